What follows belongs to an exercise in optimizing a design on an open flow for small area; a production flow would make more cautious choices.
Where RTL was checked, it was by simulation tests only, not by an equivalence proof against the original.
Order is by start time. A run may have started before the one above it ended, and the first run may already hold edits.
Some runs may be left out. An edit can pass the tests and still lose a function that they never use.
Only the layout flow was run in runs 2, 3 and 6; the RTL was not checked for function there.
No activity file was given, so power comes from the tool's default toggle rates.

<file path="flow/config.mk">
export PLATFORM = sky130hd
export DESIGN_NAME = ws_core
export DESIGN_NICKNAME = ws_core
export VERILOG_FILES = /design/flow/design.v
export SDC_FILE = /design/flow/constraint.sdc
export NUM_CORES = 4
export LEC_CHECK = 0
export ABC_AREA = 1
export CAP_MARGIN = 20
export CORE_MARGIN = 2
export CORE_UTILIZATION = 25
export PLACE_DENSITY = 0.4
export SLEW_MARGIN = 20
export SYNTH_MEMORY_MAX_BITS = 65536
</file>
<file path="flow/constraint.sdc">
create_clock -name core_clock -period 60.0 [get_ports {clk}]
set_input_delay 12.0000 -clock core_clock [delete_from_list [all_inputs] [get_ports {clk}]]
set_output_delay 12.0000 -clock core_clock [all_outputs]
set_load 0.01 [all_outputs]
</file>
<file path="flow/design.v">
module ws_core (
    input  wire        clk,
    input  wire        rst,           
    input  wire        cmd_valid,
    input  wire [7:0]  cmd,
    output wire        cmd_ready,
    output wire [7:0]  status,
    output wire [31:0] t_out,
    output wire [31:0] h_out,
    output wire [31:0] p_out,
    output wire        bus_req,
    output wire        bus_we,
    output wire [7:0]  bus_addr,
    output wire [3:0]  bus_len,
    output wire [7:0]  bus_wdata,
    input  wire        bus_ack,
    input  wire        bus_fail,
    input  wire [63:0] bus_rdata
);
    localparam [4:0] O_IDLE = 5'd0, O_LD = 5'd1, O_ADD = 5'd2, O_SUB = 5'd3,
                     O_MUL = 5'd4, O_SRA = 5'd5, O_SRL = 5'd6, O_SHL = 5'd7,
                     O_ST = 5'd8, O_DIV = 5'd9, O_MVA = 5'd10, O_MVB = 5'd11,
                     O_SKN = 5'd12, O_SKP = 5'd13, O_SKNZ = 5'd14, O_JMP = 5'd15,
                     O_BW = 5'd16, O_BR = 5'd17, O_BRAW = 5'd18, O_INS = 5'd19,
                     O_ENDI = 5'd20, O_ENDG = 5'd21;
    localparam [2:0] S_N = 3'd0, S_W = 3'd1, S_C = 3'd2, S_K = 3'd3, S_R = 3'd4;
    reg  [7:0]  pc;
    reg         ph;
    reg  [4:0]  cnt;
    reg  [31:0] acc, ma, mb;
    reg  [31:0] w0, w1, w2, w3;      
    reg  [15:0] cr [0:15];
    reg  [3:0]  cph;
    reg         lc, rvalid, esticky;
    reg  [1:0]  err;
    wire busy = (pc != 8'd0);
    assign cmd_ready = !busy;
    assign status    = {2'b00, err, esticky, rvalid, lc, busy};
    assign t_out = w0;
    assign h_out = w1;
    assign p_out = w2;
    reg [4:0] op;
    reg [2:0] sk;
    reg [7:0] arg;
    reg [1:0] aux;
    reg [3:0] blen;
    reg [7:0] wd;
    always @(*) begin
        op = O_IDLE; sk = S_N; arg = 8'd0; aux = 2'd0; blen = 4'd0; wd = 8'd0;
        case (pc)
            8'd0: begin op = 5'd0; sk = 3'd0; arg = 8'd0; aux = 2'd0; blen = 4'd0; wd = 8'd0; end
            8'd1: begin op = 5'd16; sk = 3'd0; arg = 8'd245; aux = 2'd0; blen = 4'd1; wd = 8'd16; end
            8'd2: begin op = 5'd16; sk = 3'd0; arg = 8'd244; aux = 2'd0; blen = 4'd1; wd = 8'd36; end
            8'd3: begin op = 5'd16; sk = 3'd0; arg = 8'd242; aux = 2'd0; blen = 4'd1; wd = 8'd1; end
            8'd4: begin op = 5'd17; sk = 3'd4; arg = 8'd136; aux = 2'd0; blen = 4'd2; wd = 8'd0; end
            8'd5: begin op = 5'd19; sk = 3'd0; arg = 8'd4; aux = 2'd0; blen = 4'd0; wd = 8'd0; end
            8'd6: begin op = 5'd17; sk = 3'd4; arg = 8'd138; aux = 2'd0; blen = 4'd2; wd = 8'd0; end
            8'd7: begin op = 5'd19; sk = 3'd0; arg = 8'd5; aux = 2'd0; blen = 4'd0; wd = 8'd0; end
            8'd8: begin op = 5'd17; sk = 3'd4; arg = 8'd140; aux = 2'd0; blen = 4'd2; wd = 8'd0; end
            8'd9: begin op = 5'd19; sk = 3'd0; arg = 8'd6; aux = 2'd0; blen = 4'd0; wd = 8'd0; end
            8'd10: begin op = 5'd17; sk = 3'd4; arg = 8'd142; aux = 2'd0; blen = 4'd2; wd = 8'd0; end
            8'd11: begin op = 5'd19; sk = 3'd0; arg = 8'd7; aux = 2'd0; blen = 4'd0; wd = 8'd0; end
            8'd12: begin op = 5'd17; sk = 3'd4; arg = 8'd144; aux = 2'd0; blen = 4'd2; wd = 8'd0; end
            8'd13: begin op = 5'd19; sk = 3'd0; arg = 8'd8; aux = 2'd0; blen = 4'd0; wd = 8'd0; end
            8'd14: begin op = 5'd17; sk = 3'd4; arg = 8'd146; aux = 2'd0; blen = 4'd2; wd = 8'd0; end
            8'd15: begin op = 5'd19; sk = 3'd0; arg = 8'd9; aux = 2'd0; blen = 4'd0; wd = 8'd0; end
            8'd16: begin op = 5'd17; sk = 3'd4; arg = 8'd148; aux = 2'd0; blen = 4'd2; wd = 8'd0; end
            8'd17: begin op = 5'd19; sk = 3'd0; arg = 8'd10; aux = 2'd0; blen = 4'd0; wd = 8'd0; end
            8'd18: begin op = 5'd17; sk = 3'd4; arg = 8'd150; aux = 2'd0; blen = 4'd2; wd = 8'd0; end
            8'd19: begin op = 5'd19; sk = 3'd0; arg = 8'd11; aux = 2'd0; blen = 4'd0; wd = 8'd0; end
            8'd20: begin op = 5'd17; sk = 3'd4; arg = 8'd152; aux = 2'd0; blen = 4'd2; wd = 8'd0; end
            8'd21: begin op = 5'd19; sk = 3'd0; arg = 8'd12; aux = 2'd0; blen = 4'd0; wd = 8'd0; end
            8'd22: begin op = 5'd17; sk = 3'd4; arg = 8'd154; aux = 2'd0; blen = 4'd2; wd = 8'd0; end
            8'd23: begin op = 5'd19; sk = 3'd0; arg = 8'd13; aux = 2'd0; blen = 4'd0; wd = 8'd0; end
            8'd24: begin op = 5'd17; sk = 3'd4; arg = 8'd156; aux = 2'd0; blen = 4'd2; wd = 8'd0; end
            8'd25: begin op = 5'd19; sk = 3'd0; arg = 8'd14; aux = 2'd0; blen = 4'd0; wd = 8'd0; end
            8'd26: begin op = 5'd17; sk = 3'd4; arg = 8'd158; aux = 2'd0; blen = 4'd2; wd = 8'd0; end
            8'd27: begin op = 5'd19; sk = 3'd0; arg = 8'd15; aux = 2'd0; blen = 4'd0; wd = 8'd0; end
            8'd28: begin op = 5'd17; sk = 3'd4; arg = 8'd161; aux = 2'd1; blen = 4'd1; wd = 8'd0; end
            8'd29: begin op = 5'd7; sk = 3'd0; arg = 8'd8; aux = 2'd0; blen = 4'd0; wd = 8'd0; end
            8'd30: begin op = 5'd8; sk = 3'd0; arg = 8'd3; aux = 2'd0; blen = 4'd0; wd = 8'd0; end
            8'd31: begin op = 5'd17; sk = 3'd4; arg = 8'd225; aux = 2'd0; blen = 4'd2; wd = 8'd0; end
            8'd32: begin op = 5'd19; sk = 3'd0; arg = 8'd0; aux = 2'd0; blen = 4'd0; wd = 8'd0; end
            8'd33: begin op = 5'd17; sk = 3'd4; arg = 8'd227; aux = 2'd1; blen = 4'd1; wd = 8'd0; end
            8'd34: begin op = 5'd2; sk = 3'd1; arg = 8'd3; aux = 2'd0; blen = 4'd0; wd = 8'd0; end
            8'd35: begin op = 5'd19; sk = 3'd0; arg = 8'd1; aux = 2'd0; blen = 4'd0; wd = 8'd0; end
            8'd36: begin op = 5'd17; sk = 3'd4; arg = 8'd228; aux = 2'd1; blen = 4'd1; wd = 8'd0; end
            8'd37: begin op = 5'd8; sk = 3'd0; arg = 8'd0; aux = 2'd0; blen = 4'd0; wd = 8'd0; end
            8'd38: begin op = 5'd17; sk = 3'd4; arg = 8'd229; aux = 2'd2; blen = 4'd1; wd = 8'd0; end
            8'd39: begin op = 5'd8; sk = 3'd0; arg = 8'd1; aux = 2'd0; blen = 4'd0; wd = 8'd0; end
            8'd40: begin op = 5'd17; sk = 3'd4; arg = 8'd230; aux = 2'd1; blen = 4'd1; wd = 8'd0; end
            8'd41: begin op = 5'd7; sk = 3'd0; arg = 8'd8; aux = 2'd0; blen = 4'd0; wd = 8'd0; end
            8'd42: begin op = 5'd2; sk = 3'd1; arg = 8'd1; aux = 2'd0; blen = 4'd0; wd = 8'd0; end
            8'd43: begin op = 5'd8; sk = 3'd0; arg = 8'd1; aux = 2'd0; blen = 4'd0; wd = 8'd0; end
            8'd44: begin op = 5'd17; sk = 3'd4; arg = 8'd229; aux = 2'd3; blen = 4'd1; wd = 8'd0; end
            8'd45: begin op = 5'd2; sk = 3'd1; arg = 8'd1; aux = 2'd0; blen = 4'd0; wd = 8'd0; end
            8'd46: begin op = 5'd19; sk = 3'd0; arg = 8'd3; aux = 2'd0; blen = 4'd0; wd = 8'd0; end
            8'd47: begin op = 5'd17; sk = 3'd4; arg = 8'd231; aux = 2'd1; blen = 4'd1; wd = 8'd0; end
            8'd48: begin op = 5'd7; sk = 3'd0; arg = 8'd8; aux = 2'd0; blen = 4'd0; wd = 8'd0; end
            8'd49: begin op = 5'd2; sk = 3'd1; arg = 8'd0; aux = 2'd0; blen = 4'd0; wd = 8'd0; end
            8'd50: begin op = 5'd19; sk = 3'd0; arg = 8'd2; aux = 2'd0; blen = 4'd0; wd = 8'd0; end
            8'd51: begin op = 5'd20; sk = 3'd0; arg = 8'd0; aux = 2'd0; blen = 4'd0; wd = 8'd0; end
            8'd52: begin op = 5'd16; sk = 3'd0; arg = 8'd244; aux = 2'd0; blen = 4'd1; wd = 8'd37; end
            8'd53: begin op = 5'd18; sk = 3'd0; arg = 8'd247; aux = 2'd0; blen = 4'd8; wd = 8'd0; end
            8'd54: begin op = 5'd1; sk = 3'd1; arg = 8'd0; aux = 2'd0; blen = 4'd0; wd = 8'd0; end
            8'd55: begin op = 5'd5; sk = 3'd0; arg = 8'd4; aux = 2'd0; blen = 4'd0; wd = 8'd0; end
            8'd56: begin op = 5'd3; sk = 3'd2; arg = 8'd20; aux = 2'd0; blen = 4'd0; wd = 8'd0; end
            8'd57: begin op = 5'd8; sk = 3'd0; arg = 8'd3; aux = 2'd0; blen = 4'd0; wd = 8'd0; end
            8'd58: begin op = 5'd4; sk = 3'd1; arg = 8'd3; aux = 2'd0; blen = 4'd0; wd = 8'd0; end
            8'd59: begin op = 5'd5; sk = 3'd0; arg = 8'd12; aux = 2'd0; blen = 4'd0; wd = 8'd0; end
            8'd60: begin op = 5'd4; sk = 3'd2; arg = 8'd6; aux = 2'd0; blen = 4'd0; wd = 8'd0; end
            8'd61: begin op = 5'd5; sk = 3'd0; arg = 8'd14; aux = 2'd0; blen = 4'd0; wd = 8'd0; end
            8'd62: begin op = 5'd8; sk = 3'd0; arg = 8'd3; aux = 2'd0; blen = 4'd0; wd = 8'd0; end
            8'd63: begin op = 5'd1; sk = 3'd1; arg = 8'd0; aux = 2'd0; blen = 4'd0; wd = 8'd0; end
            8'd64: begin op = 5'd5; sk = 3'd0; arg = 8'd3; aux = 2'd0; blen = 4'd0; wd = 8'd0; end
            8'd65: begin op = 5'd3; sk = 3'd2; arg = 8'd20; aux = 2'd0; blen = 4'd0; wd = 8'd0; end
            8'd66: begin op = 5'd3; sk = 3'd2; arg = 8'd20; aux = 2'd0; blen = 4'd0; wd = 8'd0; end
            8'd67: begin op = 5'd4; sk = 3'd2; arg = 8'd5; aux = 2'd0; blen = 4'd0; wd = 8'd0; end
            8'd68: begin op = 5'd5; sk = 3'd0; arg = 8'd11; aux = 2'd0; blen = 4'd0; wd = 8'd0; end
            8'd69: begin op = 5'd2; sk = 3'd1; arg = 8'd3; aux = 2'd0; blen = 4'd0; wd = 8'd0; end
            8'd70: begin op = 5'd8; sk = 3'd0; arg = 8'd0; aux = 2'd0; blen = 4'd0; wd = 8'd0; end
            8'd71: begin op = 5'd1; sk = 3'd1; arg = 8'd0; aux = 2'd0; blen = 4'd0; wd = 8'd0; end
            8'd72: begin op = 5'd3; sk = 3'd3; arg = 8'd0; aux = 2'd0; blen = 4'd0; wd = 8'd0; end
            8'd73: begin op = 5'd4; sk = 3'd2; arg = 8'd99; aux = 2'd0; blen = 4'd0; wd = 8'd0; end
            8'd74: begin op = 5'd8; sk = 3'd0; arg = 8'd3; aux = 2'd0; blen = 4'd0; wd = 8'd0; end
            8'd75: begin op = 5'd1; sk = 3'd2; arg = 8'd34; aux = 2'd0; blen = 4'd0; wd = 8'd0; end
            8'd76: begin op = 5'd7; sk = 3'd0; arg = 8'd4; aux = 2'd0; blen = 4'd0; wd = 8'd0; end
            8'd77: begin op = 5'd2; sk = 3'd2; arg = 8'd83; aux = 2'd0; blen = 4'd0; wd = 8'd0; end
            8'd78: begin op = 5'd7; sk = 3'd0; arg = 8'd6; aux = 2'd0; blen = 4'd0; wd = 8'd0; end
            8'd79: begin op = 5'd3; sk = 3'd1; arg = 8'd1; aux = 2'd0; blen = 4'd0; wd = 8'd0; end
            8'd80: begin op = 5'd4; sk = 3'd3; arg = 8'd13; aux = 2'd0; blen = 4'd0; wd = 8'd0; end
            8'd81: begin op = 5'd3; sk = 3'd1; arg = 8'd3; aux = 2'd0; blen = 4'd0; wd = 8'd0; end
            8'd82: begin op = 5'd2; sk = 3'd3; arg = 8'd1; aux = 2'd0; blen = 4'd0; wd = 8'd0; end
            8'd83: begin op = 5'd5; sk = 3'd0; arg = 8'd15; aux = 2'd0; blen = 4'd0; wd = 8'd0; end
            8'd84: begin op = 5'd8; sk = 3'd0; arg = 8'd1; aux = 2'd0; blen = 4'd0; wd = 8'd0; end
            8'd85: begin op = 5'd1; sk = 3'd1; arg = 8'd0; aux = 2'd0; blen = 4'd0; wd = 8'd0; end
            8'd86: begin op = 5'd3; sk = 3'd3; arg = 8'd0; aux = 2'd0; blen = 4'd0; wd = 8'd0; end
            8'd87: begin op = 5'd4; sk = 3'd2; arg = 8'd33; aux = 2'd0; blen = 4'd0; wd = 8'd0; end
            8'd88: begin op = 5'd5; sk = 3'd0; arg = 8'd11; aux = 2'd0; blen = 4'd0; wd = 8'd0; end
            8'd89: begin op = 5'd2; sk = 3'd3; arg = 8'd2; aux = 2'd0; blen = 4'd0; wd = 8'd0; end
            8'd90: begin op = 5'd8; sk = 3'd0; arg = 8'd3; aux = 2'd0; blen = 4'd0; wd = 8'd0; end
            8'd91: begin op = 5'd1; sk = 3'd1; arg = 8'd0; aux = 2'd0; blen = 4'd0; wd = 8'd0; end
            8'd92: begin op = 5'd3; sk = 3'd3; arg = 8'd0; aux = 2'd0; blen = 4'd0; wd = 8'd0; end
            8'd93: begin op = 5'd4; sk = 3'd2; arg = 8'd66; aux = 2'd0; blen = 4'd0; wd = 8'd0; end
            8'd94: begin op = 5'd5; sk = 3'd0; arg = 8'd10; aux = 2'd0; blen = 4'd0; wd = 8'd0; end
            8'd95: begin op = 5'd4; sk = 3'd1; arg = 8'd3; aux = 2'd0; blen = 4'd0; wd = 8'd0; end
            8'd96: begin op = 5'd5; sk = 3'd0; arg = 8'd10; aux = 2'd0; blen = 4'd0; wd = 8'd0; end
            8'd97: begin op = 5'd2; sk = 3'd3; arg = 8'd3; aux = 2'd0; blen = 4'd0; wd = 8'd0; end
            8'd98: begin op = 5'd4; sk = 3'd2; arg = 8'd0; aux = 2'd0; blen = 4'd0; wd = 8'd0; end
            8'd99: begin op = 5'd2; sk = 3'd3; arg = 8'd4; aux = 2'd0; blen = 4'd0; wd = 8'd0; end
            8'd100: begin op = 5'd5; sk = 3'd0; arg = 8'd14; aux = 2'd0; blen = 4'd0; wd = 8'd0; end
            8'd101: begin op = 5'd4; sk = 3'd1; arg = 8'd1; aux = 2'd0; blen = 4'd0; wd = 8'd0; end
            8'd102: begin op = 5'd8; sk = 3'd0; arg = 8'd1; aux = 2'd0; blen = 4'd0; wd = 8'd0; end
            8'd103: begin op = 5'd5; sk = 3'd0; arg = 8'd15; aux = 2'd0; blen = 4'd0; wd = 8'd0; end
            8'd104: begin op = 5'd8; sk = 3'd0; arg = 8'd3; aux = 2'd0; blen = 4'd0; wd = 8'd0; end
            8'd105: begin op = 5'd4; sk = 3'd1; arg = 8'd3; aux = 2'd0; blen = 4'd0; wd = 8'd0; end
            8'd106: begin op = 5'd5; sk = 3'd0; arg = 8'd7; aux = 2'd0; blen = 4'd0; wd = 8'd0; end
            8'd107: begin op = 5'd4; sk = 3'd2; arg = 8'd49; aux = 2'd0; blen = 4'd0; wd = 8'd0; end
            8'd108: begin op = 5'd5; sk = 3'd0; arg = 8'd4; aux = 2'd0; blen = 4'd0; wd = 8'd0; end
            8'd109: begin op = 5'd4; sk = 3'd3; arg = 8'd11; aux = 2'd0; blen = 4'd0; wd = 8'd0; end
            8'd110: begin op = 5'd2; sk = 3'd1; arg = 8'd1; aux = 2'd0; blen = 4'd0; wd = 8'd0; end
            8'd111: begin op = 5'd5; sk = 3'd0; arg = 8'd12; aux = 2'd0; blen = 4'd0; wd = 8'd0; end
            8'd112: begin op = 5'd13; sk = 3'd0; arg = 8'd0; aux = 2'd0; blen = 4'd0; wd = 8'd0; end
            8'd113: begin op = 5'd1; sk = 3'd0; arg = 8'd0; aux = 2'd0; blen = 4'd0; wd = 8'd0; end
            8'd114: begin op = 5'd3; sk = 3'd3; arg = 8'd10; aux = 2'd0; blen = 4'd0; wd = 8'd0; end
            8'd115: begin op = 5'd12; sk = 3'd0; arg = 8'd0; aux = 2'd0; blen = 4'd0; wd = 8'd0; end
            8'd116: begin op = 5'd1; sk = 3'd3; arg = 8'd11; aux = 2'd0; blen = 4'd0; wd = 8'd0; end
            8'd117: begin op = 5'd2; sk = 3'd3; arg = 8'd10; aux = 2'd0; blen = 4'd0; wd = 8'd0; end
            8'd118: begin op = 5'd8; sk = 3'd0; arg = 8'd1; aux = 2'd0; blen = 4'd0; wd = 8'd0; end
            8'd119: begin op = 5'd1; sk = 3'd1; arg = 8'd0; aux = 2'd0; blen = 4'd0; wd = 8'd0; end
            8'd120: begin op = 5'd5; sk = 3'd0; arg = 8'd1; aux = 2'd0; blen = 4'd0; wd = 8'd0; end
            8'd121: begin op = 5'd3; sk = 3'd3; arg = 8'd5; aux = 2'd0; blen = 4'd0; wd = 8'd0; end
            8'd122: begin op = 5'd5; sk = 3'd0; arg = 8'd2; aux = 2'd0; blen = 4'd0; wd = 8'd0; end
            8'd123: begin op = 5'd8; sk = 3'd0; arg = 8'd3; aux = 2'd0; blen = 4'd0; wd = 8'd0; end
            8'd124: begin op = 5'd4; sk = 3'd1; arg = 8'd3; aux = 2'd0; blen = 4'd0; wd = 8'd0; end
            8'd125: begin op = 5'd5; sk = 3'd0; arg = 8'd11; aux = 2'd0; blen = 4'd0; wd = 8'd0; end
            8'd126: begin op = 5'd4; sk = 3'd2; arg = 8'd12; aux = 2'd0; blen = 4'd0; wd = 8'd0; end
            8'd127: begin op = 5'd8; sk = 3'd0; arg = 8'd3; aux = 2'd0; blen = 4'd0; wd = 8'd0; end
            8'd128: begin op = 5'd1; sk = 3'd1; arg = 8'd0; aux = 2'd0; blen = 4'd0; wd = 8'd0; end
            8'd129: begin op = 5'd5; sk = 3'd0; arg = 8'd1; aux = 2'd0; blen = 4'd0; wd = 8'd0; end
            8'd130: begin op = 5'd3; sk = 3'd3; arg = 8'd5; aux = 2'd0; blen = 4'd0; wd = 8'd0; end
            8'd131: begin op = 5'd4; sk = 3'd2; arg = 8'd11; aux = 2'd0; blen = 4'd0; wd = 8'd0; end
            8'd132: begin op = 5'd7; sk = 3'd0; arg = 8'd1; aux = 2'd0; blen = 4'd0; wd = 8'd0; end
            8'd133: begin op = 5'd2; sk = 3'd1; arg = 8'd3; aux = 2'd0; blen = 4'd0; wd = 8'd0; end
            8'd134: begin op = 5'd5; sk = 3'd0; arg = 8'd2; aux = 2'd0; blen = 4'd0; wd = 8'd0; end
            8'd135: begin op = 5'd8; sk = 3'd0; arg = 8'd3; aux = 2'd0; blen = 4'd0; wd = 8'd0; end
            8'd136: begin op = 5'd1; sk = 3'd2; arg = 8'd10; aux = 2'd0; blen = 4'd0; wd = 8'd0; end
            8'd137: begin op = 5'd7; sk = 3'd0; arg = 8'd16; aux = 2'd0; blen = 4'd0; wd = 8'd0; end
            8'd138: begin op = 5'd2; sk = 3'd1; arg = 8'd3; aux = 2'd0; blen = 4'd0; wd = 8'd0; end
            8'd139: begin op = 5'd5; sk = 3'd0; arg = 8'd12; aux = 2'd0; blen = 4'd0; wd = 8'd0; end
            8'd140: begin op = 5'd2; sk = 3'd1; arg = 8'd2; aux = 2'd0; blen = 4'd0; wd = 8'd0; end
            8'd141: begin op = 5'd3; sk = 3'd3; arg = 8'd12; aux = 2'd0; blen = 4'd0; wd = 8'd0; end
            8'd142: begin op = 5'd4; sk = 3'd3; arg = 8'd6; aux = 2'd0; blen = 4'd0; wd = 8'd0; end
            8'd143: begin op = 5'd8; sk = 3'd0; arg = 8'd2; aux = 2'd0; blen = 4'd0; wd = 8'd0; end
            8'd144: begin op = 5'd1; sk = 3'd1; arg = 8'd0; aux = 2'd0; blen = 4'd0; wd = 8'd0; end
            8'd145: begin op = 5'd5; sk = 3'd0; arg = 8'd1; aux = 2'd0; blen = 4'd0; wd = 8'd0; end
            8'd146: begin op = 5'd3; sk = 3'd3; arg = 8'd5; aux = 2'd0; blen = 4'd0; wd = 8'd0; end
            8'd147: begin op = 5'd5; sk = 3'd0; arg = 8'd2; aux = 2'd0; blen = 4'd0; wd = 8'd0; end
            8'd148: begin op = 5'd8; sk = 3'd0; arg = 8'd3; aux = 2'd0; blen = 4'd0; wd = 8'd0; end
            8'd149: begin op = 5'd4; sk = 3'd1; arg = 8'd3; aux = 2'd0; blen = 4'd0; wd = 8'd0; end
            8'd150: begin op = 5'd5; sk = 3'd0; arg = 8'd13; aux = 2'd0; blen = 4'd0; wd = 8'd0; end
            8'd151: begin op = 5'd4; sk = 3'd2; arg = 8'd9; aux = 2'd0; blen = 4'd0; wd = 8'd0; end
            8'd152: begin op = 5'd5; sk = 3'd0; arg = 8'd3; aux = 2'd0; blen = 4'd0; wd = 8'd0; end
            8'd153: begin op = 5'd8; sk = 3'd0; arg = 8'd3; aux = 2'd0; blen = 4'd0; wd = 8'd0; end
            8'd154: begin op = 5'd1; sk = 3'd1; arg = 8'd0; aux = 2'd0; blen = 4'd0; wd = 8'd0; end
            8'd155: begin op = 5'd5; sk = 3'd0; arg = 8'd1; aux = 2'd0; blen = 4'd0; wd = 8'd0; end
            8'd156: begin op = 5'd3; sk = 3'd3; arg = 8'd5; aux = 2'd0; blen = 4'd0; wd = 8'd0; end
            8'd157: begin op = 5'd4; sk = 3'd2; arg = 8'd8; aux = 2'd0; blen = 4'd0; wd = 8'd0; end
            8'd158: begin op = 5'd5; sk = 3'd0; arg = 8'd1; aux = 2'd0; blen = 4'd0; wd = 8'd0; end
            8'd159: begin op = 5'd2; sk = 3'd1; arg = 8'd3; aux = 2'd0; blen = 4'd0; wd = 8'd0; end
            8'd160: begin op = 5'd5; sk = 3'd0; arg = 8'd18; aux = 2'd0; blen = 4'd0; wd = 8'd0; end
            8'd161: begin op = 5'd2; sk = 3'd3; arg = 8'd2; aux = 2'd0; blen = 4'd0; wd = 8'd0; end
            8'd162: begin op = 5'd4; sk = 3'd2; arg = 8'd23; aux = 2'd0; blen = 4'd0; wd = 8'd0; end
            8'd163: begin op = 5'd5; sk = 3'd0; arg = 8'd15; aux = 2'd0; blen = 4'd0; wd = 8'd0; end
            8'd164: begin op = 5'd14; sk = 3'd0; arg = 8'd0; aux = 2'd0; blen = 4'd0; wd = 8'd0; end
            8'd165: begin op = 5'd15; sk = 3'd0; arg = 8'd193; aux = 2'd0; blen = 4'd0; wd = 8'd0; end
            8'd166: begin op = 5'd10; sk = 3'd0; arg = 8'd0; aux = 2'd0; blen = 4'd0; wd = 8'd0; end
            8'd167: begin op = 5'd1; sk = 3'd1; arg = 8'd2; aux = 2'd0; blen = 4'd0; wd = 8'd0; end
            8'd168: begin op = 5'd12; sk = 3'd0; arg = 8'd0; aux = 2'd0; blen = 4'd0; wd = 8'd0; end
            8'd169: begin op = 5'd7; sk = 3'd0; arg = 8'd1; aux = 2'd0; blen = 4'd0; wd = 8'd0; end
            8'd170: begin op = 5'd11; sk = 3'd0; arg = 8'd0; aux = 2'd0; blen = 4'd0; wd = 8'd0; end
            8'd171: begin op = 5'd1; sk = 3'd0; arg = 8'd0; aux = 2'd0; blen = 4'd0; wd = 8'd0; end
            8'd172: begin op = 5'd9; sk = 3'd0; arg = 8'd0; aux = 2'd0; blen = 4'd0; wd = 8'd0; end
            8'd173: begin op = 5'd1; sk = 3'd1; arg = 8'd2; aux = 2'd0; blen = 4'd0; wd = 8'd0; end
            8'd174: begin op = 5'd6; sk = 3'd0; arg = 8'd31; aux = 2'd0; blen = 4'd0; wd = 8'd0; end
            8'd175: begin op = 5'd2; sk = 3'd3; arg = 8'd9; aux = 2'd0; blen = 4'd0; wd = 8'd0; end
            8'd176: begin op = 5'd4; sk = 3'd0; arg = 8'd0; aux = 2'd0; blen = 4'd0; wd = 8'd0; end
            8'd177: begin op = 5'd8; sk = 3'd0; arg = 8'd2; aux = 2'd0; blen = 4'd0; wd = 8'd0; end
            8'd178: begin op = 5'd6; sk = 3'd0; arg = 8'd3; aux = 2'd0; blen = 4'd0; wd = 8'd0; end
            8'd179: begin op = 5'd8; sk = 3'd0; arg = 8'd3; aux = 2'd0; blen = 4'd0; wd = 8'd0; end
            8'd180: begin op = 5'd4; sk = 3'd1; arg = 8'd3; aux = 2'd0; blen = 4'd0; wd = 8'd0; end
            8'd181: begin op = 5'd6; sk = 3'd0; arg = 8'd13; aux = 2'd0; blen = 4'd0; wd = 8'd0; end
            8'd182: begin op = 5'd4; sk = 3'd2; arg = 8'd15; aux = 2'd0; blen = 4'd0; wd = 8'd0; end
            8'd183: begin op = 5'd5; sk = 3'd0; arg = 8'd12; aux = 2'd0; blen = 4'd0; wd = 8'd0; end
            8'd184: begin op = 5'd8; sk = 3'd0; arg = 8'd3; aux = 2'd0; blen = 4'd0; wd = 8'd0; end
            8'd185: begin op = 5'd1; sk = 3'd1; arg = 8'd2; aux = 2'd0; blen = 4'd0; wd = 8'd0; end
            8'd186: begin op = 5'd6; sk = 3'd0; arg = 8'd2; aux = 2'd0; blen = 4'd0; wd = 8'd0; end
            8'd187: begin op = 5'd4; sk = 3'd2; arg = 8'd14; aux = 2'd0; blen = 4'd0; wd = 8'd0; end
            8'd188: begin op = 5'd5; sk = 3'd0; arg = 8'd13; aux = 2'd0; blen = 4'd0; wd = 8'd0; end
            8'd189: begin op = 5'd2; sk = 3'd1; arg = 8'd3; aux = 2'd0; blen = 4'd0; wd = 8'd0; end
            8'd190: begin op = 5'd2; sk = 3'd2; arg = 8'd13; aux = 2'd0; blen = 4'd0; wd = 8'd0; end
            8'd191: begin op = 5'd5; sk = 3'd0; arg = 8'd4; aux = 2'd0; blen = 4'd0; wd = 8'd0; end
            8'd192: begin op = 5'd2; sk = 3'd1; arg = 8'd2; aux = 2'd0; blen = 4'd0; wd = 8'd0; end
            8'd193: begin op = 5'd8; sk = 3'd0; arg = 8'd2; aux = 2'd0; blen = 4'd0; wd = 8'd0; end
            8'd194: begin op = 5'd1; sk = 3'd1; arg = 8'd0; aux = 2'd0; blen = 4'd0; wd = 8'd0; end
            8'd195: begin op = 5'd4; sk = 3'd3; arg = 8'd7; aux = 2'd0; blen = 4'd0; wd = 8'd0; end
            8'd196: begin op = 5'd2; sk = 3'd3; arg = 8'd8; aux = 2'd0; blen = 4'd0; wd = 8'd0; end
            8'd197: begin op = 5'd5; sk = 3'd0; arg = 8'd8; aux = 2'd0; blen = 4'd0; wd = 8'd0; end
            8'd198: begin op = 5'd8; sk = 3'd0; arg = 8'd0; aux = 2'd0; blen = 4'd0; wd = 8'd0; end
            8'd199: begin op = 5'd21; sk = 3'd0; arg = 8'd0; aux = 2'd0; blen = 4'd0; wd = 8'd0; end
            default: ;
        endcase
    end
    assign bus_req   = (op == O_BW) || (op == O_BR) || (op == O_BRAW);
    assign bus_we    = (op == O_BW);
    assign bus_addr  = arg;
    assign bus_len   = blen;
    assign bus_wdata = wd;
    wire [15:0] cw = cr[15];
    reg  [31:0] xk, xc, xr, xw, x;
    always @(*) begin
        case (arg[3:0])
            4'd0: xk = 32'd76800;
            4'd1: xk = 32'd16384;
            4'd2: xk = 32'd32768;
            4'd3: xk = 32'd2097152;
            4'd4: xk = 32'd8192;
            4'd5: xk = 32'd64000;
            4'd6: xk = 32'd4294964171;
            4'd7: xk = 32'd5;
            4'd8: xk = 32'd128;
            4'd9: xk = 32'd1;
            4'd10: xk = 32'd102401;
            4'd11: xk = 32'd4294967295;
            4'd12: xk = 32'd1048576;
            4'd13: xk = 32'd4294950912;
            default: xk = 32'd0;
        endcase
        case (arg[6:4])
            3'd0: xc = {{16{cw[15]}}, cw};
            3'd1: xc = {16'd0, cw};
            3'd2: xc = {24'd0, cw[7:0]};
            3'd3: xc = {24'd0, cw[15:8]};
            3'd4: xc = {{24{cw[15]}}, cw[15:8]};
            3'd5: xc = {28'd0, cw[3:0]};
            default: xc = {20'd0, cw[15:4]};
        endcase
        case (aux)
            2'd0: xr = {16'd0, bus_rdata[15:0]};
            2'd1: xr = {24'd0, bus_rdata[7:0]};
            2'd2: xr = {28'd0, bus_rdata[3:0]};
            default: xr = {24'd0, bus_rdata[7:4], 4'd0};
        endcase
        case (arg[1:0])
            2'd0: xw = w0;
            2'd1: xw = w1;
            2'd2: xw = w2;
            default: xw = w3;
        endcase
        case (sk)
            S_W: x = xw;
            S_C: x = xc;
            S_K: x = xk;
            S_R: x = xr;
            default: x = 32'd0;
        endcase
    end
    wire slot_ok  = (cph == arg[3:0]);
    wire ready    = (sk != S_C) || slot_ok;
    wire bus_done = bus_req && bus_ack;
    wire        step    = ph && ((op == O_MUL) || (op == O_DIV));
    wire        is_div  = (op == O_DIV);
    wire        is_sub  = (op == O_SUB);
    wire        a_zero  = (op == O_LD) || (op == O_BR);
    wire [31:0] a_in    = a_zero ? 32'd0 : step ? {acc[30:0], is_div & mb[31]} : acc;
    wire [31:0] b_in    = step ? (is_div ? ~ma : (mb[31] ? ma : 32'd0)) : (is_sub ? ~x : x);
    wire        cin     = is_sub || (step && is_div);
    wire [32:0] sum     = {1'b0, a_in} + {1'b0, b_in} + {32'd0, cin};
    wire        ge      = acc[31] || sum[32];
    integer i;
    always @(posedge clk) begin
        for (i = 1; i < 16; i = i + 1)
            cr[i] <= cr[i-1];
        cr[0] <= (busy && op == O_INS && slot_ok) ? acc[15:0] : cr[15];
        cph   <= rst ? 4'd0 : cph + 4'd1;
    end
    always @(posedge clk) begin
        if (rst) begin
            pc      <= 8'd0;
            ph      <= 1'b0;
            lc      <= 1'b0;
            rvalid  <= 1'b0;
            esticky <= 1'b0;
            err     <= 2'd0;
        end else if (!busy) begin
            ph <= 1'b0;
            if (cmd_valid) begin
                if (cmd == 8'h01 && !lc) begin
                    pc <= 8'd1;
                end else if (cmd == 8'h02 && lc) begin
                    pc     <= 8'd52;
                    rvalid <= 1'b0;
                end else if (cmd == 8'h01 || cmd == 8'h02) begin
                    err     <= 2'd2;
                    esticky <= 1'b1;
                end else begin
                    err     <= 2'd1;
                    esticky <= 1'b1;
                end
            end
        end else begin
            case (op)
                O_LD, O_ADD, O_SUB: if (ready) begin
                    acc <= sum[31:0];
                    pc  <= pc + 8'd1;
                end
                O_MUL, O_DIV: begin
                    if (!ph) begin
                        if (ready) begin
                            if (op == O_MUL) begin
                                ma <= acc;
                                if (sk != S_N) mb <= x;
                            end
                            cnt <= 5'd31;
                            ph  <= 1'b1;
                        end
                    end else begin
                        acc <= (is_div && !ge) ? a_in : sum[31:0];
                        mb  <= {mb[30:0], is_div & ge};
                        cnt <= cnt - 5'd1;
                        if (cnt == 5'd0) begin
                            ph <= 1'b0;
                            pc <= pc + 8'd1;
                        end
                    end
                end
                O_SRA, O_SRL, O_SHL: begin
                    if (!ph) begin
                        cnt <= arg[4:0] - 5'd1;
                        ph  <= 1'b1;
                    end else begin
                        if (op == O_SHL)      acc <= {acc[30:0], 1'b0};
                        else if (op == O_SRA) acc <= {acc[31], acc[31:1]};
                        else                  acc <= {1'b0, acc[31:1]};
                        cnt <= cnt - 5'd1;
                        if (cnt == 5'd0) begin
                            ph <= 1'b0;
                            pc <= pc + 8'd1;
                        end
                    end
                end
                O_ST: begin
                    case (arg[1:0])
                        2'd0: w0 <= acc;
                        2'd1: w1 <= acc;
                        2'd2: w2 <= acc;
                        default: w3 <= acc;
                    endcase
                    pc <= pc + 8'd1;
                end
                O_MVA: begin ma <= acc; pc <= pc + 8'd1; end
                O_MVB: begin mb <= acc; pc <= pc + 8'd1; end
                O_SKN:  pc <= pc + (acc[31] ? 8'd2 : 8'd1);
                O_SKP:  pc <= pc + (acc[31] ? 8'd1 : 8'd2);
                O_SKNZ: pc <= pc + ((acc != 32'd0) ? 8'd2 : 8'd1);
                O_JMP:  pc <= arg;
                O_INS:  if (slot_ok) pc <= pc + 8'd1;
                O_BW, O_BR, O_BRAW: if (bus_ack) begin
                    if (bus_fail) begin
                        err     <= 2'd3;
                        esticky <= 1'b1;
                        pc      <= 8'd0;
                    end else begin
                        if (op == O_BR) acc <= sum[31:0];
                        if (op == O_BRAW) begin
                            w0 <= {12'd0, bus_rdata[31:24], bus_rdata[39:32], bus_rdata[47:44]};
                            w1 <= {16'd0, bus_rdata[55:48], bus_rdata[63:56]};
                            w2 <= {12'd0, bus_rdata[7:0], bus_rdata[15:8], bus_rdata[23:20]};
                        end
                        pc <= pc + 8'd1;
                    end
                end
                O_ENDI: begin
                    lc  <= 1'b1;
                    err <= 2'd0;
                    pc  <= 8'd0;
                end
                O_ENDG: begin
                    rvalid <= 1'b1;
                    err    <= 2'd0;
                    pc     <= 8'd0;
                end
                default: pc <= 8'd0;
            endcase
        end
    end
endmodule
</file>
<file path="flow/run.sh">
#!/bin/bash
# synth_recipe.tcl (not shown) runs the flow's synth.tcl, then flattens the netlist and writes it again
# the make line also repeats each setting of config.mk as NAME=value (left out here)
make -C /OpenROAD-flow-scripts/flow DESIGN_CONFIG=/design/flow/config.mk WORK_HOME=/design/flow/orfs CLKGATE_MAP_FILE= SYNTH_SCRIPT=/design/flow/synth_recipe.tcl finish
</file>
==> flow_metrics.env, run 1 <==
export IMPL_status="no timing/DRC/antenna violations"
export IMPL_fin_crit_ps=18130
export IMPL_area_growth_pct=21.0
export IMPL_setup_worst_path_start_class="primary input"
export IMPL_cp_buffers_inverters=4
export IMPL_cp_slowest_cell="clkinv_1"
export IMPL_synth_cells=3008
export IMPL_num_vias=22500
export IMPL_crit_family="compound AO/OA/AOI/OAI gates"
export IMPL_clock_latency_ps=660
export IMPL_start_util_pct=25.1
export IMPL_clock_sinks=527
export IMPL_avgSynthCellArea_um2=8.32
export IMPL_worstPathRequired_ps=60350
export IMPL_relSlewSlack_pct=22.2
export IMPL_dp_final_hpwl_um=73800
export IMPL_n_antenna_cell=0
export IMPL_hold_buffers=0
export IMPL_synth_edf_count=229
export IMPL_dominantRegCellSynth="dfxtp_1"
export IMPL_layout_common_cells="795 x nand2_1, 298 x dfxtp_1, 282 x o21ai_0"
export IMPL_p_leak_nw=12.3
export IMPL_power_density_nw_per_um2=45.9
export IMPL_cts_buffer_depth=3
export IMPL_die_w_um=320
export IMPL_syn_area_um2=25000
export IMPL_fp_dieH_um=320
export IMPL_grt_pass1_vias=21300
export IMPL_ys_top_cells_by_area="edfxtp_1 27%, dfxtp_1 24%, nand2_1 12%, o21ai_0 5.6%, a21oi_1 4.7%"
export IMPL_clock_skew_ps=38.9
export IMPL_path_clk_slew_ps=60
export IMPL_report_final_setup_viol=0
export IMPL_cp_max_fo=38
export IMPL_switching_share_pct=42.3
export IMPL_htreeDepth=2
export IMPL_cts_made_buffers=59
export IMPL_num_io_pins=204
export IMPL_regToRegSetupSlack_ps=50800
export IMPL_fin_crit_sh_pct=30.2
export IMPL_hold_ws_ps=316
export IMPL_final_common_cell="nand2_1"
export IMPL_synth_yosys_seq_area_share_pct=51.3
export IMPL_clock_power_share_pct=26.4
export IMPL_wl_per_cell_um=23.4
export IMPL_fp_coreArea_um2=99600
export IMPL_grt_usage_pct=20.1
export IMPL_dieArea_um2=103000
export IMPL_cts_tree="built"
export IMPL_timing_fmax_mhz=55.2
export IMPL_grt_overflow=0
export IMPL_antenna_found_initial=2
export IMPL_cts_setup_buffers=0
export IMPL_drt_iter0_drc=2391
export IMPL_synth_distinct_cells=59
export IMPL_cts_resized=0
export IMPL_cp_cell_sequence="clkdlybuf4s50_1 > inv_1 > o221ai_1 > xor2_1 > nand2_1 > nand2_1 > fa_1 > fa_1 > inv_1 > nand2_1 > o21ai_1 > a21oi_1 > o21bai_1 > a21boi_2 > o21ai_0 > a21oi_1 > nand3_2 > clkinv_1 > a21oi_1 > o21ai_0"
export IMPL_cellInternalPower_w=0.000802
export IMPL_layout_drive_gt1_share_pct=7.46
export IMPL_finalPower_w=0.00139
export IMPL_final_hold_viol_count=0
export IMPL_row_count=116
export IMPL_wl_um=106000
export IMPL_drtAntennaViolNets=0
export IMPL_ys_async_sr_fraction_pct=0
export IMPL_design_area_um2=30300
export IMPL_grt_max_degree=65
export IMPL_ir_drop_mv=0.0202
export IMPL_crit_type="in -> reg"
export IMPL_maxCapViolations=0
export IMPL_slowest_delay_ps=1160
export IMPL_p_seq_share_pct=33.2
export IMPL_synth_seq_cells=527
export IMPL_endpoint_kind="flop"
export IMPL_slew_viol_final=0
export IMPL_tightest_slew_ps=1150
export IMPL_portBuffers=188
export IMPL_critPathArrivalTime_ps=18480
export IMPL_cts_root_buf="clkbuf_16"
export IMPL_switchingPower_w=0.000588
export IMPL_gp_congestion=0.921
export IMPL_hold_path_class="reg -> reg"
export IMPL_dr_pass1_iters=6
export IMPL_grt_pass1_wl_um=153000
export IMPL_yosys_area_top_type="edfxtp_1"
export IMPL_comb_power_share_pct=40.5
export IMPL_yosys_warnings=2
export IMPL_nets=3302
export IMPL_rsz0062_at_grt="no"
export IMPL_viasPerCell=5.01
export IMPL_tns_ps=0
export IMPL_drc=0
export IMPL_dpl_cell_area_um2=28300
export IMPL_synthDominantCellAreaShare_pct=27.5
[per-stage QoR]
step,util [%],std cells,setup slack [ps]
2_1_floorplan,-,3014,44410
3_3_place_gp,28.4,4396,41430
3_5_place_dp,28.4,4396,41440
4_1_cts,30.4,4501,42110
5_1_grt,30.4,4501,41710
6_report,30.4,4501,41870
[kinds of logic (layout without fill, tap and decap cells)]
kind of cell,after synthesis,count (layout),share of synthesized area (%)
xor gates and xnor gates,48,48,1.68
and+or+nand+nor,1244,1244,20.7
AOI/OAI and AO/OA,716,716,16.1
buffers and inverters,401,590,6.61
muxes,5,5,0.200
adders and majority gates,66,66,3.39
other,1,7,0.0150
DFF,527,527,51.3
[routing by layer]
layer / GRT usage, % / wire length [um] / up-vias
met5: 0 / 13 / -
met4: 5.81 / 2970 / 2
met3: 3.20 / 7430 / 176
met2: 30.6 / 45800 / 936
met1: 29.1 / 49300 / 11000
li1: - / - / 10500
[worst paths after layout]
kind                     startpoint                 to  cells after the start
setup / recovery       bus_rdata[0]  acc[23]$_DFFE_PP_                     20
hold / removal    cr[7][11]$_DFF_P_  cr[8][11]$_DFF_P_                      0
setup reg to reg      op[0]$_DFF_P_  acc[23]$_DFFE_PP_                     27
hold reg to reg   cr[7][11]$_DFF_P_  cr[8][11]$_DFF_P_                      0
[registers in the layout (all words and copies together), names as in the netlist, 4 cells and up]
signal  flops
w0         32
cnt         5
cph         4
op          5
w3         32
ma         32
w1         32
acc        32
w2         32
cr        256
pc          8
mb         32
arg         8
[area by class of cell]
type | instances | area (um2)
Fill cell | 10600 | 69300
Sequential cell | 527 | 12800
Multi-Input combinational cell | 2086 | 10700
Timing Repair Buffer | 230 | 2200
Clock buffer | 79 | 1760
Tap cell | 1298 | 1620
Inverter | 255 | 957
Clock inverter | 26 | 209
[Yosys cell counts, types with 5 or more instances]
library cell / n
xnor2_1: 17
a21o_1: 5
nand2_1: 795
o21ai_0: 282
nand4_1: 22
a211oi_1: 5
inv_1: 229
nor2_1: 197
or2_2: 11
nor3_1: 16
nor2_2: 11
buf_2: 19
o221ai_1: 6
mux2i_1: 5
o21ai_1: 19
dfxtp_1: 298
a31oi_1: 34
a21oi_1: 234
a31o_2: 12
o211ai_1: 49
buf_4: 25
nand3_1: 156
edfxtp_1: 229
clkbuf_1: 94
ha_1: 63
nor4_1: 11
a22oi_1: 13
o22ai_1: 23
nand2_2: 8
inv_2: 22
xor2_1: 31
[worst reg2reg max path, cell delays in order, from the launching register on]
cell and delay [ps]:
dfxtp_1 450, inv_2 70, nor2_2 220, inv_2 130, nor2_4 110, buf_4 450
nor2_2 350, nor2_4 140, buf_4 530, buf_4 580, inv_2 50, buf_4 300
nand2_1 160, nand2_1 90, fa_1 460, fa_1 480, inv_1 70, nand2_1 50
o21ai_1 290, a21oi_1 220, o21bai_1 430, a21boi_2 170, o21ai_0 420, a21oi_1 240
nand3_2 780, clkinv_1 1170, a21oi_1 380, o21ai_0 130
[power groups by stage]
stage | sequential, W | combinational [W] | clock, W
CTS | 0.000461 | 0.000555 | 0.000377
detailed placement | 0.000469 | 0.000552 | 0
finish | 0.000461 | 0.000562 | 0.000367
global placement | 0.000468 | 0.000557 | 0
floorplan | 0.000452 | 0.000366 | 0
global route | 0.000464 | 0.000617 | 0.000391
==> run 2: changes to the inputs <==
==> flow/design.v (replaced) <==
module ws_core (
    input  wire        clk,
    input  wire        rst,           
    input  wire        cmd_valid,
    input  wire [7:0]  cmd,
    output wire        cmd_ready,
    output wire [7:0]  status,
    output wire [31:0] t_out,
    output wire [31:0] h_out,
    output wire [31:0] p_out,
    output wire        bus_req,
    output wire        bus_we,
    output wire [7:0]  bus_addr,
    output wire [3:0]  bus_len,
    output wire [7:0]  bus_wdata,
    input  wire        bus_ack,
    input  wire        bus_fail,
    input  wire [63:0] bus_rdata
);
    localparam [4:0] O_IDLE = 5'd0, O_LD = 5'd1, O_ADD = 5'd2, O_SUB = 5'd3,
                     O_MUL = 5'd4, O_SRA = 5'd5, O_SRL = 5'd6, O_SHL = 5'd7,
                     O_ST = 5'd8, O_DIV = 5'd9, O_MVA = 5'd10, O_LDMB = 5'd11,
                     O_SKN = 5'd12, O_SKP = 5'd13, O_SKNZ = 5'd14, O_JMP = 5'd15,
                     O_BW = 5'd16, O_BR = 5'd17, O_BRAW = 5'd18, O_INS = 5'd19,
                     O_ENDI = 5'd20, O_ENDG = 5'd21, O_BRL = 5'd22, O_INSL = 5'd23;
    localparam [2:0] S_N = 3'd0, S_W = 3'd1, S_C = 3'd2, S_K = 3'd3,
                     S_R16 = 3'd4, S_R8 = 3'd5, S_RNL = 3'd6, S_RNH = 3'd7;
    reg  [7:0]  pc;
    reg         ph;
    reg  [4:0]  cnt;
    reg  [31:0] acc, ma, mb;
    reg         acc32;               
    reg  [31:0] w0, w1, w2, w3;      
    reg  [1:0]  wph;                 
    reg  [255:0] cr;                 
    reg  [3:0]  cph;                 
    reg         lc, rvalid, esticky;
    reg  [1:0]  err;
    wire busy = (pc != 8'd0);
    assign cmd_ready = !busy;
    assign status    = {2'b00, err, esticky, rvalid, lc, busy};
    assign t_out = w0;
    assign h_out = w1;
    assign p_out = w2;
    reg [4:0] op;
    reg [2:0] sk;
    reg [7:0] arg;
    always @(*) begin
        op = O_IDLE; sk = S_N; arg = 8'd0;
        case (pc)
            8'd0: begin op = 5'd0; sk = 3'd0; arg = 8'd0; end
            8'd1: begin op = 5'd16; sk = 3'd0; arg = 8'd245; end
            8'd2: begin op = 5'd16; sk = 3'd0; arg = 8'd244; end
            8'd3: begin op = 5'd16; sk = 3'd0; arg = 8'd242; end
            8'd4: begin op = 5'd22; sk = 3'd0; arg = 8'd0; end
            8'd5: begin op = 5'd23; sk = 3'd0; arg = 8'd0; end
            8'd6: begin op = 5'd17; sk = 3'd5; arg = 8'd161; end
            8'd7: begin op = 5'd7; sk = 3'd0; arg = 8'd8; end
            8'd8: begin op = 5'd8; sk = 3'd0; arg = 8'd3; end
            8'd9: begin op = 5'd17; sk = 3'd4; arg = 8'd225; end
            8'd10: begin op = 5'd19; sk = 3'd0; arg = 8'd0; end
            8'd11: begin op = 5'd17; sk = 3'd5; arg = 8'd227; end
            8'd12: begin op = 5'd2; sk = 3'd1; arg = 8'd3; end
            8'd13: begin op = 5'd19; sk = 3'd0; arg = 8'd1; end
            8'd14: begin op = 5'd17; sk = 3'd5; arg = 8'd228; end
            8'd15: begin op = 5'd8; sk = 3'd0; arg = 8'd0; end
            8'd16: begin op = 5'd17; sk = 3'd6; arg = 8'd229; end
            8'd17: begin op = 5'd8; sk = 3'd0; arg = 8'd1; end
            8'd18: begin op = 5'd17; sk = 3'd5; arg = 8'd230; end
            8'd19: begin op = 5'd7; sk = 3'd0; arg = 8'd8; end
            8'd20: begin op = 5'd2; sk = 3'd1; arg = 8'd1; end
            8'd21: begin op = 5'd8; sk = 3'd0; arg = 8'd1; end
            8'd22: begin op = 5'd17; sk = 3'd7; arg = 8'd229; end
            8'd23: begin op = 5'd2; sk = 3'd1; arg = 8'd1; end
            8'd24: begin op = 5'd19; sk = 3'd0; arg = 8'd3; end
            8'd25: begin op = 5'd17; sk = 3'd5; arg = 8'd231; end
            8'd26: begin op = 5'd7; sk = 3'd0; arg = 8'd8; end
            8'd27: begin op = 5'd2; sk = 3'd1; arg = 8'd0; end
            8'd28: begin op = 5'd19; sk = 3'd0; arg = 8'd2; end
            8'd29: begin op = 5'd20; sk = 3'd0; arg = 8'd0; end
            8'd30: begin op = 5'd16; sk = 3'd0; arg = 8'd244; end
            8'd31: begin op = 5'd18; sk = 3'd0; arg = 8'd247; end
            8'd32: begin op = 5'd1; sk = 3'd1; arg = 8'd0; end
            8'd33: begin op = 5'd5; sk = 3'd0; arg = 8'd4; end
            8'd34: begin op = 5'd3; sk = 3'd2; arg = 8'd20; end
            8'd35: begin op = 5'd8; sk = 3'd0; arg = 8'd3; end
            8'd36: begin op = 5'd4; sk = 3'd1; arg = 8'd3; end
            8'd37: begin op = 5'd5; sk = 3'd0; arg = 8'd12; end
            8'd38: begin op = 5'd4; sk = 3'd2; arg = 8'd6; end
            8'd39: begin op = 5'd5; sk = 3'd0; arg = 8'd14; end
            8'd40: begin op = 5'd8; sk = 3'd0; arg = 8'd3; end
            8'd41: begin op = 5'd1; sk = 3'd1; arg = 8'd0; end
            8'd42: begin op = 5'd5; sk = 3'd0; arg = 8'd3; end
            8'd43: begin op = 5'd3; sk = 3'd2; arg = 8'd20; end
            8'd44: begin op = 5'd3; sk = 3'd2; arg = 8'd20; end
            8'd45: begin op = 5'd4; sk = 3'd2; arg = 8'd5; end
            8'd46: begin op = 5'd5; sk = 3'd0; arg = 8'd11; end
            8'd47: begin op = 5'd2; sk = 3'd1; arg = 8'd3; end
            8'd48: begin op = 5'd8; sk = 3'd0; arg = 8'd0; end
            8'd49: begin op = 5'd1; sk = 3'd1; arg = 8'd0; end
            8'd50: begin op = 5'd3; sk = 3'd3; arg = 8'd0; end
            8'd51: begin op = 5'd4; sk = 3'd2; arg = 8'd99; end
            8'd52: begin op = 5'd8; sk = 3'd0; arg = 8'd3; end
            8'd53: begin op = 5'd1; sk = 3'd2; arg = 8'd34; end
            8'd54: begin op = 5'd7; sk = 3'd0; arg = 8'd4; end
            8'd55: begin op = 5'd2; sk = 3'd2; arg = 8'd83; end
            8'd56: begin op = 5'd7; sk = 3'd0; arg = 8'd6; end
            8'd57: begin op = 5'd3; sk = 3'd1; arg = 8'd1; end
            8'd58: begin op = 5'd4; sk = 3'd3; arg = 8'd13; end
            8'd59: begin op = 5'd3; sk = 3'd1; arg = 8'd3; end
            8'd60: begin op = 5'd2; sk = 3'd3; arg = 8'd1; end
            8'd61: begin op = 5'd5; sk = 3'd0; arg = 8'd15; end
            8'd62: begin op = 5'd8; sk = 3'd0; arg = 8'd1; end
            8'd63: begin op = 5'd1; sk = 3'd1; arg = 8'd0; end
            8'd64: begin op = 5'd3; sk = 3'd3; arg = 8'd0; end
            8'd65: begin op = 5'd4; sk = 3'd2; arg = 8'd33; end
            8'd66: begin op = 5'd5; sk = 3'd0; arg = 8'd11; end
            8'd67: begin op = 5'd2; sk = 3'd3; arg = 8'd2; end
            8'd68: begin op = 5'd8; sk = 3'd0; arg = 8'd3; end
            8'd69: begin op = 5'd1; sk = 3'd1; arg = 8'd0; end
            8'd70: begin op = 5'd3; sk = 3'd3; arg = 8'd0; end
            8'd71: begin op = 5'd4; sk = 3'd2; arg = 8'd66; end
            8'd72: begin op = 5'd5; sk = 3'd0; arg = 8'd10; end
            8'd73: begin op = 5'd4; sk = 3'd1; arg = 8'd3; end
            8'd74: begin op = 5'd5; sk = 3'd0; arg = 8'd10; end
            8'd75: begin op = 5'd2; sk = 3'd3; arg = 8'd3; end
            8'd76: begin op = 5'd4; sk = 3'd2; arg = 8'd0; end
            8'd77: begin op = 5'd2; sk = 3'd3; arg = 8'd4; end
            8'd78: begin op = 5'd5; sk = 3'd0; arg = 8'd14; end
            8'd79: begin op = 5'd4; sk = 3'd1; arg = 8'd1; end
            8'd80: begin op = 5'd8; sk = 3'd0; arg = 8'd1; end
            8'd81: begin op = 5'd5; sk = 3'd0; arg = 8'd15; end
            8'd82: begin op = 5'd8; sk = 3'd0; arg = 8'd3; end
            8'd83: begin op = 5'd4; sk = 3'd1; arg = 8'd3; end
            8'd84: begin op = 5'd5; sk = 3'd0; arg = 8'd7; end
            8'd85: begin op = 5'd4; sk = 3'd2; arg = 8'd49; end
            8'd86: begin op = 5'd5; sk = 3'd0; arg = 8'd4; end
            8'd87: begin op = 5'd4; sk = 3'd3; arg = 8'd11; end
            8'd88: begin op = 5'd2; sk = 3'd1; arg = 8'd1; end
            8'd89: begin op = 5'd5; sk = 3'd0; arg = 8'd12; end
            8'd90: begin op = 5'd13; sk = 3'd0; arg = 8'd0; end
            8'd91: begin op = 5'd1; sk = 3'd0; arg = 8'd0; end
            8'd92: begin op = 5'd3; sk = 3'd3; arg = 8'd10; end
            8'd93: begin op = 5'd12; sk = 3'd0; arg = 8'd0; end
            8'd94: begin op = 5'd1; sk = 3'd3; arg = 8'd11; end
            8'd95: begin op = 5'd2; sk = 3'd3; arg = 8'd10; end
            8'd96: begin op = 5'd8; sk = 3'd0; arg = 8'd1; end
            8'd97: begin op = 5'd1; sk = 3'd1; arg = 8'd0; end
            8'd98: begin op = 5'd5; sk = 3'd0; arg = 8'd1; end
            8'd99: begin op = 5'd3; sk = 3'd3; arg = 8'd5; end
            8'd100: begin op = 5'd5; sk = 3'd0; arg = 8'd2; end
            8'd101: begin op = 5'd8; sk = 3'd0; arg = 8'd3; end
            8'd102: begin op = 5'd4; sk = 3'd1; arg = 8'd3; end
            8'd103: begin op = 5'd5; sk = 3'd0; arg = 8'd11; end
            8'd104: begin op = 5'd4; sk = 3'd2; arg = 8'd12; end
            8'd105: begin op = 5'd8; sk = 3'd0; arg = 8'd3; end
            8'd106: begin op = 5'd1; sk = 3'd1; arg = 8'd0; end
            8'd107: begin op = 5'd5; sk = 3'd0; arg = 8'd1; end
            8'd108: begin op = 5'd3; sk = 3'd3; arg = 8'd5; end
            8'd109: begin op = 5'd4; sk = 3'd2; arg = 8'd11; end
            8'd110: begin op = 5'd7; sk = 3'd0; arg = 8'd1; end
            8'd111: begin op = 5'd2; sk = 3'd1; arg = 8'd3; end
            8'd112: begin op = 5'd5; sk = 3'd0; arg = 8'd2; end
            8'd113: begin op = 5'd8; sk = 3'd0; arg = 8'd3; end
            8'd114: begin op = 5'd1; sk = 3'd2; arg = 8'd10; end
            8'd115: begin op = 5'd7; sk = 3'd0; arg = 8'd16; end
            8'd116: begin op = 5'd2; sk = 3'd1; arg = 8'd3; end
            8'd117: begin op = 5'd5; sk = 3'd0; arg = 8'd12; end
            8'd118: begin op = 5'd2; sk = 3'd1; arg = 8'd2; end
            8'd119: begin op = 5'd3; sk = 3'd3; arg = 8'd12; end
            8'd120: begin op = 5'd4; sk = 3'd3; arg = 8'd6; end
            8'd121: begin op = 5'd8; sk = 3'd0; arg = 8'd2; end
            8'd122: begin op = 5'd1; sk = 3'd1; arg = 8'd0; end
            8'd123: begin op = 5'd5; sk = 3'd0; arg = 8'd1; end
            8'd124: begin op = 5'd3; sk = 3'd3; arg = 8'd5; end
            8'd125: begin op = 5'd5; sk = 3'd0; arg = 8'd2; end
            8'd126: begin op = 5'd8; sk = 3'd0; arg = 8'd3; end
            8'd127: begin op = 5'd4; sk = 3'd1; arg = 8'd3; end
            8'd128: begin op = 5'd5; sk = 3'd0; arg = 8'd13; end
            8'd129: begin op = 5'd4; sk = 3'd2; arg = 8'd9; end
            8'd130: begin op = 5'd5; sk = 3'd0; arg = 8'd3; end
            8'd131: begin op = 5'd8; sk = 3'd0; arg = 8'd3; end
            8'd132: begin op = 5'd1; sk = 3'd1; arg = 8'd0; end
            8'd133: begin op = 5'd5; sk = 3'd0; arg = 8'd1; end
            8'd134: begin op = 5'd3; sk = 3'd3; arg = 8'd5; end
            8'd135: begin op = 5'd4; sk = 3'd2; arg = 8'd8; end
            8'd136: begin op = 5'd5; sk = 3'd0; arg = 8'd1; end
            8'd137: begin op = 5'd2; sk = 3'd1; arg = 8'd3; end
            8'd138: begin op = 5'd5; sk = 3'd0; arg = 8'd18; end
            8'd139: begin op = 5'd2; sk = 3'd3; arg = 8'd2; end
            8'd140: begin op = 5'd4; sk = 3'd2; arg = 8'd23; end
            8'd141: begin op = 5'd5; sk = 3'd0; arg = 8'd15; end
            8'd142: begin op = 5'd14; sk = 3'd0; arg = 8'd0; end
            8'd143: begin op = 5'd15; sk = 3'd0; arg = 8'd0; end
            8'd144: begin op = 5'd10; sk = 3'd0; arg = 8'd0; end
            8'd145: begin op = 5'd1; sk = 3'd1; arg = 8'd2; end
            8'd146: begin op = 5'd12; sk = 3'd0; arg = 8'd0; end
            8'd147: begin op = 5'd7; sk = 3'd0; arg = 8'd1; end
            8'd148: begin op = 5'd8; sk = 3'd0; arg = 8'd3; end
            8'd149: begin op = 5'd11; sk = 3'd1; arg = 8'd3; end
            8'd150: begin op = 5'd9; sk = 3'd0; arg = 8'd0; end
            8'd151: begin op = 5'd1; sk = 3'd1; arg = 8'd2; end
            8'd152: begin op = 5'd6; sk = 3'd0; arg = 8'd31; end
            8'd153: begin op = 5'd2; sk = 3'd3; arg = 8'd9; end
            8'd154: begin op = 5'd4; sk = 3'd0; arg = 8'd0; end
            8'd155: begin op = 5'd8; sk = 3'd0; arg = 8'd2; end
            8'd156: begin op = 5'd6; sk = 3'd0; arg = 8'd3; end
            8'd157: begin op = 5'd8; sk = 3'd0; arg = 8'd3; end
            8'd158: begin op = 5'd4; sk = 3'd1; arg = 8'd3; end
            8'd159: begin op = 5'd6; sk = 3'd0; arg = 8'd13; end
            8'd160: begin op = 5'd4; sk = 3'd2; arg = 8'd15; end
            8'd161: begin op = 5'd5; sk = 3'd0; arg = 8'd12; end
            8'd162: begin op = 5'd8; sk = 3'd0; arg = 8'd3; end
            8'd163: begin op = 5'd1; sk = 3'd1; arg = 8'd2; end
            8'd164: begin op = 5'd6; sk = 3'd0; arg = 8'd2; end
            8'd165: begin op = 5'd4; sk = 3'd2; arg = 8'd14; end
            8'd166: begin op = 5'd5; sk = 3'd0; arg = 8'd13; end
            8'd167: begin op = 5'd2; sk = 3'd1; arg = 8'd3; end
            8'd168: begin op = 5'd2; sk = 3'd2; arg = 8'd13; end
            8'd169: begin op = 5'd5; sk = 3'd0; arg = 8'd4; end
            8'd170: begin op = 5'd2; sk = 3'd1; arg = 8'd2; end
            8'd171: begin op = 5'd8; sk = 3'd0; arg = 8'd2; end
            8'd172: begin op = 5'd1; sk = 3'd1; arg = 8'd0; end
            8'd173: begin op = 5'd4; sk = 3'd3; arg = 8'd7; end
            8'd174: begin op = 5'd2; sk = 3'd3; arg = 8'd8; end
            8'd175: begin op = 5'd5; sk = 3'd0; arg = 8'd8; end
            8'd176: begin op = 5'd8; sk = 3'd0; arg = 8'd0; end
            8'd177: begin op = 5'd21; sk = 3'd0; arg = 8'd0; end
            default: ;
        endcase
    end
    wire is_brl = (op == O_BRL);
    assign bus_req   = (op == O_BW) || (op == O_BR) || ((op == O_BRAW) && w0ph) || is_brl;
    assign bus_we    = (op == O_BW);
    assign bus_addr  = is_brl ? {3'b100, cnt[3:0], 1'b0} : arg;
    assign bus_len   = (op == O_BRAW) ? 4'd8 : (is_brl || sk == S_R16) ? 4'd2 : 4'd1;
    wire a00 = (arg[1:0] == 2'b00);
    assign bus_wdata = {2'b00, a00, arg[1:0] == 2'b01, 1'b0, a00, 1'b0,
                        arg[1:0] == 2'b10 || (a00 && lc)};
    wire [15:0] cw = cr[255:240];
    wire        step = ph && ((op == O_MUL) || (op == O_DIV));
    reg  [31:0] xk, xc, x;
    always @(*) begin
        case (arg[3:0])
            4'd0: xk = 32'd76800;
            4'd1: xk = 32'd16384;
            4'd2: xk = 32'd32768;
            4'd3: xk = 32'd2097152;
            4'd4: xk = 32'd8192;
            4'd5: xk = 32'd64000;
            4'd6: xk = 32'd4294964171;
            4'd7: xk = 32'd5;
            4'd8: xk = 32'd128;
            4'd9: xk = 32'd1;
            4'd10: xk = 32'd102401;
            4'd11: xk = 32'd4294967295;
            4'd12: xk = 32'd1048576;
            4'd13: xk = 32'd4294950912;
            default: xk = 32'd0;
        endcase
        case (arg[6:4])
            3'd0: xc = {{16{cw[15]}}, cw};
            3'd1: xc = {16'd0, cw};
            3'd2: xc = {24'd0, cw[7:0]};
            3'd3: xc = {24'd0, cw[15:8]};
            3'd4: xc = {{24{cw[15]}}, cw[15:8]};
            3'd5: xc = {28'd0, cw[3:0]};
            default: xc = {20'd0, cw[15:4]};
        endcase
        if (step)
            x = (op == O_DIV || mb[31]) ? ma : 32'd0;
        else if (is_brl)
            x = {16'd0, bus_rdata[15:0]};
        else case (sk)
            S_W:   x = w0;
            S_C:   x = xc;
            S_K:   x = xk;
            S_R16: x = {16'd0, bus_rdata[15:0]};
            S_R8:  x = {24'd0, bus_rdata[7:0]};
            S_RNL: x = {28'd0, bus_rdata[3:0]};
            S_RNH: x = {24'd0, bus_rdata[7:4], 4'd0};
            default: x = 32'd0;
        endcase
    end
    wire slot_ok  = (cph == arg[3:0]);
    wire wslot_ok = (wph == arg[1:0]);
    wire ready    = (sk == S_C) ? slot_ok : (sk == S_W) ? wslot_ok : 1'b1;
    wire at_end   = (op == O_ENDI) || (op == O_ENDG) || (op == O_BRAW);
    wire w0ph     = (wph == 2'd0);
    wire        is_div = (op == O_DIV);
    wire        shl_a  = step || (op == O_SHL);
    wire        shr_a  = (op == O_SRA) || (op == O_SRL);
    wire        zero_a = (op == O_LD) || (op == O_BR) || is_brl || (is_div && !ph);
    wire        inv    = (op == O_SUB) || (step && is_div && !acc32);
    wire [31:0] a_in   = zero_a ? 32'd0 :
                         shl_a  ? {acc[30:0], is_div & mb[31]} :
                         shr_a  ? {(op == O_SRA) & acc[31], acc[31:1]} : acc;
    wire [32:0] sum    = {1'b0, a_in} + {1'b0, x ^ {32{inv}}} + {32'd0, inv};
    wire        rsign  = acc[31] ^ inv ^ sum[32];      
    wire st_now = (op == O_ST) && wslot_ok;
    wire rot    = busy && !(at_end && w0ph);
    always @(posedge clk) begin
        if (rst)
            wph <= 2'd0;
        else if (rot)
            wph <= wph + 2'd1;
        if (rot) begin
            w0 <= w1;
            w1 <= w2;
            w2 <= w3;
            w3 <= st_now ? acc : w0;
        end else if (op == O_BRAW && bus_req && bus_ack) begin
            w0 <= {12'd0, bus_rdata[31:24], bus_rdata[39:32], bus_rdata[47:44]};
            w1 <= {16'd0, bus_rdata[55:48], bus_rdata[63:56]};
            w2 <= {12'd0, bus_rdata[7:0], bus_rdata[15:8], bus_rdata[23:20]};
        end
    end
    wire ins_slot = (op == O_INSL) ? (cph == cnt[3:0]) : slot_ok;
    wire ins_now  = busy && ins_slot && (op == O_INS || op == O_INSL);
    always @(posedge clk) begin
        cr  <= {cr[239:0], ins_now ? acc[15:0] : cw};
        cph <= rst ? 4'd0 : cph + 4'd1;
    end
    wire        last = (cnt == 5'd0);
    always @(posedge clk) begin
        if (rst) begin
            pc      <= 8'd0;
            ph      <= 1'b0;
            lc      <= 1'b0;
            rvalid  <= 1'b0;
            esticky <= 1'b0;
            err     <= 2'd0;
        end else if (!busy) begin
            ph  <= 1'b0;
            cnt <= 5'd4;
            if (cmd_valid) begin
                if (cmd == 8'h01 && !lc) begin
                    pc <= 8'd1;
                end else if (cmd == 8'h02 && lc) begin
                    pc     <= 8'd30;
                    rvalid <= 1'b0;
                end else if (cmd == 8'h01 || cmd == 8'h02) begin
                    err     <= 2'd2;
                    esticky <= 1'b1;
                end else begin
                    err     <= 2'd1;
                    esticky <= 1'b1;
                end
            end
        end else begin
            case (op)
                O_LD, O_ADD, O_SUB: if (ready) begin
                    acc <= sum[31:0];
                    pc  <= pc + 8'd1;
                end
                O_MUL, O_DIV, O_SRA, O_SRL, O_SHL: begin
                    if (!ph) begin
                        if (ready) begin
                            if (op == O_MUL) begin
                                ma <= acc;
                                if (sk != S_N) mb <= x;
                            end
                            if (is_div) begin
                                acc   <= sum[31:0];      
                                acc32 <= 1'b0;
                            end
                            cnt <= (op == O_MUL || is_div) ? 5'd31 : arg[4:0] - 5'd1;
                            ph  <= 1'b1;
                        end
                    end else begin
                        acc <= sum[31:0];
                        if (step) mb <= {mb[30:0], !rsign};
                        acc32 <= rsign;
                        cnt <= cnt - 5'd1;
                        if (last) begin
                            ph <= 1'b0;
                            pc <= pc + 8'd1;
                        end
                    end
                end
                O_ST: if (wslot_ok) pc <= pc + 8'd1;
                O_MVA:  begin ma <= acc; pc <= pc + 8'd1; end
                O_LDMB: if (ready) begin mb <= x; pc <= pc + 8'd1; end
                O_SKN:  pc <= pc + (acc[31] ? 8'd2 : 8'd1);
                O_SKP:  pc <= pc + (acc[31] ? 8'd1 : 8'd2);
                O_SKNZ: pc <= pc + ((acc != 32'd0) ? 8'd2 : 8'd1);
                O_JMP:  pc <= 8'd171;
                O_INS:  if (slot_ok) pc <= pc + 8'd1;
                O_INSL: if (ins_slot) begin
                    cnt <= cnt + 5'd1;
                    pc  <= (cnt[3:0] == 4'd15) ? pc + 8'd1 : pc - 8'd1;
                end
                O_BW, O_BR, O_BRAW, O_BRL: if (bus_req && bus_ack) begin
                    if (bus_fail) begin
                        err     <= 2'd3;
                        esticky <= 1'b1;
                        pc      <= 8'd0;
                    end else begin
                        if (op == O_BR || is_brl) acc <= sum[31:0];
                        pc <= pc + 8'd1;
                    end
                end
                O_ENDI: if (w0ph) begin
                    lc  <= 1'b1;
                    err <= 2'd0;
                    pc  <= 8'd0;
                end
                O_ENDG: if (w0ph) begin
                    rvalid <= 1'b1;
                    err    <= 2'd0;
                    pc     <= 8'd0;
                end
                default: pc <= 8'd0;
            endcase
        end
    end
endmodule
--- a/flow/config.mk
+++ b/flow/config.mk
@@ -9,6 +9,7 @@
 export CAP_MARGIN = 20
 export CORE_MARGIN = 2
 export CORE_UTILIZATION = 25
+export CTS_BUF_LIST = sky130_fd_sc_hd__clkbuf_4
 export PLACE_DENSITY = 0.4
 export SLEW_MARGIN = 20
 export SYNTH_MEMORY_MAX_BITS = 65536
==> run 2 against run 1 <==
Effect of this change: sequential cell count fell by 5; non-clock buffer count fell by 11; final cell count fell by 1.0%.
==> flow_metrics.env, run 2 <==
export IMPL_avgSynthCellArea_um2=8.63
export IMPL_clock_skew_ps=78.0
export IMPL_fp_coreArea_um2=96300
export IMPL_fin_crit_sh_pct=27.5
export IMPL_cts_buffer_depth=3
export IMPL_clock_power_share_pct=17.6
export IMPL_dr_pass1_iters=5
export IMPL_cts_setup_buffers=0
export IMPL_drt_iter0_drc=1654
export IMPL_synth_edf_count=230
export IMPL_p_seq_share_pct=30.9
export IMPL_final_hold_viol_count=0
export IMPL_start_util_pct=25.1
export IMPL_cp_buffers_inverters=2
export IMPL_grt_overflow=0
export IMPL_cts_root_buf="clkbuf_4"
export IMPL_hold_path_class="reg -> reg"
export IMPL_yosys_area_share_simple_pct=21.8
export IMPL_yosys_area_top_type="edfxtp_1"
export IMPL_rsz0062_at_grt="no"
export IMPL_maxCapViolations=0
export IMPL_area_growth_pct=21.4
export IMPL_synth_fa_ha_area_share_pct=3.53
export IMPL_timing_fmax_mhz=60.5
export IMPL_grt_usage_pct=18.4
export IMPL_layout_drive_gt1_share_pct=12.0
export IMPL_synth_xor_area_share_pct=2.68
export IMPL_power_density_nw_per_um2=63.9
export IMPL_nets=3208
export IMPL_dieArea_um2=99300
export IMPL_viasPerCell=4.70
export IMPL_grt_max_degree=92
export IMPL_synthMostInstantiatedCell="nand2_1"
export IMPL_crit_type="in -> reg"
export IMPL_yosys_warnings=1
export IMPL_cp_max_fo=4
export IMPL_hold_buffers=0
export IMPL_htreeDepth=4
export IMPL_crit_top_cell="nand2_1"
export IMPL_fp_dieH_um=315
export IMPL_slowest_delay_ps=670
export IMPL_switching_share_pct=48.2
export IMPL_dp_final_hpwl_um=68400
export IMPL_die_w_um=315
export IMPL_grt_pass1_vias=20800
export IMPL_dominantRegCellSynth="dfxtp_1"
export IMPL_syn_area_um2=24200
export IMPL_switchingPower_w=0.000905
export IMPL_report_final_setup_viol=0
export IMPL_ir_drop_mv=0.0338
export IMPL_setup_worst_path_start_class="primary input"
export IMPL_cts_made_buffers=147
export IMPL_synth_distinct_cells=58
export IMPL_clock_sinks=522
export IMPL_synth_comb_area_leader="simple AND/OR/NAND/NOR gates"
export IMPL_synth_yosys_seq_area_share_pct=52.7
export IMPL_gp_congestion=0.924
export IMPL_comb_power_share_pct=51.5
export IMPL_num_io_pins=204
export IMPL_antenna_found_initial=5
export IMPL_final_common_cell="nand2_1"
export IMPL_tns_ps=0
export IMPL_grt_pass1_wl_um=136000
export IMPL_drtAntennaViolNets=0
export IMPL_portBuffers=188
export IMPL_row_count=114
export IMPL_relSlewSlack_pct=33.6
export IMPL_wl_um=92500
export IMPL_ys_top_cells_by_area="edfxtp_1 29%, dfxtp_1 24%, nand2_1 12%, o21ai_0 3.9%, inv_1 3.6%"
export IMPL_final_core_util_pct=30.5
export IMPL_cp_slowest_cell="clkdlybuf4s50_1"
export IMPL_clock_latency_ps=970
export IMPL_worstPathRequired_ps=60670
export IMPL_fin_crit_ps=16520
export IMPL_synth_common_cells="780 x nand2_1, 292 x dfxtp_1, 235 x inv_1"
export IMPL_slew_viol_final=0
export IMPL_synth_compound_area_share_pct=11.1
export IMPL_ys_async_sr_fraction_pct=0
export IMPL_cellInternalPower_w=0.000972
export IMPL_synth_seq_cells=522
export IMPL_regMostFlops="cr"
export IMPL_cts_tree="built"
export IMPL_largest_reg_flops=256
export IMPL_synthDominantCellAreaShare_pct=28.5
export IMPL_critPathArrivalTime_ps=17190
export IMPL_cts_resized=0
export IMPL_drc=0
export IMPL_status="no timing/DRC/antenna violations"
export IMPL_synth_cells=2806
export IMPL_crit_family="compound AO/OA/AOI/OAI gates"
export IMPL_cp_cell_sequence="clkdlybuf4s50_1 > inv_1 > o221a_2 > nand2_1 > nand3_1 > nand2_1 > nand2_1 > nand2_1 > nand2_1 > fa_1 > o21ai_0 > a21oi_1 > o21ai_0 > a21boi_0 > o21ai_0 > nand3_1 > o211ai_1 > nand2_1 > o21ai_0 > a21oi_1 > xnor2_1"
export IMPL_path_clk_slew_ps=70
export IMPL_p_leak_nw=12.8
export IMPL_num_vias=20900
export IMPL_wl_per_cell_um=20.8
export IMPL_tightest_slew_ps=996
export IMPL_synthMuxAreaShare_pct=1.95
export IMPL_layout_common_cells="779 x nand2_1, 292 x dfxtp_1, 234 x inv_1"
export IMPL_endpoint_kind="flop"
run 2: changes by cell type after synthesis, moves of 10 or more:
cell / before / now
a21oi_1: 234 / 119
a221oi_1: 2 / 12
a31o_2: 12 / 0
clkbuf_1: 94 / 63
mux2_2: 0 / 41
nand2_1: 795 / 780
nor2_1: 197 / 219
nor3_1: 16 / 26
o211ai_1: 49 / 18
o21ai_0: 282 / 187
o22ai_1: 23 / 2
xor2_1: 31 / 65
run 2: routing by layer:
metal | up-vias | track usage, % | part of all wire, % | routed length (um)
li1 | 9993 | - | - | -
met1 | 10000 | 26.2 | 48 | 44200
met2 | 775 | 27.9 | 43 | 40200
met3 | 131 | 3.74 | 6.5 | 5980
met4 | 2 | 5.87 | 2.3 | 2160
met5 | - | 0 | 0.014 | 13
run 2: area by class of cell:
class                   count  area, um2
diodes                      5       12.5
clock buffers             207       1550
clock inverters            52        349
fillers                 10300      66900
inverters                 255        958
multi-input cells        1919      10000
flip-flops and latches    522      12800
well taps                1276       1600
repair buffers            219       2140
run 2: kinds of logic (layout without fill, tap and decap cells):
family,count (synthesis),after routing
and+or+nand+nor,1266,1266
DFF,522,522
AOI/OAI and AO/OA,463,463
buffers and inverters,371,733
xor gates and xnor gates,74,74
adders and majority gates,67,67
muxes,42,42
other,1,12
run 2: worst paths after layout:
kind | startpoint | cells past startpoint | slack (ps) | endpoint
worst min register to register | cr[1]$_DFF_P_ | 0 | 280 | cr[17]$_DFF_P_
worst max-delay path | bus_rdata[0] | 21 | 43480 | acc[28]$_DFFE_PP_
worst max register to register | op[4]$_DFF_P_ | 23 | 53240 | acc[28]$_DFFE_PP_
worst min-delay path | cr[1]$_DFF_P_ | 0 | 280 | cr[17]$_DFF_P_
run 2: power groups by stage:
stage	Sequential, W	Clock [W]	Combinational [W]
after global placement	0.000586	0	0.000971
after floorplan	0.000579	0	0.000578
final	0.000580	0.000330	0.000967
after global routing	0.000590	0.000365	0.00107
after CTS	0.000581	0.000345	0.000970
after detailed placement	0.000588	0	0.000966
run 2: through the flow:
stage / area, um2 / power (W) / cells / worst slack [ps] / hold slack, ps
final: 29400 / 0.00188 / 4455 / 43480 / 279
after global routing: 29400 / 0.00202 / 4455 / 43210 / 294
after CTS: 29400 / 0.00190 / 4450 / 43630 / 273
after detailed placement: 27500 / 0.00155 / 4191 / 42570 / 312
after global placement: 27400 / 0.00156 / 4190 / 42570 / 311
after floorplan: 24200 / 0.00116 / 2812 / 40520 / 310
==> run 3: changes to the inputs <==
--- a/flow/config.mk
+++ b/flow/config.mk
@@ -9,7 +9,7 @@
 export CAP_MARGIN = 20
 export CORE_MARGIN = 2
 export CORE_UTILIZATION = 25
-export CTS_BUF_LIST = sky130_fd_sc_hd__clkbuf_4
+export CTS_BUF_LIST = sky130_fd_sc_hd__clkbuf_2
 export PLACE_DENSITY = 0.4
 export SLEW_MARGIN = 20
 export SYNTH_MEMORY_MAX_BITS = 65536
==> run 3 against run 2 <==
Effect of this change: maximum frequency is 1.7% higher; still clean on timing, DRC and antenna; sequential cell count is the same; synthesized cell count unchanged; clock skew increased by 53 ps; via count is essentially flat; highest routed layer unchanged; combinational power about the same; total power shrank 3.4%; sequential power is essentially flat; clock power decreased by about 20%; non-clock buffer count unchanged; area after synthesis stayed put; core utilization shrank 0.56 points.
==> flow_metrics.env, run 3 <==
export IMPL_status="no timing/DRC/antenna violations"
export IMPL_cts_made_buffers=146
export IMPL_layout_drive_gt1_share_pct=11.9
export IMPL_synth_comb_area_leader="simple AND/OR/NAND/NOR gates"
export IMPL_hold_ws_ps=280
export IMPL_gp_congestion=0.924
export IMPL_crit_type="in -> reg"
export IMPL_cts_root_buf="clkbuf_2"
export IMPL_yosys_area_share_simple_pct=21.8
export IMPL_wl_per_cell_um=20.8
export IMPL_die_w_um=315
export IMPL_drtAntennaViolNets=0
export IMPL_synth_distinct_cells=58
export IMPL_syn_area_um2=24200
export IMPL_setup_worst_path_start_class="primary input"
export IMPL_dieArea_um2=99300
export IMPL_dp_final_hpwl_um=68400
export IMPL_top_usage_layer="met2"
export IMPL_ir_drop_mv=0.0337
export IMPL_regMostFlops="cr"
export IMPL_yosys_area_top_type="edfxtp_1"
export IMPL_synth_edf_count=230
export IMPL_antenna_found_initial=8
export IMPL_p_leak_nw=12.7
export IMPL_report_final_setup_viol=0
export IMPL_layout_common_cells="779 x nand2_1, 292 x dfxtp_1, 234 x inv_1"
export IMPL_yosys_warnings=1
export IMPL_timing_fmax_mhz=61.6
export IMPL_start_util_pct=25.1
export IMPL_clock_latency_ps=1320
export IMPL_cts_resized=0
export IMPL_worstPathRequired_ps=60980
export IMPL_tightest_slew_ps=1000
export IMPL_tns_ps=0
export IMPL_row_count=114
export IMPL_drt_iter0_drc=1763
export IMPL_num_vias=21000
export IMPL_portBuffers=188
export IMPL_synth_cells=2806
export IMPL_grt_usage_pct=18.5
export IMPL_htreeDepth=4
export IMPL_fp_coreArea_um2=96300
export IMPL_grt_use_met3_pct=3.99
export IMPL_synthMostInstantiatedCell="nand2_1"
export IMPL_nets=3207
export IMPL_synth_xor_area_share_pct=2.68
export IMPL_fin_crit_sh_pct=27.1
export IMPL_nFillCells=10300
export IMPL_ys_async_sr_fraction_pct=0
export IMPL_cp_max_fo=4
export IMPL_clock_skew_ps=131
export IMPL_num_io_pins=204
export IMPL_cts_tree="built"
export IMPL_synth_compound_area_share_pct=11.1
export IMPL_hold_buffers=0
export IMPL_fin_crit_ps=16230
export IMPL_final_hold_viol_count=0
export IMPL_synthDominantCellAreaShare_pct=28.5
export IMPL_largest_reg_flops=256
export IMPL_ys_top_cells_by_area="edfxtp_1 29%, dfxtp_1 24%, nand2_1 12%, o21ai_0 3.9%, inv_1 3.6%"
export IMPL_critPathArrivalTime_ps=17210
export IMPL_fp_dieH_um=315
export IMPL_power_density_nw_per_um2=62.9
export IMPL_slew_viol_final=0
export IMPL_final_common_cell="nand2_1"
export IMPL_drc=0
export IMPL_wl_um=92700
export IMPL_endpoint_kind="flop"
export IMPL_synth_common_cells="780 x nand2_1, 292 x dfxtp_1, 235 x inv_1"
export IMPL_clock_sinks=522
export IMPL_dominantRegCellSynth="dfxtp_1"
export IMPL_grt_pass1_wl_um=136000
export IMPL_grt_pass1_vias=20700
export IMPL_relSlewSlack_pct=33.0
export IMPL_grt_overflow=0
export IMPL_synth_fa_ha_area_share_pct=3.53
export IMPL_use_met1_pct=26.1
export IMPL_synth_yosys_seq_area_share_pct=52.7
export IMPL_synth_seq_cells=522
export IMPL_synthMuxAreaShare_pct=1.95
export IMPL_met2_usage_pct=28.0
export IMPL_grt_max_degree=92
export IMPL_avgSynthCellArea_um2=8.63
export IMPL_area_growth_pct=19.2
export IMPL_viasPerCell=4.71
export IMPL_path_clk_slew_ps=90
export IMPL_rsz0062_at_grt="no"
export IMPL_dr_pass1_iters=6
export IMPL_maxCapViolations=0
export IMPL_cts_setup_buffers=0
export IMPL_hold_path_class="reg -> reg"
export IMPL_cts_buffer_depth=3
-- run 3: logic make-up after synthesis --
group,count (synthesis)
and+or+nand+nor,1266
DFF,522
AOI/OAI and AO/OA,463
buffers and inverters,371
xor gates and xnor gates,74
adders and majority gates,67
muxes,42
other,1
-- run 3: metrics by stage --
step	std cells	utilization, %	power [W]	setup slack, ps	instance area (um2)
floorplan	2812	-	0.00116	40520	24200
global placement	4190	28.5	0.00156	42570	27400
detailed placement	4191	28.5	0.00155	42570	27500
CTS	4447	29.9	0.00183	44000	28800
global route	4452	30.0	0.00196	43620	28800
finish	4452	30.0	0.00181	43770	28800
-- run 3: worst max-delay path: stages --
cell             delay (ps)
clkdlybuf4s50_1         670
inv_1                   160
o221a_2                 310
nand2_1                 100
nand3_1                  90
nand2_1                 160
nand2_1                 110
nand2_1                 140
nand2_1                 120
fa_1                    470
o21ai_0                 360
a21oi_1                 180
o21ai_0                 310
a21boi_0                220
o21ai_0                 570
nand3_1                 130
o211ai_1                220
nand2_1                 140
o21ai_0                 410
a21oi_1                 170
xnor2_1                 180
-- run 3: layout make-up --
type	instances	area, um2	share of cell area [%]
Inverter	255	958	3.32
Sequential cell	522	12800	44.2
Clock inverter	48	319	1.11
Antenna cell	5	12.5	0.0434
Multi-Input combinational cell	1919	10000	34.8
Timing Repair Buffer	219	2140	7.41
Tap cell	1276	1600	5.54
Clock buffer	208	1040	3.61
-- run 3: where the power goes --
| part | switching (W) | internal (W) |
|---|---|---|
| clock | 0.000161 | 0.000103 |
| combinational | 0.000671 | 0.000298 |
| sequential | 0.0000737 | 0.000505 |
| total | 0.000907 | 0.000907 |
-- run 3: final timing paths --
path / startpoint / endpoint / slack [ps] / cells after the start
setup / recovery: bus_rdata[0] / acc[28]$_DFFE_PP_ / 43770 / 21
hold / removal: cr[118]$_DFF_P_ / cr[134]$_DFF_P_ / 280 / 0
setup reg to reg: op[4]$_DFF_P_ / acc[28]$_DFFE_PP_ / 53170 / 23
hold reg to reg: cr[118]$_DFF_P_ / cr[134]$_DFF_P_ / 280 / 0
-- run 3: layer usage --
metal  vias up  part of all wire, %
met1     10100                   48
li1       9972                    -
met2       720                   44
met5         -                0.014
met4         2                  2.3
met3       128                  6.4
==> run 4: changes to the inputs <==
==> flow/design.v (replaced) <==
module ws_core (
    input  wire        clk,
    input  wire        rst,           
    input  wire        cmd_valid,
    input  wire [7:0]  cmd,
    output wire        cmd_ready,
    output wire [7:0]  status,
    output wire [31:0] t_out,
    output wire [31:0] h_out,
    output wire [31:0] p_out,
    output wire        bus_req,
    output wire        bus_we,
    output wire [7:0]  bus_addr,
    output wire [3:0]  bus_len,
    output wire [7:0]  bus_wdata,
    input  wire        bus_ack,
    input  wire        bus_fail,
    input  wire [63:0] bus_rdata
);
    localparam [4:0] O_IDLE = 5'd0, O_LD = 5'd1, O_ADD = 5'd2, O_SUB = 5'd3,
                     O_MUL = 5'd4, O_SRA = 5'd5, O_SRL = 5'd6, O_SHL = 5'd7,
                     O_ST = 5'd8, O_DIV = 5'd9, O_MVA = 5'd10, O_LDMB = 5'd11,
                     O_SKN = 5'd12, O_SKP = 5'd13, O_SKNZ = 5'd14, O_JMP = 5'd15,
                     O_BW = 5'd16, O_BR = 5'd17, O_BRAW = 5'd18, O_INS = 5'd19,
                     O_ENDI = 5'd20, O_ENDG = 5'd21, O_BRL = 5'd22, O_INSL = 5'd23;
    localparam [2:0] S_N = 3'd0, S_W = 3'd1, S_C = 3'd2, S_K = 3'd3,
                     S_R16 = 3'd4, S_R8 = 3'd5, S_RNL = 3'd6, S_RNH = 3'd7;
    reg  [7:0]  pc;
    reg         ph;
    reg  [4:0]  cnt;
    reg  [31:0] acc, ma, mb;
    reg         acc32;               
    reg  [31:0] w0, w1, w2, w3;      
    reg  [1:0]  wph;                 
    reg  [255:0] cr;                 
    reg  [3:0]  cph;                 
    reg         lc, rvalid, esticky;
    reg  [1:0]  err;
    wire busy = (pc != 8'd0);
    assign cmd_ready = !busy;
    assign status    = {2'b00, err, esticky, rvalid, lc, busy};
    assign t_out = w0;
    assign h_out = w1;
    assign p_out = w2;
    wire [15:0] rom_word;
    assign rom_word[0] = (pc == 8'd1) | (pc == 8'd6) | (pc == 8'd8) | (pc == 8'd9) | (pc == 8'd11) | (pc == 8'd12) | (pc == 8'd13) | (pc == 8'd16) | (pc == 8'd17) | (pc == 8'd20) | (pc == 8'd21) | (pc == 8'd22) | (pc == 8'd23) | (pc == 8'd24) | (pc == 8'd25) | (pc == 8'd31) | (pc == 8'd35) | (pc == 8'd36) | (pc == 8'd40) | (pc == 8'd42) | (pc == 8'd45) | (pc == 8'd46) | (pc == 8'd47) | (pc == 8'd51) | (pc == 8'd52) | (pc == 8'd55) | (pc == 8'd57) | (pc == 8'd58) | (pc == 8'd59) | (pc == 8'd60) | (pc == 8'd61) | (pc == 8'd62) | (pc == 8'd65) | (pc == 8'd66) | (pc == 8'd68) | (pc == 8'd73) | (pc == 8'd75) | (pc == 8'd79) | (pc == 8'd80) | (pc == 8'd81) | (pc == 8'd82) | (pc == 8'd83) | (pc == 8'd84) | (pc == 8'd85) | (pc == 8'd87) | (pc == 8'd88) | (pc == 8'd94) | (pc == 8'd96) | (pc == 8'd98) | (pc == 8'd99) | (pc == 8'd101) | (pc == 8'd102) | (pc == 8'd103) | (pc == 8'd105) | (pc == 8'd107) | (pc == 8'd108) | (pc == 8'd109) | (pc == 8'd110) | (pc == 8'd111) | (pc == 8'd113) | (pc == 8'd116) | (pc == 8'd123) | (pc == 8'd124) | (pc == 8'd126) | (pc == 8'd127) | (pc == 8'd128) | (pc == 8'd129) | (pc == 8'd130) | (pc == 8'd131) | (pc == 8'd133) | (pc == 8'd134) | (pc == 8'd136) | (pc == 8'd137) | (pc == 8'd140) | (pc == 8'd141) | (pc == 8'd147) | (pc == 8'd148) | (pc == 8'd149) | (pc == 8'd152) | (pc == 8'd153) | (pc == 8'd156) | (pc == 8'd157) | (pc == 8'd158) | (pc == 8'd159) | (pc == 8'd160) | (pc == 8'd162) | (pc == 8'd166) | (pc == 8'd167) | (pc == 8'd168) | (pc == 8'd173);
    assign rom_word[1] = (pc == 8'd3) | (pc == 8'd8) | (pc == 8'd11) | (pc == 8'd12) | (pc == 8'd18) | (pc == 8'd24) | (pc == 8'd25) | (pc == 8'd28) | (pc == 8'd31) | (pc == 8'd35) | (pc == 8'd36) | (pc == 8'd38) | (pc == 8'd39) | (pc == 8'd40) | (pc == 8'd42) | (pc == 8'd46) | (pc == 8'd47) | (pc == 8'd51) | (pc == 8'd52) | (pc == 8'd53) | (pc == 8'd55) | (pc == 8'd56) | (pc == 8'd59) | (pc == 8'd61) | (pc == 8'd66) | (pc == 8'd67) | (pc == 8'd68) | (pc == 8'd71) | (pc == 8'd72) | (pc == 8'd73) | (pc == 8'd74) | (pc == 8'd75) | (pc == 8'd78) | (pc == 8'd81) | (pc == 8'd82) | (pc == 8'd83) | (pc == 8'd84) | (pc == 8'd87) | (pc == 8'd92) | (pc == 8'd94) | (pc == 8'd95) | (pc == 8'd100) | (pc == 8'd101) | (pc == 8'd102) | (pc == 8'd103) | (pc == 8'd105) | (pc == 8'd109) | (pc == 8'd111) | (pc == 8'd112) | (pc == 8'd113) | (pc == 8'd114) | (pc == 8'd116) | (pc == 8'd118) | (pc == 8'd120) | (pc == 8'd121) | (pc == 8'd125) | (pc == 8'd126) | (pc == 8'd127) | (pc == 8'd130) | (pc == 8'd131) | (pc == 8'd137) | (pc == 8'd138) | (pc == 8'd139) | (pc == 8'd140) | (pc == 8'd141) | (pc == 8'd145) | (pc == 8'd148) | (pc == 8'd149) | (pc == 8'd151) | (pc == 8'd152) | (pc == 8'd155) | (pc == 8'd156) | (pc == 8'd157) | (pc == 8'd158) | (pc == 8'd160) | (pc == 8'd162) | (pc == 8'd163) | (pc == 8'd164) | (pc == 8'd165) | (pc == 8'd167) | (pc == 8'd170) | (pc == 8'd171) | (pc == 8'd173);
    assign rom_word[2] = (pc == 8'd1) | (pc == 8'd2) | (pc == 8'd14) | (pc == 8'd16) | (pc == 8'd18) | (pc == 8'd22) | (pc == 8'd25) | (pc == 8'd30) | (pc == 8'd31) | (pc == 8'd33) | (pc == 8'd34) | (pc == 8'd37) | (pc == 8'd38) | (pc == 8'd39) | (pc == 8'd43) | (pc == 8'd44) | (pc == 8'd45) | (pc == 8'd54) | (pc == 8'd56) | (pc == 8'd58) | (pc == 8'd61) | (pc == 8'd77) | (pc == 8'd78) | (pc == 8'd81) | (pc == 8'd84) | (pc == 8'd86) | (pc == 8'd89) | (pc == 8'd99) | (pc == 8'd104) | (pc == 8'd108) | (pc == 8'd117) | (pc == 8'd119) | (pc == 8'd120) | (pc == 8'd124) | (pc == 8'd128) | (pc == 8'd134) | (pc == 8'd140) | (pc == 8'd141) | (pc == 8'd152) | (pc == 8'd159) | (pc == 8'd160) | (pc == 8'd161) | (pc == 8'd165) | (pc == 8'd166) | (pc == 8'd168) | (pc == 8'd169) | (pc == 8'd173);
    assign rom_word[3] = (pc == 8'd7) | (pc == 8'd19) | (pc == 8'd26) | (pc == 8'd37) | (pc == 8'd39) | (pc == 8'd46) | (pc == 8'd58) | (pc == 8'd61) | (pc == 8'd66) | (pc == 8'd72) | (pc == 8'd74) | (pc == 8'd78) | (pc == 8'd81) | (pc == 8'd87) | (pc == 8'd89) | (pc == 8'd92) | (pc == 8'd94) | (pc == 8'd95) | (pc == 8'd103) | (pc == 8'd104) | (pc == 8'd109) | (pc == 8'd114) | (pc == 8'd117) | (pc == 8'd119) | (pc == 8'd128) | (pc == 8'd129) | (pc == 8'd135) | (pc == 8'd141) | (pc == 8'd152) | (pc == 8'd153) | (pc == 8'd159) | (pc == 8'd160) | (pc == 8'd161) | (pc == 8'd165) | (pc == 8'd166) | (pc == 8'd168) | (pc == 8'd174) | (pc == 8'd175);
    assign rom_word[4] = (pc == 8'd1) | (pc == 8'd2) | (pc == 8'd3) | (pc == 8'd30) | (pc == 8'd31) | (pc == 8'd34) | (pc == 8'd43) | (pc == 8'd44) | (pc == 8'd55) | (pc == 8'd85) | (pc == 8'd115) | (pc == 8'd138) | (pc == 8'd140) | (pc == 8'd152);
    assign rom_word[5] = (pc == 8'd1) | (pc == 8'd2) | (pc == 8'd3) | (pc == 8'd6) | (pc == 8'd9) | (pc == 8'd11) | (pc == 8'd14) | (pc == 8'd16) | (pc == 8'd18) | (pc == 8'd22) | (pc == 8'd25) | (pc == 8'd30) | (pc == 8'd31) | (pc == 8'd51) | (pc == 8'd53) | (pc == 8'd65) | (pc == 8'd85);
    assign rom_word[6] = (pc == 8'd1) | (pc == 8'd2) | (pc == 8'd3) | (pc == 8'd9) | (pc == 8'd11) | (pc == 8'd14) | (pc == 8'd16) | (pc == 8'd18) | (pc == 8'd22) | (pc == 8'd25) | (pc == 8'd30) | (pc == 8'd31) | (pc == 8'd51) | (pc == 8'd55) | (pc == 8'd71);
    assign rom_word[7] = (pc == 8'd1) | (pc == 8'd2) | (pc == 8'd3) | (pc == 8'd6) | (pc == 8'd9) | (pc == 8'd11) | (pc == 8'd14) | (pc == 8'd16) | (pc == 8'd18) | (pc == 8'd22) | (pc == 8'd25) | (pc == 8'd30) | (pc == 8'd31);
    assign rom_word[8] = (pc == 8'd6) | (pc == 8'd11) | (pc == 8'd12) | (pc == 8'd14) | (pc == 8'd18) | (pc == 8'd20) | (pc == 8'd22) | (pc == 8'd23) | (pc == 8'd25) | (pc == 8'd27) | (pc == 8'd32) | (pc == 8'd36) | (pc == 8'd41) | (pc == 8'd47) | (pc == 8'd49) | (pc == 8'd50) | (pc == 8'd57) | (pc == 8'd58) | (pc == 8'd59) | (pc == 8'd60) | (pc == 8'd63) | (pc == 8'd64) | (pc == 8'd67) | (pc == 8'd69) | (pc == 8'd70) | (pc == 8'd73) | (pc == 8'd75) | (pc == 8'd77) | (pc == 8'd79) | (pc == 8'd83) | (pc == 8'd87) | (pc == 8'd88) | (pc == 8'd92) | (pc == 8'd94) | (pc == 8'd95) | (pc == 8'd97) | (pc == 8'd99) | (pc == 8'd102) | (pc == 8'd106) | (pc == 8'd108) | (pc == 8'd111) | (pc == 8'd116) | (pc == 8'd118) | (pc == 8'd119) | (pc == 8'd120) | (pc == 8'd122) | (pc == 8'd124) | (pc == 8'd127) | (pc == 8'd132) | (pc == 8'd134) | (pc == 8'd137) | (pc == 8'd139) | (pc == 8'd145) | (pc == 8'd149) | (pc == 8'd151) | (pc == 8'd153) | (pc == 8'd158) | (pc == 8'd163) | (pc == 8'd167) | (pc == 8'd170) | (pc == 8'd172) | (pc == 8'd173) | (pc == 8'd174);
    assign rom_word[9] = (pc == 8'd16) | (pc == 8'd22) | (pc == 8'd34) | (pc == 8'd38) | (pc == 8'd43) | (pc == 8'd44) | (pc == 8'd45) | (pc == 8'd50) | (pc == 8'd51) | (pc == 8'd53) | (pc == 8'd55) | (pc == 8'd58) | (pc == 8'd60) | (pc == 8'd64) | (pc == 8'd65) | (pc == 8'd67) | (pc == 8'd70) | (pc == 8'd71) | (pc == 8'd75) | (pc == 8'd76) | (pc == 8'd77) | (pc == 8'd85) | (pc == 8'd87) | (pc == 8'd92) | (pc == 8'd94) | (pc == 8'd95) | (pc == 8'd99) | (pc == 8'd104) | (pc == 8'd108) | (pc == 8'd109) | (pc == 8'd114) | (pc == 8'd119) | (pc == 8'd120) | (pc == 8'd124) | (pc == 8'd129) | (pc == 8'd134) | (pc == 8'd135) | (pc == 8'd139) | (pc == 8'd140) | (pc == 8'd153) | (pc == 8'd160) | (pc == 8'd165) | (pc == 8'd168) | (pc == 8'd173) | (pc == 8'd174);
    assign rom_word[10] = (pc == 8'd6) | (pc == 8'd9) | (pc == 8'd11) | (pc == 8'd14) | (pc == 8'd16) | (pc == 8'd18) | (pc == 8'd22) | (pc == 8'd25);
    assign rom_word[11] = (pc == 8'd5) | (pc == 8'd6) | (pc == 8'd7) | (pc == 8'd9) | (pc == 8'd10) | (pc == 8'd11) | (pc == 8'd13) | (pc == 8'd14) | (pc == 8'd16) | (pc == 8'd18) | (pc == 8'd19) | (pc == 8'd22) | (pc == 8'd24) | (pc == 8'd25) | (pc == 8'd26) | (pc == 8'd28) | (pc == 8'd32) | (pc == 8'd33) | (pc == 8'd34) | (pc == 8'd37) | (pc == 8'd39) | (pc == 8'd41) | (pc == 8'd42) | (pc == 8'd43) | (pc == 8'd44) | (pc == 8'd46) | (pc == 8'd49) | (pc == 8'd50) | (pc == 8'd53) | (pc == 8'd54) | (pc == 8'd56) | (pc == 8'd57) | (pc == 8'd59) | (pc == 8'd61) | (pc == 8'd63) | (pc == 8'd64) | (pc == 8'd66) | (pc == 8'd69) | (pc == 8'd70) | (pc == 8'd72) | (pc == 8'd74) | (pc == 8'd78) | (pc == 8'd81) | (pc == 8'd84) | (pc == 8'd86) | (pc == 8'd89) | (pc == 8'd90) | (pc == 8'd91) | (pc == 8'd92) | (pc == 8'd94) | (pc == 8'd97) | (pc == 8'd98) | (pc == 8'd99) | (pc == 8'd100) | (pc == 8'd103) | (pc == 8'd106) | (pc == 8'd107) | (pc == 8'd108) | (pc == 8'd110) | (pc == 8'd112) | (pc == 8'd114) | (pc == 8'd115) | (pc == 8'd117) | (pc == 8'd119) | (pc == 8'd122) | (pc == 8'd123) | (pc == 8'd124) | (pc == 8'd125) | (pc == 8'd128) | (pc == 8'd130) | (pc == 8'd132) | (pc == 8'd133) | (pc == 8'd134) | (pc == 8'd136) | (pc == 8'd138) | (pc == 8'd141) | (pc == 8'd143) | (pc == 8'd145) | (pc == 8'd147) | (pc == 8'd149) | (pc == 8'd150) | (pc == 8'd151) | (pc == 8'd161) | (pc == 8'd163) | (pc == 8'd166) | (pc == 8'd169) | (pc == 8'd172) | (pc == 8'd175) | (pc == 8'd177);
    assign rom_word[12] = (pc == 8'd4) | (pc == 8'd5) | (pc == 8'd7) | (pc == 8'd10) | (pc == 8'd12) | (pc == 8'd13) | (pc == 8'd19) | (pc == 8'd20) | (pc == 8'd23) | (pc == 8'd24) | (pc == 8'd26) | (pc == 8'd27) | (pc == 8'd28) | (pc == 8'd31) | (pc == 8'd34) | (pc == 8'd43) | (pc == 8'd44) | (pc == 8'd47) | (pc == 8'd50) | (pc == 8'd54) | (pc == 8'd55) | (pc == 8'd56) | (pc == 8'd57) | (pc == 8'd59) | (pc == 8'd60) | (pc == 8'd64) | (pc == 8'd67) | (pc == 8'd70) | (pc == 8'd75) | (pc == 8'd77) | (pc == 8'd88) | (pc == 8'd92) | (pc == 8'd95) | (pc == 8'd99) | (pc == 8'd108) | (pc == 8'd110) | (pc == 8'd111) | (pc == 8'd115) | (pc == 8'd116) | (pc == 8'd118) | (pc == 8'd119) | (pc == 8'd124) | (pc == 8'd134) | (pc == 8'd137) | (pc == 8'd139) | (pc == 8'd142) | (pc == 8'd143) | (pc == 8'd144) | (pc == 8'd147) | (pc == 8'd149) | (pc == 8'd152) | (pc == 8'd153) | (pc == 8'd156) | (pc == 8'd159) | (pc == 8'd164) | (pc == 8'd167) | (pc == 8'd168) | (pc == 8'd170) | (pc == 8'd174);
    assign rom_word[13] = (pc == 8'd4) | (pc == 8'd5) | (pc == 8'd7) | (pc == 8'd19) | (pc == 8'd26) | (pc == 8'd29) | (pc == 8'd33) | (pc == 8'd36) | (pc == 8'd37) | (pc == 8'd38) | (pc == 8'd39) | (pc == 8'd42) | (pc == 8'd45) | (pc == 8'd46) | (pc == 8'd51) | (pc == 8'd54) | (pc == 8'd56) | (pc == 8'd58) | (pc == 8'd61) | (pc == 8'd65) | (pc == 8'd66) | (pc == 8'd71) | (pc == 8'd72) | (pc == 8'd73) | (pc == 8'd74) | (pc == 8'd76) | (pc == 8'd78) | (pc == 8'd79) | (pc == 8'd81) | (pc == 8'd83) | (pc == 8'd84) | (pc == 8'd85) | (pc == 8'd86) | (pc == 8'd87) | (pc == 8'd89) | (pc == 8'd90) | (pc == 8'd93) | (pc == 8'd98) | (pc == 8'd100) | (pc == 8'd102) | (pc == 8'd103) | (pc == 8'd104) | (pc == 8'd107) | (pc == 8'd109) | (pc == 8'd110) | (pc == 8'd112) | (pc == 8'd115) | (pc == 8'd117) | (pc == 8'd120) | (pc == 8'd123) | (pc == 8'd125) | (pc == 8'd127) | (pc == 8'd128) | (pc == 8'd129) | (pc == 8'd130) | (pc == 8'd133) | (pc == 8'd135) | (pc == 8'd136) | (pc == 8'd138) | (pc == 8'd140) | (pc == 8'd141) | (pc == 8'd142) | (pc == 8'd143) | (pc == 8'd146) | (pc == 8'd147) | (pc == 8'd152) | (pc == 8'd154) | (pc == 8'd156) | (pc == 8'd158) | (pc == 8'd159) | (pc == 8'd160) | (pc == 8'd161) | (pc == 8'd164) | (pc == 8'd165) | (pc == 8'd166) | (pc == 8'd169) | (pc == 8'd173) | (pc == 8'd175) | (pc == 8'd177);
    assign rom_word[14] = (pc == 8'd8) | (pc == 8'd15) | (pc == 8'd17) | (pc == 8'd21) | (pc == 8'd35) | (pc == 8'd40) | (pc == 8'd48) | (pc == 8'd52) | (pc == 8'd62) | (pc == 8'd68) | (pc == 8'd80) | (pc == 8'd82) | (pc == 8'd90) | (pc == 8'd93) | (pc == 8'd96) | (pc == 8'd101) | (pc == 8'd105) | (pc == 8'd113) | (pc == 8'd121) | (pc == 8'd126) | (pc == 8'd131) | (pc == 8'd142) | (pc == 8'd143) | (pc == 8'd144) | (pc == 8'd146) | (pc == 8'd148) | (pc == 8'd149) | (pc == 8'd150) | (pc == 8'd155) | (pc == 8'd157) | (pc == 8'd162) | (pc == 8'd171) | (pc == 8'd176);
    assign rom_word[15] = (pc == 8'd1) | (pc == 8'd2) | (pc == 8'd3) | (pc == 8'd4) | (pc == 8'd5) | (pc == 8'd6) | (pc == 8'd9) | (pc == 8'd10) | (pc == 8'd11) | (pc == 8'd13) | (pc == 8'd14) | (pc == 8'd16) | (pc == 8'd18) | (pc == 8'd22) | (pc == 8'd24) | (pc == 8'd25) | (pc == 8'd28) | (pc == 8'd29) | (pc == 8'd30) | (pc == 8'd31) | (pc == 8'd177);
    wire [4:0] op;
    wire [2:0] sk;
    wire [7:0] arg;
    assign {op, sk, arg} = rom_word;
    wire is_brl = (op == O_BRL);
    assign bus_req   = (op == O_BW) || (op == O_BR) || ((op == O_BRAW) && w0ph) || is_brl;
    assign bus_we    = (op == O_BW);
    assign bus_addr  = is_brl ? {3'b100, cnt[3:0], 1'b0} : arg;
    assign bus_len   = (op == O_BRAW) ? 4'd8 : (is_brl || sk == S_R16) ? 4'd2 : 4'd1;
    wire a00 = (arg[1:0] == 2'b00);
    assign bus_wdata = {2'b00, a00, arg[1:0] == 2'b01, 1'b0, a00, 1'b0,
                        arg[1:0] == 2'b10 || (a00 && lc)};
    wire [15:0] cw = cr[255:240];
    wire        step = ph && ((op == O_MUL) || (op == O_DIV));
    reg  [31:0] xk, xc, x;
    always @(*) begin
        case (arg[3:0])
            4'd0: xk = 32'd76800;
            4'd1: xk = 32'd16384;
            4'd2: xk = 32'd32768;
            4'd3: xk = 32'd2097152;
            4'd4: xk = 32'd8192;
            4'd5: xk = 32'd64000;
            4'd6: xk = 32'd4294964171;
            4'd7: xk = 32'd5;
            4'd8: xk = 32'd128;
            4'd9: xk = 32'd1;
            4'd10: xk = 32'd102401;
            4'd11: xk = 32'd4294967295;
            4'd12: xk = 32'd1048576;
            4'd13: xk = 32'd4294950912;
            default: xk = 32'd0;
        endcase
        case (arg[6:4])
            3'd0: xc = {{16{cw[15]}}, cw};
            3'd1: xc = {16'd0, cw};
            3'd2: xc = {24'd0, cw[7:0]};
            3'd3: xc = {24'd0, cw[15:8]};
            3'd4: xc = {{24{cw[15]}}, cw[15:8]};
            3'd5: xc = {28'd0, cw[3:0]};
            default: xc = {20'd0, cw[15:4]};
        endcase
        if (step)
            x = (op == O_DIV || mb[31]) ? ma : 32'd0;
        else if (is_brl)
            x = {16'd0, bus_rdata[15:0]};
        else case (sk)
            S_W:   x = w0;
            S_C:   x = xc;
            S_K:   x = xk;
            S_R16: x = {16'd0, bus_rdata[15:0]};
            S_R8:  x = {24'd0, bus_rdata[7:0]};
            S_RNL: x = {28'd0, bus_rdata[3:0]};
            S_RNH: x = {24'd0, bus_rdata[7:4], 4'd0};
            default: x = 32'd0;
        endcase
    end
    wire slot_ok  = (cph == arg[3:0]);
    wire wslot_ok = (wph == arg[1:0]);
    wire ready    = (sk == S_C) ? slot_ok : (sk == S_W) ? wslot_ok : 1'b1;
    wire at_end   = (op == O_ENDI) || (op == O_ENDG) || (op == O_BRAW);
    wire w0ph     = (wph == 2'd0);
    wire        is_div = (op == O_DIV);
    wire        shl_a  = step || (op == O_SHL);
    wire        shr_a  = (op == O_SRA) || (op == O_SRL);
    wire        zero_a = (op == O_LD) || (op == O_BR) || is_brl || (is_div && !ph);
    wire        inv    = (op == O_SUB) || (step && is_div && !acc32);
    wire [31:0] a_in   = zero_a ? 32'd0 :
                         shl_a  ? {acc[30:0], is_div & mb[31]} :
                         shr_a  ? {(op == O_SRA) & acc[31], acc[31:1]} : acc;
    wire [32:0] sum    = {1'b0, a_in} + {1'b0, x ^ {32{inv}}} + {32'd0, inv};
    wire        rsign  = acc[31] ^ inv ^ sum[32];      
    wire st_now = (op == O_ST) && wslot_ok;
    wire rot    = busy && !(at_end && w0ph);
    always @(posedge clk) begin
        if (rst)
            wph <= 2'd0;
        else if (rot)
            wph <= wph + 2'd1;
        if (rot) begin
            w0 <= w1;
            w1 <= w2;
            w2 <= w3;
            w3 <= st_now ? acc : w0;
        end else if (op == O_BRAW && bus_req && bus_ack) begin
            w0 <= {12'd0, bus_rdata[31:24], bus_rdata[39:32], bus_rdata[47:44]};
            w1 <= {16'd0, bus_rdata[55:48], bus_rdata[63:56]};
            w2 <= {12'd0, bus_rdata[7:0], bus_rdata[15:8], bus_rdata[23:20]};
        end
    end
    wire ins_slot = (op == O_INSL) ? (cph == cnt[3:0]) : slot_ok;
    wire ins_now  = busy && ins_slot && (op == O_INS || op == O_INSL);
    always @(posedge clk) begin
        cr  <= {cr[239:0], ins_now ? acc[15:0] : cw};
        cph <= rst ? 4'd0 : cph + 4'd1;
    end
    wire        last = (cnt == 5'd0);
    always @(posedge clk) begin
        if (rst) begin
            pc      <= 8'd0;
            ph      <= 1'b0;
            lc      <= 1'b0;
            rvalid  <= 1'b0;
            esticky <= 1'b0;
            err     <= 2'd0;
        end else if (!busy) begin
            ph  <= 1'b0;
            cnt <= 5'd4;
            if (cmd_valid) begin
                if (cmd == 8'h01 && !lc) begin
                    pc <= 8'd1;
                end else if (cmd == 8'h02 && lc) begin
                    pc     <= 8'd30;
                    rvalid <= 1'b0;
                end else if (cmd == 8'h01 || cmd == 8'h02) begin
                    err     <= 2'd2;
                    esticky <= 1'b1;
                end else begin
                    err     <= 2'd1;
                    esticky <= 1'b1;
                end
            end
        end else begin
            case (op)
                O_LD, O_ADD, O_SUB: if (ready) begin
                    acc <= sum[31:0];
                    pc  <= pc + 8'd1;
                end
                O_MUL, O_DIV, O_SRA, O_SRL, O_SHL: begin
                    if (!ph) begin
                        if (ready) begin
                            if (op == O_MUL) begin
                                ma <= acc;
                                if (sk != S_N) mb <= x;
                            end
                            if (is_div) begin
                                acc   <= sum[31:0];      
                                acc32 <= 1'b0;
                            end
                            cnt <= (op == O_MUL || is_div) ? 5'd31 : arg[4:0] - 5'd1;
                            ph  <= 1'b1;
                        end
                    end else begin
                        acc <= sum[31:0];
                        if (step) mb <= {mb[30:0], !rsign};
                        acc32 <= rsign;
                        cnt <= cnt - 5'd1;
                        if (last) begin
                            ph <= 1'b0;
                            pc <= pc + 8'd1;
                        end
                    end
                end
                O_ST: if (wslot_ok) pc <= pc + 8'd1;
                O_MVA:  begin ma <= acc; pc <= pc + 8'd1; end
                O_LDMB: if (ready) begin mb <= x; pc <= pc + 8'd1; end
                O_SKN:  pc <= pc + (acc[31] ? 8'd2 : 8'd1);
                O_SKP:  pc <= pc + (acc[31] ? 8'd1 : 8'd2);
                O_SKNZ: pc <= pc + ((acc != 32'd0) ? 8'd2 : 8'd1);
                O_JMP:  pc <= 8'd171;
                O_INS:  if (slot_ok) pc <= pc + 8'd1;
                O_INSL: if (ins_slot) begin
                    cnt <= cnt + 5'd1;
                    pc  <= (cnt[3:0] == 4'd15) ? pc + 8'd1 : pc - 8'd1;
                end
                O_BW, O_BR, O_BRAW, O_BRL: if (bus_req && bus_ack) begin
                    if (bus_fail) begin
                        err     <= 2'd3;
                        esticky <= 1'b1;
                        pc      <= 8'd0;
                    end else begin
                        if (op == O_BR || is_brl) acc <= sum[31:0];
                        pc <= pc + 8'd1;
                    end
                end
                O_ENDI: if (w0ph) begin
                    lc  <= 1'b1;
                    err <= 2'd0;
                    pc  <= 8'd0;
                end
                O_ENDG: if (w0ph) begin
                    rvalid <= 1'b1;
                    err    <= 2'd0;
                    pc     <= 8'd0;
                end
                default: pc <= 8'd0;
            endcase
        end
    end
endmodule
==> flow/flow/run.sh (new file) <==
#!/bin/bash
# Own layout flow: the standard flow, with
#  - the combinational logic of the synthesis mapped again by ABC with an
#    area-oriented script (flow/better.script) and without the full-adder
#    extraction; the registers are those of the standard synthesis (the flow
#    checks their names and cell types and falls back to the standard
#    netlist if they differ);
#  - smaller port buffers and a clock tree of smaller buffers.
# Every tool's output goes to a log file of its own in this folder.
set -uo pipefail
W=$(pwd)
RES=$W/orfs/results/${FLOW_PLATFORM}/ws_core/base
LOGS=$W/logs_own
mkdir -p $LOGS

# 1. standard synthesis
bash standard.sh synth > $LOGS/1_standard_synth.log 2>&1 || exit 1

# 2. the same synthesis with another ABC script, in a work folder of its own
sed "s|log_cmd abc {\*}\$abc_args|log_cmd abc {*}[lreplace \$abc_args 1 1 $W/flow/better.script]|" \
    $FLOW_HOME/scripts/synth.tcl > $W/flow_synth_orfs.tcl
sed "s|source \$::env(SCRIPTS_DIR)/synth.tcl|source $W/flow_synth_orfs.tcl|" \
    $W/synth_recipe.tcl > $W/flow_synth.tcl
SYN=$W/orfs_own
make -C $FLOW_HOME DESIGN_CONFIG=$W/config.mk WORK_HOME=$SYN CLKGATE_MAP_FILE= \
    SYNTH_SCRIPT=$W/flow_synth.tcl ADDER_MAP_FILE= \
    $SYN/results/${FLOW_PLATFORM}/ws_core/base/1_2_yosys.v > $LOGS/2_own_synth.log 2>&1
OWN=$SYN/results/${FLOW_PLATFORM}/ws_core/base/1_2_yosys.v

# 3. keep it only if its registers are the standard synthesis's
regs() { python3 $W/flow/regs.py "$1"; }
if [[ -s $OWN ]] && regs $RES/1_2_yosys.v > $LOGS/regs_std.txt && regs $OWN > $LOGS/regs_own.txt \
   && cmp -s $LOGS/regs_std.txt $LOGS/regs_own.txt; then
    echo "own synthesis kept" > $LOGS/3_choice.log
    cp $OWN $RES/1_2_yosys.v
    rm -f $RES/1_synth.odb $RES/1_synth.sdc
else
    echo "standard synthesis kept" > $LOGS/3_choice.log
fi

# 4. the rest of the standard flow
bash standard.sh \
    "BUFFER_PORTS_ARGS=-buffer_cell sky130_fd_sc_hd__buf_1" \
    "CTS_ARGS=-sink_clustering_enable -repair_clock_nets -buf_list sky130_fd_sc_hd__clkbuf_8 -dont_use_dummy_load -sink_clustering_size 16 -sink_clustering_max_diameter 50" \
    finish > $LOGS/4_standard_finish.log 2>&1 || exit 1
==> flow/flow/better.script (new file) <==
strash
&get -n
&deepsyn -T 40
&put
&get -n
&dch -f
&nf -R 1000
&put
==> flow/flow/regs.py (new file) <==
#!/usr/bin/env python3
"""List the flip-flop instances of a mapped netlist: cell type (without drive) and name."""
import re, sys
txt = open(sys.argv[1]).read()
regs = []
for m in re.finditer(r'^\s*(sky130_fd_sc_hd__\w+)\s+(\S+)\s*\(', txt, re.M):
    cell, name = m.groups()
    if re.match(r'sky130_fd_sc_hd__(s?e?df|dl|sdl)', cell):
        regs.append(re.sub(r'_\d+$', '', cell) + ' ' + name)
if not regs:
    sys.exit(1)
print('\n'.join(sorted(regs)))
==> flow/standard.sh (new file) <==
#!/bin/bash
# synth_recipe.tcl (not shown) runs the flow's synth.tcl, then flattens the netlist and writes it again
# the make line also repeats each setting of config.mk as NAME=value (left out here)
make -C /OpenROAD-flow-scripts/flow DESIGN_CONFIG=/design/flow/config.mk WORK_HOME=/design/flow/orfs CLKGATE_MAP_FILE= SYNTH_SCRIPT=/design/flow/synth_recipe.tcl "${@:-finish}"
--- a/flow/config.mk
+++ b/flow/config.mk
@@ -9,7 +9,6 @@
 export CAP_MARGIN = 20
 export CORE_MARGIN = 2
 export CORE_UTILIZATION = 25
-export CTS_BUF_LIST = sky130_fd_sc_hd__clkbuf_2
 export PLACE_DENSITY = 0.4
 export SLEW_MARGIN = 20
 export SYNTH_MEMORY_MAX_BITS = 65536
removed: flow/run.sh
==> run 4 against run 3 <==
Effect of this change: setup slack lost 5200 ps; clock-buffer cell count is 149 lower; maximum frequency decreased by 24%; routed wire length is 17% lower; sequential cell count fell by 16; via count decreased by 27%; clock skew fell by 63 ps.
==> flow_metrics.env, run 4 <==
export IMPL_path_clk_slew_ps=90
export IMPL_dieArea_um2=82300
export IMPL_clock_latency_ps=690
export IMPL_report_final_setup_viol=0
export IMPL_final_common_cell="dfxtp_1"
export IMPL_tightest_slew_ps=1030
export IMPL_nets=2090
export IMPL_worstPathRequired_ps=60370
export IMPL_rsz0062_at_grt="no"
export IMPL_wl_per_cell_um=25.1
export IMPL_layout_common_cells="276 x dfxtp_1, 230 x edfxtp_1, 189 x nor2_1"
export IMPL_crit_type="in -> reg"
export IMPL_start_util_pct=25.3
export IMPL_timing_fmax_mhz=46.6
export IMPL_antenna_found_initial=3
export IMPL_slew_viol_final=0
export IMPL_cts_setup_buffers=0
export IMPL_viasPerCell=5.00
export IMPL_slowest_delay_ps=410
export IMPL_num_vias=15300
export IMPL_grt_overflow=0
export IMPL_synth_cells=1712
export IMPL_yosys_warnings=1
export IMPL_grt_pass1_vias=15100
export IMPL_cts_root_buf="clkbuf_8"
export IMPL_gp_congestion=0.912
export IMPL_status="no timing/DRC/antenna violations"
export IMPL_fp_coreArea_um2=79100
export IMPL_regMostFlops="cr"
export IMPL_critPathArrivalTime_ps=21830
export IMPL_fp_dieH_um=287
export IMPL_drt_iter0_drc=1247
export IMPL_clock_sinks=506
export IMPL_area_growth_pct=16.4
export IMPL_cts_buffer_depth=3
export IMPL_dp_final_hpwl_um=55700
export IMPL_cts_resized=0
export IMPL_grt_max_degree=62
export IMPL_htreeDepth=2
export IMPL_dr_pass1_iters=8
export IMPL_tns_ps=0
export IMPL_cp_slowest_cell="maj3_1"
export IMPL_endpoint_kind="flop"
export IMPL_hold_buffers=0
export IMPL_fin_crit_ps=21450
export IMPL_setup_worst_path_start_class="primary input"
export IMPL_cts_tree="built"
export IMPL_layout_drive_gt1_share_pct=6.46
export IMPL_relSlewSlack_pct=30.8
export IMPL_wl_um=77000
export IMPL_grt_usage_pct=18.2
export IMPL_cp_max_fo=3
export IMPL_final_hold_viol_count=0
export IMPL_cts_made_buffers=59
export IMPL_die_w_um=287
export IMPL_hold_path_class="reg -> reg"
export IMPL_clock_skew_ps=68.5
export IMPL_avgSynthCellArea_um2=11.7
export IMPL_maxCapViolations=0
export IMPL_grt_pass1_wl_um=110000
export IMPL_largest_reg_flops=256
export IMPL_drtAntennaViolNets=0
export IMPL_portBuffers=188
export IMPL_num_io_pins=204
export IMPL_crit_top_cell="o21a_1"
export IMPL_syn_area_um2=20000
export IMPL_fin_crit_sh_pct=35.8
export IMPL_drc=0
export IMPL_row_count=103
-- run 4: cell types whose count changed in the layout (fill, tap and decap cells not counted), sizes merged, moves of 39 or more --
cell	change
clkbuf	-149
mux2	+73
nand3	-137
and2	+47
o21ai	-123
buf	+216
inv	-262
xnor2	+51
ha	-65
nor2	-39
clkdlybuf4s50	-188
nand2	-662
-- run 4: per-layer routing --
layer / global-route usage [%] / wire length, um / vias up
met5: 0 / 27 / -
met1: 24.6 / 34800 / 7728
met4: 5.51 / 2100 / 4
met3: 2.39 / 3580 / 109
li1: - / - / 6969
met2: 30.3 / 36400 / 501
-- run 4: area by class of cell --
| class | instances | area [um2] |
|---|---|---|
| Fill cell | 8305 | 55800 |
| Sequential cell | 506 | 12400 |
| Multi-Input combinational cell | 1184 | 7520 |
| Tap cell | 1050 | 1310 |
| Timing Repair Buffer | 247 | 1150 |
| Clock buffer | 59 | 812 |
| Inverter | 15 | 56.3 |
| Antenna cell | 2 | 5.00 |
-- run 4: final timing paths --
check / slack [ps] / cells after the start / endpoint / start
max: 38550 / 46 / mb[0]$_DFFE_PP_ / bus_rdata[0]
min: 270 / 0 / cr[217]$_DFF_P_ / cr[201]$_DFF_P_
max reg2reg: 44800 / 57 / mb[0]$_DFFE_PP_ / pc[7]$_SDFFE_PP0P_
min reg2reg: 270 / 0 / cr[217]$_DFF_P_ / cr[201]$_DFF_P_
-- run 4: worst max-delay path, delay by kind of cell --
kind / cells / cell delay (ps)
muxes: 2 / 400
adders and majority gates: 8 / 3220
and+or+nand+nor: 10 / 1220
AOI/OAI and AO/OA: 25 / 4800
buffers and inverters: 1 / 130
-- run 4: stage by stage --
| stage | area (um2) | util [%] | worst slack, ps | cells | hold WS (ps) |
|---|---|---|---|---|---|
| after detailed placement | 22500 | 28.4 | 38040 | 3002 | 312 |
| after CTS | 23300 | 29.4 | 38630 | 3061 | 272 |
| after global routing | 23300 | 29.4 | 37830 | 3063 | 267 |
| after global placement | 22500 | 28.4 | 38040 | 3002 | 310 |
| after floorplan | 20000 | - | 39390 | 1718 | 310 |
| final | 23300 | 29.4 | 38550 | 3063 | 274 |
Power of run 4 is not shown: the default activity estimate is doubtful for this run.
==> run 5: changes to the inputs <==
--- a/flow/flow/run.sh
+++ b/flow/flow/run.sh
@@ -41,5 +41,5 @@
 # 4. the rest of the standard flow
 bash standard.sh \
     "BUFFER_PORTS_ARGS=-buffer_cell sky130_fd_sc_hd__buf_1" \
-    "CTS_ARGS=-sink_clustering_enable -repair_clock_nets -buf_list sky130_fd_sc_hd__clkbuf_8 -dont_use_dummy_load -sink_clustering_size 16 -sink_clustering_max_diameter 50" \
+    "CTS_ARGS=-sink_clustering_enable -repair_clock_nets -buf_list sky130_fd_sc_hd__clkbuf_16 -dont_use_dummy_load -sink_clustering_size 30 -sink_clustering_max_diameter 80" \
     finish > $LOGS/4_standard_finish.log 2>&1 || exit 1
==> run 5 against run 4 <==
Effect of this change: routed wire length shrank 0.91%; synthesized cell count unchanged; core utilization fell by 0.081 points; hold slack worse by 1.8 ps; critical path depth unchanged; die area unchanged; cell area is 0.27% lower.
==> flow_metrics.env, run 5 <==
export IMPL_cts_resized=0
export IMPL_use_met1_pct=24.5
export IMPL_yosys_warnings=1
export IMPL_wl_um=76300
export IMPL_layout_drive_gt1_share_pct=5.10
export IMPL_layout_common_cells="276 x dfxtp_1, 230 x edfxtp_1, 189 x nor2_1"
export IMPL_grt_usage_pct=18.0
export IMPL_antenna_found_initial=3
export IMPL_fin_crit_sh_pct=35.7
export IMPL_critPathArrivalTime_ps=21780
export IMPL_met2_usage_pct=30.3
export IMPL_tns_ps=0
export IMPL_drt_iter0_drc=1236
export IMPL_wl_per_cell_um=25.2
export IMPL_gp_congestion=0.912
export IMPL_hold_buffers=0
export IMPL_grt_pass1_vias=14900
export IMPL_area_growth_pct=16.1
export IMPL_status="no timing/DRC/antenna violations"
export IMPL_num_io_pins=204
export IMPL_drc=0
export IMPL_path_clk_slew_ps=100
export IMPL_portBuffers=188
export IMPL_start_util_pct=25.3
export IMPL_dieArea_um2=82300
export IMPL_hold_path_class="reg -> reg"
export IMPL_worstPathRequired_ps=60340
export IMPL_htreeDepth=1
export IMPL_cts_setup_buffers=0
export IMPL_slew_viol_final=0
export IMPL_num_vias=15100
export IMPL_final_seq_area_um2=12400
export IMPL_dr_pass1_iters=6
export IMPL_clock_latency_ps=620
export IMPL_crit_type="in -> reg"
export IMPL_report_final_setup_viol=0
export IMPL_grt_overflow=0
export IMPL_multi_input_area_um2=7520
export IMPL_rsz0062_at_grt="no"
export IMPL_fp_coreArea_um2=79100
export IMPL_grt_use_met3_pct=2.16
export IMPL_die_w_um=287
export IMPL_synth_cells=1712
export IMPL_final_hold_viol_count=0
export IMPL_final_common_cell="dfxtp_1"
export IMPL_timing_fmax_mhz=46.6
export IMPL_slowest_delay_ps=410
export IMPL_clock_skew_ps=56.9
export IMPL_largest_reg_flops=256
export IMPL_clock_sinks=506
export IMPL_setup_worst_path_start_class="primary input"
export IMPL_syn_area_um2=20000
export IMPL_tightest_slew_ps=1040
export IMPL_nFillCells=8280
export IMPL_cts_tree="built"
export IMPL_regToRegSetupSlack_ps=44910
export IMPL_fin_crit_ps=21440
export IMPL_dp_final_hpwl_um=55700
export IMPL_fin_ws_ps=38560
export IMPL_cp_slowest_cell="maj3_1"
export IMPL_pre_cts_ws_ps=38040
export IMPL_grt_max_degree=62
export IMPL_relSlewSlack_pct=30.1
export IMPL_grt_pass1_wl_um=109000
export IMPL_endpoint_kind="flop"
export IMPL_crit_top_cell="o21a_1"
export IMPL_viasPerCell=4.99
export IMPL_final_core_util_pct=29.4
export IMPL_cts_buffer_depth=3
export IMPL_regMostFlops="cr"
export IMPL_nets=2061
export IMPL_drtAntennaViolNets=0
export IMPL_avgSynthCellArea_um2=11.7
export IMPL_row_count=103
export IMPL_fp_dieH_um=287
export IMPL_cts_root_buf="clkbuf_16"
export IMPL_place_inst=3002
export IMPL_maxCapViolations=0
export IMPL_cts_made_buffers=30
export IMPL_stdcell_count=3033
export IMPL_top_usage_layer="met2"
export IMPL_cp_max_fo=3
-- run 5: final timing paths --
check                           from         endpoint  cells past startpoint
hold / removal        cr[71]$_DFF_P_   cr[87]$_DFF_P_                      0
hold reg to reg       cr[71]$_DFF_P_   cr[87]$_DFF_P_                      0
setup / recovery        bus_rdata[0]  mb[0]$_DFFE_PP_                     46
setup reg to reg  pc[7]$_SDFFE_PP0P_  mb[0]$_DFFE_PP_                     57
-- run 5: critical path: cells and delay by family --
| kind | cells | cell delay (ps) |
|---|---|---|
| AOI/OAI and AO/OA | 25 | 4800 |
| adders and majority gates | 8 | 3220 |
| buffers and inverters | 1 | 130 |
| muxes | 2 | 400 |
| and+or+nand+nor | 10 | 1230 |
-- run 5: routing by layer --
| metal | routed length, um | up-vias |
|---|---|---|
| met1 | 34600 | 7653 |
| met5 | 25 | - |
| met3 | 3500 | 93 |
| met4 | 1820 | 4 |
| met2 | 36400 | 465 |
| li1 | - | 6921 |
-- run 5: cell type report --
cell class,instances,area share [%]
flip-flops and latches,506,53.5
multi-input cells,1184,32.4
well taps,1050,5.66
repair buffers,247,4.95
clock buffers,30,3.23
inverters,15,0.242
diodes,1,0.0108
-- run 5: per-stage QoR --
stage	instance area, um2	hold slack [ps]
floorplan	20000	310
detailed placement	22500	312
finish	23200	272
global placement	22500	310
global route	23200	273
CTS	23200	270
Power of run 5 is not shown: the default activity estimate is doubtful for this run.
==> run 6: changes to the inputs <==
==> flow/design.v (replaced) <==
module ws_core (
    input  wire        clk,
    input  wire        rst,           
    input  wire        cmd_valid,
    input  wire [7:0]  cmd,
    output wire        cmd_ready,
    output wire [7:0]  status,
    output wire [31:0] t_out,
    output wire [31:0] h_out,
    output wire [31:0] p_out,
    output wire        bus_req,
    output wire        bus_we,
    output wire [7:0]  bus_addr,
    output wire [3:0]  bus_len,
    output wire [7:0]  bus_wdata,
    input  wire        bus_ack,
    input  wire        bus_fail,
    input  wire [63:0] bus_rdata
);
    localparam [4:0] O_IDLE = 5'd0, O_LD = 5'd1, O_ADD = 5'd2, O_SUB = 5'd3,
                     O_MUL = 5'd4, O_SRA = 5'd5, O_SRL = 5'd6, O_SHL = 5'd7,
                     O_ST = 5'd8, O_DIV = 5'd9, O_MVA = 5'd10, O_LDMB = 5'd11,
                     O_SKN = 5'd12, O_SKP = 5'd13, O_SKNZ = 5'd14, O_JMP = 5'd15,
                     O_BW = 5'd16, O_BR = 5'd17, O_BRAW = 5'd18, O_INS = 5'd19,
                     O_ENDI = 5'd20, O_ENDG = 5'd21, O_BRL = 5'd22, O_INSL = 5'd23;
    localparam [2:0] S_N = 3'd0, S_W = 3'd1, S_C = 3'd2, S_K = 3'd3,
                     S_R16 = 3'd4, S_R8 = 3'd5, S_RNL = 3'd6, S_RNH = 3'd7;
    reg  [7:0]  pc;
    reg         ph;
    reg  [4:0]  cnt;
    reg  [31:0] acc, ma, mb;
    reg         acc32;               
    reg  [31:0] w0, w1, w2, w3;      
    reg  [1:0]  wph;                 
    reg  [255:0] cr;                 
    reg  [3:0]  cph;                 
    reg         lc, rvalid, esticky;
    reg  [1:0]  err;
    wire busy = (pc != 8'd0);
    assign cmd_ready = !busy;
    assign status    = {2'b00, err, esticky, rvalid, lc, busy};
    assign t_out = w0;
    assign h_out = w1;
    assign p_out = w2;
    wire [15:0] rom_word;
    assign rom_word[0] = (pc == 8'd1) | (pc == 8'd6) | (pc == 8'd8) | (pc == 8'd9) | (pc == 8'd11) | (pc == 8'd12) | (pc == 8'd13) | (pc == 8'd16) | (pc == 8'd17) | (pc == 8'd20) | (pc == 8'd21) | (pc == 8'd22) | (pc == 8'd23) | (pc == 8'd24) | (pc == 8'd25) | (pc == 8'd31) | (pc == 8'd35) | (pc == 8'd36) | (pc == 8'd40) | (pc == 8'd42) | (pc == 8'd45) | (pc == 8'd46) | (pc == 8'd47) | (pc == 8'd51) | (pc == 8'd53) | (pc == 8'd54) | (pc == 8'd55) | (pc == 8'd57) | (pc == 8'd60) | (pc == 8'd61) | (pc == 8'd62) | (pc == 8'd63) | (pc == 8'd64) | (pc == 8'd67) | (pc == 8'd68) | (pc == 8'd70) | (pc == 8'd75) | (pc == 8'd77) | (pc == 8'd81) | (pc == 8'd82) | (pc == 8'd83) | (pc == 8'd84) | (pc == 8'd85) | (pc == 8'd86) | (pc == 8'd87) | (pc == 8'd89) | (pc == 8'd90) | (pc == 8'd91) | (pc == 8'd95) | (pc == 8'd99) | (pc == 8'd100) | (pc == 8'd102) | (pc == 8'd103) | (pc == 8'd105) | (pc == 8'd106) | (pc == 8'd107) | (pc == 8'd109) | (pc == 8'd111) | (pc == 8'd112) | (pc == 8'd113) | (pc == 8'd114) | (pc == 8'd115) | (pc == 8'd117) | (pc == 8'd120) | (pc == 8'd122) | (pc == 8'd123) | (pc == 8'd125) | (pc == 8'd129) | (pc == 8'd130) | (pc == 8'd132) | (pc == 8'd133) | (pc == 8'd134) | (pc == 8'd135) | (pc == 8'd136) | (pc == 8'd137) | (pc == 8'd139) | (pc == 8'd140) | (pc == 8'd142) | (pc == 8'd143) | (pc == 8'd146) | (pc == 8'd147) | (pc == 8'd153) | (pc == 8'd154) | (pc == 8'd155) | (pc == 8'd158) | (pc == 8'd162) | (pc == 8'd163) | (pc == 8'd164) | (pc == 8'd165) | (pc == 8'd166) | (pc == 8'd168) | (pc == 8'd172) | (pc == 8'd173) | (pc == 8'd174) | (pc == 8'd181);
    assign rom_word[1] = (pc == 8'd3) | (pc == 8'd8) | (pc == 8'd11) | (pc == 8'd12) | (pc == 8'd18) | (pc == 8'd24) | (pc == 8'd25) | (pc == 8'd28) | (pc == 8'd31) | (pc == 8'd35) | (pc == 8'd36) | (pc == 8'd38) | (pc == 8'd39) | (pc == 8'd40) | (pc == 8'd42) | (pc == 8'd46) | (pc == 8'd47) | (pc == 8'd49) | (pc == 8'd51) | (pc == 8'd52) | (pc == 8'd53) | (pc == 8'd55) | (pc == 8'd56) | (pc == 8'd57) | (pc == 8'd60) | (pc == 8'd61) | (pc == 8'd63) | (pc == 8'd68) | (pc == 8'd69) | (pc == 8'd70) | (pc == 8'd73) | (pc == 8'd74) | (pc == 8'd75) | (pc == 8'd76) | (pc == 8'd77) | (pc == 8'd80) | (pc == 8'd83) | (pc == 8'd84) | (pc == 8'd85) | (pc == 8'd86) | (pc == 8'd89) | (pc == 8'd91) | (pc == 8'd97) | (pc == 8'd104) | (pc == 8'd105) | (pc == 8'd106) | (pc == 8'd107) | (pc == 8'd109) | (pc == 8'd113) | (pc == 8'd115) | (pc == 8'd116) | (pc == 8'd117) | (pc == 8'd118) | (pc == 8'd120) | (pc == 8'd122) | (pc == 8'd123) | (pc == 8'd124) | (pc == 8'd125) | (pc == 8'd126) | (pc == 8'd127) | (pc == 8'd131) | (pc == 8'd132) | (pc == 8'd133) | (pc == 8'd136) | (pc == 8'd137) | (pc == 8'd143) | (pc == 8'd144) | (pc == 8'd145) | (pc == 8'd146) | (pc == 8'd147) | (pc == 8'd151) | (pc == 8'd154) | (pc == 8'd155) | (pc == 8'd157) | (pc == 8'd158) | (pc == 8'd161) | (pc == 8'd162) | (pc == 8'd163) | (pc == 8'd164) | (pc == 8'd166) | (pc == 8'd168) | (pc == 8'd169) | (pc == 8'd170) | (pc == 8'd171) | (pc == 8'd173) | (pc == 8'd176) | (pc == 8'd177) | (pc == 8'd179) | (pc == 8'd181);
    assign rom_word[2] = (pc == 8'd1) | (pc == 8'd2) | (pc == 8'd14) | (pc == 8'd16) | (pc == 8'd18) | (pc == 8'd22) | (pc == 8'd25) | (pc == 8'd30) | (pc == 8'd31) | (pc == 8'd33) | (pc == 8'd34) | (pc == 8'd37) | (pc == 8'd38) | (pc == 8'd39) | (pc == 8'd43) | (pc == 8'd44) | (pc == 8'd45) | (pc == 8'd50) | (pc == 8'd52) | (pc == 8'd56) | (pc == 8'd63) | (pc == 8'd79) | (pc == 8'd80) | (pc == 8'd83) | (pc == 8'd86) | (pc == 8'd88) | (pc == 8'd92) | (pc == 8'd103) | (pc == 8'd108) | (pc == 8'd112) | (pc == 8'd121) | (pc == 8'd126) | (pc == 8'd130) | (pc == 8'd134) | (pc == 8'd140) | (pc == 8'd146) | (pc == 8'd147) | (pc == 8'd158) | (pc == 8'd165) | (pc == 8'd166) | (pc == 8'd167) | (pc == 8'd171) | (pc == 8'd172) | (pc == 8'd174) | (pc == 8'd175) | (pc == 8'd181);
    assign rom_word[3] = (pc == 8'd7) | (pc == 8'd19) | (pc == 8'd26) | (pc == 8'd37) | (pc == 8'd39) | (pc == 8'd46) | (pc == 8'd56) | (pc == 8'd63) | (pc == 8'd68) | (pc == 8'd74) | (pc == 8'd76) | (pc == 8'd80) | (pc == 8'd83) | (pc == 8'd92) | (pc == 8'd95) | (pc == 8'd97) | (pc == 8'd99) | (pc == 8'd107) | (pc == 8'd108) | (pc == 8'd113) | (pc == 8'd118) | (pc == 8'd121) | (pc == 8'd123) | (pc == 8'd134) | (pc == 8'd135) | (pc == 8'd141) | (pc == 8'd147) | (pc == 8'd158) | (pc == 8'd159) | (pc == 8'd165) | (pc == 8'd166) | (pc == 8'd167) | (pc == 8'd171) | (pc == 8'd172) | (pc == 8'd174) | (pc == 8'd182);
    assign rom_word[4] = (pc == 8'd1) | (pc == 8'd2) | (pc == 8'd3) | (pc == 8'd30) | (pc == 8'd31) | (pc == 8'd34) | (pc == 8'd43) | (pc == 8'd44) | (pc == 8'd51) | (pc == 8'd87) | (pc == 8'd119) | (pc == 8'd144) | (pc == 8'd146) | (pc == 8'd158);
    assign rom_word[5] = (pc == 8'd1) | (pc == 8'd2) | (pc == 8'd3) | (pc == 8'd6) | (pc == 8'd9) | (pc == 8'd11) | (pc == 8'd14) | (pc == 8'd16) | (pc == 8'd18) | (pc == 8'd22) | (pc == 8'd25) | (pc == 8'd30) | (pc == 8'd31) | (pc == 8'd49) | (pc == 8'd60) | (pc == 8'd67) | (pc == 8'd87);
    assign rom_word[6] = (pc == 8'd1) | (pc == 8'd2) | (pc == 8'd3) | (pc == 8'd9) | (pc == 8'd11) | (pc == 8'd14) | (pc == 8'd16) | (pc == 8'd18) | (pc == 8'd22) | (pc == 8'd25) | (pc == 8'd30) | (pc == 8'd31) | (pc == 8'd51) | (pc == 8'd60) | (pc == 8'd73);
    assign rom_word[7] = (pc == 8'd1) | (pc == 8'd2) | (pc == 8'd3) | (pc == 8'd6) | (pc == 8'd9) | (pc == 8'd11) | (pc == 8'd14) | (pc == 8'd16) | (pc == 8'd18) | (pc == 8'd22) | (pc == 8'd25) | (pc == 8'd30) | (pc == 8'd31);
    assign rom_word[8] = (pc == 8'd6) | (pc == 8'd11) | (pc == 8'd12) | (pc == 8'd14) | (pc == 8'd18) | (pc == 8'd20) | (pc == 8'd22) | (pc == 8'd23) | (pc == 8'd25) | (pc == 8'd27) | (pc == 8'd32) | (pc == 8'd36) | (pc == 8'd41) | (pc == 8'd47) | (pc == 8'd54) | (pc == 8'd55) | (pc == 8'd58) | (pc == 8'd59) | (pc == 8'd61) | (pc == 8'd62) | (pc == 8'd65) | (pc == 8'd66) | (pc == 8'd69) | (pc == 8'd71) | (pc == 8'd72) | (pc == 8'd75) | (pc == 8'd77) | (pc == 8'd79) | (pc == 8'd81) | (pc == 8'd85) | (pc == 8'd90) | (pc == 8'd91) | (pc == 8'd95) | (pc == 8'd97) | (pc == 8'd99) | (pc == 8'd101) | (pc == 8'd103) | (pc == 8'd106) | (pc == 8'd110) | (pc == 8'd112) | (pc == 8'd115) | (pc == 8'd120) | (pc == 8'd123) | (pc == 8'd124) | (pc == 8'd125) | (pc == 8'd126) | (pc == 8'd128) | (pc == 8'd130) | (pc == 8'd133) | (pc == 8'd138) | (pc == 8'd140) | (pc == 8'd143) | (pc == 8'd145) | (pc == 8'd151) | (pc == 8'd155) | (pc == 8'd157) | (pc == 8'd159) | (pc == 8'd164) | (pc == 8'd169) | (pc == 8'd173) | (pc == 8'd176) | (pc == 8'd178) | (pc == 8'd180) | (pc == 8'd181);
    assign rom_word[9] = (pc == 8'd16) | (pc == 8'd22) | (pc == 8'd34) | (pc == 8'd38) | (pc == 8'd43) | (pc == 8'd44) | (pc == 8'd45) | (pc == 8'd49) | (pc == 8'd51) | (pc == 8'd58) | (pc == 8'd60) | (pc == 8'd62) | (pc == 8'd66) | (pc == 8'd67) | (pc == 8'd69) | (pc == 8'd72) | (pc == 8'd73) | (pc == 8'd77) | (pc == 8'd78) | (pc == 8'd79) | (pc == 8'd87) | (pc == 8'd95) | (pc == 8'd97) | (pc == 8'd99) | (pc == 8'd103) | (pc == 8'd108) | (pc == 8'd112) | (pc == 8'd113) | (pc == 8'd118) | (pc == 8'd123) | (pc == 8'd126) | (pc == 8'd130) | (pc == 8'd135) | (pc == 8'd140) | (pc == 8'd141) | (pc == 8'd145) | (pc == 8'd146) | (pc == 8'd159) | (pc == 8'd166) | (pc == 8'd171) | (pc == 8'd174) | (pc == 8'd181);
    assign rom_word[10] = (pc == 8'd6) | (pc == 8'd9) | (pc == 8'd11) | (pc == 8'd14) | (pc == 8'd16) | (pc == 8'd18) | (pc == 8'd22) | (pc == 8'd25);
    assign rom_word[11] = (pc == 8'd5) | (pc == 8'd6) | (pc == 8'd7) | (pc == 8'd9) | (pc == 8'd10) | (pc == 8'd11) | (pc == 8'd13) | (pc == 8'd14) | (pc == 8'd16) | (pc == 8'd18) | (pc == 8'd19) | (pc == 8'd22) | (pc == 8'd24) | (pc == 8'd25) | (pc == 8'd26) | (pc == 8'd28) | (pc == 8'd32) | (pc == 8'd33) | (pc == 8'd34) | (pc == 8'd37) | (pc == 8'd39) | (pc == 8'd41) | (pc == 8'd42) | (pc == 8'd43) | (pc == 8'd44) | (pc == 8'd46) | (pc == 8'd49) | (pc == 8'd50) | (pc == 8'd52) | (pc == 8'd54) | (pc == 8'd55) | (pc == 8'd56) | (pc == 8'd58) | (pc == 8'd59) | (pc == 8'd63) | (pc == 8'd65) | (pc == 8'd66) | (pc == 8'd68) | (pc == 8'd71) | (pc == 8'd72) | (pc == 8'd74) | (pc == 8'd76) | (pc == 8'd80) | (pc == 8'd83) | (pc == 8'd86) | (pc == 8'd88) | (pc == 8'd90) | (pc == 8'd91) | (pc == 8'd92) | (pc == 8'd93) | (pc == 8'd94) | (pc == 8'd95) | (pc == 8'd97) | (pc == 8'd98) | (pc == 8'd101) | (pc == 8'd102) | (pc == 8'd103) | (pc == 8'd104) | (pc == 8'd107) | (pc == 8'd110) | (pc == 8'd111) | (pc == 8'd112) | (pc == 8'd114) | (pc == 8'd116) | (pc == 8'd118) | (pc == 8'd119) | (pc == 8'd121) | (pc == 8'd123) | (pc == 8'd124) | (pc == 8'd125) | (pc == 8'd128) | (pc == 8'd129) | (pc == 8'd130) | (pc == 8'd131) | (pc == 8'd134) | (pc == 8'd136) | (pc == 8'd138) | (pc == 8'd139) | (pc == 8'd140) | (pc == 8'd142) | (pc == 8'd144) | (pc == 8'd147) | (pc == 8'd149) | (pc == 8'd151) | (pc == 8'd153) | (pc == 8'd155) | (pc == 8'd156) | (pc == 8'd157) | (pc == 8'd167) | (pc == 8'd169) | (pc == 8'd172) | (pc == 8'd175) | (pc == 8'd178) | (pc == 8'd179) | (pc == 8'd182) | (pc == 8'd184);
    assign rom_word[12] = (pc == 8'd4) | (pc == 8'd5) | (pc == 8'd7) | (pc == 8'd10) | (pc == 8'd12) | (pc == 8'd13) | (pc == 8'd19) | (pc == 8'd20) | (pc == 8'd23) | (pc == 8'd24) | (pc == 8'd26) | (pc == 8'd27) | (pc == 8'd28) | (pc == 8'd31) | (pc == 8'd34) | (pc == 8'd43) | (pc == 8'd44) | (pc == 8'd47) | (pc == 8'd50) | (pc == 8'd51) | (pc == 8'd52) | (pc == 8'd55) | (pc == 8'd56) | (pc == 8'd59) | (pc == 8'd61) | (pc == 8'd62) | (pc == 8'd66) | (pc == 8'd69) | (pc == 8'd72) | (pc == 8'd77) | (pc == 8'd79) | (pc == 8'd91) | (pc == 8'd95) | (pc == 8'd99) | (pc == 8'd103) | (pc == 8'd112) | (pc == 8'd114) | (pc == 8'd115) | (pc == 8'd119) | (pc == 8'd120) | (pc == 8'd124) | (pc == 8'd125) | (pc == 8'd130) | (pc == 8'd140) | (pc == 8'd143) | (pc == 8'd145) | (pc == 8'd148) | (pc == 8'd149) | (pc == 8'd150) | (pc == 8'd153) | (pc == 8'd155) | (pc == 8'd158) | (pc == 8'd159) | (pc == 8'd162) | (pc == 8'd165) | (pc == 8'd170) | (pc == 8'd173) | (pc == 8'd174) | (pc == 8'd176) | (pc == 8'd179) | (pc == 8'd180) | (pc == 8'd181);
    assign rom_word[13] = (pc == 8'd4) | (pc == 8'd5) | (pc == 8'd7) | (pc == 8'd19) | (pc == 8'd26) | (pc == 8'd29) | (pc == 8'd33) | (pc == 8'd36) | (pc == 8'd37) | (pc == 8'd38) | (pc == 8'd39) | (pc == 8'd42) | (pc == 8'd45) | (pc == 8'd46) | (pc == 8'd50) | (pc == 8'd52) | (pc == 8'd56) | (pc == 8'd60) | (pc == 8'd63) | (pc == 8'd67) | (pc == 8'd68) | (pc == 8'd73) | (pc == 8'd74) | (pc == 8'd75) | (pc == 8'd76) | (pc == 8'd78) | (pc == 8'd80) | (pc == 8'd81) | (pc == 8'd83) | (pc == 8'd85) | (pc == 8'd86) | (pc == 8'd87) | (pc == 8'd88) | (pc == 8'd92) | (pc == 8'd93) | (pc == 8'd96) | (pc == 8'd98) | (pc == 8'd102) | (pc == 8'd104) | (pc == 8'd106) | (pc == 8'd107) | (pc == 8'd108) | (pc == 8'd111) | (pc == 8'd113) | (pc == 8'd114) | (pc == 8'd116) | (pc == 8'd119) | (pc == 8'd121) | (pc == 8'd126) | (pc == 8'd129) | (pc == 8'd131) | (pc == 8'd133) | (pc == 8'd134) | (pc == 8'd135) | (pc == 8'd136) | (pc == 8'd139) | (pc == 8'd141) | (pc == 8'd142) | (pc == 8'd144) | (pc == 8'd146) | (pc == 8'd147) | (pc == 8'd148) | (pc == 8'd149) | (pc == 8'd152) | (pc == 8'd153) | (pc == 8'd158) | (pc == 8'd160) | (pc == 8'd162) | (pc == 8'd164) | (pc == 8'd165) | (pc == 8'd166) | (pc == 8'd167) | (pc == 8'd170) | (pc == 8'd171) | (pc == 8'd172) | (pc == 8'd175) | (pc == 8'd179) | (pc == 8'd182) | (pc == 8'd184);
    assign rom_word[14] = (pc == 8'd8) | (pc == 8'd15) | (pc == 8'd17) | (pc == 8'd21) | (pc == 8'd35) | (pc == 8'd40) | (pc == 8'd48) | (pc == 8'd53) | (pc == 8'd57) | (pc == 8'd64) | (pc == 8'd70) | (pc == 8'd82) | (pc == 8'd84) | (pc == 8'd89) | (pc == 8'd93) | (pc == 8'd96) | (pc == 8'd98) | (pc == 8'd100) | (pc == 8'd105) | (pc == 8'd109) | (pc == 8'd117) | (pc == 8'd122) | (pc == 8'd127) | (pc == 8'd132) | (pc == 8'd137) | (pc == 8'd148) | (pc == 8'd149) | (pc == 8'd150) | (pc == 8'd152) | (pc == 8'd154) | (pc == 8'd155) | (pc == 8'd156) | (pc == 8'd161) | (pc == 8'd163) | (pc == 8'd168) | (pc == 8'd177) | (pc == 8'd183);
    assign rom_word[15] = (pc == 8'd1) | (pc == 8'd2) | (pc == 8'd3) | (pc == 8'd4) | (pc == 8'd5) | (pc == 8'd6) | (pc == 8'd9) | (pc == 8'd10) | (pc == 8'd11) | (pc == 8'd13) | (pc == 8'd14) | (pc == 8'd16) | (pc == 8'd18) | (pc == 8'd22) | (pc == 8'd24) | (pc == 8'd25) | (pc == 8'd28) | (pc == 8'd29) | (pc == 8'd30) | (pc == 8'd31) | (pc == 8'd184);
    wire [4:0] op;
    wire [2:0] sk;
    wire [7:0] arg;
    assign {op, sk, arg} = rom_word;
    wire is_brl = (op == O_BRL);
    assign bus_req   = (op == O_BW) || (op == O_BR) || ((op == O_BRAW) && w0ph) || is_brl;
    assign bus_we    = (op == O_BW);
    assign bus_addr  = is_brl ? {3'b100, cnt[3:0], 1'b0} : arg;
    assign bus_len   = (op == O_BRAW) ? 4'd8 : (is_brl || sk == S_R16) ? 4'd2 : 4'd1;
    wire a00 = (arg[1:0] == 2'b00);
    assign bus_wdata = {2'b00, a00, arg[1:0] == 2'b01, 1'b0, a00, 1'b0,
                        arg[1:0] == 2'b10 || (a00 && lc)};
    wire slot_ok  = (cph == arg[3:0]);
    wire wslot_ok = (wph == arg[1:0]);
    wire [15:0] cw = cr[255:240];
    wire        step = ph && ((op == O_MUL) || (op == O_DIV));
    reg  [31:0] xk, xc, x;
    always @(*) begin
        case (arg[3:0])
            4'd0: xk = 32'd76800;
            4'd1: xk = 32'd16384;
            4'd2: xk = 32'd32768;
            4'd3: xk = 32'd2097152;
            4'd4: xk = 32'd8192;
            4'd5: xk = 32'd64000;
            4'd6: xk = 32'd3125;
            4'd7: xk = 32'd128;
            4'd8: xk = 32'd1;
            4'd9: xk = 32'd102401;
            4'd10: xk = 32'd102400;
            4'd11: xk = 32'd1048576;
            default: xk = 32'd0;
        endcase
        case (arg[6:4])
            3'd0: xc = {{16{cw[15]}}, cw};
            3'd1: xc = {16'd0, cw};
            3'd2: xc = {24'd0, cw[7:0]};
            3'd3: xc = {24'd0, cw[15:8]};
            3'd4: xc = {{24{cw[15]}}, cw[15:8]};
            3'd5: xc = {28'd0, cw[3:0]};
            default: xc = {20'd0, cw[15:4]};
        endcase
        if (step)
            x = (op == O_DIV || mb[31]) ? ma : 32'd0;
        else if (is_brl)
            x = {16'd0, bus_rdata[15:0]};
        else case (sk)
            S_W:   x = wslot_ok ? w0 : 32'd0;
            S_C:   x = slot_ok ? xc : 32'd0;
            S_K:   x = xk;
            S_R16: x = {16'd0, bus_rdata[15:0]};
            S_R8:  x = {24'd0, bus_rdata[7:0]};
            S_RNL: x = {28'd0, bus_rdata[3:0]};
            S_RNH: x = {24'd0, bus_rdata[7:4], 4'd0};
            default: x = 32'd0;
        endcase
    end
    wire ready    = (sk == S_C) ? slot_ok : (sk == S_W) ? wslot_ok : 1'b1;
    wire at_end   = (op == O_ENDI) || (op == O_ENDG) || (op == O_BRAW);
    wire w0ph     = (wph == 2'd0);
    wire        is_div = (op == O_DIV);
    wire        shl_a  = step || (ph && op == O_SHL);
    wire        shr_a  = ph && ((op == O_SRA) || (op == O_SRL));
    wire        zero_a = (op == O_LD) || (op == O_BR) || is_brl || (is_div && !ph);
    wire        inv    = (op == O_SUB) || (step && is_div && !acc32);
    wire [31:0] a_in   = zero_a ? 32'd0 :
                         shl_a  ? {acc[30:0], is_div & mb[31]} :
                         shr_a  ? {(op == O_SRA) & acc[31], acc[31:1]} : acc;
    wire [32:0] sum    = {1'b0, a_in} + {1'b0, x ^ {32{inv}}} + {32'd0, inv};
    wire        rsign  = acc[31] ^ inv ^ sum[32];      
    wire st_now = (op == O_ST) && wslot_ok;
    wire rot    = busy && !(at_end && w0ph);
    always @(posedge clk) begin
        if (rst)
            wph <= 2'd0;
        else if (rot)
            wph <= wph + 2'd1;
        if (rot) begin
            w0 <= w1;
            w1 <= w2;
            w2 <= w3;
            w3 <= st_now ? acc : w0;
        end else if (op == O_BRAW && bus_req && bus_ack) begin
            w0 <= {12'd0, bus_rdata[31:24], bus_rdata[39:32], bus_rdata[47:44]};
            w1 <= {16'd0, bus_rdata[55:48], bus_rdata[63:56]};
            w2 <= {12'd0, bus_rdata[7:0], bus_rdata[15:8], bus_rdata[23:20]};
        end
    end
    wire ins_slot = (op == O_INSL) ? (cph == cnt[3:0]) : slot_ok;
    wire ins_now  = busy && ins_slot && (op == O_INS || op == O_INSL);
    always @(posedge clk) begin
        cr  <= {cr[239:0], ins_now ? acc[15:0] : cw};
        cph <= rst ? 4'd0 : cph + 4'd1;
    end
    always @(posedge clk)
        acc <= sum[31:0];
    wire        last = (cnt == 5'd0);
    always @(posedge clk) begin
        if (rst) begin
            pc      <= 8'd0;
            ph      <= 1'b0;
            lc      <= 1'b0;
            rvalid  <= 1'b0;
            esticky <= 1'b0;
            err     <= 2'd0;
        end else if (!busy) begin
            ph  <= 1'b0;
            cnt <= 5'd4;
            if (cmd_valid) begin
                if (cmd == 8'h01 && !lc) begin
                    pc <= 8'd1;
                end else if (cmd == 8'h02 && lc) begin
                    pc     <= 8'd30;
                    rvalid <= 1'b0;
                end else if (cmd == 8'h01 || cmd == 8'h02) begin
                    err     <= 2'd2;
                    esticky <= 1'b1;
                end else begin
                    err     <= 2'd1;
                    esticky <= 1'b1;
                end
            end
        end else begin
            case (op)
                O_LD, O_ADD, O_SUB: if (ready) pc <= pc + 8'd1;
                O_MUL, O_DIV, O_SRA, O_SRL, O_SHL: begin
                    if (!ph) begin
                        if (ready) begin
                            if (op == O_MUL) begin
                                ma <= acc;
                                if (sk != S_N) mb <= x;
                            end
                            if (is_div) acc32 <= 1'b0;
                            cnt <= (op == O_MUL || is_div) ? 5'd31 : arg[4:0] - 5'd1;
                            ph  <= 1'b1;
                        end
                    end else begin
                        if (step) mb <= {mb[30:0], !rsign};
                        acc32 <= rsign;
                        cnt <= cnt - 5'd1;
                        if (last) begin
                            ph <= 1'b0;
                            pc <= pc + 8'd1;
                        end
                    end
                end
                O_ST: if (wslot_ok) pc <= pc + 8'd1;
                O_MVA:  begin ma <= acc; pc <= pc + 8'd1; end
                O_LDMB: if (ready) begin mb <= x; pc <= pc + 8'd1; end
                O_SKN:  pc <= pc + (acc[31] ? 8'd2 : 8'd1);
                O_SKP:  pc <= pc + (acc[31] ? 8'd1 : 8'd2);
                O_SKNZ: pc <= pc + ((acc != 32'd0) ? 8'd2 : 8'd1);
                O_JMP:  pc <= 8'd177;
                O_INS:  if (slot_ok) pc <= pc + 8'd1;
                O_INSL: if (ins_slot) begin
                    cnt <= cnt + 5'd1;
                    pc  <= (cnt[3:0] == 4'd15) ? pc + 8'd1 : pc - 8'd1;
                end
                O_BW, O_BR, O_BRAW, O_BRL: if (bus_req && bus_ack) begin
                    if (bus_fail) begin
                        err     <= 2'd3;
                        esticky <= 1'b1;
                        pc      <= 8'd0;
                    end else begin
                        pc <= pc + 8'd1;
                    end
                end
                O_ENDI: if (w0ph) begin
                    lc  <= 1'b1;
                    err <= 2'd0;
                    pc  <= 8'd0;
                end
                O_ENDG: if (w0ph) begin
                    rvalid <= 1'b1;
                    err    <= 2'd0;
                    pc     <= 8'd0;
                end
                default: pc <= 8'd0;
            endcase
        end
    end
endmodule
--- a/flow/config.mk
+++ b/flow/config.mk
@@ -6,9 +6,9 @@
 export NUM_CORES = 4
 export LEC_CHECK = 0
 export ABC_AREA = 1
-export CAP_MARGIN = 20
+export CAP_MARGIN = 10
 export CORE_MARGIN = 2
-export CORE_UTILIZATION = 25
-export PLACE_DENSITY = 0.4
-export SLEW_MARGIN = 20
+export CORE_UTILIZATION = 50
+export PLACE_DENSITY = 0.6
+export SLEW_MARGIN = 10
 export SYNTH_MEMORY_MAX_BITS = 65536
==> run 6 against run 5 <==
Effect of this change: first-iteration DRC count grew 19%; die area shrank 51%; via count shrank 0.51%; core utilization grew 27 points.
==> flow_metrics.env, run 6 <==
export IMPL_wl_per_cell_um=25.8
export IMPL_power_density_nw_per_um2=53.2
export IMPL_yosys_warnings=1
export IMPL_avgSynthCellArea_um2=11.7
export IMPL_dpl_cell_area_um2=21300
export IMPL_cts_buffer_depth=3
export IMPL_cts_setup_buffers=0
export IMPL_htreeDepth=1
export IMPL_rsz0062_at_grt="no"
export IMPL_cts_resized=0
export IMPL_worstPathRequired_ps=60430
export IMPL_status="no timing/DRC/antenna violations"
export IMPL_regToRegSetupSlack_ps=39920
export IMPL_n_antenna_cell=0
export IMPL_drtAntennaViolNets=0
export IMPL_final_core_util_pct=56.5
export IMPL_crit_top_cell="maj3_1"
export IMPL_grt_usage_pct=30.4
export IMPL_switchingPower_w=0.000464
export IMPL_p_leak_nw=7.72
export IMPL_grt_pass1_vias=14800
export IMPL_p_seq_share_pct=45.9
export IMPL_nets=1999
export IMPL_setup_worst_path_start_class="primary input"
export IMPL_cp_slowest_cell="maj3_1"
export IMPL_dr_pass1_iters=6
export IMPL_clock_latency_ps=570
export IMPL_die_w_um=202
export IMPL_grt_pass1_wl_um=93500
export IMPL_largest_reg_flops=256
export IMPL_top_usage_layer="met2"
export IMPL_critPathArrivalTime_ps=25560
export IMPL_crit_path_start="bus_rdata[0]"
export IMPL_gp_congestion=1.01
export IMPL_clock_sinks=506
export IMPL_layout_common_cells="308 x dfxtp_1, 198 x edfxtp_1, 188 x buf_1"
export IMPL_path_clk_slew_ps=110
export IMPL_crit_type="in -> reg"
export IMPL_clock_skew_ps=75.0
export IMPL_area_growth_pct=11.6
export IMPL_clock_power_share_pct=14.5
export IMPL_design_area_um2=21800
export IMPL_tns_ps=0
export IMPL_fp_dieH_um=202
export IMPL_endpoint="mb[0]$_DFFE_PP_"
export IMPL_dp_final_hpwl_um=44700
export IMPL_viasPerCell=6.18
export IMPL_layout_drive_gt1_share_pct=4.17
export IMPL_fp_coreArea_um2=38600
export IMPL_endpoint_kind="flop"
export IMPL_antenna_found_initial=0
export IMPL_cp_max_fo=4
export IMPL_tightest_slew_ps=1270
export IMPL_cts_root_buf="clkbuf_16"
export IMPL_dieArea_um2=40700
export IMPL_slowest_delay_ps=440
export IMPL_ir_drop_mv=0.0604
export IMPL_cts_made_buffers=23
export IMPL_r2r_end="mb[0]$_DFFE_PP_"
export IMPL_worstRegToRegCells=59
export IMPL_wl_um=62800
export IMPL_hold_buffers=0
export IMPL_switching_share_pct=39.9
export IMPL_report_final_setup_viol=0
export IMPL_relSlewSlack_pct=14.4
export IMPL_syn_area_um2=19600
export IMPL_grt_overflow=0
export IMPL_fin_crit_ps=25120
export IMPL_cts_tree="built"
export IMPL_grt_use_met3_pct=4.69
export IMPL_row_count=72
export IMPL_fin_crit_sh_pct=41.9
export IMPL_timing_fmax_mhz=39.8
export IMPL_final_hold_viol_count=0
export IMPL_met2_usage_pct=47.3
export IMPL_slew_viol_final=0
export IMPL_grt_max_degree=73
export IMPL_regMostFlops="cr"
export IMPL_use_met1_pct=41.4
export IMPL_num_vias=15100
export IMPL_synth_cells=1674
export IMPL_portBuffers=188
export IMPL_rr_startpoint="pc[1]$_SDFFE_PP0P_"
export IMPL_num_io_pins=204
export IMPL_comb_power_share_pct=39.6
export IMPL_cellInternalPower_w=0.000697
export IMPL_maxCapViolations=0
export IMPL_drt_iter0_drc=1474
export IMPL_start_util_pct=50.6
export IMPL_drc=0
export IMPL_hold_path_class="reg -> reg"
export IMPL_final_common_cell="dfxtp_1"
## run 6: critical path: cells and delay by family
family                   cells  cell delay [ps]
multiplexers                 1              280
AO/OA/AOI/OAI               14             3050
adder cells (fa/ha/maj)     23             9580
AND/OR/NAND/NOR              5              530
buffers and inverters        1               90
## run 6: how the worst min path moves through the flow
stage                    start              end  slack [ps]  cells after the start
2_1_floorplan   cr[84]$_DFF_P_  cr[100]$_DFF_P_         310                      0
3_5_place_dp   cr[131]$_DFF_P_  cr[147]$_DFF_P_         310                      0
6_report       cr[143]$_DFF_P_  cr[159]$_DFF_P_         290                      0
4_1_cts        cr[143]$_DFF_P_  cr[159]$_DFF_P_         300                      0
3_3_place_gp   cr[173]$_DFF_P_  cr[189]$_DFF_P_         310                      0
5_1_grt        cr[143]$_DFF_P_  cr[159]$_DFF_P_         300                      0
## run 6: cell type report
type	count	area, um2
Multi-Input combinational cell	1138	7390
Fill cell	3326	16800
Sequential cell	506	12100
Clock buffer	23	576
Tap cell	518	648
Timing Repair Buffer	230	1020
Inverter	23	86.3
## run 6: power by group through the flow
stage | Combinational [W] | Clock (W) | Sequential [W]
2_1_floorplan | 0.000287 | 0 | 0.000548
3_3_place_gp | 0.000448 | 0 | 0.000538
3_5_place_dp | 0.000457 | 0 | 0.000540
4_1_cts | 0.000459 | 0.000171 | 0.000533
5_1_grt | 0.000499 | 0.000183 | 0.000542
6_report | 0.000459 | 0.000169 | 0.000533
## run 6: metal layers
metal / routed length (um) / vias to the layer above
li1: - / 6679
met1: 26600 / 7408
met2: 27900 / 768
met3: 4650 / 204
met4: 3730 / 0
met5: 0 / -
## run 6: through the flow
step	instances	setup slack, ps	hold WS [ps]	power, W
2_1_floorplan	1680	35460	310	0.000836
3_3_place_gp	2415	34560	310	0.000985
3_5_place_dp	2415	34430	312	0.000997
4_1_cts	2438	34950	298	0.00116
5_1_grt	2438	34310	299	0.00122
6_report	2438	34880	292	0.00116
==> run 7: changes to the inputs <==
==> flow/design.v (replaced) <==
module ws_core (
    input  wire        clk,
    input  wire        rst,           
    input  wire        cmd_valid,
    input  wire [7:0]  cmd,
    output wire        cmd_ready,
    output wire [7:0]  status,
    output wire [31:0] t_out,
    output wire [31:0] h_out,
    output wire [31:0] p_out,
    output wire        bus_req,
    output wire        bus_we,
    output wire [7:0]  bus_addr,
    output wire [3:0]  bus_len,
    output wire [7:0]  bus_wdata,
    input  wire        bus_ack,
    input  wire        bus_fail,
    input  wire [63:0] bus_rdata
);
    localparam [4:0] O_IDLE = 5'd0, O_LD = 5'd1, O_ADD = 5'd2, O_SUB = 5'd3,
                     O_MUL = 5'd4, O_SRA = 5'd5, O_SRL = 5'd6, O_SHL = 5'd7,
                     O_ST = 5'd8, O_DIV = 5'd9, O_MVA = 5'd10, O_LDMB = 5'd11,
                     O_SKN = 5'd12, O_SKP = 5'd13, O_SKNZ = 5'd14, O_JMP = 5'd15,
                     O_BW = 5'd16, O_BR = 5'd17, O_BRAW = 5'd18, O_INS = 5'd19,
                     O_ENDI = 5'd20, O_ENDG = 5'd21, O_BRL = 5'd22;
    localparam [2:0] S_N = 3'd0, S_W = 3'd1, S_C = 3'd2, S_K = 3'd3,
                     S_R16 = 3'd4, S_R8 = 3'd5, S_RNL = 3'd6, S_RNH = 3'd7;
    reg  [7:0]  pc;
    reg         ph;
    reg  [4:0]  cnt;
    reg  [31:0] acc, ma, mb;
    reg         acc32;               
    reg  [31:0] w0, w1, w2, w3;      
    reg  [1:0]  wph;                 
    reg  [255:0] cr;                 
    reg  [3:0]  cph;                 
    reg         lc, rvalid, esticky;
    reg  [1:0]  err;
    wire busy = (pc != 8'd0);
    assign cmd_ready = !busy;
    assign status    = {2'b00, err, esticky, rvalid, lc, busy};
    assign t_out = w0;
    assign h_out = w1;
    assign p_out = w2;
    wire [15:0] rom_word;
    assign rom_word[0] = (pc == 8'd1) | (pc == 8'd5) | (pc == 8'd7) | (pc == 8'd8) | (pc == 8'd10) | (pc == 8'd11) | (pc == 8'd12) | (pc == 8'd15) | (pc == 8'd16) | (pc == 8'd19) | (pc == 8'd20) | (pc == 8'd21) | (pc == 8'd22) | (pc == 8'd23) | (pc == 8'd24) | (pc == 8'd30) | (pc == 8'd35) | (pc == 8'd36) | (pc == 8'd40) | (pc == 8'd43) | (pc == 8'd46) | (pc == 8'd47) | (pc == 8'd48) | (pc == 8'd52) | (pc == 8'd54) | (pc == 8'd55) | (pc == 8'd58) | (pc == 8'd60) | (pc == 8'd63) | (pc == 8'd64) | (pc == 8'd65) | (pc == 8'd66) | (pc == 8'd67) | (pc == 8'd70) | (pc == 8'd71) | (pc == 8'd73) | (pc == 8'd78) | (pc == 8'd80) | (pc == 8'd84) | (pc == 8'd85) | (pc == 8'd86) | (pc == 8'd87) | (pc == 8'd88) | (pc == 8'd89) | (pc == 8'd90) | (pc == 8'd92) | (pc == 8'd93) | (pc == 8'd94) | (pc == 8'd98) | (pc == 8'd102) | (pc == 8'd103) | (pc == 8'd105) | (pc == 8'd106) | (pc == 8'd108) | (pc == 8'd109) | (pc == 8'd110) | (pc == 8'd112) | (pc == 8'd114) | (pc == 8'd115) | (pc == 8'd116) | (pc == 8'd117) | (pc == 8'd118) | (pc == 8'd120) | (pc == 8'd123) | (pc == 8'd125) | (pc == 8'd130) | (pc == 8'd132) | (pc == 8'd136) | (pc == 8'd137) | (pc == 8'd139) | (pc == 8'd140) | (pc == 8'd141) | (pc == 8'd142) | (pc == 8'd143) | (pc == 8'd144) | (pc == 8'd146) | (pc == 8'd147) | (pc == 8'd149) | (pc == 8'd150) | (pc == 8'd153) | (pc == 8'd154) | (pc == 8'd160) | (pc == 8'd161) | (pc == 8'd162) | (pc == 8'd165) | (pc == 8'd169) | (pc == 8'd170) | (pc == 8'd171) | (pc == 8'd172) | (pc == 8'd173) | (pc == 8'd175) | (pc == 8'd179) | (pc == 8'd180) | (pc == 8'd181) | (pc == 8'd188);
    assign rom_word[1] = (pc == 8'd3) | (pc == 8'd7) | (pc == 8'd10) | (pc == 8'd11) | (pc == 8'd17) | (pc == 8'd23) | (pc == 8'd24) | (pc == 8'd27) | (pc == 8'd30) | (pc == 8'd35) | (pc == 8'd36) | (pc == 8'd38) | (pc == 8'd39) | (pc == 8'd40) | (pc == 8'd48) | (pc == 8'd50) | (pc == 8'd52) | (pc == 8'd53) | (pc == 8'd54) | (pc == 8'd58) | (pc == 8'd59) | (pc == 8'd60) | (pc == 8'd63) | (pc == 8'd64) | (pc == 8'd72) | (pc == 8'd73) | (pc == 8'd76) | (pc == 8'd77) | (pc == 8'd78) | (pc == 8'd79) | (pc == 8'd80) | (pc == 8'd83) | (pc == 8'd87) | (pc == 8'd88) | (pc == 8'd92) | (pc == 8'd94) | (pc == 8'd100) | (pc == 8'd105) | (pc == 8'd107) | (pc == 8'd108) | (pc == 8'd109) | (pc == 8'd112) | (pc == 8'd114) | (pc == 8'd116) | (pc == 8'd117) | (pc == 8'd118) | (pc == 8'd119) | (pc == 8'd120) | (pc == 8'd121) | (pc == 8'd123) | (pc == 8'd125) | (pc == 8'd126) | (pc == 8'd129) | (pc == 8'd130) | (pc == 8'd131) | (pc == 8'd132) | (pc == 8'd133) | (pc == 8'd134) | (pc == 8'd136) | (pc == 8'd138) | (pc == 8'd139) | (pc == 8'd140) | (pc == 8'd141) | (pc == 8'd144) | (pc == 8'd146) | (pc == 8'd149) | (pc == 8'd150) | (pc == 8'd151) | (pc == 8'd152) | (pc == 8'd153) | (pc == 8'd158) | (pc == 8'd160) | (pc == 8'd161) | (pc == 8'd162) | (pc == 8'd164) | (pc == 8'd168) | (pc == 8'd170) | (pc == 8'd171) | (pc == 8'd172) | (pc == 8'd173) | (pc == 8'd175) | (pc == 8'd176) | (pc == 8'd177) | (pc == 8'd178) | (pc == 8'd179) | (pc == 8'd180) | (pc == 8'd183) | (pc == 8'd184) | (pc == 8'd186) | (pc == 8'd188);
    assign rom_word[2] = (pc == 8'd1) | (pc == 8'd2) | (pc == 8'd13) | (pc == 8'd15) | (pc == 8'd17) | (pc == 8'd21) | (pc == 8'd24) | (pc == 8'd29) | (pc == 8'd30) | (pc == 8'd32) | (pc == 8'd34) | (pc == 8'd37) | (pc == 8'd38) | (pc == 8'd42) | (pc == 8'd44) | (pc == 8'd45) | (pc == 8'd46) | (pc == 8'd47) | (pc == 8'd51) | (pc == 8'd71) | (pc == 8'd77) | (pc == 8'd79) | (pc == 8'd82) | (pc == 8'd91) | (pc == 8'd95) | (pc == 8'd105) | (pc == 8'd106) | (pc == 8'd107) | (pc == 8'd110) | (pc == 8'd111) | (pc == 8'd114) | (pc == 8'd115) | (pc == 8'd117) | (pc == 8'd119) | (pc == 8'd124) | (pc == 8'd127) | (pc == 8'd128) | (pc == 8'd133) | (pc == 8'd136) | (pc == 8'd137) | (pc == 8'd138) | (pc == 8'd143) | (pc == 8'd146) | (pc == 8'd147) | (pc == 8'd149) | (pc == 8'd151) | (pc == 8'd153) | (pc == 8'd160) | (pc == 8'd169) | (pc == 8'd173) | (pc == 8'd174) | (pc == 8'd177) | (pc == 8'd178) | (pc == 8'd181) | (pc == 8'd182) | (pc == 8'd186) | (pc == 8'd188);
    assign rom_word[3] = (pc == 8'd6) | (pc == 8'd18) | (pc == 8'd25) | (pc == 8'd51) | (pc == 8'd53) | (pc == 8'd89) | (pc == 8'd91) | (pc == 8'd98) | (pc == 8'd100) | (pc == 8'd102) | (pc == 8'd105) | (pc == 8'd107) | (pc == 8'd111) | (pc == 8'd114) | (pc == 8'd116) | (pc == 8'd117) | (pc == 8'd119) | (pc == 8'd121) | (pc == 8'd130) | (pc == 8'd136) | (pc == 8'd138) | (pc == 8'd142) | (pc == 8'd143) | (pc == 8'd146) | (pc == 8'd148) | (pc == 8'd149) | (pc == 8'd151) | (pc == 8'd160) | (pc == 8'd166) | (pc == 8'd169) | (pc == 8'd173) | (pc == 8'd177) | (pc == 8'd178) | (pc == 8'd181) | (pc == 8'd182) | (pc == 8'd186) | (pc == 8'd189);
    assign rom_word[4] = (pc == 8'd1) | (pc == 8'd2) | (pc == 8'd3) | (pc == 8'd6) | (pc == 8'd18) | (pc == 8'd25) | (pc == 8'd29) | (pc == 8'd30) | (pc == 8'd32) | (pc == 8'd33) | (pc == 8'd34) | (pc == 8'd37) | (pc == 8'd39) | (pc == 8'd42) | (pc == 8'd43) | (pc == 8'd44) | (pc == 8'd45) | (pc == 8'd47) | (pc == 8'd51) | (pc == 8'd52) | (pc == 8'd53) | (pc == 8'd56) | (pc == 8'd57) | (pc == 8'd59) | (pc == 8'd66) | (pc == 8'd71) | (pc == 8'd77) | (pc == 8'd79) | (pc == 8'd83) | (pc == 8'd86) | (pc == 8'd89) | (pc == 8'd90) | (pc == 8'd91) | (pc == 8'd95) | (pc == 8'd105) | (pc == 8'd107) | (pc == 8'd110) | (pc == 8'd114) | (pc == 8'd117) | (pc == 8'd119) | (pc == 8'd122) | (pc == 8'd124) | (pc == 8'd127) | (pc == 8'd128) | (pc == 8'd136) | (pc == 8'd138) | (pc == 8'd141) | (pc == 8'd143) | (pc == 8'd146) | (pc == 8'd149) | (pc == 8'd153) | (pc == 8'd154) | (pc == 8'd160) | (pc == 8'd169) | (pc == 8'd172) | (pc == 8'd174) | (pc == 8'd177) | (pc == 8'd179) | (pc == 8'd182) | (pc == 8'd186) | (pc == 8'd189);
    assign rom_word[5] = (pc == 8'd1) | (pc == 8'd2) | (pc == 8'd3) | (pc == 8'd5) | (pc == 8'd8) | (pc == 8'd10) | (pc == 8'd13) | (pc == 8'd15) | (pc == 8'd17) | (pc == 8'd21) | (pc == 8'd24) | (pc == 8'd29) | (pc == 8'd30) | (pc == 8'd50) | (pc == 8'd63) | (pc == 8'd70) | (pc == 8'd90);
    assign rom_word[6] = (pc == 8'd1) | (pc == 8'd2) | (pc == 8'd3) | (pc == 8'd8) | (pc == 8'd10) | (pc == 8'd13) | (pc == 8'd15) | (pc == 8'd17) | (pc == 8'd21) | (pc == 8'd24) | (pc == 8'd29) | (pc == 8'd30) | (pc == 8'd52) | (pc == 8'd63) | (pc == 8'd76);
    assign rom_word[7] = (pc == 8'd1) | (pc == 8'd2) | (pc == 8'd3) | (pc == 8'd5) | (pc == 8'd8) | (pc == 8'd10) | (pc == 8'd13) | (pc == 8'd15) | (pc == 8'd17) | (pc == 8'd21) | (pc == 8'd24) | (pc == 8'd29) | (pc == 8'd30);
    assign rom_word[8] = (pc == 8'd5) | (pc == 8'd10) | (pc == 8'd11) | (pc == 8'd13) | (pc == 8'd17) | (pc == 8'd19) | (pc == 8'd21) | (pc == 8'd22) | (pc == 8'd24) | (pc == 8'd26) | (pc == 8'd31) | (pc == 8'd36) | (pc == 8'd41) | (pc == 8'd48) | (pc == 8'd55) | (pc == 8'd58) | (pc == 8'd61) | (pc == 8'd62) | (pc == 8'd64) | (pc == 8'd65) | (pc == 8'd68) | (pc == 8'd69) | (pc == 8'd72) | (pc == 8'd74) | (pc == 8'd75) | (pc == 8'd78) | (pc == 8'd80) | (pc == 8'd82) | (pc == 8'd84) | (pc == 8'd88) | (pc == 8'd93) | (pc == 8'd94) | (pc == 8'd98) | (pc == 8'd100) | (pc == 8'd102) | (pc == 8'd104) | (pc == 8'd106) | (pc == 8'd109) | (pc == 8'd113) | (pc == 8'd115) | (pc == 8'd118) | (pc == 8'd123) | (pc == 8'd126) | (pc == 8'd130) | (pc == 8'd131) | (pc == 8'd132) | (pc == 8'd133) | (pc == 8'd135) | (pc == 8'd137) | (pc == 8'd140) | (pc == 8'd145) | (pc == 8'd147) | (pc == 8'd150) | (pc == 8'd152) | (pc == 8'd158) | (pc == 8'd162) | (pc == 8'd164) | (pc == 8'd166) | (pc == 8'd171) | (pc == 8'd176) | (pc == 8'd180) | (pc == 8'd183) | (pc == 8'd185) | (pc == 8'd187) | (pc == 8'd188);
    assign rom_word[9] = (pc == 8'd15) | (pc == 8'd21) | (pc == 8'd34) | (pc == 8'd38) | (pc == 8'd44) | (pc == 8'd45) | (pc == 8'd46) | (pc == 8'd50) | (pc == 8'd52) | (pc == 8'd61) | (pc == 8'd63) | (pc == 8'd65) | (pc == 8'd69) | (pc == 8'd70) | (pc == 8'd72) | (pc == 8'd75) | (pc == 8'd76) | (pc == 8'd80) | (pc == 8'd81) | (pc == 8'd82) | (pc == 8'd90) | (pc == 8'd98) | (pc == 8'd100) | (pc == 8'd102) | (pc == 8'd106) | (pc == 8'd111) | (pc == 8'd115) | (pc == 8'd116) | (pc == 8'd121) | (pc == 8'd130) | (pc == 8'd133) | (pc == 8'd137) | (pc == 8'd142) | (pc == 8'd147) | (pc == 8'd148) | (pc == 8'd152) | (pc == 8'd153) | (pc == 8'd166) | (pc == 8'd173) | (pc == 8'd178) | (pc == 8'd181) | (pc == 8'd188);
    assign rom_word[10] = (pc == 8'd5) | (pc == 8'd8) | (pc == 8'd10) | (pc == 8'd13) | (pc == 8'd15) | (pc == 8'd17) | (pc == 8'd21) | (pc == 8'd24);
    assign rom_word[11] = (pc == 8'd5) | (pc == 8'd6) | (pc == 8'd8) | (pc == 8'd9) | (pc == 8'd10) | (pc == 8'd12) | (pc == 8'd13) | (pc == 8'd15) | (pc == 8'd17) | (pc == 8'd18) | (pc == 8'd21) | (pc == 8'd23) | (pc == 8'd24) | (pc == 8'd25) | (pc == 8'd27) | (pc == 8'd31) | (pc == 8'd32) | (pc == 8'd34) | (pc == 8'd37) | (pc == 8'd39) | (pc == 8'd41) | (pc == 8'd42) | (pc == 8'd44) | (pc == 8'd45) | (pc == 8'd47) | (pc == 8'd50) | (pc == 8'd51) | (pc == 8'd53) | (pc == 8'd55) | (pc == 8'd56) | (pc == 8'd58) | (pc == 8'd59) | (pc == 8'd61) | (pc == 8'd62) | (pc == 8'd66) | (pc == 8'd68) | (pc == 8'd69) | (pc == 8'd71) | (pc == 8'd74) | (pc == 8'd75) | (pc == 8'd77) | (pc == 8'd79) | (pc == 8'd83) | (pc == 8'd86) | (pc == 8'd89) | (pc == 8'd91) | (pc == 8'd93) | (pc == 8'd94) | (pc == 8'd95) | (pc == 8'd96) | (pc == 8'd97) | (pc == 8'd98) | (pc == 8'd100) | (pc == 8'd101) | (pc == 8'd104) | (pc == 8'd105) | (pc == 8'd106) | (pc == 8'd107) | (pc == 8'd110) | (pc == 8'd113) | (pc == 8'd114) | (pc == 8'd115) | (pc == 8'd117) | (pc == 8'd119) | (pc == 8'd121) | (pc == 8'd122) | (pc == 8'd124) | (pc == 8'd126) | (pc == 8'd127) | (pc == 8'd130) | (pc == 8'd131) | (pc == 8'd132) | (pc == 8'd135) | (pc == 8'd136) | (pc == 8'd137) | (pc == 8'd138) | (pc == 8'd141) | (pc == 8'd143) | (pc == 8'd145) | (pc == 8'd146) | (pc == 8'd147) | (pc == 8'd149) | (pc == 8'd151) | (pc == 8'd154) | (pc == 8'd156) | (pc == 8'd158) | (pc == 8'd160) | (pc == 8'd162) | (pc == 8'd163) | (pc == 8'd164) | (pc == 8'd174) | (pc == 8'd176) | (pc == 8'd179) | (pc == 8'd182) | (pc == 8'd185) | (pc == 8'd186) | (pc == 8'd189) | (pc == 8'd191);
    assign rom_word[12] = (pc == 8'd4) | (pc == 8'd6) | (pc == 8'd9) | (pc == 8'd11) | (pc == 8'd12) | (pc == 8'd18) | (pc == 8'd19) | (pc == 8'd22) | (pc == 8'd23) | (pc == 8'd25) | (pc == 8'd26) | (pc == 8'd27) | (pc == 8'd30) | (pc == 8'd32) | (pc == 8'd33) | (pc == 8'd34) | (pc == 8'd42) | (pc == 8'd43) | (pc == 8'd44) | (pc == 8'd45) | (pc == 8'd48) | (pc == 8'd51) | (pc == 8'd52) | (pc == 8'd53) | (pc == 8'd56) | (pc == 8'd57) | (pc == 8'd58) | (pc == 8'd59) | (pc == 8'd62) | (pc == 8'd64) | (pc == 8'd65) | (pc == 8'd69) | (pc == 8'd72) | (pc == 8'd75) | (pc == 8'd80) | (pc == 8'd82) | (pc == 8'd94) | (pc == 8'd98) | (pc == 8'd102) | (pc == 8'd106) | (pc == 8'd115) | (pc == 8'd117) | (pc == 8'd118) | (pc == 8'd122) | (pc == 8'd123) | (pc == 8'd127) | (pc == 8'd128) | (pc == 8'd131) | (pc == 8'd132) | (pc == 8'd137) | (pc == 8'd147) | (pc == 8'd150) | (pc == 8'd152) | (pc == 8'd155) | (pc == 8'd156) | (pc == 8'd157) | (pc == 8'd160) | (pc == 8'd162) | (pc == 8'd165) | (pc == 8'd166) | (pc == 8'd169) | (pc == 8'd172) | (pc == 8'd177) | (pc == 8'd180) | (pc == 8'd181) | (pc == 8'd183) | (pc == 8'd186) | (pc == 8'd187) | (pc == 8'd188);
    assign rom_word[13] = (pc == 8'd4) | (pc == 8'd6) | (pc == 8'd18) | (pc == 8'd25) | (pc == 8'd28) | (pc == 8'd32) | (pc == 8'd33) | (pc == 8'd36) | (pc == 8'd37) | (pc == 8'd38) | (pc == 8'd39) | (pc == 8'd42) | (pc == 8'd43) | (pc == 8'd46) | (pc == 8'd47) | (pc == 8'd51) | (pc == 8'd53) | (pc == 8'd56) | (pc == 8'd57) | (pc == 8'd59) | (pc == 8'd63) | (pc == 8'd66) | (pc == 8'd70) | (pc == 8'd71) | (pc == 8'd76) | (pc == 8'd77) | (pc == 8'd78) | (pc == 8'd79) | (pc == 8'd81) | (pc == 8'd83) | (pc == 8'd84) | (pc == 8'd86) | (pc == 8'd88) | (pc == 8'd89) | (pc == 8'd90) | (pc == 8'd91) | (pc == 8'd95) | (pc == 8'd96) | (pc == 8'd99) | (pc == 8'd101) | (pc == 8'd105) | (pc == 8'd107) | (pc == 8'd109) | (pc == 8'd110) | (pc == 8'd111) | (pc == 8'd114) | (pc == 8'd116) | (pc == 8'd117) | (pc == 8'd119) | (pc == 8'd122) | (pc == 8'd124) | (pc == 8'd127) | (pc == 8'd128) | (pc == 8'd133) | (pc == 8'd136) | (pc == 8'd138) | (pc == 8'd140) | (pc == 8'd141) | (pc == 8'd142) | (pc == 8'd143) | (pc == 8'd146) | (pc == 8'd148) | (pc == 8'd149) | (pc == 8'd151) | (pc == 8'd153) | (pc == 8'd154) | (pc == 8'd155) | (pc == 8'd156) | (pc == 8'd159) | (pc == 8'd160) | (pc == 8'd165) | (pc == 8'd167) | (pc == 8'd169) | (pc == 8'd171) | (pc == 8'd172) | (pc == 8'd173) | (pc == 8'd174) | (pc == 8'd177) | (pc == 8'd178) | (pc == 8'd179) | (pc == 8'd182) | (pc == 8'd186) | (pc == 8'd189) | (pc == 8'd191);
    assign rom_word[14] = (pc == 8'd7) | (pc == 8'd14) | (pc == 8'd16) | (pc == 8'd20) | (pc == 8'd35) | (pc == 8'd40) | (pc == 8'd49) | (pc == 8'd54) | (pc == 8'd60) | (pc == 8'd67) | (pc == 8'd73) | (pc == 8'd85) | (pc == 8'd87) | (pc == 8'd92) | (pc == 8'd96) | (pc == 8'd99) | (pc == 8'd101) | (pc == 8'd103) | (pc == 8'd108) | (pc == 8'd112) | (pc == 8'd120) | (pc == 8'd125) | (pc == 8'd129) | (pc == 8'd134) | (pc == 8'd139) | (pc == 8'd144) | (pc == 8'd155) | (pc == 8'd156) | (pc == 8'd157) | (pc == 8'd159) | (pc == 8'd161) | (pc == 8'd162) | (pc == 8'd163) | (pc == 8'd168) | (pc == 8'd170) | (pc == 8'd175) | (pc == 8'd184) | (pc == 8'd190);
    assign rom_word[15] = (pc == 8'd1) | (pc == 8'd2) | (pc == 8'd3) | (pc == 8'd4) | (pc == 8'd5) | (pc == 8'd8) | (pc == 8'd9) | (pc == 8'd10) | (pc == 8'd12) | (pc == 8'd13) | (pc == 8'd15) | (pc == 8'd17) | (pc == 8'd21) | (pc == 8'd23) | (pc == 8'd24) | (pc == 8'd27) | (pc == 8'd28) | (pc == 8'd29) | (pc == 8'd30) | (pc == 8'd191);
    wire [4:0] op;
    wire [2:0] sk;
    wire [7:0] arg;
    assign {op, sk, arg} = rom_word;
    wire is_brl = (op == O_BRL) && !ph;      
    assign bus_req   = (op == O_BW) || (op == O_BR) || ((op == O_BRAW) && w0ph) || is_brl;
    assign bus_we    = (op == O_BW);
    assign bus_addr  = is_brl ? {3'b100, cnt[3:0], 1'b0} : arg;
    assign bus_len   = (op == O_BRAW) ? 4'd8 : (is_brl || sk == S_R16) ? 4'd2 : 4'd1;
    wire a00 = (arg[1:0] == 2'b00);
    assign bus_wdata = {2'b00, a00, arg[1:0] == 2'b01, 1'b0, a00, 1'b0,
                        arg[1:0] == 2'b10 || (a00 && lc)};
    wire slot_ok  = (cph == arg[3:0]);
    wire wslot_ok = (wph == arg[1:0]);
    wire [15:0] cw = cr[255:240];
    wire        step = ph && ((op == O_MUL) || (op == O_DIV));
    reg  [31:0] xk, xc, x;
    always @(*) begin
        case (arg[3:0])
            4'd0: xk = 32'd76800;
            4'd1: xk = 32'd16384;
            4'd2: xk = 32'd32768;
            4'd3: xk = 32'd2097152;
            4'd4: xk = 32'd8192;
            4'd5: xk = 32'd64000;
            4'd6: xk = 32'd3125;
            4'd7: xk = 32'd128;
            4'd8: xk = 32'd1;
            4'd9: xk = 32'd102401;
            4'd10: xk = 32'd102400;
            4'd11: xk = 32'd1048576;
            default: xk = 32'd0;
        endcase
        case (arg[6:4])
            3'd0: xc = {{16{cw[15]}}, cw};
            3'd1: xc = {16'd0, cw};
            3'd2: xc = {24'd0, cw[7:0]};
            3'd3: xc = {24'd0, cw[15:8]};
            3'd4: xc = {{24{cw[15]}}, cw[15:8]};
            3'd5: xc = {28'd0, cw[3:0]};
            default: xc = {20'd0, cw[15:4]};
        endcase
        if (step)
            x = (op == O_DIV || mb[31]) ? ma : 32'd0;
        else if (is_brl)
            x = {16'd0, bus_rdata[15:0]};
        else case (sk)
            S_W:   x = wslot_ok ? w0 : 32'd0;
            S_C:   x = slot_ok ? xc : 32'd0;
            S_K:   x = xk;
            S_R16: x = {16'd0, bus_rdata[15:0]};
            S_R8:  x = {24'd0, bus_rdata[7:0]};
            S_RNL: x = {28'd0, bus_rdata[3:0]};
            S_RNH: x = {24'd0, bus_rdata[7:4], 4'd0};
            default: x = 32'd0;
        endcase
    end
    wire ready    = (sk == S_C) ? slot_ok : (sk == S_W) ? wslot_ok : 1'b1;
    wire at_end   = (op == O_ENDI) || (op == O_ENDG) || (op == O_BRAW);
    wire w0ph     = (wph == 2'd0);
    wire        is_div = (op == O_DIV);
    wire        shl_a  = step || (ph && op == O_SHL);
    wire        shr_a  = ph && ((op == O_SRA) || (op == O_SRL));
    wire        zero_a = (op == O_LD) || (op == O_BR) || is_brl || (is_div && !ph);
    wire        inv    = (op == O_SUB) || (step && is_div && !acc32);
    wire [31:0] a_in   = zero_a ? 32'd0 :
                         shl_a  ? {acc[30:0], is_div & mb[31]} :
                         shr_a  ? {(op == O_SRA) & acc[31], acc[31:1]} : acc;
    wire [32:0] sum    = {1'b0, a_in} + {1'b0, x ^ {32{inv}}} + {32'd0, inv};
    wire        rsign  = acc[31] ^ inv ^ sum[32];      
    wire st_now = (op == O_ST) && wslot_ok;
    wire rot    = busy && !(at_end && w0ph);
    always @(posedge clk) begin
        if (rst)
            wph <= 2'd0;
        else if (rot)
            wph <= wph + 2'd1;
        if (rot) begin
            w0 <= w1;
            w1 <= w2;
            w2 <= w3;
            w3 <= st_now ? acc : w0;
        end else if (op == O_BRAW && bus_req && bus_ack) begin
            w0 <= {w1[31:20], bus_rdata[31:24], bus_rdata[39:32], bus_rdata[47:44]};
            w1 <= {w2[31:16], bus_rdata[55:48], bus_rdata[63:56]};
            w2 <= {w3[31:20], bus_rdata[7:0], bus_rdata[15:8], bus_rdata[23:20]};
        end
    end
    wire lslot_ok = (cph == cnt[3:0]);
    wire ins_now  = busy && ((op == O_INS && slot_ok) || (op == O_BRL && ph && lslot_ok));
    always @(posedge clk) begin
        cr  <= {cr[239:0], ins_now ? acc[15:0] : cw};
        cph <= rst ? 4'd0 : cph + 4'd1;
    end
    always @(posedge clk)
        acc <= sum[31:0];
    wire        last = (cnt == 5'd31);
    always @(posedge clk) begin
        if (rst) begin
            pc      <= 8'd0;
            ph      <= 1'b0;
            lc      <= 1'b0;
            rvalid  <= 1'b0;
            esticky <= 1'b0;
            err     <= 2'd0;
        end else if (!busy) begin
            ph  <= 1'b0;
            cnt <= 5'd4;
            if (cmd_valid) begin
                if (cmd == 8'h01 && !lc) begin
                    pc <= 8'd1;
                end else if (cmd == 8'h02 && lc) begin
                    pc     <= 8'd29;
                    rvalid <= 1'b0;
                end else if (cmd == 8'h01 || cmd == 8'h02) begin
                    err     <= 2'd2;
                    esticky <= 1'b1;
                end else begin
                    err     <= 2'd1;
                    esticky <= 1'b1;
                end
            end
        end else begin
            case (op)
                O_LD, O_ADD, O_SUB: if (ready) pc <= pc + 8'd1;
                O_MUL, O_DIV, O_SRA, O_SRL, O_SHL: begin
                    if (!ph) begin
                        if (ready) begin
                            if (op == O_MUL) begin
                                ma <= acc;
                                if (sk != S_N) mb <= x;
                            end
                            if (is_div) acc32 <= 1'b0;
                            cnt <= (op == O_MUL || is_div) ? 5'd0 : arg[4:0];
                            ph  <= 1'b1;
                        end
                    end else begin
                        if (step) mb <= {mb[30:0], !rsign};
                        acc32 <= rsign;
                        cnt <= cnt + 5'd1;
                        if (last) begin
                            ph <= 1'b0;
                            pc <= pc + 8'd1;
                        end
                    end
                end
                O_ST: if (wslot_ok) pc <= pc + 8'd1;
                O_MVA:  begin ma <= acc; pc <= pc + 8'd1; end
                O_LDMB: if (ready) begin mb <= x; pc <= pc + 8'd1; end
                O_SKN:  pc <= pc + (acc[31] ? 8'd2 : 8'd1);
                O_SKP:  pc <= pc + (acc[31] ? 8'd1 : 8'd2);
                O_SKNZ: pc <= pc + ((acc != 32'd0) ? 8'd2 : 8'd1);
                O_JMP:  pc <= 8'd184;
                O_INS:  if (slot_ok) pc <= pc + 8'd1;
                O_BRL: if (ph) begin
                    if (lslot_ok) begin
                        cnt <= cnt + 5'd1;
                        ph  <= 1'b0;
                        if (cnt[3:0] == 4'd15) pc <= pc + 8'd1;
                    end
                end else if (bus_ack) begin
                    if (bus_fail) begin
                        err     <= 2'd3;
                        esticky <= 1'b1;
                        pc      <= 8'd0;
                    end else
                        ph <= 1'b1;
                end
                O_BW, O_BR, O_BRAW: if (bus_req && bus_ack) begin
                    if (bus_fail) begin
                        err     <= 2'd3;
                        esticky <= 1'b1;
                        pc      <= 8'd0;
                    end else begin
                        pc <= pc + 8'd1;
                    end
                end
                O_ENDI: if (w0ph) begin
                    lc  <= 1'b1;
                    err <= 2'd0;
                    pc  <= 8'd0;
                end
                O_ENDG: if (w0ph) begin
                    rvalid <= 1'b1;
                    err    <= 2'd0;
                    pc     <= 8'd0;
                end
                default: pc <= 8'd0;
            endcase
        end
    end
endmodule
==> run 7 against run 6 <==
Effect of this change: critical path depth is 1 higher; maximum frequency is 13% higher; critical path type unchanged; synthesized cell count is 0.72% higher; setup slack better by 2800 ps; register-to-register slack better by 2900 ps; largest power group unchanged; still clean on timing, DRC and antenna.
==> flow_metrics.env, run 7 <==
export IMPL_layout_common_cells="308 x dfxtp_1, 198 x edfxtp_1, 188 x buf_1"
export IMPL_grt_overflow=0
export IMPL_hold_path_class="reg -> reg"
export IMPL_power_density_nw_per_um2=42.7
export IMPL_cts_resized=0
export IMPL_avgSynthCellArea_um2=11.6
export IMPL_slowest_delay_ps=450
export IMPL_clock_latency_ps=600
export IMPL_grt_usage_pct=31.5
export IMPL_cts_buffer_depth=3
export IMPL_final_common_cell="dfxtp_1"
export IMPL_viasPerCell=6.25
export IMPL_place_inst=2432
export IMPL_cts_made_buffers=25
export IMPL_ir_drop_mv=0.0405
export IMPL_gp_congestion=1.00
export IMPL_antenna_found_initial=0
export IMPL_dr_pass1_iters=8
export IMPL_largest_reg_flops=256
export IMPL_fp_coreArea_um2=38600
export IMPL_cp_slowest_cell="maj3_1"
export IMPL_path_clk_slew_ps=100
export IMPL_tightest_slew_ps=1190
export IMPL_dieArea_um2=40700
export IMPL_htreeDepth=1
export IMPL_wl_um=65400
export IMPL_maxCapViolations=0
export IMPL_yosys_warnings=1
export IMPL_min_delay_start="cr[4]$_DFF_P_"
export IMPL_worstPathRequired_ps=60280
export IMPL_portBuffers=188
export IMPL_rsz0062_at_grt="no"
export IMPL_worstRegToRegCells=55
export IMPL_fp_dieH_um=202
export IMPL_regToRegSetupSlack_ps=42820
export IMPL_hold_buffers=0
export IMPL_num_vias=15400
export IMPL_nets=2018
export IMPL_regMostFlops="cr"
export IMPL_wl_per_cell_um=26.6
export IMPL_die_w_um=202
export IMPL_dp_final_hpwl_um=47300
export IMPL_start_util_pct=50.6
export IMPL_slew_viol_final=0
export IMPL_grt_pass1_vias=14700
export IMPL_clock_sinks=506
export IMPL_report_final_setup_viol=0
export IMPL_cts_root_buf="clkbuf_16"
export IMPL_rr_startpoint="pc[0]$_SDFFE_PP0P_"
export IMPL_hold_path_end="cr[20]$_DFF_P_"
export IMPL_drc=0
export IMPL_grt_pass1_wl_um=95900
export IMPL_relSlewSlack_pct=20.1
export IMPL_syn_area_um2=19500
export IMPL_setup_worst_path_start_class="primary input"
export IMPL_n_antenna_cell=0
export IMPL_cts_setup_buffers=0
export IMPL_p_leak_nw=7.77
export IMPL_fin_crit_ps=22290
export IMPL_stdcell_count=2457
export IMPL_timing_fmax_mhz=44.9
export IMPL_final_hold_viol_count=0
export IMPL_grt_max_degree=66
export IMPL_drtAntennaViolNets=0
export IMPL_tns_ps=0
export IMPL_endpoint_kind="flop"
export IMPL_critPathArrivalTime_ps=22570
export IMPL_r2r_end="mb[0]$_DFFE_PP_"
export IMPL_crit_top_cell="maj3_1"
export IMPL_row_count=72
export IMPL_holdPathStages=0
export IMPL_crit_type="in -> reg"
export IMPL_clock_skew_ps=103
export IMPL_num_io_pins=204
export IMPL_fin_crit_sh_pct=37.2
export IMPL_cts_tree="built"
export IMPL_synth_cells=1686
export IMPL_drt_iter0_drc=1674
export IMPL_cp_max_fo=3
export IMPL_area_growth_pct=12.1
export IMPL_status="no timing/DRC/antenna violations"
export IMPL_layout_drive_gt1_share_pct=4.38
[run 7: cell count changes in the layout (fill, tap and decap cells not counted), moves of 15 or more]
cell,change
o21ai_0,+15
nor2_1,-15
xnor2_1,-16
and2_0,-38
o22ai_1,+17
[run 7: routing by layer]
metal,share of wire (%),global-route usage (%)
met5,0,0
met4,6.2,16.6
met3,8.7,5.62
met2,44,48.5
met1,41,42.8
[run 7: cell type report]
cell class / count / area, um2
Fill cell: 3328 / 16700
Sequential cell: 506 / 12100
Multi-Input combinational cell: 1142 / 7340
Timing Repair Buffer: 235 / 1060
Tap cell: 518 / 648
Clock buffer: 25 / 626
Inverter: 31 / 116
[run 7: report_power, final]
group          internal, W  switching, W  leakage [nW]
Sequential        0.000452     0.0000548          4.34
Clock            0.0000742     0.0000989         0.308
Combinational    0.0000871      0.000169          3.12
Total             0.000613      0.000322          7.77
[run 7: critical path, delay by kind of cell]
kind | cells | cell delay, ps
muxes | 1 | 210
AOI/OAI and AO/OA | 14 | 2790
adders and majority gates | 14 | 5330
xor gates and xnor gates | 1 | 310
and+or+nand+nor | 14 | 1760
buffers and inverters | 1 | 160
[run 7: worst max-delay path by stage]
stage,startpoint,end,depth (start not counted)
6_report,bus_rdata[0],mb[0]$_DFFE_PP_,45
3_5_place_dp,bus_rdata[0],mb[0]$_DFFE_PP_,45
4_1_cts,bus_rdata[0],mb[0]$_DFFE_PP_,45
3_3_place_gp,bus_rdata[0],mb[0]$_DFFE_PP_,45
5_1_grt,bus_rdata[0],mb[0]$_DFFE_PP_,45
2_1_floorplan,bus_rdata[0],mb[0]$_DFFE_PP_,44
[run 7: through the flow]
stage               setup WS (ps)  total power, W  hold slack (ps)  util (%)  area [um2]
floorplan                   38290        0.000658              310         -       19600
global placement            37400        0.000757              310      55.0       21300
detailed placement          37280        0.000765              312      55.0       21300
CTS                         37820        0.000936              270      56.7       21900
global route                36990        0.000977              264      56.7       21900
finish                      37710        0.000936              274      56.7       21900
==> run 8: changes to the inputs <==
==> flow/design.v (replaced) <==
module ws_core (
    input  wire        clk,
    input  wire        rst,           
    input  wire        cmd_valid,
    input  wire [7:0]  cmd,
    output wire        cmd_ready,
    output wire [7:0]  status,
    output wire [31:0] t_out,
    output wire [31:0] h_out,
    output wire [31:0] p_out,
    output wire        bus_req,
    output wire        bus_we,
    output wire [7:0]  bus_addr,
    output wire [3:0]  bus_len,
    output wire [7:0]  bus_wdata,
    input  wire        bus_ack,
    input  wire        bus_fail,
    input  wire [63:0] bus_rdata
);
    localparam [4:0] O_IDLE = 5'd0, O_LD = 5'd1, O_ADD = 5'd2, O_SUB = 5'd3,
                     O_MUL = 5'd16, O_SRA = 5'd18, O_SRL = 5'd19, O_SHL = 5'd20,
                     O_ST = 5'd4, O_DIV = 5'd17, O_MVA = 5'd5, O_LDMB = 5'd6,
                     O_SKN = 5'd8, O_SKP = 5'd9, O_SKNZ = 5'd10, O_JMP = 5'd7,
                     O_BW = 5'd24, O_BR = 5'd25, O_BRAW = 5'd26, O_INS = 5'd11,
                     O_ENDI = 5'd12, O_ENDG = 5'd13, O_BRL = 5'd27;
    localparam [2:0] S_N = 3'd0, S_W = 3'd1, S_C = 3'd2, S_K = 3'd3,
                     S_R16 = 3'd4, S_R8 = 3'd5, S_RNL = 3'd6, S_RNH = 3'd7;
    reg  [7:0]  pc;
    reg         ph;
    reg  [4:0]  cnt;
    reg  [31:0] acc, ma, mb;
    reg         acc32;               
    reg  [31:0] w0, w1, w2, w3;      
    reg  [1:0]  wph;                 
    reg  [255:0] cr;                 
    reg  [3:0]  cph;                 
    reg         lc, rvalid, esticky;
    reg  [1:0]  err;
    wire busy = (pc != 8'd0);
    assign cmd_ready = !busy;
    assign status    = {2'b00, err, esticky, rvalid, lc, busy};
    assign t_out = acc;
    assign h_out = mb;
    assign p_out = ma;
    wire [15:0] rom_word;
    assign rom_word[0] = (pc == 8'd1) | (pc == 8'd5) | (pc == 8'd7) | (pc == 8'd8) | (pc == 8'd10) | (pc == 8'd11) | (pc == 8'd12) | (pc == 8'd15) | (pc == 8'd16) | (pc == 8'd19) | (pc == 8'd20) | (pc == 8'd21) | (pc == 8'd22) | (pc == 8'd23) | (pc == 8'd24) | (pc == 8'd30) | (pc == 8'd35) | (pc == 8'd36) | (pc == 8'd40) | (pc == 8'd43) | (pc == 8'd46) | (pc == 8'd47) | (pc == 8'd48) | (pc == 8'd52) | (pc == 8'd54) | (pc == 8'd55) | (pc == 8'd58) | (pc == 8'd60) | (pc == 8'd63) | (pc == 8'd64) | (pc == 8'd65) | (pc == 8'd66) | (pc == 8'd67) | (pc == 8'd70) | (pc == 8'd71) | (pc == 8'd73) | (pc == 8'd78) | (pc == 8'd80) | (pc == 8'd84) | (pc == 8'd85) | (pc == 8'd86) | (pc == 8'd87) | (pc == 8'd88) | (pc == 8'd89) | (pc == 8'd90) | (pc == 8'd92) | (pc == 8'd93) | (pc == 8'd94) | (pc == 8'd98) | (pc == 8'd102) | (pc == 8'd103) | (pc == 8'd105) | (pc == 8'd106) | (pc == 8'd108) | (pc == 8'd109) | (pc == 8'd110) | (pc == 8'd112) | (pc == 8'd114) | (pc == 8'd115) | (pc == 8'd116) | (pc == 8'd117) | (pc == 8'd118) | (pc == 8'd120) | (pc == 8'd123) | (pc == 8'd125) | (pc == 8'd130) | (pc == 8'd132) | (pc == 8'd136) | (pc == 8'd137) | (pc == 8'd139) | (pc == 8'd140) | (pc == 8'd141) | (pc == 8'd142) | (pc == 8'd143) | (pc == 8'd144) | (pc == 8'd146) | (pc == 8'd147) | (pc == 8'd149) | (pc == 8'd150) | (pc == 8'd153) | (pc == 8'd154) | (pc == 8'd160) | (pc == 8'd161) | (pc == 8'd162) | (pc == 8'd165) | (pc == 8'd169) | (pc == 8'd170) | (pc == 8'd171) | (pc == 8'd172) | (pc == 8'd173) | (pc == 8'd175) | (pc == 8'd179) | (pc == 8'd180) | (pc == 8'd181) | (pc == 8'd185) | (pc == 8'd189);
    assign rom_word[1] = (pc == 8'd3) | (pc == 8'd7) | (pc == 8'd10) | (pc == 8'd11) | (pc == 8'd17) | (pc == 8'd23) | (pc == 8'd24) | (pc == 8'd27) | (pc == 8'd30) | (pc == 8'd35) | (pc == 8'd36) | (pc == 8'd38) | (pc == 8'd39) | (pc == 8'd40) | (pc == 8'd48) | (pc == 8'd50) | (pc == 8'd52) | (pc == 8'd53) | (pc == 8'd54) | (pc == 8'd58) | (pc == 8'd59) | (pc == 8'd60) | (pc == 8'd63) | (pc == 8'd64) | (pc == 8'd72) | (pc == 8'd73) | (pc == 8'd76) | (pc == 8'd77) | (pc == 8'd78) | (pc == 8'd79) | (pc == 8'd80) | (pc == 8'd83) | (pc == 8'd87) | (pc == 8'd88) | (pc == 8'd92) | (pc == 8'd94) | (pc == 8'd100) | (pc == 8'd105) | (pc == 8'd107) | (pc == 8'd108) | (pc == 8'd109) | (pc == 8'd112) | (pc == 8'd114) | (pc == 8'd116) | (pc == 8'd117) | (pc == 8'd118) | (pc == 8'd119) | (pc == 8'd120) | (pc == 8'd121) | (pc == 8'd123) | (pc == 8'd125) | (pc == 8'd126) | (pc == 8'd129) | (pc == 8'd130) | (pc == 8'd131) | (pc == 8'd132) | (pc == 8'd133) | (pc == 8'd134) | (pc == 8'd136) | (pc == 8'd138) | (pc == 8'd139) | (pc == 8'd140) | (pc == 8'd141) | (pc == 8'd144) | (pc == 8'd146) | (pc == 8'd149) | (pc == 8'd150) | (pc == 8'd151) | (pc == 8'd152) | (pc == 8'd153) | (pc == 8'd158) | (pc == 8'd160) | (pc == 8'd161) | (pc == 8'd162) | (pc == 8'd164) | (pc == 8'd168) | (pc == 8'd170) | (pc == 8'd171) | (pc == 8'd172) | (pc == 8'd173) | (pc == 8'd175) | (pc == 8'd176) | (pc == 8'd177) | (pc == 8'd178) | (pc == 8'd179) | (pc == 8'd180) | (pc == 8'd183) | (pc == 8'd187) | (pc == 8'd189);
    assign rom_word[2] = (pc == 8'd1) | (pc == 8'd2) | (pc == 8'd13) | (pc == 8'd15) | (pc == 8'd17) | (pc == 8'd21) | (pc == 8'd24) | (pc == 8'd29) | (pc == 8'd30) | (pc == 8'd32) | (pc == 8'd34) | (pc == 8'd37) | (pc == 8'd38) | (pc == 8'd42) | (pc == 8'd44) | (pc == 8'd45) | (pc == 8'd46) | (pc == 8'd47) | (pc == 8'd51) | (pc == 8'd71) | (pc == 8'd77) | (pc == 8'd79) | (pc == 8'd82) | (pc == 8'd91) | (pc == 8'd95) | (pc == 8'd105) | (pc == 8'd106) | (pc == 8'd107) | (pc == 8'd110) | (pc == 8'd111) | (pc == 8'd114) | (pc == 8'd115) | (pc == 8'd117) | (pc == 8'd119) | (pc == 8'd124) | (pc == 8'd127) | (pc == 8'd128) | (pc == 8'd133) | (pc == 8'd136) | (pc == 8'd137) | (pc == 8'd138) | (pc == 8'd143) | (pc == 8'd146) | (pc == 8'd147) | (pc == 8'd149) | (pc == 8'd151) | (pc == 8'd153) | (pc == 8'd160) | (pc == 8'd169) | (pc == 8'd173) | (pc == 8'd174) | (pc == 8'd177) | (pc == 8'd178) | (pc == 8'd181) | (pc == 8'd182) | (pc == 8'd187) | (pc == 8'd189);
    assign rom_word[3] = (pc == 8'd6) | (pc == 8'd18) | (pc == 8'd25) | (pc == 8'd51) | (pc == 8'd53) | (pc == 8'd89) | (pc == 8'd91) | (pc == 8'd98) | (pc == 8'd100) | (pc == 8'd102) | (pc == 8'd105) | (pc == 8'd107) | (pc == 8'd111) | (pc == 8'd114) | (pc == 8'd116) | (pc == 8'd117) | (pc == 8'd119) | (pc == 8'd121) | (pc == 8'd130) | (pc == 8'd136) | (pc == 8'd138) | (pc == 8'd142) | (pc == 8'd143) | (pc == 8'd146) | (pc == 8'd148) | (pc == 8'd149) | (pc == 8'd151) | (pc == 8'd160) | (pc == 8'd166) | (pc == 8'd169) | (pc == 8'd173) | (pc == 8'd177) | (pc == 8'd178) | (pc == 8'd181) | (pc == 8'd182) | (pc == 8'd187) | (pc == 8'd190);
    assign rom_word[4] = (pc == 8'd1) | (pc == 8'd2) | (pc == 8'd3) | (pc == 8'd6) | (pc == 8'd18) | (pc == 8'd25) | (pc == 8'd29) | (pc == 8'd30) | (pc == 8'd32) | (pc == 8'd33) | (pc == 8'd34) | (pc == 8'd37) | (pc == 8'd39) | (pc == 8'd42) | (pc == 8'd43) | (pc == 8'd44) | (pc == 8'd45) | (pc == 8'd47) | (pc == 8'd51) | (pc == 8'd52) | (pc == 8'd53) | (pc == 8'd56) | (pc == 8'd57) | (pc == 8'd59) | (pc == 8'd66) | (pc == 8'd71) | (pc == 8'd77) | (pc == 8'd79) | (pc == 8'd83) | (pc == 8'd86) | (pc == 8'd89) | (pc == 8'd90) | (pc == 8'd91) | (pc == 8'd95) | (pc == 8'd105) | (pc == 8'd107) | (pc == 8'd110) | (pc == 8'd114) | (pc == 8'd117) | (pc == 8'd119) | (pc == 8'd122) | (pc == 8'd124) | (pc == 8'd127) | (pc == 8'd128) | (pc == 8'd136) | (pc == 8'd138) | (pc == 8'd141) | (pc == 8'd143) | (pc == 8'd146) | (pc == 8'd149) | (pc == 8'd153) | (pc == 8'd154) | (pc == 8'd160) | (pc == 8'd169) | (pc == 8'd172) | (pc == 8'd174) | (pc == 8'd177) | (pc == 8'd179) | (pc == 8'd182) | (pc == 8'd187) | (pc == 8'd190);
    assign rom_word[5] = (pc == 8'd1) | (pc == 8'd2) | (pc == 8'd3) | (pc == 8'd5) | (pc == 8'd8) | (pc == 8'd10) | (pc == 8'd13) | (pc == 8'd15) | (pc == 8'd17) | (pc == 8'd21) | (pc == 8'd24) | (pc == 8'd29) | (pc == 8'd30) | (pc == 8'd50) | (pc == 8'd63) | (pc == 8'd70) | (pc == 8'd90);
    assign rom_word[6] = (pc == 8'd1) | (pc == 8'd2) | (pc == 8'd3) | (pc == 8'd8) | (pc == 8'd10) | (pc == 8'd13) | (pc == 8'd15) | (pc == 8'd17) | (pc == 8'd21) | (pc == 8'd24) | (pc == 8'd29) | (pc == 8'd30) | (pc == 8'd52) | (pc == 8'd63) | (pc == 8'd76);
    assign rom_word[7] = (pc == 8'd1) | (pc == 8'd2) | (pc == 8'd3) | (pc == 8'd5) | (pc == 8'd8) | (pc == 8'd10) | (pc == 8'd13) | (pc == 8'd15) | (pc == 8'd17) | (pc == 8'd21) | (pc == 8'd24) | (pc == 8'd29) | (pc == 8'd30);
    assign rom_word[8] = (pc == 8'd5) | (pc == 8'd10) | (pc == 8'd11) | (pc == 8'd13) | (pc == 8'd17) | (pc == 8'd19) | (pc == 8'd21) | (pc == 8'd22) | (pc == 8'd24) | (pc == 8'd26) | (pc == 8'd31) | (pc == 8'd36) | (pc == 8'd41) | (pc == 8'd48) | (pc == 8'd55) | (pc == 8'd58) | (pc == 8'd61) | (pc == 8'd62) | (pc == 8'd64) | (pc == 8'd65) | (pc == 8'd68) | (pc == 8'd69) | (pc == 8'd72) | (pc == 8'd74) | (pc == 8'd75) | (pc == 8'd78) | (pc == 8'd80) | (pc == 8'd82) | (pc == 8'd84) | (pc == 8'd88) | (pc == 8'd93) | (pc == 8'd94) | (pc == 8'd98) | (pc == 8'd100) | (pc == 8'd102) | (pc == 8'd104) | (pc == 8'd106) | (pc == 8'd109) | (pc == 8'd113) | (pc == 8'd115) | (pc == 8'd118) | (pc == 8'd123) | (pc == 8'd126) | (pc == 8'd130) | (pc == 8'd131) | (pc == 8'd132) | (pc == 8'd133) | (pc == 8'd135) | (pc == 8'd137) | (pc == 8'd140) | (pc == 8'd145) | (pc == 8'd147) | (pc == 8'd150) | (pc == 8'd152) | (pc == 8'd158) | (pc == 8'd162) | (pc == 8'd164) | (pc == 8'd166) | (pc == 8'd171) | (pc == 8'd176) | (pc == 8'd180) | (pc == 8'd183) | (pc == 8'd185) | (pc == 8'd186) | (pc == 8'd188) | (pc == 8'd189);
    assign rom_word[9] = (pc == 8'd15) | (pc == 8'd21) | (pc == 8'd34) | (pc == 8'd38) | (pc == 8'd44) | (pc == 8'd45) | (pc == 8'd46) | (pc == 8'd50) | (pc == 8'd52) | (pc == 8'd61) | (pc == 8'd63) | (pc == 8'd65) | (pc == 8'd69) | (pc == 8'd70) | (pc == 8'd72) | (pc == 8'd75) | (pc == 8'd76) | (pc == 8'd80) | (pc == 8'd81) | (pc == 8'd82) | (pc == 8'd90) | (pc == 8'd98) | (pc == 8'd100) | (pc == 8'd102) | (pc == 8'd106) | (pc == 8'd111) | (pc == 8'd115) | (pc == 8'd116) | (pc == 8'd121) | (pc == 8'd130) | (pc == 8'd133) | (pc == 8'd137) | (pc == 8'd142) | (pc == 8'd147) | (pc == 8'd148) | (pc == 8'd152) | (pc == 8'd153) | (pc == 8'd166) | (pc == 8'd173) | (pc == 8'd178) | (pc == 8'd181) | (pc == 8'd189);
    assign rom_word[10] = (pc == 8'd5) | (pc == 8'd8) | (pc == 8'd10) | (pc == 8'd13) | (pc == 8'd15) | (pc == 8'd17) | (pc == 8'd21) | (pc == 8'd24);
    assign rom_word[11] = (pc == 8'd4) | (pc == 8'd5) | (pc == 8'd8) | (pc == 8'd9) | (pc == 8'd10) | (pc == 8'd12) | (pc == 8'd13) | (pc == 8'd15) | (pc == 8'd17) | (pc == 8'd21) | (pc == 8'd23) | (pc == 8'd24) | (pc == 8'd27) | (pc == 8'd31) | (pc == 8'd33) | (pc == 8'd34) | (pc == 8'd41) | (pc == 8'd43) | (pc == 8'd44) | (pc == 8'd45) | (pc == 8'd50) | (pc == 8'd55) | (pc == 8'd57) | (pc == 8'd58) | (pc == 8'd61) | (pc == 8'd62) | (pc == 8'd68) | (pc == 8'd69) | (pc == 8'd74) | (pc == 8'd75) | (pc == 8'd93) | (pc == 8'd94) | (pc == 8'd96) | (pc == 8'd97) | (pc == 8'd98) | (pc == 8'd100) | (pc == 8'd101) | (pc == 8'd104) | (pc == 8'd106) | (pc == 8'd113) | (pc == 8'd115) | (pc == 8'd121) | (pc == 8'd126) | (pc == 8'd128) | (pc == 8'd130) | (pc == 8'd131) | (pc == 8'd132) | (pc == 8'd135) | (pc == 8'd137) | (pc == 8'd145) | (pc == 8'd147) | (pc == 8'd156) | (pc == 8'd157) | (pc == 8'd158) | (pc == 8'd163) | (pc == 8'd164) | (pc == 8'd165) | (pc == 8'd169) | (pc == 8'd172) | (pc == 8'd176) | (pc == 8'd177) | (pc == 8'd184) | (pc == 8'd186) | (pc == 8'd191);
    assign rom_word[12] = (pc == 8'd4) | (pc == 8'd9) | (pc == 8'd11) | (pc == 8'd12) | (pc == 8'd19) | (pc == 8'd22) | (pc == 8'd23) | (pc == 8'd26) | (pc == 8'd27) | (pc == 8'd30) | (pc == 8'd33) | (pc == 8'd34) | (pc == 8'd37) | (pc == 8'd39) | (pc == 8'd43) | (pc == 8'd44) | (pc == 8'd45) | (pc == 8'd47) | (pc == 8'd48) | (pc == 8'd52) | (pc == 8'd57) | (pc == 8'd58) | (pc == 8'd62) | (pc == 8'd64) | (pc == 8'd65) | (pc == 8'd66) | (pc == 8'd69) | (pc == 8'd71) | (pc == 8'd72) | (pc == 8'd75) | (pc == 8'd77) | (pc == 8'd79) | (pc == 8'd80) | (pc == 8'd82) | (pc == 8'd83) | (pc == 8'd86) | (pc == 8'd89) | (pc == 8'd91) | (pc == 8'd94) | (pc == 8'd95) | (pc == 8'd98) | (pc == 8'd102) | (pc == 8'd105) | (pc == 8'd106) | (pc == 8'd107) | (pc == 8'd110) | (pc == 8'd114) | (pc == 8'd115) | (pc == 8'd118) | (pc == 8'd119) | (pc == 8'd123) | (pc == 8'd124) | (pc == 8'd128) | (pc == 8'd131) | (pc == 8'd132) | (pc == 8'd136) | (pc == 8'd137) | (pc == 8'd138) | (pc == 8'd141) | (pc == 8'd143) | (pc == 8'd146) | (pc == 8'd147) | (pc == 8'd149) | (pc == 8'd150) | (pc == 8'd151) | (pc == 8'd152) | (pc == 8'd154) | (pc == 8'd155) | (pc == 8'd156) | (pc == 8'd162) | (pc == 8'd165) | (pc == 8'd166) | (pc == 8'd169) | (pc == 8'd172) | (pc == 8'd174) | (pc == 8'd177) | (pc == 8'd179) | (pc == 8'd180) | (pc == 8'd181) | (pc == 8'd182) | (pc == 8'd183) | (pc == 8'd185) | (pc == 8'd188) | (pc == 8'd189) | (pc == 8'd190);
    assign rom_word[13] = (pc == 8'd6) | (pc == 8'd7) | (pc == 8'd14) | (pc == 8'd16) | (pc == 8'd18) | (pc == 8'd20) | (pc == 8'd25) | (pc == 8'd28) | (pc == 8'd32) | (pc == 8'd35) | (pc == 8'd40) | (pc == 8'd42) | (pc == 8'd49) | (pc == 8'd51) | (pc == 8'd53) | (pc == 8'd54) | (pc == 8'd56) | (pc == 8'd59) | (pc == 8'd60) | (pc == 8'd67) | (pc == 8'd73) | (pc == 8'd85) | (pc == 8'd87) | (pc == 8'd92) | (pc == 8'd103) | (pc == 8'd108) | (pc == 8'd112) | (pc == 8'd117) | (pc == 8'd120) | (pc == 8'd122) | (pc == 8'd125) | (pc == 8'd127) | (pc == 8'd129) | (pc == 8'd134) | (pc == 8'd139) | (pc == 8'd144) | (pc == 8'd156) | (pc == 8'd157) | (pc == 8'd160) | (pc == 8'd161) | (pc == 8'd162) | (pc == 8'd168) | (pc == 8'd170) | (pc == 8'd175) | (pc == 8'd184) | (pc == 8'd185) | (pc == 8'd187) | (pc == 8'd191);
    assign rom_word[14] = (pc == 8'd1) | (pc == 8'd2) | (pc == 8'd3) | (pc == 8'd4) | (pc == 8'd5) | (pc == 8'd8) | (pc == 8'd9) | (pc == 8'd10) | (pc == 8'd12) | (pc == 8'd13) | (pc == 8'd15) | (pc == 8'd17) | (pc == 8'd21) | (pc == 8'd23) | (pc == 8'd24) | (pc == 8'd27) | (pc == 8'd28) | (pc == 8'd29) | (pc == 8'd30) | (pc == 8'd96) | (pc == 8'd99) | (pc == 8'd101) | (pc == 8'd155) | (pc == 8'd159) | (pc == 8'd191);
    assign rom_word[15] = (pc == 8'd1) | (pc == 8'd2) | (pc == 8'd3) | (pc == 8'd4) | (pc == 8'd5) | (pc == 8'd6) | (pc == 8'd8) | (pc == 8'd10) | (pc == 8'd13) | (pc == 8'd15) | (pc == 8'd17) | (pc == 8'd18) | (pc == 8'd21) | (pc == 8'd24) | (pc == 8'd25) | (pc == 8'd29) | (pc == 8'd30) | (pc == 8'd32) | (pc == 8'd33) | (pc == 8'd36) | (pc == 8'd37) | (pc == 8'd38) | (pc == 8'd39) | (pc == 8'd42) | (pc == 8'd43) | (pc == 8'd46) | (pc == 8'd47) | (pc == 8'd51) | (pc == 8'd53) | (pc == 8'd56) | (pc == 8'd57) | (pc == 8'd59) | (pc == 8'd63) | (pc == 8'd66) | (pc == 8'd70) | (pc == 8'd71) | (pc == 8'd76) | (pc == 8'd77) | (pc == 8'd78) | (pc == 8'd79) | (pc == 8'd81) | (pc == 8'd83) | (pc == 8'd84) | (pc == 8'd86) | (pc == 8'd88) | (pc == 8'd89) | (pc == 8'd90) | (pc == 8'd91) | (pc == 8'd95) | (pc == 8'd105) | (pc == 8'd107) | (pc == 8'd109) | (pc == 8'd110) | (pc == 8'd111) | (pc == 8'd114) | (pc == 8'd116) | (pc == 8'd117) | (pc == 8'd119) | (pc == 8'd122) | (pc == 8'd124) | (pc == 8'd127) | (pc == 8'd128) | (pc == 8'd133) | (pc == 8'd136) | (pc == 8'd138) | (pc == 8'd140) | (pc == 8'd141) | (pc == 8'd142) | (pc == 8'd143) | (pc == 8'd146) | (pc == 8'd148) | (pc == 8'd149) | (pc == 8'd151) | (pc == 8'd153) | (pc == 8'd154) | (pc == 8'd160) | (pc == 8'd163) | (pc == 8'd165) | (pc == 8'd167) | (pc == 8'd169) | (pc == 8'd171) | (pc == 8'd172) | (pc == 8'd173) | (pc == 8'd174) | (pc == 8'd177) | (pc == 8'd178) | (pc == 8'd179) | (pc == 8'd182) | (pc == 8'd187) | (pc == 8'd190);
    wire [4:0] op;
    wire [2:0] sk;
    wire [7:0] arg;
    assign {op, sk, arg} = rom_word;
    wire is_brl = (op == O_BRL) && !ph;      
    assign bus_req   = (op == O_BW) || (op == O_BR) || (op == O_BRAW) || is_brl;
    assign bus_we    = (op == O_BW);
    assign bus_addr  = is_brl ? {3'b100, cnt[3:0], 1'b0} : arg;
    assign bus_len   = (op == O_BRAW) ? 4'd8 : (is_brl || sk == S_R16) ? 4'd2 : 4'd1;
    wire a00 = (arg[1:0] == 2'b00);
    assign bus_wdata = {2'b00, a00, arg[1:0] == 2'b01, 1'b0, a00, 1'b0,
                        arg[1:0] == 2'b10 || (a00 && lc)};
    wire slot_ok  = (cph == arg[3:0]);
    wire wslot_ok = (wph == arg[1:0]);
    wire [15:0] cw = cr[255:240];
    wire        step = ph && ((op == O_MUL) || (op == O_DIV));
    reg  [31:0] xk, xc, x;
    always @(*) begin
        case (arg[3:0])
            4'd0: xk = 32'd76800;
            4'd1: xk = 32'd16384;
            4'd2: xk = 32'd32768;
            4'd3: xk = 32'd2097152;
            4'd4: xk = 32'd8192;
            4'd5: xk = 32'd64000;
            4'd6: xk = 32'd3125;
            4'd7: xk = 32'd128;
            4'd8: xk = 32'd1;
            4'd9: xk = 32'd102401;
            4'd10: xk = 32'd102400;
            4'd11: xk = 32'd1048576;
            default: xk = 32'd0;
        endcase
        case (arg[6:4])
            3'd0: xc = {{16{cw[15]}}, cw};
            3'd1: xc = {16'd0, cw};
            3'd2: xc = {24'd0, cw[7:0]};
            3'd3: xc = {24'd0, cw[15:8]};
            3'd4: xc = {{24{cw[15]}}, cw[15:8]};
            3'd5: xc = {28'd0, cw[3:0]};
            default: xc = {20'd0, cw[15:4]};
        endcase
        if (step)
            x = (op == O_DIV || mb[31]) ? ma : 32'd0;
        else if (is_brl)
            x = {16'd0, bus_rdata[15:0]};
        else case (sk)
            S_W:   x = wslot_ok ? w0 : 32'd0;
            S_C:   x = slot_ok ? xc : 32'd0;
            S_K:   x = xk;
            S_R16: x = {16'd0, bus_rdata[15:0]};
            S_R8:  x = {24'd0, bus_rdata[7:0]};
            S_RNL: x = {28'd0, bus_rdata[3:0]};
            S_RNH: x = {24'd0, bus_rdata[7:4], 4'd0};
            default: x = 32'd0;
        endcase
    end
    wire ready    = (sk == S_C) ? slot_ok : (sk == S_W) ? wslot_ok : 1'b1;
    wire        is_div = (op == O_DIV);
    wire        shl_a  = step || (ph && op == O_SHL);
    wire        shr_a  = ph && ((op == O_SRA) || (op == O_SRL));
    wire        zero_a = (op == O_LD) || (op == O_BR) || is_brl || (is_div && !ph);
    wire        inv    = (op == O_SUB) || (step && is_div && !acc32);
    wire [31:0] a_in   = zero_a ? 32'd0 :
                         shl_a  ? {acc[30:0], is_div & mb[31]} :
                         shr_a  ? {(op == O_SRA) & acc[31], acc[31:1]} : acc;
    wire [32:0] sum    = {1'b0, a_in} + {1'b0, x ^ {32{inv}}} + {32'd0, inv};
    wire        rsign  = acc[31] ^ inv ^ sum[32];      
    wire st_now  = busy && (op == O_ST) && wslot_ok;
    wire capture = busy && (op == O_BRAW) && bus_ack;
    always @(posedge clk) begin
        wph <= (rst || capture) ? 2'd0 : wph + 2'd1;
        w3  <= st_now ? acc : w0;
        if (capture) begin
            w0 <= {w1[31:20], bus_rdata[31:24], bus_rdata[39:32], bus_rdata[47:44]};
            w1 <= {w2[31:16], bus_rdata[55:48], bus_rdata[63:56]};
            w2 <= {w3[31:20], bus_rdata[7:0], bus_rdata[15:8], bus_rdata[23:20]};
        end else begin
            w0 <= w1;
            w1 <= w2;
            w2 <= w3;
        end
    end
    wire lslot_ok = (cph == cnt[3:0]);
    wire ins_now  = busy && ((op == O_INS && slot_ok) || (op == O_BRL && ph && lslot_ok));
    always @(posedge clk) begin
        cr  <= {cr[239:0], ins_now ? acc[15:0] : cw};
        cph <= rst ? 4'd0 : cph + 4'd1;
    end
    always @(posedge clk)
        acc <= sum[31:0];
    wire       skip    = ((op == O_SKN) && acc[31]) || ((op == O_SKP) && !acc[31]) ||
                         ((op == O_SKNZ) && (acc != 32'd0));
    wire [7:0] pc_next = pc + {6'd0, skip, !skip};
    wire        last = (cnt == 5'd31);
    always @(posedge clk) begin
        if (rst) begin
            pc      <= 8'd0;
            ph      <= 1'b0;
            lc      <= 1'b0;
            rvalid  <= 1'b0;
            esticky <= 1'b0;
            err     <= 2'd0;
        end else if (!busy) begin
            ph  <= 1'b0;
            cnt <= 5'd4;
            if (cmd_valid) begin
                if (cmd == 8'h01 && !lc) begin
                    pc <= 8'd1;
                end else if (cmd == 8'h02 && lc) begin
                    pc     <= 8'd29;
                    rvalid <= 1'b0;
                end else if (cmd == 8'h01 || cmd == 8'h02) begin
                    err     <= 2'd2;
                    esticky <= 1'b1;
                end else begin
                    err     <= 2'd1;
                    esticky <= 1'b1;
                end
            end
        end else begin
            case (op)
                O_LD, O_ADD, O_SUB: if (ready) pc <= pc_next;
                O_MUL, O_DIV, O_SRA, O_SRL, O_SHL: begin
                    if (!ph) begin
                        if (ready) begin
                            if (op == O_MUL) begin
                                ma <= acc;
                                if (sk != S_N) mb <= x;
                            end
                            if (is_div) acc32 <= 1'b0;
                            cnt <= (op == O_MUL || is_div) ? 5'd0 : arg[4:0];
                            ph  <= 1'b1;
                        end
                    end else begin
                        if (step) mb <= {mb[30:0], !rsign};
                        acc32 <= rsign;
                        cnt <= cnt + 5'd1;
                        if (last) begin
                            ph <= 1'b0;
                            pc <= pc_next;
                        end
                    end
                end
                O_ST: if (wslot_ok) pc <= pc_next;
                O_MVA:  begin ma <= acc; pc <= pc_next; end
                O_LDMB: if (ready) begin mb <= x; pc <= pc_next; end
                O_SKN, O_SKP, O_SKNZ: pc <= pc_next;
                O_JMP:  pc <= 8'd184;
                O_INS:  if (slot_ok) pc <= pc_next;
                O_BRL: if (ph) begin
                    if (lslot_ok) begin
                        cnt <= cnt + 5'd1;
                        ph  <= 1'b0;
                        if (cnt[3:0] == 4'd15) pc <= pc_next;
                    end
                end else if (bus_ack) begin
                    if (bus_fail) begin
                        err     <= 2'd3;
                        esticky <= 1'b1;
                        pc      <= 8'd0;
                    end else
                        ph <= 1'b1;
                end
                O_BW, O_BR, O_BRAW: if (bus_req && bus_ack) begin
                    if (bus_fail) begin
                        err     <= 2'd3;
                        esticky <= 1'b1;
                        pc      <= 8'd0;
                    end else begin
                        pc <= pc_next;
                    end
                end
                O_ENDI: begin
                    lc  <= 1'b1;
                    err <= 2'd0;
                    pc  <= 8'd0;
                end
                O_ENDG: begin
                    rvalid <= 1'b1;
                    err    <= 2'd0;
                    pc     <= 8'd0;
                end
                default: pc <= 8'd0;
            endcase
        end
    end
endmodule
==> run 8 against run 7 <==
Effect of this change: register-to-register slack better by 80 ps; cell area down 7.3%; clock power about the same; clock skew up 0.71 ps; clock-buffer cell count down 1; non-clock buffer count down 13; maximum frequency about the same; critical path type unchanged; largest cell class unchanged.
==> flow_metrics.env, run 8 <==
export IMPL_status="no timing/DRC/antenna violations"
export IMPL_crit_type="in -> reg"
export IMPL_crit_path_start="bus_rdata[0]"
export IMPL_grt_pass1_vias=14400
export IMPL_rr_startpoint="pc[2]$_SDFFE_PP0P_"
export IMPL_area_growth_pct=11.7
export IMPL_cts_buffer_depth=3
export IMPL_layout_common_cells="436 x dfxtp_1, 188 x buf_1, 163 x nor2_1"
export IMPL_cts_resized=0
export IMPL_antenna_found_initial=1
export IMPL_cp_buffers_inverters=2
export IMPL_grt_usage_pct=33.6
export IMPL_dpl_cell_area_um2=19700
export IMPL_fp_dieH_um=195
export IMPL_setup_worst_path_start_class="primary input"
export IMPL_synth_cells=1658
export IMPL_grt_max_degree=63
export IMPL_viasPerCell=6.29
export IMPL_htreeDepth=1
export IMPL_cts_made_buffers=24
export IMPL_n_antenna_cell=0
export IMPL_nFillCells=3045
export IMPL_clock_sinks=506
export IMPL_place_inst=2334
export IMPL_design_area_um2=20300
export IMPL_clock_skew_ps=103
export IMPL_num_io_pins=204
export IMPL_final_common_cell="dfxtp_1"
export IMPL_grt_overflow=0
export IMPL_wl_um=64700
export IMPL_crit_family="adder cells"
export IMPL_fp_coreArea_um2=35700
export IMPL_tns_ps=0
export IMPL_stdcell_count=2358
export IMPL_rsz0062_at_grt="no"
export IMPL_tightest_slew_ps=1170
export IMPL_avgSynthCellArea_um2=11.0
export IMPL_relSlewSlack_pct=21.9
export IMPL_cp_max_fo=3
export IMPL_report_final_setup_viol=0
export IMPL_critPathArrivalTime_ps=22640
export IMPL_slew_viol_final=0
export IMPL_layout_drive_gt1_share_pct=3.74
export IMPL_hold_path_class="reg -> reg"
export IMPL_cts_setup_buffers=0
export IMPL_gp_congestion=0.978
export IMPL_cts_root_buf="clkbuf_16"
export IMPL_dieArea_um2=37900
export IMPL_min_delay_start="cr[230]$_DFF_P_"
export IMPL_crit_top_cell="maj3_1"
export IMPL_nets=1976
export IMPL_syn_area_um2=18200
export IMPL_cts_tree="built"
export IMPL_endpoint_kind="flop"
export IMPL_clock_latency_ps=590
export IMPL_maxCapViolations=0
export IMPL_num_vias=14800
export IMPL_start_util_pct=50.9
export IMPL_regMostFlops="cr"
export IMPL_largest_reg_flops=256
export IMPL_hold_buffers=0
export IMPL_yosys_warnings=1
export IMPL_fin_crit_ps=22310
export IMPL_timing_fmax_mhz=44.8
export IMPL_slowest_delay_ps=500
export IMPL_drc=0
export IMPL_portBuffers=188
export IMPL_row_count=69
export IMPL_power_density_nw_per_um2=47.8
export IMPL_wl_per_cell_um=27.5
export IMPL_drtAntennaViolNets=0
export IMPL_final_core_util_pct=56.9
export IMPL_drt_iter0_drc=1718
export IMPL_worstPathRequired_ps=60330
export IMPL_fin_crit_sh_pct=37.2
export IMPL_cp_slowest_cell="o221ai_1"
export IMPL_final_hold_viol_count=0
export IMPL_grt_pass1_wl_um=94800
export IMPL_die_w_um=195
export IMPL_path_clk_slew_ps=110
export IMPL_dp_final_hpwl_um=46500
export IMPL_ir_drop_mv=0.0500
export IMPL_p_leak_nw=7.66
export IMPL_dr_pass1_iters=7
run 8: metal layers:
metal  global-route usage [%]  part of all wire, %
met5                        0                    0
met4                     13.7                  4.6
met3                     5.90                  9.1
met2                     54.0                   45
met1                     45.2                   41
run 8: metrics by stage:
step           hold WS, ps  power (W)  setup slack [ps]
6_report               278   0.000970             37690
5_1_grt                276    0.00101             37100
4_1_cts                282   0.000964             37840
3_5_place_dp           312   0.000796             37220
3_3_place_gp           310   0.000785             37450
2_1_floorplan          310   0.000664             38720
run 8: worst paths after layout:
path / endpoint / slack, ps / cells after the start
worst min register to register: cr[246]$_DFF_P_ / 280 / 0
worst max-delay path: mb[0]$_DFFE_PP_ / 37690 / 44
worst min-delay path: cr[246]$_DFF_P_ / 280 / 0
worst max register to register: mb[0]$_DFFE_PP_ / 42900 / 55
run 8: layout make-up:
class | count | area, um2 | area share, %
Sequential cell | 506 | 10800 | 53.4
Multi-Input combinational cell | 1120 | 7230 | 35.6
Timing Repair Buffer | 222 | 961 | 4.73
Clock buffer | 24 | 601 | 2.96
Tap cell | 461 | 577 | 2.84
Inverter | 25 | 93.8 | 0.462
run 8: where the power goes:
| part | internal [W] | switching [W] | total, W | leakage, nW |
|---|---|---|---|---|
| Sequential | 0.000416 | 0.0000558 | 0.000472 | 4.19 |
| Combinational | 0.000115 | 0.000213 | 0.000329 | 3.18 |
| Clock | 0.0000715 | 0.0000986 | 0.000170 | 0.296 |
| Total | 0.000603 | 0.000368 | 0.000970 | 7.66 |
==> run 9: changes to the inputs <==
--- a/flow/flow/run.sh
+++ b/flow/flow/run.sh
@@ -41,5 +41,5 @@
 # 4. the rest of the standard flow
 bash standard.sh \
     "BUFFER_PORTS_ARGS=-buffer_cell sky130_fd_sc_hd__buf_1" \
-    "CTS_ARGS=-sink_clustering_enable -repair_clock_nets -buf_list sky130_fd_sc_hd__clkbuf_16 -dont_use_dummy_load -sink_clustering_size 30 -sink_clustering_max_diameter 80" \
+    "CTS_ARGS=-sink_clustering_enable -repair_clock_nets -buf_list sky130_fd_sc_hd__clkbuf_8 -dont_use_dummy_load -sink_clustering_size 20 -sink_clustering_max_diameter 60" \
     finish > $LOGS/4_standard_finish.log 2>&1 || exit 1
==> run 9 against run 8 <==
Effect of this change: critical path type unchanged; hold slack improved by 8.4 ps; register-to-register slack about the same; core utilization decreased by 0.33 points; highest routed layer unchanged; global-route usage decreased by 0.21 points; total power decreased by 2.0%; critical path depth unchanged; maximum frequency increased by 0.19%; synthesized cell count unchanged; still clean on timing, DRC and antenna.
==> flow_metrics.env, run 9 <==
export IMPL_status="no timing/DRC/antenna violations"
export IMPL_cts_tree="built"
export IMPL_power_density_nw_per_um2=47.1
export IMPL_drtAntennaViolNets=0
export IMPL_cts_resized=0
export IMPL_grt_overflow=0
export IMPL_yosys_warnings=1
export IMPL_grt_usage_pct=33.4
export IMPL_grt_max_degree=63
export IMPL_grt_pass1_wl_um=93900
export IMPL_crit_type="in -> reg"
export IMPL_slew_viol_final=0
export IMPL_clock_latency_ps=620
export IMPL_cts_buffer_depth=3
export IMPL_num_io_pins=204
export IMPL_fin_crit_ps=22260
export IMPL_tns_ps=0
export IMPL_endpoint_kind="flop"
export IMPL_synth_cells=1658
export IMPL_ir_drop_mv=0.0306
export IMPL_wl_per_cell_um=27.1
export IMPL_cp_depth=44
export IMPL_final_common_cell="dfxtp_1"
export IMPL_finalPower_w=0.000951
export IMPL_viasPerCell=6.25
export IMPL_dr_pass1_iters=7
export IMPL_num_vias=14800
export IMPL_area_growth_pct=11.1
export IMPL_dieArea_um2=37900
export IMPL_hold_path_class="reg -> reg"
export IMPL_r2r_end="mb[0]$_DFFE_PP_"
export IMPL_relSlewSlack_pct=22.0
export IMPL_p_leak_nw=7.62
export IMPL_layout_drive_gt1_share_pct=4.30
export IMPL_crit_top_cell="maj3_1"
export IMPL_worstPathRequired_ps=60350
export IMPL_n_antenna_cell=0
export IMPL_final_hold_viol_count=0
export IMPL_dp_final_hpwl_um=46500
export IMPL_grt_pass1_vias=14500
export IMPL_cts_made_buffers=35
export IMPL_maxCapViolations=0
export IMPL_slowest_delay_ps=470
export IMPL_fin_ws_ps=37740
export IMPL_pre_cts_ws_ps=37220
export IMPL_rr_startpoint="pc[2]$_SDFFE_PP0P_"
export IMPL_cts_root_buf="clkbuf_8"
export IMPL_setup_worst_path_start_class="primary input"
export IMPL_timing_fmax_mhz=44.9
export IMPL_path_clk_slew_ps=110
export IMPL_hold_path_end="cr[246]$_DFF_P_"
export IMPL_portBuffers=188
export IMPL_fp_dieH_um=195
export IMPL_clock_sinks=506
export IMPL_regMostFlops="cr"
export IMPL_layout_common_cells="436 x dfxtp_1, 188 x buf_1, 163 x nor2_1"
export IMPL_rsz0062_at_grt="no"
export IMPL_worstRegToRegCells=55
export IMPL_fin_crit_sh_pct=37.1
export IMPL_clock_skew_ps=49.8
export IMPL_cp_max_fo=3
export IMPL_row_count=69
export IMPL_cp_slowest_cell="o221ai_1"
export IMPL_report_final_setup_viol=0
export IMPL_wl_um=64100
export IMPL_cp_buffers_inverters=2
export IMPL_largest_reg_flops=256
export IMPL_avgSynthCellArea_um2=11.0
export IMPL_drt_iter0_drc=1728
export IMPL_syn_area_um2=18200
export IMPL_min_delay_start="cr[230]$_DFF_P_"
export IMPL_crit_family="adder cells"
export IMPL_critPathArrivalTime_ps=22610
export IMPL_cts_setup_buffers=0
export IMPL_tightest_slew_ps=1170
export IMPL_htreeDepth=2
export IMPL_fp_coreArea_um2=35700
export IMPL_regToRegSetupSlack_ps=42910
export IMPL_nets=1987
export IMPL_antenna_found_initial=1
export IMPL_start_util_pct=50.9
export IMPL_drc=0
export IMPL_die_w_um=195
export IMPL_hold_buffers=0
export IMPL_holdPathStages=0
export IMPL_gp_congestion=0.978
==> run 9: worst max-delay path by stage <==
stage                       startpoint               to  slack [ps]
final                     bus_rdata[0]  mb[0]$_DFFE_PP_       37740
after global placement    bus_rdata[0]  mb[0]$_DFFE_PP_       37450
after detailed placement  bus_rdata[0]  mb[0]$_DFFE_PP_       37220
after CTS                 bus_rdata[0]  mb[0]$_DFFE_PP_       37870
after floorplan           bus_rdata[0]  mb[0]$_DFFE_PP_       38720
after global routing      bus_rdata[0]  mb[0]$_DFFE_PP_       37140
==> run 9: where the power goes <==
| group | internal [W] | switching (W) | total (W) |
|---|---|---|---|
| clock | 0.0000528 | 0.0000989 | 0.000152 |
| sequential | 0.000416 | 0.0000551 | 0.000471 |
| combinational | 0.000115 | 0.000213 | 0.000328 |
==> run 9: cell type report <==
type / count / area, um2
inverter: 25 / 93.8
tap: 461 / 577
sequential: 506 / 10800
timing repair buffer: 222 / 961
clock buffer: 35 / 482
multi-input combinational: 1120 / 7230
fill: 3064 / 15500
==> run 9: routing by layer <==
layer  global-route usage, %  vias up  wire [um]
li1                        -     6558          -
met1                    44.7     7170      26300
met2                    51.7      895      28300
met3                    7.13      180       6360
met4                    16.0        0       3150
met5                       0        -          0
==> run 9: stage by stage <==
| step | util (%) | area, um2 | std cells | hold WS, ps |
|---|---|---|---|---|
| final | 56.6 | 20200 | 2369 | 286 |
| after global routing | 56.6 | 20200 | 2369 | 285 |
| after CTS | 56.6 | 20200 | 2369 | 292 |
| after floorplan | - | 18200 | 1664 | 310 |
| after global placement | 55.2 | 19700 | 2334 | 310 |
| after detailed placement | 55.2 | 19700 | 2334 | 312 |
==> run 10: changes to the inputs <==
==> flow/flow/better.script (replaced) <==
strash
&get -n
&deepsyn -T 120
&put
&get -n
&dch -f
&nf -R 1000
&put
==> run 10 against run 9 <==
Effect of this change: final cell count decreased by 2.0%; area after synthesis decreased by 1.1%; combinational power increased by 14%; largest cell class unchanged; cell area decreased by 0.79%; setup slack got worse by 1900 ps; clock power about the same; global-route usage increased by 0.61 points; non-clock buffer count increased by 7.
==> flow_metrics.env, run 10 <==
export IMPL_antenna_found_initial=1
export IMPL_drtAntennaViolNets=0
export IMPL_slew_viol_final=0
export IMPL_start_util_pct=50.7
export IMPL_slowest_delay_ps=480
export IMPL_fp_dieH_um=194
export IMPL_layout_drive_gt1_share_pct=4.73
export IMPL_grt_usage_pct=34.0
export IMPL_critPathArrivalTime_ps=24470
export IMPL_tightest_slew_ps=1170
export IMPL_final_hold_viol_count=0
export IMPL_relSlewSlack_pct=21.5
export IMPL_dr_pass1_iters=10
export IMPL_hold_ws_ps=296
export IMPL_viasPerCell=6.27
export IMPL_row_count=69
export IMPL_largest_reg_flops=256
export IMPL_final_common_cell="dfxtp_1"
export IMPL_hold_path_class="reg -> reg"
export IMPL_clock_skew_ps=87.9
export IMPL_cts_root_buf="clkbuf_8"
export IMPL_grt_pass1_vias=14300
export IMPL_regMostFlops="cr"
export IMPL_crit_family="adder cells"
export IMPL_cts_made_buffers=34
export IMPL_fin_crit_sh_pct=40.3
export IMPL_nets=1939
export IMPL_maxCapViolations=0
export IMPL_drt_iter0_drc=1541
export IMPL_drc=0
export IMPL_cts_resized=0
export IMPL_die_w_um=194
export IMPL_stdcell_count=2321
export IMPL_grt_max_degree=59
export IMPL_layout_common_cells="436 x dfxtp_1, 188 x buf_1, 136 x nor2_1"
export IMPL_cp_slowest_cell="o32ai_1"
export IMPL_n_antenna_cell=0
export IMPL_rsz0062_at_grt="no"
export IMPL_endpoint_kind="flop"
export IMPL_num_io_pins=204
export IMPL_worstPathRequired_ps=60280
export IMPL_clock_sinks=506
export IMPL_place_inst=2287
export IMPL_dieArea_um2=37500
export IMPL_dp_final_hpwl_um=47500
export IMPL_tns_ps=0
export IMPL_power_density_nw_per_um2=50.2
export IMPL_finalPower_w=0.00101
export IMPL_gp_congestion=1.04
export IMPL_num_vias=14500
export IMPL_clock_latency_ps=620
export IMPL_p_leak_nw=7.54
export IMPL_avgSynthCellArea_um2=11.2
export IMPL_cp_buffers_inverters=1
export IMPL_wl_um=65400
export IMPL_cts_tree="built"
export IMPL_timing_fmax_mhz=41.3
export IMPL_fin_crit_ps=24190
export IMPL_report_final_setup_viol=0
export IMPL_pre_cts_ws_ps=35490
export IMPL_cts_buffer_depth=3
export IMPL_htreeDepth=2
export IMPL_path_clk_slew_ps=110
export IMPL_syn_area_um2=18000
export IMPL_fin_ws_ps=35810
export IMPL_area_growth_pct=11.4
export IMPL_hold_buffers=0
export IMPL_wl_per_cell_um=28.2
export IMPL_crit_type="in -> reg"
export IMPL_nFillCells=2999
export IMPL_cp_max_fo=3
export IMPL_synth_cells=1604
export IMPL_crit_top_cell="maj3_1"
export IMPL_status="no timing/DRC/antenna violations"
export IMPL_grt_overflow=0
export IMPL_cts_setup_buffers=0
export IMPL_portBuffers=188
export IMPL_grt_pass1_wl_um=95100
export IMPL_setup_worst_path_start_class="primary input"
export IMPL_ir_drop_mv=0.0378
export IMPL_yosys_warnings=1
export IMPL_fp_coreArea_um2=35500
run 10: final cells by class:
cell class | count | area [um2] | share of cell area (%)
inverter | 26 | 97.6 | 0.488
multi-input combinational | 1065 | 7030 | 35.1
timing repair buffer | 229 | 1010 | 5.06
tap | 461 | 577 | 2.88
clock buffer | 34 | 468 | 2.34
sequential | 506 | 10800 | 54.1
run 10: where the power goes:
| group | total (W) | internal [W] | switching [W] |
|---|---|---|---|
| clock network | 0.000149 | 0.0000514 | 0.0000973 |
| logic | 0.000374 | 0.000127 | 0.000248 |
| registers | 0.000483 | 0.000427 | 0.0000559 |
run 10: final timing paths:
kind | from | to | slack, ps | cells after the start
max reg2reg | pc[0]$_SDFFE_PP0P_ | acc32$_SDFFCE_PN0P_ | 40300 | 62
max | bus_rdata[0] | acc32$_SDFFCE_PN0P_ | 35810 | 44
min | w2[29]$_DFF_P_ | w1[29]$_DFF_P_ | 300 | 0
min reg2reg | w2[29]$_DFF_P_ | w1[29]$_DFF_P_ | 300 | 0
run 10: per-layer routing:
layer  GRT usage [%]  part of all wire (%)
met3            5.56                   7.5
met2            55.4                    47
met4            17.9                   6.0
met1            43.7                    40
met5               0                 0.014
run 10: through the flow:
stage	cell area, um2	util [%]
after detailed placement	19600	55.1
after global routing	20000	56.4
after floorplan	18000	-
after CTS	20000	56.4
final	20000	56.4
after global placement	19600	55.1
==> run 11: changes to the inputs <==
--- a/flow/flow/run.sh
+++ b/flow/flow/run.sh
@@ -41,5 +41,5 @@
 # 4. the rest of the standard flow
 bash standard.sh \
     "BUFFER_PORTS_ARGS=-buffer_cell sky130_fd_sc_hd__buf_1" \
-    "CTS_ARGS=-sink_clustering_enable -repair_clock_nets -buf_list sky130_fd_sc_hd__clkbuf_8 -dont_use_dummy_load -sink_clustering_size 20 -sink_clustering_max_diameter 60" \
+    "CTS_ARGS=-sink_clustering_enable -repair_clock_nets -buf_list sky130_fd_sc_hd__clkbuf_16 -dont_use_dummy_load -sink_clustering_size 30 -sink_clustering_max_diameter 80" \
     finish > $LOGS/4_standard_finish.log 2>&1 || exit 1
==> run 11 against run 10 <==
Effect of this change: die area unchanged; cell area up 0.68%; setup slack got worse by 72 ps; non-clock buffer count stayed put; register-to-register slack got worse by 80 ps.
==> flow_metrics.env, run 11 <==
export IMPL_status="no timing/DRC/antenna violations"
export IMPL_dieArea_um2=37500
export IMPL_nFillCells=2937
export IMPL_cts_buffer_depth=3
export IMPL_drtAntennaViolNets=0
export IMPL_setup_worst_path_start_class="primary input"
export IMPL_dp_final_hpwl_um=47500
export IMPL_wl_um=66400
export IMPL_slowest_delay_ps=490
export IMPL_grt_pass1_wl_um=96800
export IMPL_rr_startpoint="pc[0]$_SDFFE_PP0P_"
export IMPL_regMostFlops="cr"
export IMPL_cts_tree="built"
export IMPL_crit_type="in -> reg"
export IMPL_cp_max_fo=3
export IMPL_nets=1929
export IMPL_htreeDepth=1
export IMPL_clock_sinks=506
export IMPL_cts_root_buf="clkbuf_16"
export IMPL_clock_latency_ps=570
export IMPL_fin_crit_ps=24260
export IMPL_slew_viol_final=0
export IMPL_cp_slowest_cell="o32ai_1"
export IMPL_die_w_um=194
export IMPL_portBuffers=188
export IMPL_drt_iter0_drc=1471
export IMPL_area_growth_pct=12.1
export IMPL_cts_setup_buffers=0
export IMPL_yosys_warnings=1
export IMPL_final_hold_viol_count=0
export IMPL_gp_congestion=1.04
export IMPL_min_delay_start="w2[29]$_DFF_P_"
export IMPL_num_io_pins=204
export IMPL_row_count=69
export IMPL_synth_cells=1604
export IMPL_hold_path_class="reg -> reg"
export IMPL_final_core_util_pct=56.8
export IMPL_critPathArrivalTime_ps=24500
export IMPL_layout_common_cells="436 x dfxtp_1, 188 x buf_1, 136 x nor2_1"
export IMPL_report_final_setup_viol=0
export IMPL_antenna_found_initial=1
export IMPL_rsz0062_at_grt="no"
export IMPL_wl_per_cell_um=28.7
export IMPL_cts_made_buffers=24
export IMPL_grt_max_degree=59
export IMPL_holdPathStages=0
export IMPL_largest_reg_flops=256
export IMPL_layout_drive_gt1_share_pct=4.22
export IMPL_endpoint_kind="flop"
export IMPL_final_seq_area_um2=10800
export IMPL_avgSynthCellArea_um2=11.2
export IMPL_viasPerCell=6.35
export IMPL_final_common_cell="dfxtp_1"
export IMPL_drc=0
export IMPL_path_clk_slew_ps=100
export IMPL_timing_fmax_mhz=41.2
export IMPL_relSlewSlack_pct=21.8
export IMPL_num_vias=14700
export IMPL_power_density_nw_per_um2=51.1
export IMPL_pre_cts_ws_ps=35490
export IMPL_regToRegSetupSlack_ps=40220
export IMPL_crit_top_cell="maj3_1"
export IMPL_grt_overflow=0
export IMPL_multi_input_area_um2=7030
export IMPL_hold_path_end="w1[29]$_DFF_P_"
export IMPL_clock_skew_ps=66.5
export IMPL_fin_ws_ps=35740
export IMPL_worstRegToRegCells=62
export IMPL_hold_buffers=0
export IMPL_maxCapViolations=0
export IMPL_grt_usage_pct=34.3
export IMPL_grt_pass1_vias=14500
export IMPL_tns_ps=0
export IMPL_fin_crit_sh_pct=40.4
export IMPL_cts_resized=0
export IMPL_worstPathRequired_ps=60240
export IMPL_r2r_end="acc32$_SDFFCE_PN0P_"
export IMPL_p_leak_nw=7.59
export IMPL_fp_coreArea_um2=35500
export IMPL_fp_dieH_um=194
export IMPL_tightest_slew_ps=1170
export IMPL_start_util_pct=50.7
export IMPL_dr_pass1_iters=9
export IMPL_syn_area_um2=18000
export IMPL_ir_drop_mv=0.0384
run 11: layout make-up:
cell class,count,area share (%)
flip-flops and latches,506,53.7
multi-input cells,1065,34.9
repair buffers,229,5.03
clock buffers,24,2.98
well taps,461,2.86
inverters,26,0.484
diodes,1,0.0124
run 11: metal layers:
metal  vias to the layer above  wire length, um  GRT usage [%]  part of all wire [%]
li1                       6363                -              -                     -
met1                      7183            25700           43.7                    39
met2                       898            31100           56.4                    47
met3                       237             5500           5.25                   8.3
met4                         2             4080           18.5                   6.1
met5                         -               17              0                 0.026
run 11: worst max path at each step:
stage	start	to	slack, ps	cells after the start
6_report	bus_rdata[0]	acc32$_SDFFCE_PN0P_	35740	44
5_1_grt	bus_rdata[0]	acc32$_SDFFCE_PN0P_	35350	44
4_1_cts	bus_rdata[0]	acc32$_SDFFCE_PN0P_	36000	44
3_5_place_dp	bus_rdata[0]	acc32$_SDFFCE_PN0P_	35490	44
3_3_place_gp	bus_rdata[0]	acc32$_SDFFCE_PN0P_	35740	44
2_1_floorplan	bus_rdata[0]	mb[0]$_DFFE_PP_	36850	43
run 11: power breakdown:
| part | leakage, nW | internal [W] | switching (W) | total (W) |
|---|---|---|---|---|
| registers | 4.18 | 0.000427 | 0.0000568 | 0.000484 |
| logic | 3.11 | 0.000127 | 0.000250 | 0.000376 |
| clock network | 0.296 | 0.0000715 | 0.0000987 | 0.000170 |
run 11: stage by stage:
stage / cells / hold slack (ps) / power (W) / cell area [um2]
3_5_place_dp: 2287 / 312 / 0.000850 / 19600
4_1_cts: 2311 / 303 / 0.00102 / 20200
5_1_grt: 2311 / 304 / 0.00107 / 20200
3_3_place_gp: 2287 / 310 / 0.000842 / 19600
2_1_floorplan: 1610 / 310 / 0.000698 / 18000
6_report: 2312 / 298 / 0.00103 / 20200
run 11: critical path, delay by kind of cell:
family / cells / cell delay [ps]
AO/OA/AOI/OAI: 11 / 2730
XOR/XNOR: 1 / 310
adder cells (fa/ha/maj): 18 / 7190
buffers and inverters: 1 / 110
multiplexers: 2 / 560
AND/OR/NAND/NOR: 11 / 1590
==> run 12: changes to the inputs <==
--- a/flow/flow/run.sh
+++ b/flow/flow/run.sh
@@ -41,5 +41,5 @@
 # 4. the rest of the standard flow
 bash standard.sh \
     "BUFFER_PORTS_ARGS=-buffer_cell sky130_fd_sc_hd__buf_1" \
-    "CTS_ARGS=-sink_clustering_enable -repair_clock_nets -buf_list sky130_fd_sc_hd__clkbuf_16 -dont_use_dummy_load -sink_clustering_size 30 -sink_clustering_max_diameter 80" \
+    "CTS_ARGS=-sink_clustering_enable -repair_clock_nets -buf_list sky130_fd_sc_hd__clkbuf_8 -dont_use_dummy_load -sink_clustering_size 16 -sink_clustering_max_diameter 50" \
     finish > $LOGS/4_standard_finish.log 2>&1 || exit 1
==> run 12 against run 11 <==
Effect of this change: still clean; cell area decreased by 0.25%; core utilization decreased by 0.14 points; first-iteration DRC count decreased by 2.3%; maximum frequency increased by 0.34%; die area unchanged; clock skew increased by 23 ps; area after synthesis unchanged; highest routed layer is now met4.
==> flow_metrics.env, run 12 <==
export IMPL_status="no timing/DRC/antenna violations"
export IMPL_fin_crit_sh_pct=40.3
export IMPL_relSlewSlack_pct=24.1
export IMPL_layout_drive_gt1_share_pct=5.04
export IMPL_drt_iter0_drc=1437
export IMPL_final_core_util_pct=56.7
export IMPL_nets=1945
export IMPL_grt_pass1_vias=14400
export IMPL_portBuffers=188
export IMPL_gp_congestion=1.04
export IMPL_fin_crit_ps=24180
export IMPL_endpoint_kind="flop"
export IMPL_cp_slowest_cell="o32ai_1"
export IMPL_critPathArrivalTime_ps=24620
export IMPL_num_io_pins=204
export IMPL_area_growth_pct=11.9
export IMPL_crit_type="in -> reg"
export IMPL_final_common_cell="dfxtp_1"
export IMPL_drc=0
export IMPL_cts_made_buffers=40
export IMPL_setup_worst_path_start_class="primary input"
export IMPL_slew_viol_final=0
export IMPL_timing_fmax_mhz=41.4
export IMPL_path_clk_slew_ps=100
export IMPL_drtAntennaViolNets=0
export IMPL_cts_root_buf="clkbuf_8"
export IMPL_viasPerCell=6.28
export IMPL_avgSynthCellArea_um2=11.2
export IMPL_cp_max_fo=3
export IMPL_row_count=69
export IMPL_grt_usage_pct=33.9
export IMPL_syn_area_um2=18000
export IMPL_clock_latency_ps=620
export IMPL_yosys_warnings=1
export IMPL_cts_tree="built"
export IMPL_wl_um=65300
export IMPL_grt_overflow=0
export IMPL_largest_reg_flops=256
export IMPL_antenna_found_initial=0
export IMPL_cts_resized=0
export IMPL_regMostFlops="cr"
export IMPL_htreeDepth=2
export IMPL_power_density_nw_per_um2=50.5
export IMPL_fin_ws_ps=35820
export IMPL_num_vias=14600
export IMPL_maxCapViolations=0
export IMPL_tightest_slew_ps=1130
export IMPL_cts_buffer_depth=3
export IMPL_grt_max_degree=59
export IMPL_hold_ws_ps=319
export IMPL_wl_per_cell_um=28.0
export IMPL_p_leak_nw=7.58
export IMPL_die_w_um=194
export IMPL_pre_cts_ws_ps=35490
export IMPL_clock_skew_ps=89.2
export IMPL_dieArea_um2=37500
export IMPL_crit_top_cell="maj3_1"
export IMPL_clock_sinks=506
export IMPL_slowest_delay_ps=460
export IMPL_stdcell_count=2328
export IMPL_fp_dieH_um=194
export IMPL_final_hold_viol_count=0
export IMPL_synth_cells=1604
export IMPL_ir_drop_mv=0.0400
export IMPL_grt_pass1_wl_um=94800
export IMPL_tns_ps=0
export IMPL_place_inst=2287
export IMPL_start_util_pct=50.7
export IMPL_dp_final_hpwl_um=47500
export IMPL_hold_buffers=0
export IMPL_fp_coreArea_um2=35500
export IMPL_hold_path_class="reg -> reg"
export IMPL_layout_common_cells="436 x dfxtp_1, 188 x buf_1, 136 x nor2_1"
export IMPL_rsz0062_at_grt="no"
export IMPL_cts_setup_buffers=0
export IMPL_worstPathRequired_ps=60450
export IMPL_dr_pass1_iters=7
export IMPL_report_final_setup_viol=0
## run 12: metrics by stage
stage                     power (W)  instance area, um2
after floorplan            0.000698               18000
after global placement     0.000842               19600
after detailed placement   0.000850               19600
after CTS                   0.00101               20100
after global routing        0.00106               20100
final                       0.00102               20100
## run 12: cell type report
type / count / area [um2]
antenna: 1 / 2.50
clock buffer: 40 / 551
fill: 2998 / 15400
inverter: 26 / 97.6
multi-input combinational: 1065 / 7030
sequential: 506 / 10800
tap: 461 / 577
timing repair buffer: 229 / 1010
## run 12: final timing paths
path | start | endpoint | slack [ps] | cells after the start
max | bus_rdata[0] | mb[0]$_DFFE_PP_ | 35820 | 44
min | cr[151]$_DFF_P_ | cr[167]$_DFF_P_ | 320 | 0
max reg2reg | pc[0]$_SDFFE_PP0P_ | mb[0]$_DFFE_PP_ | 40310 | 62
min reg2reg | cr[151]$_DFF_P_ | cr[167]$_DFF_P_ | 320 | 0
## run 12: worst max-delay path: cells and delay by family
family,cells,cell delay [ps]
simple gates,10,1480
fa+ha+maj,18,7200
mux,3,790
buf+inv,1,110
compound gates,11,2720
xor+xnor,1,310
## run 12: report_power, final
part           total, W  internal (W)  switching (W)
combinational  0.000374      0.000127       0.000247
sequential     0.000483      0.000427      0.0000561
clock          0.000159     0.0000599      0.0000993
## run 12: metal layers
metal  up-vias  wire (um)  global-route usage [%]
li1       6405          -                       -
met1      7175      25900                    43.1
met2       838      30500                    54.5
met3       202       4930                    5.79
met4         0       4060                    19.8
met5         -          0                       0

-- re-timing with driven ports --
In the flow no input, the clock included, has a driving cell. The finished layouts below were timed again as built, in two steps.
Step 1 (the two cells are an assumption about what drives the block):
set clk [get_ports {clk}]
set_driving_cell -lib_cell sky130_fd_sc_hd__clkbuf_16 $clk
set_driving_cell -lib_cell sky130_fd_sc_hd__buf_2 [delete_from_list [all_inputs] $clk]
Step 2 also shifts input and output timing later by t, the mid clock arrival at the registers, as if the neighbouring blocks saw the same clock.
a / b / c = no drivers / after step 1 / after step 2; a / b = the first two.
| run | t, ns | setup WS [ns] | hold WS [ns] | clock arrival spread, ns | worst data-port slew with drivers (ns) |
|---|---|---|---|---|---|
| run 1 | 0.706 | 41.869 / 41.916 / 41.210 | 0.316 / 0.316 / 0.316 | 0.041 / 0.042 | 0.09 |
| run 2 | 0.992 | 43.482 / 43.520 / 42.528 | 0.279 / 0.279 / 0.279 | 0.078 / 0.078 | 0.08 |
| run 3 | 1.308 | 43.766 / 43.802 / 42.495 | 0.280 / 0.280 / 0.280 | 0.137 / 0.137 | 0.08 |
| run 4 | 0.710 | 38.548 / 38.583 / 37.873 | 0.274 / 0.274 / 0.274 | 0.073 / 0.072 | 0.08 |
| run 5 | 0.649 | 38.555 / 38.596 / 37.947 | 0.272 / 0.272 / 0.272 | 0.067 / 0.067 | 0.08 |
| run 6 | 0.596 | 34.877 / 34.914 / 34.319 | 0.292 / 0.292 / 0.292 | 0.079 / 0.079 | 0.05 |
| run 7 | 0.609 | 37.708 / 37.740 / 37.132 | 0.274 / 0.274 / 0.274 | 0.102 / 0.103 | 0.06 |
| run 8 | 0.596 | 37.695 / 37.723 / 37.128 | 0.278 / 0.278 / 0.278 | 0.103 / 0.103 | 0.04 |
| run 9 | 0.644 | 37.737 / 37.761 / 37.117 | 0.286 / 0.286 / 0.286 | 0.050 / 0.050 | 0.04 |
| run 10 | 0.628 | 35.813 / 35.837 / 35.209 | 0.296 / 0.296 / 0.296 | 0.088 / 0.088 | 0.06 |
| run 11 | 0.595 | 35.741 / 35.769 / 35.174 | 0.298 / 0.298 / 0.298 | 0.067 / 0.067 | 0.06 |
| run 12 | 0.627 | 35.824 / 35.847 / 35.220 | 0.319 / 0.319 / 0.319 | 0.089 / 0.089 | 0.06 |
After both steps every run listed still meets setup and hold. For run 3, which loses most, drivers alone change the setup slack by +0.036 ns; drivers and shift together by -1.271 ns.
